What follows belongs to an exercise in optimizing a design on an open flow for small area, a short achievable clock period and few clock cycles; a production flow would make more cautious choices. Where RTL was checked, it was by simulation tests only, not by an equivalence proof against the original. Runs are listed by start time; runs that overlapped did not see each other's results, and the first one shown may already differ from the original design. Some runs may be left out. An edit can pass the tests and still lose a function that they never use. No functional check of the RTL was part of runs 2, 5 to 11, 16, 17, 21 and 22. Power and IR drop assume default switching activity.

**config.mk**
```make
export PLATFORM = sky130hd
export DESIGN_NAME = milight_periph
export DESIGN_NICKNAME = milight_periph
export VERILOG_FILES = /design/flow/design.v
export SDC_FILE = /design/flow/constraint.sdc
export NUM_CORES = 4
export LEC_CHECK = 0
export CAP_MARGIN = 20
export CORE_MARGIN = 2
export CORE_UTILIZATION = 40
export SLEW_MARGIN = 20
```
**constraint.sdc**
```tcl
create_clock -name core_clock -period 6.0 [get_ports {clk}]
set_input_delay 1.2000 -clock core_clock [delete_from_list [all_inputs] [get_ports {clk}]]
set_output_delay 1.2000 -clock core_clock [all_outputs]
set_load 0.01 [all_outputs]
```
**design.v**
```verilog
module milight_bus #(
    parameter [7:0] DEFINED      = 8'h3F,   
    parameter       FLAG_IDX     = 1,       
    parameter [7:0] K3           = 8'h00,   
    parameter [7:0] K4           = 8'h00,   
    parameter       ATTN_EN      = 1,       
    parameter       ATTN_REL_EN  = 1,       
    parameter       ATTN_ACTIVE  = 1,       
    parameter [3:0] T_ASSERT     = 4'd3,
    parameter [3:0] T_HOLD       = 4'd7,
    parameter [3:0] T_RASSERT    = 4'd3,
    parameter [3:0] T_RHOLD      = 4'd7
) (
    input  wire       clk,
    input  wire       rst,
    input  wire       op_valid,
    input  wire [3:0] op,
    input  wire [9:0] arg,
    output reg  [7:0] resp,
    output wire       busy,
    output wire       attn_pin
);
    localparam OP_ACT   = 4'd1;
    localparam OP_CFG   = 4'd2;
    localparam OP_START = 4'd3;
    localparam OP_RESET = 4'd4;
    localparam OP_TICK  = 4'd5;
    localparam OP_STEP  = 4'd6;
    localparam OP_ARB   = 4'd7;
    localparam OP_TMO   = 4'd8;
    localparam OP_W     = 4'd9;
    localparam [7:0] R_OK    = 8'h00;
    localparam [7:0] R_BUSUN = 8'h01;
    localparam [7:0] R_BUSY  = 8'h02;
    localparam [7:0] R_INVAL = 8'h03;
    localparam [7:0] R_REF   = 8'hFF;
    localparam TX_DEPTH = 8;
    localparam [3:0] TX_LOW_THRESH = 4'd2;
    localparam [1:0] RX_DEPTH = 2'd2;
    localparam [1:0] E_IDLE = 2'd0, E_ADDR = 2'd1, E_XFER = 2'd2;
    localparam [1:0] D_NONE = 2'd0, D_READ = 2'd1, D_WRITE = 2'd2;
    localparam [2:0] P_IDLE = 3'd0, P_SET = 3'd1, P_ASSERT = 3'd2, P_HOLD = 3'd3,
                     P_CLEARED = 3'd4, P_RASSERT = 3'd5, P_RHOLD = 3'd6;
    reg  [7:0] img [0:4];
    reg        configured;
    reg  [6:0] own_addr;
    reg        engine_en;
    reg  [1:0] eng_state;
    reg  [1:0] dir;
    reg  [2:0] rp;
    reg  [7:0] txf [0:TX_DEPTH-1];
    reg  [2:0] tx_head;
    reg  [3:0] tx_cnt;
    reg  [1:0] rx_cnt;
    reg [15:0] evq [0:1];
    reg  [1:0] ev_cnt;
    reg  [1:0] fe_sel;
    reg        fe_active;
    reg  [2:0] phase;
    reg  [7:0] seq_mask;
    reg  [3:0] timer;
    reg        attn;
    reg        filling;
    reg  [3:0] fill_left;
    assign busy     = (ev_cnt != 2'd0) | filling;
    assign attn_pin = ATTN_ACTIVE ? attn : ~attn;
    wire [1:0] wk = arg[9:8];
    wire [7:0] wd = arg[7:0];
    wire [7:0] p  = arg[7:0];
    wire addr_match = engine_en && (wd[7:1] == own_addr);
    wire timed      = (phase == P_ASSERT) || (phase == P_HOLD) ||
                      (phase == P_RASSERT) || (phase == P_RHOLD);
    wire step_ok    = (phase == P_SET) || (phase == P_CLEARED) || (timed && timer == 4'd0);
    wire class_ok   = (p == 8'h02) || (p == 8'h03) || (p == 8'h06);
    wire [7:0] tx_head_byte = txf[tx_head];
    reg        ev0_v, ev1_v;
    reg [15:0] ev0, ev1;
    always @* begin
        resp  = R_OK;
        ev0_v = 1'b0;
        ev1_v = 1'b0;
        ev0   = 16'h0000;
        ev1   = 16'h0000;
        case (op)
            OP_ACT: begin
                if (!engine_en || !configured)            resp = R_BUSUN;
                else if (phase != P_IDLE)                 resp = R_BUSY;
                else if (p == 8'h00 || (p & ~DEFINED) != 8'h00) resp = R_INVAL;
            end
            OP_CFG: begin
                if (phase != P_IDLE)  resp = R_BUSY;
                else if (!class_ok)   resp = R_REF;
            end
            OP_START: begin
                if (engine_en) resp = R_BUSY;
            end
            OP_STEP: begin
                if (!step_ok) resp = 8'h01;
            end
            OP_ARB: begin
                if (fe_sel == D_READ) begin
                    ev0_v = 1'b1;
                    ev0   = 16'h8000;
                end else begin
                    resp = 8'h01;
                end
            end
            OP_TMO: begin
                if (fe_active) begin
                    ev0_v = 1'b1;
                    ev0   = 16'hA000;
                end else begin
                    resp = 8'h01;
                end
            end
            OP_W: begin
                case (wk)
                    2'b00: begin  
                        if (addr_match) begin
                            ev0_v = 1'b1;
                            ev0   = {8'h10, wd};
                        end else begin
                            resp = 8'h01;  
                        end
                    end
                    2'b01: begin  
                        if (fe_sel == D_WRITE) begin
                            ev0_v = 1'b1;
                            ev0   = (rx_cnt < RX_DEPTH) ? {8'h30, wd} : 16'hB000;
                        end else begin
                            resp = 8'h01;  
                        end
                    end
                    2'b10: begin  
                        if (wd[7:1] != 7'd0) begin
                            resp = R_REF;
                        end else if (fe_sel == D_READ) begin
                            resp = (tx_cnt != 4'd0) ? tx_head_byte : 8'hFF;
                            if (tx_cnt == TX_LOW_THRESH + 4'd1) begin
                                ev0_v = 1'b1;
                                ev0   = {8'h20, 4'd0, (4'd8 - TX_LOW_THRESH)};
                                if (wd[0]) begin
                                    ev1_v = 1'b1;
                                    ev1   = 16'h9000;
                                end
                            end else if (wd[0]) begin
                                ev0_v = 1'b1;
                                ev0   = 16'h9000;
                            end
                        end else begin
                            resp = 8'hFF;  
                        end
                    end
                    default: begin  
                        if (wd != 8'h00) begin
                            resp = R_REF;
                        end else if (fe_active) begin
                            ev0_v = 1'b1;
                            ev0   = 16'h4000;
                        end
                    end
                endcase
            end
            default: resp = R_OK;
        endcase
    end
    wire [15:0] ev      = evq[0];
    wire [3:0]  ev_code = ev[15:12];
    wire [3:0]  tx_free = 4'd8 - tx_cnt;
    integer i;
    always @(posedge clk) begin
        if (rst || (op_valid && op == OP_RESET)) begin
            for (i = 0; i < 5; i = i + 1) img[i] <= 8'h00;
            configured <= 1'b0;
            own_addr   <= 7'd0;
            engine_en  <= 1'b0;
            eng_state  <= E_IDLE;
            dir        <= D_NONE;
            rp         <= 3'd0;
            tx_head    <= 3'd0;
            tx_cnt     <= 4'd0;
            rx_cnt     <= 2'd0;
            ev_cnt     <= 2'd0;
            fe_sel     <= D_NONE;
            fe_active  <= 1'b0;
            phase      <= P_IDLE;
            seq_mask   <= 8'h00;
            timer      <= 4'd0;
            attn       <= 1'b0;
            filling    <= 1'b0;
            fill_left  <= 4'd0;
        end else if (op_valid) begin
            if (ev0_v) begin
                evq[0] <= ev0;
                evq[1] <= ev1;
                ev_cnt <= ev1_v ? 2'd2 : 2'd1;
            end
            case (op)
                OP_ACT: if (resp == R_OK) begin
                    img[FLAG_IDX] <= img[FLAG_IDX] | p;
                    seq_mask      <= p;
                    phase         <= P_SET;
                end
                OP_CFG: if (resp == R_OK) begin
                    img[0]     <= p;
                    img[1]     <= 8'h00;
                    img[2]     <= 8'h00;
                    img[3]     <= K3;
                    img[4]     <= K4;
                    configured <= 1'b1;
                end
                OP_START: if (resp == R_OK) begin
                    own_addr  <= p[6:0];
                    engine_en <= 1'b1;
                end
                OP_TICK: if (timed && timer != 4'd0) timer <= timer - 4'd1;
                OP_STEP: case (phase)
                    P_SET: begin
                        attn  <= (ATTN_EN != 0);
                        timer <= T_ASSERT;
                        phase <= P_ASSERT;
                    end
                    P_ASSERT: if (timer == 4'd0) begin
                        attn  <= 1'b0;
                        timer <= T_HOLD;
                        phase <= P_HOLD;
                    end
                    P_HOLD: if (timer == 4'd0) begin
                        img[FLAG_IDX] <= img[FLAG_IDX] & ~seq_mask;
                        phase         <= P_CLEARED;
                    end
                    P_CLEARED: begin
                        if (ATTN_REL_EN != 0) begin
                            attn  <= 1'b1;
                            timer <= T_RASSERT;
                            phase <= P_RASSERT;
                        end else begin
                            phase <= P_IDLE;
                        end
                    end
                    P_RASSERT: if (timer == 4'd0) begin
                        attn  <= 1'b0;
                        timer <= T_RHOLD;
                        phase <= P_RHOLD;
                    end
                    P_RHOLD: if (timer == 4'd0) begin
                        phase <= P_IDLE;
                    end
                    default: ;
                endcase
                OP_ARB: if (fe_sel == D_READ) fe_sel <= D_NONE;
                OP_TMO: if (fe_active) begin
                    fe_sel    <= D_NONE;
                    fe_active <= 1'b0;
                end
                OP_W: case (wk)
                    2'b00: begin
                        if (addr_match) begin
                            fe_sel    <= wd[0] ? D_READ : D_WRITE;
                            fe_active <= 1'b1;
                        end else begin
                            fe_sel <= D_NONE;
                        end
                    end
                    2'b01: begin
                        if (fe_sel == D_WRITE && rx_cnt < RX_DEPTH) rx_cnt <= rx_cnt + 2'd1;
                    end
                    2'b10: begin
                        if (wd[7:1] == 7'd0 && fe_sel == D_READ) begin
                            if (tx_cnt != 4'd0) begin
                                tx_head <= tx_head + 3'd1;
                                tx_cnt  <= tx_cnt - 4'd1;
                            end
                            if (wd[0]) fe_sel <= D_NONE;
                        end
                    end
                    default: begin
                        if (wd == 8'h00) begin
                            if (fe_active) fe_active <= 1'b0;
                            fe_sel <= D_NONE;
                        end
                    end
                endcase
                default: ;
            endcase
        end else if (filling) begin
            txf[tx_head + tx_cnt[2:0]] <= img[rp];
            tx_cnt    <= tx_cnt + 4'd1;
            rp        <= (rp == 3'd4) ? 3'd0 : rp + 3'd1;
            fill_left <= fill_left - 4'd1;
            if (fill_left == 4'd1) filling <= 1'b0;
        end else if (ev_cnt != 2'd0) begin
            evq[0] <= evq[1];
            ev_cnt <= ev_cnt - 2'd1;
            case (ev_code)
                4'h1: begin
                    if (ev[0]) begin  
                        tx_head   <= 3'd0;
                        tx_cnt    <= 4'd0;
                        rp        <= 3'd0;
                        fill_left <= 4'd5;
                        filling   <= 1'b1;
                        dir       <= D_READ;
                    end else begin    
                        dir       <= D_WRITE;
                    end
                    eng_state <= E_ADDR;
                end
                4'h2: begin  
                    if (dir == D_READ && eng_state != E_IDLE) begin
                        fill_left <= tx_free;
                        filling   <= (tx_free != 4'd0);
                        eng_state <= E_XFER;
                    end
                end
                4'h3: begin  
                    if (rx_cnt != 2'd0) rx_cnt <= rx_cnt - 2'd1;
                    if (dir == D_WRITE && eng_state != E_IDLE) eng_state <= E_XFER;
                end
                4'h4, 4'h8, 4'h9, 4'hA, 4'hB: begin  
                    eng_state <= E_IDLE;
                    dir       <= D_NONE;
                end
                default: ;
            endcase
        end
    end
endmodule
module milight_periph (
    input  wire        clk,
    input  wire        rst,
    input  wire        in_valid,
    output wire        in_ready,
    input  wire [1:0]  in_kind,
    input  wire [15:0] in_word,
    output reg         out_valid,
    output reg  [7:0]  out_data,
    output wire [1:0]  attn
);
    localparam OP_NONE  = 4'd0;
    localparam OP_ACT   = 4'd1;
    localparam OP_CFG   = 4'd2;
    localparam OP_START = 4'd3;
    localparam OP_RESET = 4'd4;
    localparam OP_TICK  = 4'd5;
    localparam OP_STEP  = 4'd6;
    localparam OP_ARB   = 4'd7;
    localparam OP_TMO   = 4'd8;
    localparam OP_W     = 4'd9;
    wire       busy0, busy1;
    wire [7:0] resp0, resp1;
    assign in_ready = !busy0 && !busy1;
    wire accept = in_valid && in_ready;
    reg  [3:0] op;
    reg        to0, to1;       
    reg        top_ans;        
    reg  [7:0] top_resp;
    wire [3:0] cmd_op  = in_word[15:12];
    wire [3:0] cmd_bus = in_word[11:8];
    wire [7:0] cmd_p   = in_word[7:0];
    wire [3:0] sq_op   = in_word[7:4];
    wire [3:0] sq_bus  = in_word[3:0];
    always @* begin
        op       = OP_NONE;
        to0      = 1'b0;
        to1      = 1'b0;
        top_ans  = 1'b1;
        top_resp = 8'hFF;
        case (in_kind)
            2'd0: begin
                case (cmd_op)
                    4'h1, 4'h2, 4'h3: begin
                        op = (cmd_op == 4'h1) ? OP_ACT : (cmd_op == 4'h2) ? OP_CFG : OP_START;
                        if (cmd_op == 4'h3 && cmd_p[7]) begin
                            top_resp = 8'hFF;                  
                        end else if (cmd_bus >= 4'd2) begin
                            top_resp = 8'h01;                  
                        end else begin
                            top_ans = 1'b0;
                            to0 = (cmd_bus == 4'd0);
                            to1 = (cmd_bus == 4'd1);
                        end
                    end
                    4'hF: begin
                        if (in_word[11:0] == 12'h000) begin
                            op       = OP_RESET;
                            to0      = 1'b1;
                            to1      = 1'b1;
                            top_resp = 8'h00;
                        end
                    end
                    default: top_resp = 8'hFF;
                endcase
            end
            2'd1: begin
                if (sq_bus < 4'd2) begin
                    case (sq_op)
                        4'h1: op = OP_TICK;
                        4'h2: op = OP_STEP;
                        4'h4: op = OP_ARB;
                        4'h5: op = OP_TMO;
                        default: op = OP_NONE;
                    endcase
                    if (op != OP_NONE) begin
                        top_ans = 1'b0;
                        to0 = (sq_bus == 4'd0);
                        to1 = (sq_bus == 4'd1);
                    end else if (sq_op == 4'h3) begin
                        top_resp = 8'h01;    
                    end
                end
            end
            default: begin
                op      = OP_W;
                top_ans = 1'b0;
                to0     = (in_kind == 2'd2);
                to1     = (in_kind == 2'd3);
            end
        endcase
    end
    milight_bus #(
        .DEFINED(8'h3F), .FLAG_IDX(1), .K3(8'h00), .K4(8'h00),
        .ATTN_EN(1), .ATTN_REL_EN(1), .ATTN_ACTIVE(0),
        .T_ASSERT(4'd3), .T_HOLD(4'd7), .T_RASSERT(4'd3), .T_RHOLD(4'd7)
    ) u_bus0 (
        .clk(clk), .rst(rst),
        .op_valid(accept && to0), .op(op), .arg(in_word[9:0]),
        .resp(resp0), .busy(busy0), .attn_pin(attn[0])
    );
    milight_bus #(
        .DEFINED(8'hC6), .FLAG_IDX(2), .K3(8'h5A), .K4(8'h81),
        .ATTN_EN(1), .ATTN_REL_EN(0), .ATTN_ACTIVE(1),
        .T_ASSERT(4'd2), .T_HOLD(4'd5), .T_RASSERT(4'd2), .T_RHOLD(4'd5)
    ) u_bus1 (
        .clk(clk), .rst(rst),
        .op_valid(accept && to1), .op(op), .arg(in_word[9:0]),
        .resp(resp1), .busy(busy1), .attn_pin(attn[1])
    );
    always @(posedge clk) begin
        if (rst) begin
            out_valid <= 1'b0;
            out_data  <= 8'h00;
        end else begin
            out_valid <= accept;
            if (accept)
                out_data <= top_ans ? top_resp : (to0 ? resp0 : resp1);
        end
    end
endmodule
```
**run.sh**
```bash
#!/bin/bash
# synth_recipe.tcl (not shown) runs the flow's synth.tcl, then flattens the netlist and writes it again
# the make line also repeats each setting of config.mk as NAME=value (left out here)
make -C /OpenROAD-flow-scripts/flow DESIGN_CONFIG=/design/flow/config.mk WORK_HOME=/design/flow/orfs CLKGATE_MAP_FILE= SYNTH_SCRIPT=/design/flow/synth_recipe.tcl finish
```
==> results of run 1 <==
==> metrics by stage <==
stage,cells,cell area (µm²),utilization,setup slack [ns]
3_5_place_dp,1844,15370,0.4299,0.8804
3_3_place_gp,1844,15370,0.4299,0.9660
2_1_floorplan,1406,14580,-,2.102
4_1_cts,1905,16450,0.4604,1.436
5_1_grt,1905,16450,0.4604,1.105
6_report,1905,16450,0.4604,1.315
==> Yosys cell counts (all sizes together) (17+ instances only) <==
master  number  share of area
mux4        32          0.049
nand2b      18         0.0077
a211oi      20          0.011
clkbuf      56          0.014
nor3        32          0.014
inv         48          0.012
nor2       178          0.046
xor2        19          0.011
edfxtp     140           0.29
nand3       17         0.0058
and2        17         0.0073
nand2      109          0.028
o21ai       68          0.023
buf         27         0.0092
a21oi       83          0.029
ha          31          0.027
mux2i       54          0.037
dfxtp      149           0.20
nor2b       17         0.0073
==> metal layers <==
metal	share of wire	routed length, µm
met5	0	0
met4	0.020	781
met3	0.061	2376
met2	0.45	17720
met1	0.47	18290
==> power by group through the flow <==
| stage | combinational [W] | sequential (W) | clock (W) |
|---|---|---|---|
| finish | 0.000633 | 0.00219 | 0.00199 |
| global route | 0.000695 | 0.00220 | 0.00211 |
| CTS | 0.000629 | 0.00219 | 0.00203 |
| detailed placement | 0.000626 | 0.00223 | 0 |
| global placement | 0.000614 | 0.00223 | 0 |
| floorplan | 0.000407 | 0.00222 | 0 |
==> logic make-up after synthesis <==
kind of cell / share of synthesized area
and+or+nand+nor: 0.1754
AOI/OAI and AO/OA: 0.1549
DFF: 0.4930
buffers and inverters: 0.03596
muxes: 0.08961
xor gates and xnor gates: 0.02103
adders and majority gates: 0.03004
==> worst max-delay path, delay by kind of cell <==
kind | cells | cell delay [ns]
and+or+nand+nor | 4 | 2.28
AOI/OAI and AO/OA | 3 | 0.98
buffers and inverters | 1 | 0.61
==> cell usage in the layout (no fill, tap or decap), drive strengths merged, types with 16 or more instances in the layout <==
cell type	Yosys	final
nand3	17	17
a21oi	83	83
clkdlybuf4s50	0	32
dfxtp	149	149
o21ai	68	68
nor2b	17	17
and2	17	17
xnor2	16	16
nor3	32	32
mux2i	54	54
nor2	178	178
nand2b	18	18
mux4	32	32
clkbuf	56	45
inv	48	49
or3	16	16
xor2	19	19
buf	27	28
ha	31	31
a31oi	16	16
edfxtp	140	140
a211oi	20	20
nand2	109	109
==> flip-flops by register name, indices dropped and copies added (netlist names), 3 cells and up, named ones only <==
name	cells
out_data	8
u_bus0.evq	6
u_bus0.fill_left	4
u_bus0.img	16
u_bus0.own_addr	7
u_bus0.phase	3
u_bus0.rp	3
u_bus0.seq_mask	8
u_bus0.timer	4
u_bus0.tx_cnt	4
u_bus0.tx_head	3
u_bus0.txf	64
u_bus1.evq	6
u_bus1.fill_left	4
u_bus1.img	16
u_bus1.own_addr	7
u_bus1.phase	3
u_bus1.rp	3
u_bus1.seq_mask	8
u_bus1.timer	4
u_bus1.tx_cnt	4
u_bus1.tx_head	3
u_bus1.txf	64
==> path summary, 6_finish.rpt <==
path                                        end                          start
setup / recovery  u_bus1.img[2][4]$_SDFFE_PP0P_                     in_word[3]
hold / removal    u_bus1.img[2][0]$_SDFFE_PP0P_  u_bus1.img[2][0]$_SDFFE_PP0P_
setup reg to reg  u_bus1.tx_cnt[0]$_SDFFE_PP0P_    u_bus0.filling$_SDFFE_PP0N_
hold reg to reg   u_bus1.img[2][0]$_SDFFE_PP0P_  u_bus1.img[2][0]$_SDFFE_PP0P_
==> final cells by class <==
class                      instances  area (µm²)
clock buffer                      45       953.4
inverter                          48       180.2
tap                              461       576.8
sequential                       289        7187
fill                            3381       19290
multi-input combinational        986        6879
timing repair buffer              60       543.0
clock inverter                    16       135.1
==> flow_summary_export.csv, run 1 <==
group,metric,value,unit
worst_setup_path,critPathSlowestCell,"nor4b_2",
die,dieHeight,194.9,µm
global_route,grt_pass1_wl,61530,µm
pwr,p_int,0.003530,W
synth,ys_seq_area_frac,0.4930,
global_route,grt_use_met2,0.3208,
sta,fin_setup_tns,0,ns
sta,hold_viol,0,
detailed_routing,final_antenna_net_count,0,
clocking,clk_pin_slew,0.06,ns
synth,synth_cell_type_count,88,
pwr,fin_total_pwr,0.004817,W
pwr,p_sw,0.001286,W
worst_setup_path,r2r_slack,1.72,ns
detailed_routing,routed_via_density,5.746,
synth,synth_ff_type,"dfxtp_1",
detailed_routing,num_vias,10947,
worst_hold_path,hold_path.class,"flop to flop",
cells_and_area,drive_above_1_share,0.1157,
sta,fin_hold_ws,0.4491,ns
sta,worstMarginPinSlew,1.014,ns
worst_setup_path,crit_path_end_kind,"flop",
clocking,post_cts_buffers,0,
cells_and_area,final_nets,1473,
sta,slew_headroom,0.3237,
worst_setup_path,critical_path_required,6.39,ns
worst_setup_path,arrival,5.07,ns
global_route,antenna_found_initial,0,
die,dieArea,0.03799,mm²
synth,synth_cells,1406,
worst_setup_path,cp_cell_sequence,"clkdlybuf4s50_1 > nor3_2 > and4_1 > o211ai_1 > nor4b_2 > o21ai_0 > nor3_1 > a21oi_1",
global_route,grt_util_met1,0.2938,
pwr,power.density,292.7,mW/mm²
outcome,status,"timing/DRC/antenna clean",
clocking,cts_buffers,34,
sta,max_freq,213.4,MHz
die,start_util,0.4079,
pwr,swShare,0.2671,
clocking,clkLatencyLatePin,0.53,ns
worst_setup_path,path_max_fanout,8,
sta,skew,0.02250,ns
pwr,power_frac_clock,0.413,
flow_run,cap_violations,0,
detailed_routing,wl_per_cell,20.56,µm
global_route,grt.total_usage,0.2068,
place,place_congestion,1.002,
pwr,pwr-share-comb,0.131,
sta,fin_crit_sh,0.7808,
clocking,cts_tree,"done",
clocking,post_cts_resized,0,
clocking,htree_levels,2,
worst_setup_path,ff2ff_path_depth,10,
pwr,leakagePower,5.736,nW
worst_setup_path,slowest_delay,0.96,ns
die,ioPinCount,33,
detailed_routing,dr.first_iter.drc_count,917,
global_route,gr-usage-met3,0.04164,
cells_and_area,diodes,0,
die,fp.dieW,194.9,µm
detailed_routing,drc,0,
pwr,p_seq_frac,0.455,
sta,finalCriticalPeriod,4.685,ns
synth,mappedNetlistArea,0.01458,mm²
global_route,grt_pass1_vias,10658,
die,core_region_area,0.03574,mm²
clocking,hold_buffers,0,
sta,finalMaxSlewViolations,0,
worst_setup_path,crit_type,"primary input to flop",
pwr,ir_drop,0.1633,mV
global_route,grt_busiest_layer,"met2",
synth,async_reset_ff_frac,0,
worst_hold_path,whs_path_depth,2,
global_route,grt_max_degree,32,
cells_and_area,synthToLayoutAreaGrowth,12.87,%
synth,synth_edf_count,140,
synth,ys_seq_elements,289,
place,portBuffers,32,
sta,rsz0062_at_grt,"false",
detailed_routing,dr.pass1.iters,5,
clocking,clockBufferDepth,3,
place,dp_hpwl,28360,µm
detailed_routing,wl,39170,µm
global_route,grt-ovfl-total,0,
clocking,clkSinkCount,289,
die,rows,69,
synth,yosysWarnings,7,
synth,syn_area_per_cell,10.37,µm²
sta,setup_viol,0,
clocking,clock-root-buffer,"clkbuf_16",
synth,syn-num-nets,1460,
worst_setup_path,critPathLaunchType,"primary input",
Testbench counts, summed over its fixed seeds: cycles 50,650.
==> run 2, diff against run 1 <==
==> design.v (replaced) <==
module milight_bus #(
    parameter [7:0] DEFINED      = 8'h3F,   
    parameter       FLAG_IDX     = 1,       
    parameter [7:0] K3           = 8'h00,   
    parameter [7:0] K4           = 8'h00,   
    parameter       ATTN_EN      = 1,       
    parameter       ATTN_REL_EN  = 1,       
    parameter       ATTN_ACTIVE  = 1,       
    parameter [2:0] T_ASSERT     = 3'd3,
    parameter [2:0] T_HOLD       = 3'd7,
    parameter [2:0] T_RASSERT    = 3'd3,
    parameter [2:0] T_RHOLD      = 3'd7
) (
    input  wire       clk,
    input  wire       rst,         
    input  wire       do_act,      
    input  wire       do_cfg,      
    input  wire       do_start,    
    input  wire       do_tick,
    input  wire       do_step,
    input  wire       do_arb,
    input  wire       do_tmo,
    input  wire       do_wstart,   
    input  wire       do_wread,
    input  wire       do_wstop,
    input  wire [7:0] p,
    input  wire       match,       
    output wire       ready_ok,    
    output wire       idle,        
    output wire       en,          
    output wire       step_ok,
    output wire       fe_rd_o,
    output wire       fe_wr_o,
    output wire       fe_act_o,
    output wire [6:0] own_addr_o,
    output reg  [7:0] head,        
    output reg        attn_pin
);
    localparam [2:0] P_IDLE = 3'b000, P_CLEARED = 3'b001, P_RASSERT = 3'b010,
                     P_RHOLD = 3'b011, P_SET = 3'b100, P_ASSERT = 3'b101,
                     P_HOLD = 3'b110;
    localparam [0:0] PIN_IDLE = (ATTN_ACTIVE == 0);
    reg  [1:0] cc;           
    reg        engine_en;
    reg  [6:0] own_addr;
    reg        fe_rd, fe_wr, fe_active;
    reg  [2:0] phase;
    reg  [7:0] seq_mask;
    reg  [2:0] timer;
    reg  [1:0] s0_cc, s1_cc;   
    reg  [7:0] s0_fl, s1_fl;
    reg        ptr;            
    reg  [2:0] cnt;            
    reg  [2:0] h;              
    assign en       = engine_en;
    assign ready_ok = engine_en && (cc != 2'd0);
    assign idle     = (phase == P_IDLE);
    wire   tz       = (timer == 3'd0);
    assign step_ok  = !idle && tz;
    assign fe_rd_o  = fe_rd;
    assign fe_wr_o  = fe_wr;
    assign fe_act_o = fe_active;
    assign own_addr_o = own_addr;
    wire [7:0] flags = phase[2] ? (seq_mask & DEFINED) : 8'h00;
    wire       cnt8_7  = !cnt[2] && !cnt[1];
    wire       cnt3    =  cnt[2] && !cnt[1];
    wire [4:0] hi      = {h[2] & !h[1], h[2] & h[1], h[1] & h[0], !h[1] & h[0], !h[2] & !h[0]};
    wire       from_s1 = ptr ^ cnt8_7;
    wire [1:0] s_cc    = from_s1 ? s1_cc : s0_cc;
    wire [7:0] s_fl    = (from_s1 ? s1_fl : s0_fl) & DEFINED;
    wire       s_cfg   = (s_cc != 2'd0);
    always @* begin
        head = 8'h00;
        if (hi[0]) head = head | {5'd0, s_cc == 2'd3, s_cfg, s_cc == 2'd2};
        if (hi[FLAG_IDX]) head = head | s_fl;
        if (hi[3] && s_cfg) head = head | K3;
        if (hi[4] && s_cfg) head = head | K4;
    end
    wire addr_r = do_wstart && match && p[0];
    wire pop    = do_wread && fe_rd;
    wire refill = addr_r || (pop && cnt3);
    always @(posedge clk) begin
        if (rst) begin
            cc        <= 2'd0;
            engine_en <= 1'b0;
            fe_rd     <= 1'b0;
            fe_wr     <= 1'b0;
            fe_active <= 1'b0;
            phase     <= P_IDLE;
            timer     <= 3'd0;
            attn_pin  <= PIN_IDLE;
        end else begin
            if (do_act && ready_ok && idle) begin
                seq_mask <= p;
                phase    <= P_SET;
            end
            if (do_cfg && idle)
                cc <= {p[0] | p[2], ~p[0]};
            if (do_start && !engine_en) begin
                own_addr  <= p[6:0];
                engine_en <= 1'b1;
            end
            if (do_tick && !tz)
                timer <= timer - 3'd1;
            if (do_step && tz) case (phase)
                P_SET: begin
                    timer    <= T_ASSERT;
                    phase    <= P_ASSERT;
                    attn_pin <= (ATTN_EN != 0) ? ~PIN_IDLE : PIN_IDLE;
                end
                P_ASSERT: begin
                    timer    <= T_HOLD;
                    phase    <= P_HOLD;
                    attn_pin <= PIN_IDLE;
                end
                P_HOLD: phase <= P_CLEARED;
                P_CLEARED: begin
                    if (ATTN_REL_EN != 0) begin
                        timer    <= T_RASSERT;
                        phase    <= P_RASSERT;
                        attn_pin <= ~PIN_IDLE;
                    end else begin
                        phase    <= P_IDLE;
                    end
                end
                P_RASSERT: begin
                    timer    <= T_RHOLD;
                    phase    <= P_RHOLD;
                    attn_pin <= PIN_IDLE;
                end
                P_RHOLD: phase <= P_IDLE;
                default: ;
            endcase
            if (do_arb) fe_rd <= 1'b0;
            if (do_tmo || do_wstop) begin
                fe_rd     <= 1'b0;
                fe_wr     <= 1'b0;
                fe_active <= 1'b0;
            end
            if (do_wstart) begin
                fe_rd <= match &&  p[0];
                fe_wr <= match && !p[0];
                if (match) fe_active <= 1'b1;
            end
            if (pop && p[0]) fe_rd <= 1'b0;
        end
    end
    always @(posedge clk) begin
        if (refill) begin
            ptr <= ~ptr;
            if (ptr) begin
                s0_cc <= cc;
                s0_fl <= flags;
            end else begin
                s1_cc <= cc;
                s1_fl <= flags;
            end
        end
        if (addr_r) begin
            cnt <= 3'b111;
            h   <= 3'b000;
        end else if (pop) begin
            cnt <= {cnt[1:0], ~cnt[2]};
            h   <= {h[1:0], !h[2] && !h[1]};
        end
    end
endmodule
module milight_periph (
    input  wire        clk,
    input  wire        rst,
    input  wire        in_valid,
    output wire        in_ready,
    input  wire [1:0]  in_kind,
    input  wire [15:0] in_word,
    output reg         out_valid,
    output reg  [7:0]  out_data,
    output wire [1:0]  attn
);
    localparam [3:0] A_00      = 4'd0,    
                     A_01      = 4'd1,    
                     A_FF      = 4'd2,    
                     A_TICK    = 4'd3,
                     A_ACT     = 4'd4,    
                     A_ACT_BAD = 4'd5,    
                     A_CFG     = 4'd6,    
                     A_CFG_BAD = 4'd7,    
                     A_START   = 4'd8,
                     A_STEP    = 4'd9,
                     A_ARB     = 4'd10,
                     A_TMO     = 4'd11,
                     A_WSTART  = 4'd12,
                     A_WWRITE  = 4'd13,
                     A_WREAD   = 4'd14,
                     A_WSTOP   = 4'd15;
    wire [3:0] cmd_op  = in_word[15:12];
    wire [3:0] cmd_bus = in_word[11:8];
    wire [7:0] ip      = in_word[7:0];
    wire [3:0] sq_op   = in_word[7:4];
    wire [3:0] sq_bus  = in_word[3:0];
    wire [1:0] wk      = in_word[9:8];
    wire [7:0] defd     = cmd_bus[0] ? 8'hC6 : 8'h3F;
    wire       mask_bad = (ip == 8'h00) || ((ip & ~defd) != 8'h00);
    wire       class_ok = (ip == 8'h02) || (ip == 8'h03) || (ip == 8'h06);
    wire       cbus_bad = (cmd_bus[3:1] != 3'd0);
    reg  [3:0] act_d;
    reg        bus_d;
    always @* begin
        act_d = A_FF;
        bus_d = in_kind[0];
        case (in_kind)
            2'd0: begin
                bus_d = cmd_bus[0];
                case (cmd_op)
                    4'h1: act_d = cbus_bad ? A_01 : mask_bad ? A_ACT_BAD : A_ACT;
                    4'h2: act_d = cbus_bad ? A_01 : class_ok ? A_CFG : A_CFG_BAD;
                    4'h3: act_d = ip[7] ? A_FF : cbus_bad ? A_01 : A_START;
                    4'hF: act_d = (in_word[11:0] == 12'h000) ? A_00 : A_FF;
                    default: act_d = A_FF;
                endcase
            end
            2'd1: begin
                bus_d = sq_bus[0];
                if (sq_bus[3:1] == 3'd0) case (sq_op)
                    4'h1: act_d = A_TICK;
                    4'h2: act_d = A_STEP;
                    4'h3: act_d = A_01;
                    4'h4: act_d = A_ARB;
                    4'h5: act_d = A_TMO;
                    default: act_d = A_FF;
                endcase
            end
            default: case (wk)
                2'b00: act_d = A_WSTART;
                2'b01: act_d = A_WWRITE;
                2'b10: act_d = (ip[7:1] != 7'd0) ? A_FF : A_WREAD;
                default: act_d = (ip != 8'h00) ? A_FF : A_WSTOP;
            endcase
        endcase
    end
    reg        v;
    reg        brst;       
    reg  [4:0] ab;         
    wire [3:0] act = ab[3:0];
    wire       bq  = ab[4];
    reg  [7:0] p;
    reg        match0, match1;    
    reg        rdy;
    wire       en0, en1;
    wire [6:0] own0, own1;
    wire       accept = in_valid && rdy;
    assign     in_ready = rdy;
    always @(posedge clk) begin
        v      <= accept && !rst;
        brst   <= rst || (accept && in_kind == 2'd0 && in_word == 16'hF000);
        ab     <= {bus_d, act_d};
        p      <= ip;
        match0 <= !brst && en0 && (ip[7:1] == own0);
        match1 <= !brst && en1 && (ip[7:1] == own1);
        rdy    <= rst || !(accept && in_kind == 2'd0 && cmd_op == 4'h3);
    end
    wire a_act   = v && (act == A_ACT);
    wire a_cfg   = v && (act == A_CFG);
    wire a_start = v && (act == A_START);
    wire a_tick  = v && (act == A_TICK);
    wire a_step  = v && (act == A_STEP);
    wire a_arb   = v && (act == A_ARB);
    wire a_tmo   = v && (act == A_TMO);
    wire a_wst   = v && (act == A_WSTART);
    wire a_wrd   = v && (act == A_WREAD);
    wire a_wsp   = v && (act == A_WSTOP);
    wire       rok0, idle0, sok0, frd0, fwr0, fac0;
    wire       rok1, idle1, sok1, frd1, fwr1, fac1;
    wire [7:0] head0, head1;
    milight_bus #(
        .DEFINED(8'h3F), .FLAG_IDX(1), .K3(8'h00), .K4(8'h00),
        .ATTN_EN(1), .ATTN_REL_EN(1), .ATTN_ACTIVE(0),
        .T_ASSERT(3'd3), .T_HOLD(3'd7), .T_RASSERT(3'd3), .T_RHOLD(3'd7)
    ) u_bus0 (
        .clk(clk), .rst(brst),
        .do_act(a_act && !bq), .do_cfg(a_cfg && !bq), .do_start(a_start && !bq),
        .do_tick(a_tick && !bq), .do_step(a_step && !bq),
        .do_arb(a_arb && !bq), .do_tmo(a_tmo && !bq),
        .do_wstart(a_wst && !bq), .do_wread(a_wrd && !bq), .do_wstop(a_wsp && !bq),
        .p(p), .match(match0),
        .ready_ok(rok0), .idle(idle0), .en(en0), .step_ok(sok0), .fe_rd_o(frd0),
        .fe_wr_o(fwr0), .fe_act_o(fac0), .own_addr_o(own0), .head(head0), .attn_pin(attn[0])
    );
    milight_bus #(
        .DEFINED(8'hC6), .FLAG_IDX(2), .K3(8'h5A), .K4(8'h81),
        .ATTN_EN(1), .ATTN_REL_EN(0), .ATTN_ACTIVE(1),
        .T_ASSERT(3'd2), .T_HOLD(3'd5), .T_RASSERT(3'd2), .T_RHOLD(3'd5)
    ) u_bus1 (
        .clk(clk), .rst(brst),
        .do_act(a_act && bq), .do_cfg(a_cfg && bq), .do_start(a_start && bq),
        .do_tick(a_tick && bq), .do_step(a_step && bq),
        .do_arb(a_arb && bq), .do_tmo(a_tmo && bq),
        .do_wstart(a_wst && bq), .do_wread(a_wrd && bq), .do_wstop(a_wsp && bq),
        .p(p), .match(match1),
        .ready_ok(rok1), .idle(idle1), .en(en1), .step_ok(sok1), .fe_rd_o(frd1),
        .fe_wr_o(fwr1), .fe_act_o(fac1), .own_addr_o(own1), .head(head1), .attn_pin(attn[1])
    );
    wire       rok  = bq ? rok1  : rok0;
    wire       idle = bq ? idle1 : idle0;
    wire       en   = bq ? en1   : en0;
    wire       sok  = bq ? sok1  : sok0;
    wire       frd  = bq ? frd1  : frd0;
    wire       fwr  = bq ? fwr1  : fwr0;
    wire       fac  = bq ? fac1  : fac0;
    wire [7:0] head = bq ? head1 : head0;
    reg [7:0] resp;
    always @* begin
        case (act)
            A_00, A_TICK, A_WSTOP: resp = 8'h00;
            A_01:      resp = 8'h01;
            A_FF:      resp = 8'hFF;
            A_ACT:     resp = !rok ? 8'h01 : !idle ? 8'h02 : 8'h00;
            A_ACT_BAD: resp = !rok ? 8'h01 : !idle ? 8'h02 : 8'h03;
            A_CFG:     resp = !idle ? 8'h02 : 8'h00;
            A_CFG_BAD: resp = !idle ? 8'h02 : 8'hFF;
            A_START:   resp = {6'd0, en, 1'b0};
            A_STEP:    resp = {7'd0, !sok};
            A_ARB:     resp = {7'd0, !frd};
            A_TMO:     resp = {7'd0, !fac};
            A_WSTART:  resp = {7'd0, !(bq ? match1 : match0)};
            A_WWRITE:  resp = {7'd0, !fwr};
            default:   resp = frd ? head : 8'hFF;    
        endcase
    end
    always @(posedge clk) begin
        if (rst) out_valid <= 1'b0;
        else     out_valid <= v;
        out_data <= resp;
    end
endmodule
==> flow/run.sh (new file) <==
#!/bin/bash
# The standard layout (standard.sh, with the standard flow's synthesis) with two changes:
# the port buffers are buf_2 cells, and the clock tree is built from a
# clkbuf_16 root and clkbuf_4 cluster buffers, without dummy loads.
export BUFFER_PORTS_ARGS="-buffer_cell sky130_fd_sc_hd__buf_2"
export CTS_ARGS="-sink_clustering_enable -repair_clock_nets -buf_list sky130_fd_sc_hd__clkbuf_4 -root_buf sky130_fd_sc_hd__clkbuf_16 -dont_use_dummy_load -sink_clustering_size 30"
bash standard.sh > standard.log 2>&1
==> standard.sh (new file) <==
#!/bin/bash
# synth_recipe.tcl (not shown) runs the flow's synth.tcl, then flattens the netlist and writes it again
# the make line also repeats each setting of config.mk as NAME=value (left out here)
make -C /OpenROAD-flow-scripts/flow DESIGN_CONFIG=/design/flow/config.mk WORK_HOME=/design/flow/orfs CLKGATE_MAP_FILE= SYNTH_SCRIPT=/design/flow/synth_recipe.tcl "${@:-finish}"
--- a/config.mk
+++ b/config.mk
@@ -9,3 +9,4 @@
 export CORE_MARGIN = 2
 export CORE_UTILIZATION = 40
+export SETUP_SLACK_MARGIN = 3.9
 export SLEW_MARGIN = 20
removed: run.sh
==> run 2 against run 1 <==
Still clean. Sequential cell count fell by 170. Via count fell by 64%. Sequential power down about 60%. Die area is 62% lower. Area after synthesis fell by 63%. Final cell count decreased by 61%. Setup slack improved by 2.4 ns. Wire length down 71%. First-iteration DRC count shrank 61%. Synthesized cell count down 63%. Critical endpoint is now ab[1]$_DFF_P_. Highest routed layer unchanged.
==> flow_summary_export.csv, run 2 <==
group,metric,value,unit
synth,ys_top_cells_by_area,"edfxtp_1 (30%), dfxtp_1 (24%), mux2i_1 (4.6%)",
worst_setup_path,crit_type,"primary input to flop",
global_route,grt.total_usage,0.1673,
worst_setup_path,critical_path_required,6.21,ns
synth,yosys.area_share.adder,0.009242,
place,dp.cells,708,
cells_and_area,diodes,0,
synth,synth.top_cells.by_count,"dfxtp_1 (65), edfxtp_1 (54), nand2_1 (50), nor2_1 (40), o21ai_0 (28)",
worst_setup_path,path_max_fanout,6,
pwr,leakagePower,2.188,nW
sta,worst_slack,3.695,ns
synth,syn-num-nets,549,
sta,finalMaxSlewViolations,0,
detailed_routing,dr.pass1.iters,4,
worst_setup_path,arrival,2.52,ns
place,pre_cts_ws,3.186,ns
cells_and_area,final_common_cell,"dfxtp_1",
global_route,grt-ovfl-total,0,
sta,setup_viol,0,
clocking,cts_tree,"done",
detailed_routing,wl,11460,µm
synth,synthSimpleGateAreaFrac,0.2052,
pwr,power.density,220.3,mW/mm²
synth,syn_area_per_cell,10.33,µm²
die,ioPinCount,33,
synth,async_reset_ff_frac,0,
sta,slew_headroom,0.6330,
clocking,clkSinkCount,119,
place,dp_hpwl,8133,µm
clocking,cts_buffers,17,
synth,ys_seq_elements,119,
sta,finalCriticalPeriod,2.305,ns
detailed_routing,final_antenna_net_count,0,
sta,skew,0.03173,ns
synth,mappedNetlistArea,0.005415,mm²
clocking,htree_levels,4,
sta,worstMarginPinSlew,0.5455,ns
global_route,grt_pass1_wl,18730,µm
synth,muxShareOfSynthArea,0.05314,
synth,ys_seq_area_frac,0.5397,
die,dieArea,0.01448,mm²
die,fp.dieW,120.4,µm
cells_and_area,final_cell_mix,"dfxtp_1 (63), edfxtp_1 (54), nand2_1 (49)",
die,rows,42,
outcome,status,"timing/DRC/antenna clean",
flow_run,cap_violations,0,
cells_and_area,fillers,1258,
pwr,ir_drop,0.1206,mV
detailed_routing,num_vias,3951,
cells_and_area,final_cells,739,
sta,fin_crit_sh,0.3842,
worst_setup_path,critPathLaunchType,"primary input",
die,start_util,0.4089,
place,place_congestion,0.8821,
synth,synth_ff_type,"dfxtp_1",
synth,synth_edf_count,54,
synth,yosys.area.top_type,"edfxtp_1",
clocking,clock-root-buffer,"clkbuf_16",
worst_hold_path,hold_path.class,"flop to flop",
sta,rsz0062_at_grt,"true",
clocking,clkLatencyLatePin,0.36,ns
clocking,clockBufferDepth,2,
cells_and_area,final_nets,590,
sta,fin_hold_ws,0.4372,ns
synth,synth_cell_type_count,61,
cells_and_area,synthToLayoutAreaGrowth,13.61,%
synth,synth_xor_area_frac,0.03235,
sta,fin_setup_tns,0,ns
synth,synth_top_area_frac,0.2994,
global_route,grt_max_degree,28,
sta,max_freq,433.9,MHz
detailed_routing,drc,0,
synth,synth_most_common_cell,"dfxtp_1",
detailed_routing,dr.first_iter.drc_count,359,
cells_and_area,drive_above_1_share,0.1865,
synth,synth_compound_area_frac,0.1245,
worst_setup_path,crit_path_end_kind,"flop",
die,core_region_area,0.01324,mm²
place,portBuffers,32,
detailed_routing,wl_per_cell,15.51,µm
synth,synth_cells,524,
detailed_routing,routed_via_density,5.346,
synth,yosysWarnings,3,
clocking,hold_buffers,0,
synth,synth_comb_area_leader,"simple AND/OR/NAND/NOR gates",
clocking,clk_pin_slew,0.08,ns
pwr,fin_total_pwr,0.001356,W
global_route,grt_pass1_vias,3767,
global_route,antenna_found_initial,0,
die,dieHeight,120.4,µm
sta,hold_viol,0,
[run 2: cell types whose count changed in the layout (fill, tap and decap cells not counted), sizes merged, moves of 39 or more]
cell / change
a21oi: -59
dfxtp: -84
edfxtp: -86
nand2: -59
nor2: -136
o21ai: -39
[run 2: through the flow]
stage               instance area (µm²)    util
CTS                                6028  0.4552
floorplan                          5485       -
global placement                   5733  0.4329
global route                       6152  0.4646
finish                             6152  0.4646
detailed placement                 5733  0.4329
[run 2: critical path, cell delays in order]
cell and delay, ns:
buf_12 0.11, nor4_4 0.29, nand3b_1 0.16, or3b_4 0.41, a221oi_2 0.26, o31ai_1 0.08
[run 2: final timing paths]
kind | from | endpoint | slack, ns | cells past startpoint
max | in_word[4] | ab[1]$_DFF_P_ | 3.70 | 6
min | p[7]$_DFF_P_ | u_bus1.seq_mask[7]$_DFFE_PP_ | 0.44 | 0
min reg2reg | p[7]$_DFF_P_ | u_bus1.seq_mask[7]$_DFFE_PP_ | 0.44 | 0
max reg2reg | v$_DFF_P_ | u_bus1.s1_fl[2]$_DFFE_PP_ | 3.83 | 5
[run 2: what timing repair did]
item | in CTS | in global routing
setup buffers | 7 | 7
setup endpoints to repair | 55 | 52
gates resized for setup | 28 | 13
pin swaps | 11 | 10
[run 2: power by group]
group	internal, W	total (W)	switching, W
logic	0.0000428	0.000101	0.0000583
registers	0.000856	0.000870	0.0000138
clock network	0.000154	0.000384	0.000230
total	0.00105	0.00136	0.000302
[run 2: metal layers]
layer  global-route usage  up-vias  share of wire  routed length, µm
li1                     -     1974              -                  -
met1               0.2130     1826           0.46               5222
met2               0.2624      122           0.46               5326
met3              0.04906       29          0.048                553
met4              0.07849        0          0.032                362
met5                    0        -              0                  0
[run 2: final cells by class]
class | instances | area (µm²) | area share
Inverter | 20 | 75.07 | 0.01220
Timing Repair Buffer | 48 | 347.8 | 0.05654
Multi-Input combinational cell | 359 | 2439 | 0.3964
Tap cell | 176 | 220.2 | 0.03579
Clock buffer | 17 | 145.1 | 0.02359
Sequential cell | 119 | 2925 | 0.4755
[run 2: cell families (layout without fill, tap and decap cells)]
| family | count (synthesis) | after routing |
|---|---|---|
| mux | 27 | 27 |
| fa+ha+maj | 4 | 4 |
| flops | 119 | 119 |
| buf+inv | 46 | 85 |
| simple gates | 205 | 205 |
| xor+xnor | 20 | 20 |
| compound gates | 103 | 103 |
==> run 3, diff against run 2 <==
--- a/design.v
+++ b/design.v
@@ -177,70 +177,38 @@
     output wire [1:0]  attn
 );
-    localparam [3:0] A_00      = 4'd0,    
-                     A_01      = 4'd1,    
-                     A_FF      = 4'd2,    
-                     A_TICK    = 4'd3,
-                     A_ACT     = 4'd4,    
-                     A_ACT_BAD = 4'd5,    
-                     A_CFG     = 4'd6,    
-                     A_CFG_BAD = 4'd7,    
-                     A_START   = 4'd8,
-                     A_STEP    = 4'd9,
-                     A_ARB     = 4'd10,
-                     A_TMO     = 4'd11,
-                     A_WSTART  = 4'd12,
-                     A_WWRITE  = 4'd13,
-                     A_WREAD   = 4'd14,
-                     A_WSTOP   = 4'd15;
+    localparam [3:0] A_ACT    = 4'b0010,
+                     A_CFG    = 4'b0100,
+                     A_START  = 4'b0110,
+                     A_STEP   = 4'b1000,
+                     A_TICK   = 4'b1001,
+                     A_ARB    = 4'b1010,
+                     A_TMO    = 4'b1011,
+                     A_WSTART = 4'b1100,
+                     A_WWRITE = 4'b1101,
+                     A_WREAD  = 4'b1110,
+                     A_WSTOP  = 4'b1111;
     wire [3:0] cmd_op  = in_word[15:12];
-    wire [3:0] cmd_bus = in_word[11:8];
     wire [7:0] ip      = in_word[7:0];
     wire [3:0] sq_op   = in_word[7:4];
-    wire [3:0] sq_bus  = in_word[3:0];
     wire [1:0] wk      = in_word[9:8];
-    wire [7:0] defd     = cmd_bus[0] ? 8'hC6 : 8'h3F;
-    wire       mask_bad = (ip == 8'h00) || ((ip & ~defd) != 8'h00);
-    wire       class_ok = (ip == 8'h02) || (ip == 8'h03) || (ip == 8'h06);
-    wire       cbus_bad = (cmd_bus[3:1] != 3'd0);
-    reg  [3:0] act_d;
-    reg        bus_d;
-    always @* begin
-        act_d = A_FF;
-        bus_d = in_kind[0];
-        case (in_kind)
-            2'd0: begin
-                bus_d = cmd_bus[0];
-                case (cmd_op)
-                    4'h1: act_d = cbus_bad ? A_01 : mask_bad ? A_ACT_BAD : A_ACT;
-                    4'h2: act_d = cbus_bad ? A_01 : class_ok ? A_CFG : A_CFG_BAD;
-                    4'h3: act_d = ip[7] ? A_FF : cbus_bad ? A_01 : A_START;
-                    4'hF: act_d = (in_word[11:0] == 12'h000) ? A_00 : A_FF;
-                    default: act_d = A_FF;
-                endcase
-            end
-            2'd1: begin
-                bus_d = sq_bus[0];
-                if (sq_bus[3:1] == 3'd0) case (sq_op)
-                    4'h1: act_d = A_TICK;
-                    4'h2: act_d = A_STEP;
-                    4'h3: act_d = A_01;
-                    4'h4: act_d = A_ARB;
-                    4'h5: act_d = A_TMO;
-                    default: act_d = A_FF;
-                endcase
-            end
-            default: case (wk)
-                2'b00: act_d = A_WSTART;
-                2'b01: act_d = A_WWRITE;
-                2'b10: act_d = (ip[7:1] != 7'd0) ? A_FF : A_WREAD;
-                default: act_d = (ip != 8'h00) ? A_FF : A_WSTOP;
-            endcase
-        endcase
-    end
-    reg        v;
+    wire       k_cmd   = (in_kind == 2'd0);
+    wire       k_sq    = (in_kind == 2'd1);
+    wire       cb_ok   = (in_word[11:9] == 3'd0);
+    wire       sb_ok   = (in_word[3:1] == 3'd0);
+    wire [3:0] op_d  = k_cmd ? {1'b0, cmd_op[1:0], 1'b0} :
+                       k_sq  ? {2'b10, sq_op[2], sq_op[0]} : {2'b11, wk};
+    wire       bus_d = k_cmd ? in_word[8] : k_sq ? in_word[0] : in_kind[0];
+    wire cmd_ok = (cmd_op == 4'h1) || (cmd_op == 4'h2) || (cmd_op == 4'h3 && !ip[7]);
+    wire sq_ok  = (sq_op == 4'h1) || (sq_op == 4'h2) || (sq_op == 4'h4) || (sq_op == 4'h5);
+    wire w_ok   = !(wk == 2'b10 && ip[7:1] != 7'd0) && !(wk == 2'b11 && ip != 8'h00);
+    wire ex_d   = k_cmd ? cmd_ok && cb_ok : k_sq ? sq_ok && sb_ok : w_ok;
+    wire c00_d  = k_cmd && (in_word == 16'hF000);
+    wire c01_d  = k_cmd ? cmd_ok && !cb_ok : k_sq && sb_ok && (sq_op == 4'h3);
+    reg        v;          
+    reg        ex;         
+    reg        c00, c01;   
     reg        brst;       
-    reg  [4:0] ab;         
-    wire [3:0] act = ab[3:0];
-    wire       bq  = ab[4];
+    reg  [3:0] op;
+    reg        bq;
     reg  [7:0] p;
     reg        match0, match1;    
@@ -252,21 +220,28 @@
     always @(posedge clk) begin
         v      <= accept && !rst;
-        brst   <= rst || (accept && in_kind == 2'd0 && in_word == 16'hF000);
-        ab     <= {bus_d, act_d};
+        ex     <= accept && !rst && ex_d;
+        c00    <= c00_d;
+        c01    <= c01_d;
+        brst   <= rst || (accept && c00_d);
+        op     <= op_d;
+        bq     <= bus_d;
         p      <= ip;
         match0 <= !brst && en0 && (ip[7:1] == own0);
         match1 <= !brst && en1 && (ip[7:1] == own1);
-        rdy    <= rst || !(accept && in_kind == 2'd0 && cmd_op == 4'h3);
+        rdy    <= rst || !(accept && k_cmd && cmd_op == 4'h3);
     end
-    wire a_act   = v && (act == A_ACT);
-    wire a_cfg   = v && (act == A_CFG);
-    wire a_start = v && (act == A_START);
-    wire a_tick  = v && (act == A_TICK);
-    wire a_step  = v && (act == A_STEP);
-    wire a_arb   = v && (act == A_ARB);
-    wire a_tmo   = v && (act == A_TMO);
-    wire a_wst   = v && (act == A_WSTART);
-    wire a_wrd   = v && (act == A_WREAD);
-    wire a_wsp   = v && (act == A_WSTOP);
+    wire a_act   = ex && (op == A_ACT);
+    wire a_cfg   = ex && (op == A_CFG);
+    wire a_start = ex && (op == A_START);
+    wire a_tick  = ex && (op == A_TICK);
+    wire a_step  = ex && (op == A_STEP);
+    wire a_arb   = ex && (op == A_ARB);
+    wire a_tmo   = ex && (op == A_TMO);
+    wire a_wst   = ex && (op == A_WSTART);
+    wire a_wrd   = ex && (op == A_WREAD);
+    wire a_wsp   = ex && (op == A_WSTOP);
+    wire [7:0] defd     = bq ? 8'hC6 : 8'h3F;
+    wire       mask_bad = (p == 8'h00) || ((p & ~defd) != 8'h00);
+    wire       class_ok = (p == 8'h02) || (p == 8'h03) || (p == 8'h06);
     wire       rok0, idle0, sok0, frd0, fwr0, fac0;
     wire       rok1, idle1, sok1, frd1, fwr1, fac1;
@@ -278,5 +253,6 @@
     ) u_bus0 (
         .clk(clk), .rst(brst),
-        .do_act(a_act && !bq), .do_cfg(a_cfg && !bq), .do_start(a_start && !bq),
+        .do_act(a_act && !bq && !mask_bad), .do_cfg(a_cfg && !bq && class_ok),
+        .do_start(a_start && !bq),
         .do_tick(a_tick && !bq), .do_step(a_step && !bq),
         .do_arb(a_arb && !bq), .do_tmo(a_tmo && !bq),
@@ -292,5 +268,6 @@
     ) u_bus1 (
         .clk(clk), .rst(brst),
-        .do_act(a_act && bq), .do_cfg(a_cfg && bq), .do_start(a_start && bq),
+        .do_act(a_act && bq && !mask_bad), .do_cfg(a_cfg && bq && class_ok),
+        .do_start(a_start && bq),
         .do_tick(a_tick && bq), .do_step(a_step && bq),
         .do_arb(a_arb && bq), .do_tmo(a_tmo && bq),
@@ -300,29 +277,28 @@
         .fe_wr_o(fwr1), .fe_act_o(fac1), .own_addr_o(own1), .head(head1), .attn_pin(attn[1])
     );
-    wire       rok  = bq ? rok1  : rok0;
-    wire       idle = bq ? idle1 : idle0;
-    wire       en   = bq ? en1   : en0;
-    wire       sok  = bq ? sok1  : sok0;
-    wire       frd  = bq ? frd1  : frd0;
-    wire       fwr  = bq ? fwr1  : fwr0;
-    wire       fac  = bq ? fac1  : fac0;
-    wire [7:0] head = bq ? head1 : head0;
+    wire       rok  = bq ? rok1   : rok0;
+    wire       idle = bq ? idle1  : idle0;
+    wire       en   = bq ? en1    : en0;
+    wire       sok  = bq ? sok1   : sok0;
+    wire       frd  = bq ? frd1   : frd0;
+    wire       fwr  = bq ? fwr1   : fwr0;
+    wire       fac  = bq ? fac1   : fac0;
+    wire       m    = bq ? match1 : match0;
+    wire [7:0] head = bq ? head1  : head0;
     reg [7:0] resp;
     always @* begin
-        case (act)
-            A_00, A_TICK, A_WSTOP: resp = 8'h00;
-            A_01:      resp = 8'h01;
-            A_FF:      resp = 8'hFF;
-            A_ACT:     resp = !rok ? 8'h01 : !idle ? 8'h02 : 8'h00;
-            A_ACT_BAD: resp = !rok ? 8'h01 : !idle ? 8'h02 : 8'h03;
-            A_CFG:     resp = !idle ? 8'h02 : 8'h00;
-            A_CFG_BAD: resp = !idle ? 8'h02 : 8'hFF;
-            A_START:   resp = {6'd0, en, 1'b0};
-            A_STEP:    resp = {7'd0, !sok};
-            A_ARB:     resp = {7'd0, !frd};
-            A_TMO:     resp = {7'd0, !fac};
-            A_WSTART:  resp = {7'd0, !(bq ? match1 : match0)};
-            A_WWRITE:  resp = {7'd0, !fwr};
-            default:   resp = frd ? head : 8'hFF;    
+        if (!ex) resp = c00 ? 8'h00 : c01 ? 8'h01 : 8'hFF;
+        else case (op)
+            A_ACT:    resp = !rok ? 8'h01 : !idle ? 8'h02 : mask_bad ? 8'h03 : 8'h00;
+            A_CFG:    resp = !idle ? 8'h02 : class_ok ? 8'h00 : 8'hFF;
+            A_START:  resp = {6'd0, en, 1'b0};
+            A_STEP:   resp = {7'd0, !sok};
+            A_ARB:    resp = {7'd0, !frd};
+            A_TMO:    resp = {7'd0, !fac};
+            A_WSTART: resp = {7'd0, !m};
+            A_WWRITE: resp = {7'd0, !fwr};
+            A_WREAD:  resp = frd ? head : 8'hFF;
+            A_WSTOP:  resp = 8'h00;
+            default:  resp = 8'h00;    
         endcase
     end
==> run 3 against run 2 <==
Maximum frequency increased by 14%. Clock skew hardly changed. Sequential power increased by 2%. Non-clock buffer count down 4. Clock-buffer cell count stayed put. Combinational power down 32%. Final area fell by 1.0%. Clock power rose by 3%. First-iteration DRC count fell by 23%. Wire length rose by 2.5%. Largest power group unchanged.
==> flow_summary_export.csv, run 3 <==
group,metric,value,unit
worst_setup_path,crit_path_end_kind,"primary output",
sta,setup_viol,0,
synth,ys_seq_area_frac,0.5491,
synth,ys_top_cells_by_area,"edfxtp_1 (30%), dfxtp_1 (25%), nand2_1 (3.8%)",
global_route,antenna_found_initial,0,
global_route,grt_pass1_vias,3833,
synth,synth_top_area_frac,0.2985,
sta,max_freq,496.2,MHz
clocking,cts_buffers,17,
cells_and_area,synthToLayoutAreaGrowth,12.11,%
global_route,grt-ovfl-total,0,
clocking,clkLatencyLatePin,0.37,ns
place,place_congestion,0.9304,
place,portBuffers,32,
flow_run,cap_violations,0,
worst_setup_path,slowest_delay,0.33,ns
detailed_routing,final_antenna_net_count,0,
worst_setup_path,ff2ff_path_depth,3,
detailed_routing,wl,11750,µm
synth,synth_cells,522,
clocking,clockBufferDepth,2,
die,start_util,0.4102,
sta,finalMaxSlewViolations,0,
worst_setup_path,arrival,0.82,ns
pwr,power.density,222.7,mW/mm²
cells_and_area,multi_input_area,0.002371,mm²
die,dieHeight,120.5,µm
detailed_routing,dr.pass1.iters,5,
worst_hold_path,hold_path.class,"flop to flop",
worst_hold_path,min_from,"v$_DFF_P_",
synth,async_reset_ff_frac,0,
worst_setup_path,cp_cell_sequence,"buf_2",
sta,skew,0.03159,ns
synth,yosysWarnings,3,
pwr,ir_drop,0.1358,mV
detailed_routing,dr.first_iter.drc_count,276,
synth,syn-num-nets,547,
cells_and_area,final_common_cell,"dfxtp_1",
synth,synth_cell_type_count,74,
worst_setup_path,timing.rr.end,"u_bus1.own_addr[3]$_DFFE_PP_",
die,core_region_area,0.01324,mm²
global_route,grt_pass1_wl,19490,µm
cells_and_area,diodes,0,
sta,slew_headroom,0.6074,
sta,fin_setup_tns,0,ns
synth,synth_edf_count,54,
sta,finalCriticalPeriod,2.015,ns
pwr,leakagePower,2.199,nW
sta,worstMarginPinSlew,0.5857,ns
worst_setup_path,critical_path_required,4.80,ns
synth,mappedNetlistArea,0.005433,mm²
cells_and_area,drive_above_1_share,0.2147,
synth,synth_ff_type,"dfxtp_1",
clocking,htree_levels,4,
synth,ys_seq_elements,122,
place,dp.cells,707,
worst_setup_path,r2r_start,"op[0]$_SDFF_PP0_",
worst_setup_path,path_max_fanout,1,
worst_setup_path,r2r_slack,3.99,ns
detailed_routing,drc,0,
synth,synth_most_common_cell,"dfxtp_1",
die,ioPinCount,33,
global_route,grt.total_usage,0.1780,
detailed_routing,routed_via_density,5.373,
global_route,grt_max_degree,31,
detailed_routing,num_vias,3949,
clocking,clk_pin_slew,0.09,ns
clocking,cts_tree,"done",
place,dp_hpwl,8652,µm
clocking,hold_buffers,0,
die,rows,42,
worst_setup_path,cpLargestDelayFamily,"flip-flops",
sta,rsz0062_at_grt,"true",
sta,hold_viol,0,
cells_and_area,final_cell_mix,"dfxtp_1 (55), nand2_1 (54), edfxtp_1 (54)",
die,fp.dieW,120.5,µm
worst_hold_path,whs_path_depth,1,
cells_and_area,final_nets,586,
worst_hold_path,worstHoldEndpoint,"out_valid$_SDFF_PP0_",
detailed_routing,wl_per_cell,15.99,µm
outcome,status,"timing/DRC/antenna clean",
clocking,clkSinkCount,122,
worst_setup_path,critPathLaunchType,"flop",
cells_and_area,final_cells,735,
cells_and_area,regArea,0.003014,mm²
cells_and_area,fillers,1288,
clocking,clock-root-buffer,"clkbuf_16",
synth,syn_area_per_cell,10.41,µm²
worst_setup_path,critPathSlowestCell,"dfxtp_1",
synth,yosys.area.top_type,"edfxtp_1",
worst_setup_path,critPathBufInv,1,
worst_setup_path,crit_type,"flop to primary output",
synth,synth.top_cells.by_count,"dfxtp_1 (68), nand2_1 (55), edfxtp_1 (54), nor2_1 (44), a21oi_1 (26)",
die,dieArea,0.01453,mm²
sta,fin_crit_sh,0.3359,
-- run 3: worst max-delay path by stage --
stage                              from                      endpoint  slack, ns  cells past startpoint
floorplan                 op[2]$_DFF_P_     u_bus0.s0_cc[0]$_DFFE_PP_       3.87                      7
global placement           p[0]$_DFF_P_  u_bus0.seq_mask[1]$_DFFE_PP_       3.43                      6
detailed placement           bq$_DFF_P_     u_bus1.s1_fl[6]$_DFFE_PP_       3.35                      4
CTS                          in_word[1]                    ex$_DFF_P_       3.90                      6
global route           op[0]$_SDFF_PP0_  u_bus1.own_addr[2]$_DFFE_PP_       3.89                      3
finish              out_data[0]$_DFF_P_                   out_data[0]       3.98                      1
-- run 3: per-stage QoR --
| step | instance area, µm² | util | setup WS, ns | hold slack [ns] | total power, W |
|---|---|---|---|---|---|
| after global routing | 6091 | 0.4599 | 3.893 | 0.4694 | 0.001417 |
| final | 6091 | 0.4599 | 3.985 | 0.4522 | 0.001356 |
| after floorplan | 5441 | - | 3.868 | 0.4138 | 0.0009437 |
| after global placement | 5708 | 0.4310 | 3.431 | 0.4477 | 0.0009707 |
| after CTS | 5968 | 0.4507 | 3.898 | 0.4563 | 0.001367 |
| after detailed placement | 5708 | 0.4310 | 3.349 | 0.4460 | 0.0009714 |
-- run 3: area by class of cell --
cell class                      instances  area share
Tap cell                              176     0.03615
Sequential cell                       122      0.4949
Timing Repair Buffer                   44     0.04108
Inverter                               24     0.01479
Multi-Input combinational cell        352      0.3893
Clock buffer                           17     0.02383
-- run 3: kinds of logic after synthesis --
| kind of cell | after synthesis | synth area share |
|---|---|---|
| AOI/OAI and AO/OA | 110 | 0.1327 |
| xor gates and xnor gates | 20 | 0.03570 |
| adders and majority gates | 4 | 0.009213 |
| buffers and inverters | 48 | 0.03892 |
| DFF | 122 | 0.5491 |
| muxes | 20 | 0.03823 |
| and+or+nand+nor | 198 | 0.1962 |
-- run 3: where the power goes --
part | total, W | internal [W] | switching (W)
Sequential | 0.000890 | 0.000871 | 0.0000193
Combinational | 0.0000691 | 0.0000294 | 0.0000397
Clock | 0.000397 | 0.000155 | 0.000242
-- run 3: per-layer routing --
metal	vias to the layer above	GRT usage	share of wire
met5	-	0	0
met4	0	0.07922	0.018
met3	16	0.04575	0.042
met2	112	0.2903	0.49
met1	1854	0.2224	0.45
li1	1967	-	-
-- run 3: repair_timing --
item	in CTS	in global routing
cloned	0	0
endpoints found under the setup margin	71	53
gates resized for setup	34	14
hold endpoints to repair	0	0
setup buffers	2	9
pin swaps	4	3
Testbench counts for the RTL of run 3, summed over its fixed seeds: cycles 24,063.
==> run 4, diff against run 3 <==
--- a/config.mk
+++ b/config.mk
@@ -9,4 +9,4 @@
 export CORE_MARGIN = 2
 export CORE_UTILIZATION = 40
-export SETUP_SLACK_MARGIN = 3.9
+export SETUP_SLACK_MARGIN = 4.0
 export SLEW_MARGIN = 20
==> run 4 against run 3 <==
Still clean. Worst hold slack got worse by 0.012 ns. Area after synthesis stayed put. Register-to-register slack about the same. Clock skew rose by 0.0078 ns. Critical path type is now flop to flop. Largest cell class unchanged. Largest power group unchanged.
==> flow_summary_export.csv, run 4 <==
group,metric,value,unit
outcome,status,"timing/DRC/antenna clean",
synth,synth_xor_area_frac,0.03570,
die,core_region_area,0.01324,mm²
worst_setup_path,cpLargestDelayFamily,"compound AO/OA/AOI/OAI gates",
sta,hold_viol,0,
synth,yosys.area_share.adder,0.009212,
worst_setup_path,arrival,2.20,ns
cells_and_area,final_cells,754,
synth,yosys.area.top_type,"edfxtp_1",
synth,synth_comb_area_leader,"simple AND/OR/NAND/NOR gates",
pwr,leakagePower,2.311,nW
synth,synth_edf_count,54,
synth,async_reset_ff_frac,0,
worst_setup_path,crit_type,"flop to flop",
clocking,clock-root-buffer,"clkbuf_16",
global_route,grt_max_degree,31,
sta,fin_hold_ws,0.4404,ns
global_route,antenna_found_initial,0,
place,place_congestion,0.9327,
sta,setup_viol,0,
cells_and_area,final_nets,605,
synth,yosysWarnings,3,
detailed_routing,drc,0,
clocking,clk_pin_slew,0.07,ns
synth,synthSimpleGateAreaFrac,0.1962,
synth,synth_most_common_cell,"dfxtp_1",
flow_run,cap_violations,0,
sta,finalCriticalPeriod,1.999,ns
sta,fin_setup_tns,0,ns
synth,synth_cells,522,
clocking,htree_levels,4,
synth,syn-num-nets,547,
die,fp.dieW,120.5,µm
cells_and_area,final_common_cell,"edfxtp_1",
synth,synth_top_area_frac,0.2985,
place,dp.cells,707,
detailed_routing,wl,12480,µm
synth,syn_area_per_cell,10.41,µm²
worst_setup_path,critPathSlowestCell,"dfxtp_1",
clocking,clkLatencyLatePin,0.36,ns
synth,ys_seq_elements,122,
worst_setup_path,r2r_start,"u_bus1.engine_en$_SDFFE_PP0P_",
worst_setup_path,critPathLaunchType,"flop",
cells_and_area,fin_util,0.4817,
synth,muxShareOfSynthArea,0.03823,
cells_and_area,regArea,0.003028,mm²
place,post_dp_cell_area,0.005734,mm²
synth,mappedNetlistArea,0.005433,mm²
detailed_routing,final_antenna_net_count,0,
worst_setup_path,endpoint,"out_data[0]$_DFF_P_",
detailed_routing,dr.pass1.iters,5,
die,dieArea,0.01453,mm²
detailed_routing,num_vias,4122,
worst_setup_path,crit_cells,6,
clocking,cts_buffers,17,
die,start_util,0.4102,
place,dp_hpwl,8762,µm
sta,max_freq,500.2,MHz
place,portBuffers,32,
cells_and_area,final_cell_mix,"edfxtp_1 (54), nand2_1 (53), dfxtp_1 (48)",
synth,ys_seq_area_frac,0.5491,
worst_setup_path,critical_path_required,6.20,ns
clocking,cts_tree,"done",
die,rows,42,
synth,synth_cell_type_count,74,
worst_setup_path,crit_path_end_kind,"flop",
synth,synth.top_cells.by_count,"dfxtp_1 (68), nand2_1 (55), edfxtp_1 (54), nor2_1 (44), a21oi_1 (26)",
pwr,ir_drop,0.1310,mV
global_route,grt.total_usage,0.1779,
sta,fin_crit_sh,0.3332,
cells_and_area,drive_above_1_share,0.2647,
sta,rsz0062_at_grt,"true",
worst_setup_path,slowest_delay,0.49,ns
worst_setup_path,critPathBufInv,0,
worst_setup_path,timing.rr.end,"out_data[0]$_DFF_P_",
cells_and_area,multi_input_area,0.002445,mm²
worst_setup_path,crit_start,"u_bus1.engine_en$_SDFFE_PP0P_",
sta,finalMaxSlewViolations,0,
cells_and_area,synthToLayoutAreaGrowth,17.41,%
detailed_routing,routed_via_density,5.467,
worst_setup_path,cp_cell_sequence,"o21ai_1 > mux2_2 > a221oi_1 > nand3_1 > a311oi_1 > o32ai_1",
pwr,power.density,213.5,mW/mm²
sta,worstMarginPinSlew,0.5648,ns
synth,synth_ff_type,"dfxtp_1",
sta,slew_headroom,0.6216,
cells_and_area,fillers,1245,
clocking,clockBufferDepth,2,
worst_setup_path,r2r_slack,4.00,ns
global_route,grt_pass1_vias,3951,
clocking,clkSinkCount,122,
clocking,hold_buffers,0,
worst_setup_path,path_max_fanout,5,
worst_hold_path,hold_path.class,"flop to flop",
synth,synth_compound_area_frac,0.1327,
global_route,grt_pass1_wl,19660,µm
die,ioPinCount,33,
die,dieHeight,120.5,µm
synth,ys_top_cells_by_area,"edfxtp_1 (30%), dfxtp_1 (25%), nand2_1 (3.8%)",
detailed_routing,wl_per_cell,16.55,µm
global_route,grt-ovfl-total,0,
cells_and_area,diodes,0,
sta,skew,0.03944,ns
detailed_routing,dr.first_iter.drc_count,264,
worst_setup_path,ff2ff_path_depth,6,
cells_and_area,post-route-cell-area,0.006379,mm²
-- run 4: cell types whose count changed in the layout (fill, tap and decap cells not counted), sizes merged --
cell / before / now
buf: 44 / 63
-- run 4: layout make-up --
type | count | share of cell area
clock buffers | 17 | 0.02275
repair buffers | 63 | 0.07062
multi-input cells | 352 | 0.3833
inverters | 24 | 0.01412
well taps | 176 | 0.03452
flip-flops and latches | 122 | 0.4747
-- run 4: through the flow --
step	total power, W	worst slack (ns)
5_1_grt	0.001422	3.915
3_5_place_dp	0.0009737	3.385
2_1_floorplan	0.0009443	3.868
6_report	0.001362	4.001
3_3_place_gp	0.0009723	3.486
4_1_cts	0.001368	3.928
-- run 4: metal layers --
metal	wire [µm]	GRT usage
met1	5573	0.2186
met3	560	0.04340
met4	272	0.08212
met2	6077	0.2952
met5	0	0
-- run 4: where the power goes --
part | switching, W | total [W] | internal (W)
clock network | 0.000231 | 0.000385 | 0.000154
registers | 0.0000150 | 0.000886 | 0.000871
logic | 0.0000528 | 0.0000910 | 0.0000382
total | 0.000298 | 0.00136 | 0.00106
-- run 4: logic make-up (layout without fill, tap and decap cells) --
logic type	count (synthesis)	count (layout)
compound gates	110	110
xor+xnor	20	20
fa+ha+maj	4	4
buf+inv	48	104
flops	122	122
mux	20	20
simple gates	198	198
-- run 4: how the worst min path moves through the flow --
stage,start,endpoint,cells past startpoint
floorplan,v$_DFF_P_,out_valid$_SDFF_PP0_,1
global placement,v$_DFF_P_,out_valid$_SDFF_PP0_,1
detailed placement,v$_DFF_P_,out_valid$_SDFF_PP0_,1
CTS,v$_DFF_P_,out_valid$_SDFF_PP0_,1
global route,v$_DFF_P_,out_valid$_SDFF_PP0_,1
finish,v$_DFF_P_,out_valid$_SDFF_PP0_,1
-- run 4: timing repair --
action	in CTS	in global routing
setup buffers	10	20
resized for setup	45	27
pin swaps	9	9
endpoints found under the setup margin	87	76
==> run 5, diff against run 4 <==
--- a/design.v
+++ b/design.v
@@ -203,9 +203,9 @@
     wire w_ok   = !(wk == 2'b10 && ip[7:1] != 7'd0) && !(wk == 2'b11 && ip != 8'h00);
     wire ex_d   = k_cmd ? cmd_ok && cb_ok : k_sq ? sq_ok && sb_ok : w_ok;
-    wire c00_d  = k_cmd && (in_word == 16'hF000);
+    wire rst_d  = k_cmd && (in_word == 16'hF000);    
     wire c01_d  = k_cmd ? cmd_ok && !cb_ok : k_sq && sb_ok && (sq_op == 4'h3);
     reg        v;          
     reg        ex;         
-    reg        c00, c01;   
+    reg        c01;        
     reg        brst;       
     reg  [3:0] op;
@@ -221,7 +221,6 @@
         v      <= accept && !rst;
         ex     <= accept && !rst && ex_d;
-        c00    <= c00_d;
         c01    <= c01_d;
-        brst   <= rst || (accept && c00_d);
+        brst   <= rst || (accept && rst_d);
         op     <= op_d;
         bq     <= bus_d;
@@ -288,5 +287,5 @@
     reg [7:0] resp;
     always @* begin
-        if (!ex) resp = c00 ? 8'h00 : c01 ? 8'h01 : 8'hFF;
+        if (!ex) resp = brst ? 8'h00 : c01 ? 8'h01 : 8'hFF;
         else case (op)
             A_ACT:    resp = !rok ? 8'h01 : !idle ? 8'h02 : mask_bad ? 8'h03 : 8'h00;
--- a/config.mk
+++ b/config.mk
@@ -9,4 +9,4 @@
 export CORE_MARGIN = 2
 export CORE_UTILIZATION = 40
-export SETUP_SLACK_MARGIN = 4.0
+export SETUP_SLACK_MARGIN = 3.8
 export SLEW_MARGIN = 20
==> run 5 against run 4 <==
Critical path type is now primary input to flop. Clock power increased by 2%. First-iteration DRC count rose by 8.3%. Non-clock buffer count decreased by 21. Sequential cell count down 1. Clock-buffer cell count is the same.
==> flow_summary_export.csv, run 5 <==
group,metric,value,unit
flow_run,cap_violations,0,
worst_setup_path,critical_path_required,6.28,ns
clocking,clock-root-buffer,"clkbuf_16",
place,portBuffers,32,
sta,finalMaxSlewViolations,0,
die,rows,42,
sta,fin_setup_tns,0,ns
cells_and_area,diodes,0,
die,start_util,0.4075,
sta,rsz0062_at_grt,"true",
synth,syn_area_per_cell,10.26,µm²
global_route,grt_use_met2,0.2814,
clocking,cts_tree,"done",
cells_and_area,final_nets,584,
global_route,gr-usage-met3,0.04515,
sta,worst_slack,3.769,ns
pwr,ir_drop,0.1370,mV
cells_and_area,drive_above_1_share,0.1885,
clocking,htree_levels,4,
synth,ys_seq_elements,121,
cells_and_area,fin_util,0.4572,
worst_setup_path,crit_type,"primary input to flop",
place,place_congestion,0.8700,
synth,synth_cell_type_count,65,
clocking,clkLatencyLatePin,0.36,ns
global_route,grt_pass1_vias,3749,
clocking,hold_buffers,0,
global_route,grt_max_degree,31,
synth,synth.top_cells.by_count,"dfxtp_1 (67), nand2_1 (58), edfxtp_1 (54), nor2_1 (47), o21ai_0 (33)",
place,dp_hpwl,8476,µm
global_route,grt_busiest_layer,"met2",
sta,setup_viol,0,
die,ioPinCount,33,
sta,max_freq,448.2,MHz
sta,slew_headroom,0.4725,
die,core_region_area,0.01314,mm²
synth,synth_ff_type,"dfxtp_1",
clocking,clkSinkCount,121,
cells_and_area,final_cell_mix,"nand2_1 (58), dfxtp_1 (58), edfxtp_1 (54)",
detailed_routing,num_vias,3969,
synth,yosys.area.top_type,"edfxtp_1",
global_route,grt.total_usage,0.1731,
detailed_routing,drc,0,
synth,mappedNetlistArea,0.005354,mm²
detailed_routing,wl,11730,µm
cells_and_area,fillers,1275,
die,dieArea,0.01433,mm²
worst_setup_path,path_max_fanout,3,
place,pre_cts_ws,3.225,ns
synth,ys_top_cells_by_area,"edfxtp_1 (30%), dfxtp_1 (25%), nand2_1 (4.1%)",
sta,skew,0.03650,ns
sta,fin_crit_sh,0.3719,
pwr,power.density,225.2,mW/mm²
synth,synth_edf_count,54,
worst_setup_path,critPathLaunchType,"primary input",
clocking,cts_buffers,17,
global_route,grt_pass1_wl,18880,µm
worst_setup_path,crit_path_end_kind,"flop",
synth,synth_most_common_cell,"dfxtp_1",
outcome,status,"timing/DRC/antenna clean",
detailed_routing,dr.first_iter.drc_count,286,
synth,async_reset_ff_frac,0,
synth,yosysWarnings,3,
clocking,clk_pin_slew,0.09,ns
sta,finalCriticalPeriod,2.231,ns
sta,worstMarginPinSlew,0.7813,ns
die,dieHeight,119.7,µm
global_route,antenna_found_initial,0,
synth,synth_top_area_frac,0.3029,
cells_and_area,synthToLayoutAreaGrowth,12.20,%
die,fp.dieW,119.7,µm
synth,syn-num-nets,547,
pwr,leakagePower,2.163,nW
worst_setup_path,arrival,2.51,ns
synth,synth_cells,522,
synth,ys_seq_area_frac,0.5534,
detailed_routing,routed_via_density,5.415,
clocking,clockBufferDepth,2,
sta,hold_viol,0,
global_route,grt_util_met1,0.2194,
global_route,grt-ovfl-total,0,
detailed_routing,dr.pass1.iters,5,
detailed_routing,final_antenna_net_count,0,
detailed_routing,wl_per_cell,16.00,µm
worst_hold_path,hold_path.class,"flop to flop",
run 5: area by class of cell:
| type | instances | area [µm²] | area share |
|---|---|---|---|
| Timing Repair Buffer | 42 | 251.5 | 0.04187 |
| Clock buffer | 17 | 145.1 | 0.02416 |
| Inverter | 19 | 71.32 | 0.01187 |
| Multi-Input combinational cell | 358 | 2337 | 0.3891 |
| Tap cell | 176 | 220.2 | 0.03666 |
| Sequential cell | 121 | 2982 | 0.4964 |
run 5: repair_timing:
item | in CTS | in global routing
endpoints found under the setup margin | 62 | 48
pin swaps | 4 | 12
gates resized for setup | 21 | 26
setup buffers | 2 | 6
run 5: worst max-delay path, stage by stage:
cell	delay, ns
buf_8	0.10
or4_4	0.55
nor4_4	0.26
nand2_1	0.08
nand2_1	0.06
a222oi_1	0.07
nor3_1	0.19
run 5: path summary, 6_finish.rpt:
kind,start,end,depth (start not counted),slack [ns]
max,in_word[1],ex$_DFF_P_,7,3.77
min,v$_DFF_P_,out_valid$_SDFF_PP0_,1,0.45
min reg2reg,v$_DFF_P_,out_valid$_SDFF_PP0_,1,0.45
max reg2reg,p[4]$_DFF_P_,out_data[0]$_DFF_P_,6,3.85
run 5: metrics by stage:
step / instance area, µm² / power, W / cells / hold WS [ns]
6_report: 6007 / 0.001353 / 733 / 0.4512
5_1_grt: 6007 / 0.001421 / 733 / 0.4659
4_1_cts: 5863 / 0.001365 / 727 / 0.4577
3_5_place_dp: 5640 / 0.0009707 / 708 / 0.4428
3_3_place_gp: 5640 / 0.0009693 / 708 / 0.4358
2_1_floorplan: 5360 / 0.0009405 / 522 / 0.4138
run 5: layer usage:
layer | up-vias | routed length [µm]
met4 | 0 | 179
met1 | 1862 | 5175
met2 | 129 | 5669
met3 | 16 | 701
met5 | - | 0
li1 | 1962 | -
run 5: cell families (layout without fill, tap and decap cells):
family	count (synthesis)	in the layout	synth area share
buffers and inverters	43	78	0.03482
AND/OR/NAND/NOR	205	205	0.1979
adder cells (fa/ha/maj)	4	4	0.009348
AO/OA/AOI/OAI	111	111	0.1334
flip-flops	121	121	0.5534
multiplexers	17	17	0.03669
XOR/XNOR	21	21	0.03435
run 5: power breakdown:
group / leakage [nW] / switching (W) / internal [W]
Sequential: 1.05 / 0.0000189 / 0.000866
Clock: 0.0859 / 0.000239 / 0.000154
Combinational: 1.02 / 0.0000421 / 0.0000323
Total: 2.16 / 0.000300 / 0.00105
==> run 6, diff against run 5 <==
--- a/config.mk
+++ b/config.mk
@@ -9,4 +9,4 @@
 export CORE_MARGIN = 2
 export CORE_UTILIZATION = 40
-export SETUP_SLACK_MARGIN = 3.8
+export SETUP_SLACK_MARGIN = 3.9
 export SLEW_MARGIN = 20
==> run 6 against run 5 <==
Clock power grew 1%. Combinational power up 13%. Non-clock buffer count is 1 higher. Clock skew increased by 0.0037 ns. Area after synthesis stayed put. Synthesized cell count unchanged. Sequential share of layout area decreased by 0.56 points. Critical path type is now flop to flop. Largest cell class unchanged.
==> flow_summary_export.csv, run 6 <==
group,metric,value,unit
place,portBuffers,32,
worst_setup_path,crit_type,"flop to flop",
sta,fin_setup_tns,0,ns
pwr,ir_drop,0.1410,mV
synth,ys_seq_area_frac,0.5534,
pwr,p_sw,0.0003067,W
worst_setup_path,path_max_fanout,4,
pwr,power.density,224.6,mW/mm²
global_route,grt_pass1_vias,3808,
cells_and_area,drive_above_1_share,0.2061,
global_route,grt-ovfl-total,0,
die,fp.dieW,119.7,µm
die,ioPinCount,33,
worst_setup_path,cp_cell_sequence,"buf_6 > or4_4 > mux2i_2 > nand2_2 > nor2_2 > nand4_1 > nor2_4",
sta,rsz0062_at_grt,"true",
worst_hold_path,whs_path_depth,1,
worst_hold_path,min_from,"v$_DFF_P_",
global_route,grt_pass1_wl,19100,µm
cells_and_area,fin_util,0.4617,
synth,synth_most_common_cell,"dfxtp_1",
pwr,pwr-share-comb,0.062,
synth,yosysWarnings,3,
cells_and_area,final_cell_mix,"dfxtp_1 (60), nand2_1 (57), edfxtp_1 (54)",
outcome,status,"timing/DRC/antenna clean",
clocking,clk_pin_slew,0.09,ns
synth,synth_cell_type_count,65,
sta,finalCriticalPeriod,2.116,ns
place,dp_hpwl,8625,µm
sta,max_freq,472.6,MHz
worst_hold_path,hold_path.class,"flop to flop",
sta,worstMarginPinSlew,0.8968,ns
worst_setup_path,critPathSlowestCell,"or4_4",
cells_and_area,final_nets,585,
pwr,swShare,0.2252,
sta,setup_viol,0,
detailed_routing,wl,11920,µm
detailed_routing,wl_per_cell,16.24,µm
synth,synth_cells,522,
synth,synth_ff_type,"dfxtp_1",
detailed_routing,drc,0,
cells_and_area,post-route-cell-area,0.006066,mm²
die,rows,42,
die,dieArea,0.01433,mm²
flow_run,cap_violations,0,
clocking,clkSinkCount,121,
detailed_routing,routed_via_density,5.372,
synth,ys_top_cells_by_area,"edfxtp_1 (30%), dfxtp_1 (25%), nand2_1 (4.1%)",
clocking,clockBufferDepth,2,
sta,worst_slack,3.884,ns
synth,yosys.area.top_type,"edfxtp_1",
detailed_routing,dr.pass1.iters,4,
synth,ys_seq_elements,121,
cells_and_area,diodes,0,
synth,syn_area_per_cell,10.26,µm²
cells_and_area,final_common_cell,"dfxtp_1",
sta,finalMaxSlewViolations,0,
worst_setup_path,crit_start,"p[0]$_DFF_P_",
sta,skew,0.04016,ns
worst_setup_path,r2r_start,"p[0]$_DFF_P_",
global_route,grt_max_degree,31,
detailed_routing,num_vias,3943,
pwr,leakagePower,2.174,nW
worst_setup_path,critical_path_required,6.06,ns
synth,async_reset_ff_frac,0,
synth,mappedNetlistArea,0.005354,mm²
worst_setup_path,crit_path_end_kind,"flop",
synth,synth_top_area_frac,0.3029,
place,pre_cts_ws,3.454,ns
die,start_util,0.4075,
place,post_dp_cell_area,0.005675,mm²
clocking,htree_levels,4,
pwr,p_seq_frac,0.646,
worst_setup_path,slowest_delay,0.48,ns
pwr,fin_total_pwr,0.001362,W
cells_and_area,fillers,1238,
die,dieHeight,119.7,µm
cells_and_area,synthToLayoutAreaGrowth,13.30,%
worst_setup_path,critPathLaunchType,"flop",
clocking,cts_buffers,17,
global_route,antenna_found_initial,0,
pwr,power_frac_clock,0.292,
sta,hold_viol,0,
worst_setup_path,arrival,2.18,ns
global_route,grt.total_usage,0.1756,
synth,synth.top_cells.by_count,"dfxtp_1 (67), nand2_1 (58), edfxtp_1 (54), nor2_1 (47), o21ai_0 (33)",
synth,synth_edf_count,54,
detailed_routing,final_antenna_net_count,0,
synth,syn-num-nets,547,
die,core_region_area,0.01314,mm²
sta,fin_crit_sh,0.3527,
worst_setup_path,ff2ff_path_depth,7,
detailed_routing,dr.first_iter.drc_count,242,
place,place_congestion,0.9012,
pwr,p_int,0.001055,W
clocking,clock-root-buffer,"clkbuf_16",
clocking,clkLatencyLatePin,0.37,ns
clocking,cts_tree,"done",
sta,slew_headroom,0.3946,
## run 6: cell counts after synthesis
Identical to the previous run, type by type.
## run 6: logic make-up (layout without fill, tap and decap cells)
kind of cell,Yosys count,in the layout,share of synthesized area
buffers and inverters,43,79,0.03482
adders and majority gates,4,4,0.009348
and+or+nand+nor,205,205,0.1979
muxes,17,17,0.03669
AOI/OAI and AO/OA,111,111,0.1334
DFF,121,121,0.5534
xor gates and xnor gates,21,21,0.03435
## run 6: power by group through the flow
stage	clock network [W]	logic, W	registers, W
after floorplan	0	0.0000477	0.000893
after global placement	0	0.0000742	0.000897
after detailed placement	0	0.0000751	0.000898
after CTS	0.000418	0.0000790	0.000880
after global routing	0.000444	0.0000914	0.000882
final	0.000398	0.0000841	0.000880
## run 6: final cells by class
cell class | instances | area (µm²) | share of cell area
multi-input combinational | 358 | 2379 | 0.3921
clock buffer | 17 | 145.1 | 0.02393
inverter | 19 | 75.07 | 0.01238
sequential | 121 | 2977 | 0.4907
tap | 176 | 220.2 | 0.03630
timing repair buffer | 43 | 270.3 | 0.04455
## run 6: routing by layer
| layer | share of wire | track usage |
|---|---|---|
| met1 | 0.46 | 0.2199 |
| met2 | 0.48 | 0.2775 |
| met3 | 0.045 | 0.04753 |
| met4 | 0.022 | 0.09265 |
| met5 | 0 | 0 |
## run 6: per-stage QoR
stage / cells / hold slack [ns]
finish: 734 / 0.4421
global route: 734 / 0.4701
CTS: 730 / 0.4467
detailed placement: 709 / 0.4251
global placement: 709 / 0.4254
floorplan: 522 / 0.4138
## run 6: critical path, delay by kind of cell, from the launching register on
family | cells | cell delay (ns)
AND/OR/NAND/NOR | 5 | 1.16
flip-flops | 1 | 0.32
multiplexers | 1 | 0.21
buffers and inverters | 1 | 0.11
## run 6: final timing paths
kind                                                endpoint  slack [ns]
worst max-delay path            u_bus1.seq_mask[2]$_DFFE_PP_        3.88
worst min-delay path                    out_valid$_SDFF_PP0_        0.44
worst max register to register  u_bus1.seq_mask[2]$_DFFE_PP_        3.88
worst min register to register          out_valid$_SDFF_PP0_        0.44
## run 6: repair_timing
item | in CTS | in global routing
resized for setup | 27 | 25
pin swaps | 8 | 8
hold endpoints to repair | 0 | 0
hold buffers | 0 | 0
setup endpoints to repair | 49 | 48
setup buffers | 4 | 4
==> run 7, diff against run 6 <==
--- a/design.v
+++ b/design.v
@@ -204,4 +204,8 @@
     wire ex_d   = k_cmd ? cmd_ok && cb_ok : k_sq ? sq_ok && sb_ok : w_ok;
     wire rst_d  = k_cmd && (in_word == 16'hF000);    
+    wire [7:0] defd     = in_word[8] ? 8'hC6 : 8'h3F;
+    wire       mask_bad = (ip == 8'h00) || ((ip & ~defd) != 8'h00);
+    wire       class_ok = (ip == 8'h02) || (ip == 8'h03) || (ip == 8'h06);
+    wire       bad_d    = cmd_op[1] ? !class_ok : mask_bad;
     wire c01_d  = k_cmd ? cmd_ok && !cb_ok : k_sq && sb_ok && (sq_op == 4'h3);
     reg        v;          
@@ -209,4 +213,5 @@
     reg        c01;        
     reg        brst;       
+    reg        bad;        
     reg  [3:0] op;
     reg        bq;
@@ -224,4 +229,5 @@
         brst   <= rst || (accept && rst_d);
         op     <= op_d;
+        bad    <= bad_d;
         bq     <= bus_d;
         p      <= ip;
@@ -240,7 +246,4 @@
     wire a_wrd   = ex && (op == A_WREAD);
     wire a_wsp   = ex && (op == A_WSTOP);
-    wire [7:0] defd     = bq ? 8'hC6 : 8'h3F;
-    wire       mask_bad = (p == 8'h00) || ((p & ~defd) != 8'h00);
-    wire       class_ok = (p == 8'h02) || (p == 8'h03) || (p == 8'h06);
     wire       rok0, idle0, sok0, frd0, fwr0, fac0;
     wire       rok1, idle1, sok1, frd1, fwr1, fac1;
@@ -252,5 +255,5 @@
     ) u_bus0 (
         .clk(clk), .rst(brst),
-        .do_act(a_act && !bq && !mask_bad), .do_cfg(a_cfg && !bq && class_ok),
+        .do_act(a_act && !bq && !bad), .do_cfg(a_cfg && !bq && !bad),
         .do_start(a_start && !bq),
         .do_tick(a_tick && !bq), .do_step(a_step && !bq),
@@ -267,5 +270,5 @@
     ) u_bus1 (
         .clk(clk), .rst(brst),
-        .do_act(a_act && bq && !mask_bad), .do_cfg(a_cfg && bq && class_ok),
+        .do_act(a_act && bq && !bad), .do_cfg(a_cfg && bq && !bad),
         .do_start(a_start && bq),
         .do_tick(a_tick && bq), .do_step(a_step && bq),
@@ -289,6 +292,6 @@
         if (!ex) resp = brst ? 8'h00 : c01 ? 8'h01 : 8'hFF;
         else case (op)
-            A_ACT:    resp = !rok ? 8'h01 : !idle ? 8'h02 : mask_bad ? 8'h03 : 8'h00;
-            A_CFG:    resp = !idle ? 8'h02 : class_ok ? 8'h00 : 8'hFF;
+            A_ACT:    resp = !rok ? 8'h01 : !idle ? 8'h02 : bad ? 8'h03 : 8'h00;
+            A_CFG:    resp = !idle ? 8'h02 : bad ? 8'hFF : 8'h00;
             A_START:  resp = {6'd0, en, 1'b0};
             A_STEP:   resp = {7'd0, !sok};
==> run 7 against run 6 <==
Core utilization grew 0.29 points. Via count grew 0.96%. Largest cell class unchanged. Synthesized cell count grew 0.77%.
==> flow_summary_export.csv, run 7 <==
group,metric,value,unit
outcome,status,"timing/DRC/antenna clean",
clocking,clkLatencyLatePin,0.37,ns
cells_and_area,synthToLayoutAreaGrowth,14.43,%
synth,ys_seq_area_frac,0.5592,
cells_and_area,final_cells,742,
sta,finalMaxSlewViolations,0,
worst_setup_path,critical_path_required,6.27,ns
detailed_routing,routed_via_density,5.365,
place,dp.cells,711,
detailed_routing,wl_per_cell,15.43,µm
clocking,clock-root-buffer,"clkbuf_16",
cells_and_area,diodes,0,
global_route,grt-ovfl-total,0,
cells_and_area,final_common_cell,"dfxtp_1",
detailed_routing,dr.first_iter.drc_count,235,
detailed_routing,wl,11450,µm
synth,synth_ff_type,"dfxtp_1",
cells_and_area,multi_input_area,0.002350,mm²
synth,synth_cell_type_count,59,
sta,max_freq,455.1,MHz
sta,skew,0.03983,ns
die,start_util,0.4060,
detailed_routing,drc,0,
global_route,grt_max_degree,32,
worst_hold_path,min_from,"p[7]$_DFF_P_",
worst_setup_path,critPathLaunchType,"primary input",
synth,synth.top_cells.by_count,"dfxtp_1 (68), nor2_1 (57), edfxtp_1 (54), nand2_1 (48), o21ai_0 (41)",
pwr,leakagePower,2.134,nW
worst_setup_path,critPathSlowestCell,"or4_4",
global_route,grt.total_usage,0.1693,
worst_setup_path,path_max_fanout,4,
cells_and_area,final_nets,593,
pwr,power.density,222.5,mW/mm²
clocking,clockBufferDepth,2,
sta,hold_viol,0,
synth,synth_edf_count,54,
sta,slew_headroom,0.6084,
synth,mappedNetlistArea,0.005334,mm²
worst_setup_path,r2r_start,"ex$_DFF_P_",
worst_setup_path,arrival,2.47,ns
sta,finalCriticalPeriod,2.197,ns
worst_setup_path,ff2ff_path_depth,5,
clocking,clkSinkCount,122,
synth,yosysWarnings,3,
worst_setup_path,timing.rr.end,"u_bus1.s1_cc[0]$_DFFE_PP_",
worst_setup_path,critPathBufInv,1,
sta,fin_setup_tns,0,ns
die,fp.dieW,119.5,µm
synth,synth_top_area_frac,0.3040,
worst_setup_path,slowest_delay,0.54,ns
synth,synth_most_common_cell,"dfxtp_1",
worst_setup_path,cpLargestDelayFamily,"simple AND/OR/NAND/NOR gates",
worst_setup_path,crit_path_end_kind,"flop",
sta,setup_viol,0,
worst_hold_path,worstHoldEndpoint,"u_bus1.seq_mask[7]$_DFFE_PP_",
clocking,clk_pin_slew,0.07,ns
cells_and_area,final_cell_mix,"dfxtp_1 (63), edfxtp_1 (54), nor2_1 (52)",
sta,fin_crit_sh,0.3662,
detailed_routing,dr.pass1.iters,4,
die,rows,42,
global_route,grt_pass1_wl,18520,µm
pwr,ir_drop,0.1563,mV
synth,syn_area_per_cell,10.14,µm²
place,dp_hpwl,8143,µm
place,place_congestion,0.9218,
cells_and_area,drive_above_1_share,0.1855,
die,dieArea,0.01427,mm²
worst_hold_path,hold_path.class,"flop to flop",
global_route,antenna_found_initial,0,
synth,synth_cells,526,
sta,worstMarginPinSlew,0.5865,ns
cells_and_area,fillers,1249,
cells_and_area,regArea,0.002992,mm²
die,core_region_area,0.01314,mm²
synth,ys_top_cells_by_area,"edfxtp_1 (30%), dfxtp_1 (26%), nor2_1 (4.0%)",
die,dieHeight,119.5,µm
clocking,htree_levels,4,
synth,syn-num-nets,551,
synth,yosys.area.top_type,"edfxtp_1",
global_route,grt_pass1_vias,3700,
detailed_routing,num_vias,3981,
flow_run,cap_violations,0,
detailed_routing,final_antenna_net_count,0,
worst_setup_path,r2r_slack,3.98,ns
worst_setup_path,crit_type,"primary input to flop",
die,ioPinCount,33,
synth,ys_seq_elements,122,
place,portBuffers,32,
clocking,cts_buffers,17,
worst_hold_path,whs_path_depth,0,
worst_setup_path,cp_cell_sequence,"buf_8 > or4_4 > or2_4 > o21ai_1 > a211oi_1 > nor3_1",
clocking,cts_tree,"done",
synth,async_reset_ff_frac,0,
sta,rsz0062_at_grt,"true",
-- run 7: changes by cell type after synthesis, moves of 4 or more --
cell / before / now
nand3_1: 13 / 17
nor3b_1: 8 / 2
o21ai_0: 33 / 41
nand2_1: 58 / 48
buf_2: 2 / 7
nor2_1: 47 / 57
and2_1: 15 / 11
nand3b_1: 1 / 6
-- run 7: per-layer routing --
layer  routed length [µm]  share of wire  track usage
met1                 5174           0.45       0.2193
met2                 5459           0.48       0.2661
met3                  661          0.058      0.05220
met4                  150          0.013      0.06471
met5                    0              0            0
-- run 7: report_power, final --
group	internal, W	switching (W)	total [W]
Sequential	0.000873	0.0000166	0.000890
Combinational	0.0000290	0.0000404	0.0000694
Clock	0.000154	0.000244	0.000399
-- run 7: logic make-up (layout without fill, tap and decap cells) --
group                      Yosys count  count (layout)  share of synthesized area
and+or+nand+nor                    204             204                     0.1902
DFF                                122             122                     0.5592
AOI/OAI and AO/OA                  116             116                     0.1349
buffers and inverters               41              81                    0.03190
xor gates and xnor gates            22              22                    0.03753
muxes                               17              17                    0.03683
adders and majority gates            4               4                   0.009383
-- run 7: worst max path at each step --
| stage | cells after the start | slack [ns] | startpoint | endpoint |
|---|---|---|---|---|
| after floorplan | 4 | 3.54 | in_word[7] | brst$_DFF_P_ |
| after global placement | 5 | 3.32 | in_word[7] | brst$_DFF_P_ |
| after detailed placement | 5 | 3.28 | in_word[7] | brst$_DFF_P_ |
| after CTS | 6 | 3.82 | in_word[2] | ex$_DFF_P_ |
| after global routing | 7 | 3.73 | in_word[2] | bad$_DFF_P_ |
| final | 6 | 3.80 | in_word[2] | ex$_DFF_P_ |
-- run 7: through the flow --
stage | hold slack [ns] | util | instance area [µm²] | setup slack [ns] | total power (W)
4_1_cts | 0.4065 | 0.4580 | 6017 | 3.822 | 0.001372
3_5_place_dp | 0.3887 | 0.4293 | 5640 | 3.283 | 0.0009717
6_report | 0.4066 | 0.4646 | 6103 | 3.803 | 0.001358
3_3_place_gp | 0.3921 | 0.4290 | 5635 | 3.318 | 0.0009711
2_1_floorplan | 0.3855 | - | 5354 | 3.537 | 0.0009420
5_1_grt | 0.4279 | 0.4646 | 6103 | 3.732 | 0.001413
-- run 7: cell type report --
type	count	area share
repair buffers	47	0.05453
well taps	176	0.03608
flip-flops and latches	122	0.4902
clock buffers	17	0.02378
inverters	17	0.01046
multi-input cells	363	0.3850
-- run 7: what timing repair did --
action / CTS / global route
hold endpoints to repair: 0 / 0
gates resized for setup: 29 / 10
hold buffers: 0 / 0
setup buffers: 10 / 4
pin swaps: 11 / 4
setup endpoints to repair: 64 / 55
-- run 7: worst reg2reg max path: stages (launching register included) --
cell and delay, ns:
dfxtp_1 0.57, and3_1 0.34, nand3_1 0.18, nor2_2 0.19, a31oi_1 0.12, nor2_2 0.29
==> run 8, diff against run 7 <==
--- a/config.mk
+++ b/config.mk
@@ -9,4 +9,5 @@
 export CORE_MARGIN = 2
 export CORE_UTILIZATION = 40
+export PLACE_DENSITY = 0.8
 export SETUP_SLACK_MARGIN = 3.9
 export SLEW_MARGIN = 20
==> run 8 against run 7 <==
Via count rose by 3.5%. Worst hold slack improved by 0.013 ns. Clock-buffer cell count did not move. Register-to-register slack barely moved. Final cell count did not move. Clock power rose by 1%. Wire length rose by 3.4%. Final area rose by 0.21%. Setup slack got worse by 0.022 ns. Maximum frequency fell by 0.99%. Largest power group unchanged. Highest routed layer unchanged.
==> flow_summary_export.csv, run 8 <==
group,metric,value,unit
clocking,cts_tree,"done",
sta,setup_viol,0,
synth,yosys.area_share.adder,0.009383,
pwr,power.density,223.2,mW/mm²
place,pre_cts_ws,3.251,ns
worst_setup_path,critPathSlowestCell,"or4_4",
clocking,clkLatencyLatePin,0.38,ns
synth,mappedNetlistArea,0.005334,mm²
synth,ys_seq_elements,122,
pwr,leakagePower,2.142,nW
cells_and_area,synthToLayoutAreaGrowth,14.66,%
clocking,cts_buffers,17,
clocking,clock-root-buffer,"clkbuf_16",
synth,yosysWarnings,3,
detailed_routing,drc,0,
synth,syn-num-nets,551,
global_route,grt-ovfl-total,0,
die,ioPinCount,33,
place,dp_hpwl,8020,µm
worst_hold_path,hold_path.class,"flop to flop",
global_route,grt_max_degree,32,
detailed_routing,dr.first_iter.drc_count,354,
die,rows,42,
die,dieHeight,119.5,µm
sta,slew_headroom,0.6406,
detailed_routing,final_antenna_net_count,0,
cells_and_area,fillers,1216,
global_route,grt_pass1_vias,3858,
die,dieArea,0.01427,mm²
synth,synth_comb_area_leader,"simple AND/OR/NAND/NOR gates",
pwr,ir_drop,0.1578,mV
sta,skew,0.05308,ns
sta,fin_hold_ws,0.4201,ns
synth,synth_most_common_cell,"dfxtp_1",
synth,synth_edf_count,54,
worst_setup_path,arrival,2.48,ns
cells_and_area,regArea,0.002993,mm²
global_route,grt.total_usage,0.1730,
synth,synth_cells,526,
place,portBuffers,32,
detailed_routing,wl_per_cell,15.95,µm
sta,rsz0062_at_grt,"true",
sta,finalCriticalPeriod,2.219,ns
sta,finalMaxSlewViolations,0,
worst_setup_path,critical_path_required,6.26,ns
die,fp.dieW,119.5,µm
cells_and_area,diodes,0,
synth,synth_compound_area_frac,0.1349,
clocking,clk_pin_slew,0.08,ns
synth,synth.top_cells.by_count,"dfxtp_1 (68), nor2_1 (57), edfxtp_1 (54), nand2_1 (48), o21ai_0 (41)",
sta,hold_viol,0,
synth,muxShareOfSynthArea,0.03683,
global_route,antenna_found_initial,0,
flow_run,cap_violations,0,
synth,ys_seq_area_frac,0.5592,
worst_setup_path,crit_path_end_kind,"flop",
synth,yosys.area.top_type,"edfxtp_1",
sta,fin_crit_sh,0.3699,
synth,synth_xor_area_frac,0.03753,
worst_setup_path,r2r_slack,3.97,ns
detailed_routing,dr.pass1.iters,5,
cells_and_area,final_cell_mix,"dfxtp_1 (62), edfxtp_1 (54), nor2_1 (52)",
synth,synthSimpleGateAreaFrac,0.1902,
worst_setup_path,cp_cell_sequence,"buf_8 > or4_4 > or2_4 > o21ai_2 > a211oi_1 > nor3_1",
sta,fin_setup_tns,0,ns
clocking,htree_levels,4,
clocking,clockBufferDepth,2,
die,core_region_area,0.01314,mm²
synth,async_reset_ff_frac,0,
synth,synth_top_area_frac,0.3040,
detailed_routing,num_vias,4122,
cells_and_area,final_common_cell,"dfxtp_1",
worst_setup_path,slowest_delay,0.55,ns
die,start_util,0.4060,
worst_setup_path,path_max_fanout,4,
clocking,clkSinkCount,122,
detailed_routing,routed_via_density,5.555,
worst_setup_path,crit_type,"primary input to flop",
cells_and_area,drive_above_1_share,0.1908,
cells_and_area,final_nets,593,
synth,syn_area_per_cell,10.14,µm²
outcome,status,"timing/DRC/antenna clean",
global_route,grt_pass1_wl,19110,µm
place,place_congestion,0.8934,
sta,worstMarginPinSlew,0.5384,ns
detailed_routing,wl,11840,µm
cells_and_area,multi_input_area,0.002377,mm²
sta,max_freq,450.6,MHz
synth,ys_top_cells_by_area,"edfxtp_1 (30%), dfxtp_1 (26%), nor2_1 (4.0%)",
worst_setup_path,critPathLaunchType,"primary input",
sta,worst_slack,3.781,ns
synth,synth_cell_type_count,59,
synth,synth_ff_type,"dfxtp_1",
run 8: per-stage QoR:
stage                     total power, W  utilization  cells  area, µm²
final                           0.001365       0.4655    742       6116
after global routing            0.001415       0.4655    742       6116
after CTS                       0.001368       0.4540    736       5964
after detailed placement       0.0009708       0.4290    711       5635
after global placement         0.0009694       0.4290    711       5635
after floorplan                0.0009420            -    526       5354
run 8: final timing paths:
check,start,endpoint,cells after the start
min reg2reg,p[7]$_DFF_P_,u_bus1.seq_mask[7]$_DFFE_PP_,0
min,p[7]$_DFF_P_,u_bus1.seq_mask[7]$_DFFE_PP_,0
max,in_word[3],ex$_DFF_P_,6
max reg2reg,ex$_DFF_P_,u_bus1.s1_cc[1]$_DFFE_PP_,6
run 8: final cells by class:
cell class              count  share of cell area
clock buffers              17             0.02373
multi-input cells         363              0.3887
flip-flops and latches    122              0.4894
repair buffers             47             0.05176
well taps                 176             0.03601
inverters                  17             0.01043
run 8: cell families after synthesis:
| group | count (synthesis) |
|---|---|
| compound gates | 116 |
| flops | 122 |
| buf+inv | 41 |
| mux | 17 |
| xor+xnor | 22 |
| simple gates | 204 |
| fa+ha+maj | 4 |
run 8: metal layers:
layer | wire [µm] | vias to the layer above | global-route usage
met1 | 5018 | 1956 | 0.2121
met2 | 5721 | 163 | 0.2818
met4 | 269 | 0 | 0.06912
li1 | - | 1976 | -
met5 | 0 | - | 0
met3 | 826 | 27 | 0.05651
run 8: what timing repair did:
item,in CTS,in global routing
setup buffers,8,6
setup endpoints to repair,64,65
hold buffers,0,0
hold endpoints to repair,0,0
gates resized for setup,26,18
pin swaps,10,7
run 8: power by group:
part,total (W),internal [W],switching (W)
combinational,0.0000704,0.0000288,0.0000415
clock,0.000404,0.000154,0.000250
sequential,0.000890,0.000873,0.0000166
total,0.00136,0.00106,0.000308
run 8: critical path, delay by kind of cell:
kind                   cells  cell delay (ns)
AOI/OAI and AO/OA          2             0.22
and+or+nand+nor            3             0.98
buffers and inverters      1             0.09
==> run 9, diff against run 8 <==
--- a/config.mk
+++ b/config.mk
@@ -8,6 +8,5 @@
 export CAP_MARGIN = 20
 export CORE_MARGIN = 2
-export CORE_UTILIZATION = 40
-export PLACE_DENSITY = 0.8
+export CORE_UTILIZATION = 55
 export SETUP_SLACK_MARGIN = 3.9
 export SLEW_MARGIN = 20
==> run 9 against run 8 <==
Register-to-register slack is essentially flat. Highest routed layer unchanged. Critical path type unchanged. Worst hold slack lost 0.0025 ns. Power shrank 0.47%.
==> flow_summary_export.csv, run 9 <==
group,metric,value,unit
synth,synth_edf_count,54,
synth,yosysWarnings,3,
worst_setup_path,cpLargestDelayFamily,"simple AND/OR/NAND/NOR gates",
worst_setup_path,critPathLaunchType,"primary input",
clocking,clkSinkCount,122,
place,portBuffers,32,
clocking,clock-root-buffer,"clkbuf_16",
place,dp_hpwl,8212,µm
die,rows,35,
pwr,power.density,223.2,mW/mm²
sta,slew_headroom,0.6617,
worst_setup_path,cp_cell_sequence,"buf_8 > or4_4 > or2_4 > buf_6 > a41oi_2 > nor2_1 > a21oi_1",
die,dieHeight,102.5,µm
synth,synth.top_cells.by_count,"dfxtp_1 (68), nor2_1 (57), edfxtp_1 (54), nand2_1 (48), o21ai_0 (41)",
global_route,antenna_found_initial,0,
worst_setup_path,path_max_fanout,5,
cells_and_area,diodes,0,
cells_and_area,final_cell_mix,"dfxtp_1 (63), edfxtp_1 (54), nor2_1 (53)",
detailed_routing,wl,11680,µm
clocking,htree_levels,4,
synth,ys_top_cells_by_area,"edfxtp_1 (30%), dfxtp_1 (26%), nor2_1 (4.0%)",
detailed_routing,num_vias,4097,
synth,mappedNetlistArea,0.005334,mm²
synth,synth_top_area_frac,0.3040,
cells_and_area,synthToLayoutAreaGrowth,14.10,%
detailed_routing,drc,0,
cells_and_area,final_nets,595,
sta,finalCriticalPeriod,2.268,ns
outcome,status,"timing/DRC/antenna clean",
die,core_region_area,0.009328,mm²
sta,skew,0.02571,ns
worst_setup_path,crit_type,"primary input to flop",
worst_setup_path,critPathSlowestCell,"or4_4",
worst_setup_path,critPathBufInv,2,
clocking,clk_pin_slew,0.09,ns
clocking,hold_buffers,0,
clocking,cts_tree,"done",
detailed_routing,final_antenna_net_count,0,
synth,syn_area_per_cell,10.14,µm²
detailed_routing,wl_per_cell,16.76,µm
sta,worstMarginPinSlew,0.4947,ns
synth,ys_seq_elements,122,
worst_setup_path,critical_path_required,6.28,ns
flow_run,cap_violations,0,
sta,rsz0062_at_grt,"true",
sta,setup_viol,0,
clocking,clockBufferDepth,2,
global_route,grt_pass1_vias,3841,
clocking,cts_buffers,17,
synth,yosys.area.top_type,"edfxtp_1",
global_route,grt_pass1_wl,18650,µm
detailed_routing,routed_via_density,5.878,
global_route,grt-ovfl-total,0,
die,ioPinCount,33,
detailed_routing,dr.pass1.iters,5,
sta,fin_crit_sh,0.3780,
cells_and_area,final_common_cell,"dfxtp_1",
clocking,clkLatencyLatePin,0.35,ns
detailed_routing,dr.first_iter.drc_count,283,
synth,synth_cell_type_count,59,
synth,synth_ff_type,"dfxtp_1",
worst_setup_path,arrival,2.55,ns
global_route,grt.total_usage,0.2381,
die,fp.dieW,102.5,µm
synth,ys_seq_area_frac,0.5592,
synth,synth_cells,526,
worst_setup_path,crit_path_end_kind,"flop",
cells_and_area,fin_util,0.6524,
synth,syn-num-nets,551,
place,place_congestion,0.8645,
worst_hold_path,hold_path.class,"flop to flop",
sta,fin_setup_tns,0,ns
pwr,leakagePower,2.159,nW
worst_setup_path,slowest_delay,0.55,ns
synth,synth_most_common_cell,"dfxtp_1",
sta,hold_viol,0,
die,dieArea,0.01050,mm²
cells_and_area,drive_above_1_share,0.1901,
synth,async_reset_ff_frac,0,
global_route,grt_max_degree,32,
pwr,ir_drop,0.1609,mV
die,start_util,0.5718,
sta,max_freq,440.9,MHz
sta,finalMaxSlewViolations,0,
run 9: per-layer routing:
metal,vias up,global-route usage,share of wire
met5,-,0,0
met2,148,0.3836,0.48
met1,1935,0.2961,0.43
li1,1983,-,-
met4,0,0.1036,0.033
met3,31,0.07387,0.064
run 9: logic make-up after synthesis:
kind of cell / after synthesis / share of synthesized area
simple gates: 204 / 0.1902
flops: 122 / 0.5592
compound gates: 116 / 0.1349
buf+inv: 41 / 0.03190
xor+xnor: 22 / 0.03753
mux: 17 / 0.03683
fa+ha+maj: 4 / 0.009383
run 9: stage by stage:
stage                power, W  worst slack, ns  cells  instance area (µm²)  hold WS [ns]
detailed placement  0.0009720            3.282    664                 5577        0.4020
global placement    0.0009712            3.303    664                 5577        0.3995
global route         0.001414            3.729    697                 6086        0.4333
floorplan           0.0009420            3.537    526                 5354        0.3855
finish               0.001358            3.732    697                 6086        0.4176
CTS                  0.001361            3.726    689                 5924        0.4218
run 9: power breakdown:
| group | internal [W] | total [W] | leakage (nW) | switching, W |
|---|---|---|---|---|
| combinational | 0.0000304 | 0.0000725 | 1.08 | 0.0000421 |
| clock | 0.000155 | 0.000396 | 0.0859 | 0.000241 |
| sequential | 0.000873 | 0.000890 | 0.990 | 0.0000172 |
run 9: final cells by class:
cell class,instances,area [µm²]
fill,772,3242
inverter,17,63.81
tap,129,161.4
clock buffer,17,145.1
timing repair buffer,49,345.3
sequential,122,2994
multi-input combinational,363,2376
run 9: worst register-to-register path: cells and delay by family (launching register included):
| kind | cells | cell delay [ns] |
|---|---|---|
| flip-flops | 1 | 0.60 |
| buffers and inverters | 1 | 0.18 |
| AO/OA/AOI/OAI | 1 | 0.36 |
| AND/OR/NAND/NOR | 3 | 0.57 |
run 9: worst paths after layout:
kind	start	end	slack [ns]	cells after the start
worst min-delay path	p[7]$_DFF_P_	u_bus1.seq_mask[7]$_DFFE_PP_	0.42	0
worst max-delay path	in_word[1]	bad$_DFF_P_	3.73	7
worst max register to register	op[1]$_DFF_P_	u_bus0.s1_cc[1]$_DFFE_PP_	3.96	5
worst min register to register	p[7]$_DFF_P_	u_bus1.seq_mask[7]$_DFFE_PP_	0.42	0
run 9: timing repair:
item / in CTS / in global routing
endpoints found under the setup margin: 63 / 65
setup buffers: 8 / 8
gates resized for setup: 27 / 21
pin swaps: 12 / 14
cloned: 0 / 0
==> run 10, diff against run 9 <==
--- a/design.v
+++ b/design.v
@@ -201,6 +201,6 @@
     wire cmd_ok = (cmd_op == 4'h1) || (cmd_op == 4'h2) || (cmd_op == 4'h3 && !ip[7]);
     wire sq_ok  = (sq_op == 4'h1) || (sq_op == 4'h2) || (sq_op == 4'h4) || (sq_op == 4'h5);
-    wire w_ok   = !(wk == 2'b10 && ip[7:1] != 7'd0) && !(wk == 2'b11 && ip != 8'h00);
-    wire ex_d   = k_cmd ? cmd_ok && cb_ok : k_sq ? sq_ok && sb_ok : w_ok;
+    wire w_ok   = !wk[1] || (ip[7:1] == 7'd0 && !(wk[0] && ip[0]));
+    wire ex_d   = k_cmd ? cmd_ok && cb_ok : k_sq && sq_ok && sb_ok;
     wire rst_d  = k_cmd && (in_word == 16'hF000);    
     wire [7:0] defd     = in_word[8] ? 8'hC6 : 8'h3F;
@@ -211,4 +211,5 @@
     reg        v;          
     reg        ex;         
+    reg        ex_w;       
     reg        c01;        
     reg        brst;       
@@ -226,4 +227,5 @@
         v      <= accept && !rst;
         ex     <= accept && !rst && ex_d;
+        ex_w   <= accept && !rst && in_kind[1] && w_ok;
         c01    <= c01_d;
         brst   <= rst || (accept && rst_d);
@@ -243,7 +245,7 @@
     wire a_arb   = ex && (op == A_ARB);
     wire a_tmo   = ex && (op == A_TMO);
-    wire a_wst   = ex && (op == A_WSTART);
-    wire a_wrd   = ex && (op == A_WREAD);
-    wire a_wsp   = ex && (op == A_WSTOP);
+    wire a_wst   = ex_w && (op[1:0] == A_WSTART[1:0]);    
+    wire a_wrd   = ex_w && (op[1:0] == A_WREAD[1:0]);
+    wire a_wsp   = ex_w && (op[1:0] == A_WSTOP[1:0]);
     wire       rok0, idle0, sok0, frd0, fwr0, fac0;
     wire       rok1, idle1, sok1, frd1, fwr1, fac1;
@@ -290,5 +292,5 @@
     reg [7:0] resp;
     always @* begin
-        if (!ex) resp = brst ? 8'h00 : c01 ? 8'h01 : 8'hFF;
+        if (op[3:2] == 2'b11 ? !ex_w : !ex) resp = brst ? 8'h00 : c01 ? 8'h01 : 8'hFF;
         else case (op)
             A_ACT:    resp = !rok ? 8'h01 : !idle ? 8'h02 : bad ? 8'h03 : 8'h00;
--- a/config.mk
+++ b/config.mk
@@ -8,5 +8,5 @@
 export CAP_MARGIN = 20
 export CORE_MARGIN = 2
-export CORE_UTILIZATION = 55
+export CORE_UTILIZATION = 40
 export SETUP_SLACK_MARGIN = 3.9
 export SLEW_MARGIN = 20
==> run 10 against run 9 <==
Critical endpoint is now ex$_DFF_P_. First-iteration DRC count shrank 15%. Register-to-register slack improved by 0.06 ns. Combinational power is 13% higher. Sequential power about the same.
==> flow_summary_export.csv, run 10 <==
group,metric,value,unit
outcome,status,"timing/DRC/antenna clean",
clocking,clock-root-buffer,"clkbuf_16",
place,dp.cells,711,
worst_setup_path,crit_start,"in_kind[0]",
place,place_congestion,0.8469,
synth,synth_ff_type,"dfxtp_1",
sta,hold_viol,0,
sta,slew_headroom,0.6814,
cells_and_area,synthToLayoutAreaGrowth,13.01,%
global_route,grt-ovfl-total,0,
worst_setup_path,arrival,2.65,ns
die,fp.dieW,120.4,µm
place,dp_hpwl,8738,µm
synth,synth_cell_type_count,69,
die,core_region_area,0.01324,mm²
pwr,leakagePower,2.253,nW
sta,worstMarginPinSlew,0.4773,ns
worst_setup_path,r2r_start,"u_bus1.ptr$_DFFE_PN_",
synth,synth.top_cells.by_count,"dfxtp_1 (69), edfxtp_1 (54), nor2_1 (53), nand2_1 (43), a21oi_1 (31)",
clocking,clockBufferDepth,2,
cells_and_area,final_cell_mix,"dfxtp_1 (67), edfxtp_1 (54), nor2_1 (45)",
cells_and_area,diodes,0,
die,dieHeight,120.4,µm
clocking,clkSinkCount,123,
detailed_routing,dr.pass1.iters,4,
sta,worst_slack,3.649,ns
die,rows,42,
pwr,p_seq_frac,0.651,
pwr,p_int,0.001067,W
cells_and_area,fin_util,0.4629,
worst_setup_path,critPathLaunchType,"primary input",
clocking,clk_pin_slew,0.09,ns
cells_and_area,fillers,1278,
global_route,grt.total_usage,0.1765,
die,ioPinCount,33,
global_route,grt_pass1_wl,19580,µm
synth,yosysWarnings,3,
global_route,antenna_found_initial,0,
sta,fin_setup_tns,0,ns
pwr,power_frac_clock,0.289,
cells_and_area,final_nets,588,
synth,synth_cells,525,
die,dieArea,0.01451,mm²
synth,syn-num-nets,550,
clocking,cts_tree,"done",
place,portBuffers,32,
synth,mappedNetlistArea,0.005424,mm²
worst_hold_path,hold_path.class,"flop to flop",
synth,syn_area_per_cell,10.33,µm²
cells_and_area,final_cells,737,
sta,rsz0062_at_grt,"true",
sta,skew,0.03184,ns
worst_setup_path,slowest_delay,0.48,ns
detailed_routing,routed_via_density,5.412,
pwr,pwr-share-comb,0.060,
detailed_routing,wl_per_cell,16.28,µm
flow_run,cap_violations,0,
detailed_routing,wl,12000,µm
sta,setup_viol,0,
synth,ys_seq_area_frac,0.5536,
synth,ys_seq_elements,123,
detailed_routing,final_antenna_net_count,0,
clocking,htree_levels,4,
sta,finalMaxSlewViolations,0,
worst_setup_path,path_max_fanout,2,
worst_setup_path,critical_path_required,6.30,ns
pwr,swShare,0.2225,
sta,finalCriticalPeriod,2.351,ns
place,pre_cts_ws,3.194,ns
synth,yosys.area.top_type,"edfxtp_1",
synth,async_reset_ff_frac,0,
synth,ys_top_cells_by_area,"edfxtp_1 (30%), dfxtp_1 (25%), mux2i_1 (4.1%)",
global_route,grt_max_degree,32,
worst_setup_path,critPathSlowestCell,"or4_4",
global_route,grt_pass1_vias,3867,
worst_setup_path,crit_type,"primary input to flop",
worst_setup_path,endpoint,"ex$_DFF_P_",
sta,max_freq,425.3,MHz
pwr,ir_drop,0.1300,mV
synth,synth_top_area_frac,0.2990,
detailed_routing,dr.first_iter.drc_count,240,
worst_setup_path,ff2ff_path_depth,5,
synth,synth_edf_count,54,
cells_and_area,drive_above_1_share,0.1818,
detailed_routing,drc,0,
die,start_util,0.4096,
sta,fin_crit_sh,0.3919,
synth,synth_most_common_cell,"dfxtp_1",
pwr,power.density,223.8,mW/mm²
sta,fin_hold_ws,0.4145,ns
clocking,clkLatencyLatePin,0.36,ns
pwr,p_sw,0.0003052,W
cells_and_area,final_common_cell,"dfxtp_1",
worst_setup_path,cp_cell_sequence,"buf_8 > or2_4 > or4_4 > or4_4 > o41ai_2 > and2_1",
worst_setup_path,r2r_slack,4.02,ns
clocking,cts_buffers,17,
worst_setup_path,cpMostUsedCell,"or4_4",
worst_setup_path,crit_path_end_kind,"flop",
worst_setup_path,timing.rr.end,"out_data[1]$_DFF_P_",
detailed_routing,num_vias,3989,
## run 10: power groups by stage
stage / Sequential [W] / Clock (W) / Combinational, W
after global placement: 0.000911 / 0 / 0.0000721
after global routing: 0.000895 / 0.000444 / 0.0000899
after floorplan: 0.000906 / 0 / 0.0000475
after detailed placement: 0.000911 / 0 / 0.0000727
after CTS: 0.000893 / 0.000416 / 0.0000781
final: 0.000893 / 0.000397 / 0.0000817
## run 10: cells by family (layout without fill, tap and decap cells)
logic type,Yosys count,count (layout),synth area share
buffers and inverters,50,86,0.03921
AOI/OAI and AO/OA,109,109,0.1301
adders and majority gates,5,5,0.01107
xor gates and xnor gates,21,21,0.04083
and+or+nand+nor,192,192,0.1762
DFF,123,123,0.5536
muxes,25,25,0.04890
## run 10: through the flow
step	instance area, µm²	total power (W)
2_1_floorplan	5459	0.0009531
3_3_place_gp	5732	0.0009829
3_5_place_dp	5737	0.0009842
4_1_cts	6030	0.001387
5_1_grt	6130	0.001429
6_report	6130	0.001372
## run 10: repair_timing
action,CTS,global route
resized for setup,27,22
setup buffers,5,4
gates cloned,0,0
pin swaps,6,7
setup endpoints to repair,67,54
endpoints found under the hold margin,0,0
hold buffers,0,0
## run 10: metal layers
layer / wire length [µm] / vias to the layer above / track usage
li1: - / 1966 / -
met1: 5586 / 1894 / 0.2318
met2: 5603 / 116 / 0.2768
met3: 645 / 13 / 0.04811
met4: 161 / 0 / 0.07049
met5: 0 / - / 0
## run 10: worst max-delay path: cells and delay by family
kind	cells	cell delay, ns
AND/OR/NAND/NOR	4	1.31
buffers and inverters	1	0.09
AO/OA/AOI/OAI	1	0.06
## run 10: cell type report
| cell class | instances | area (µm²) | area share |
|---|---|---|---|
| Multi-Input combinational cell | 352 | 2375 | 0.3874 |
| Sequential cell | 123 | 3008 | 0.4907 |
| Clock buffer | 17 | 145.1 | 0.02368 |
| Tap cell | 176 | 220.2 | 0.03593 |
| Inverter | 25 | 95.09 | 0.01551 |
| Timing Repair Buffer | 44 | 286.5 | 0.04674 |
## run 10: worst min path at each step
stage | start | end | slack, ns | cells after the start
3_5_place_dp | p[7]$_DFF_P_ | u_bus1.seq_mask[7]$_DFFE_PP_ | 0.39 | 0
5_1_grt | p[7]$_DFF_P_ | u_bus1.seq_mask[7]$_DFFE_PP_ | 0.42 | 0
2_1_floorplan | p[7]$_DFF_P_ | u_bus1.seq_mask[7]$_DFFE_PP_ | 0.39 | 0
6_report | p[7]$_DFF_P_ | u_bus1.seq_mask[7]$_DFFE_PP_ | 0.41 | 0
3_3_place_gp | p[7]$_DFF_P_ | u_bus1.seq_mask[7]$_DFFE_PP_ | 0.40 | 0
4_1_cts | p[7]$_DFF_P_ | u_bus1.seq_mask[7]$_DFFE_PP_ | 0.42 | 0
==> run 11, diff against run 10 <==
--- a/design.v
+++ b/design.v
@@ -147,6 +147,11 @@
     end
     always @(posedge clk) begin
-        if (refill) begin
+        if (rst)
+            ptr <= 1'b0;
+        else if (refill)
             ptr <= ~ptr;
+    end
+    always @(posedge clk) begin
+        if (refill) begin
             if (ptr) begin
                 s0_cc <= cc;
==> run 11 against run 10 <==
Still clean. Register-to-register slack worse by 0.02 ns. Final area increased by 1.5%. Critical path type unchanged. Clock power about the same. Synthesized cell count is 1.5% higher. Largest power group unchanged. Sequential cell count did not move. Via count grew 0.63%. Wire length increased by 0.18%. Final cell count grew 0.95%. Global-route usage is 0.30 points lower. Maximum frequency is 1.5% lower.
==> flow_summary_export.csv, run 11 <==
group,metric,value,unit
outcome,status,"timing/DRC/antenna clean",
worst_setup_path,ff2ff_path_depth,4,
global_route,grt_pass1_wl,19400,µm
synth,syn_area_per_cell,10.18,µm²
worst_setup_path,critical_path_required,6.27,ns
global_route,grt.total_usage,0.1734,
worst_hold_path,hold_path.class,"flop to flop",
cells_and_area,drive_above_1_share,0.2113,
detailed_routing,wl_per_cell,16.15,µm
worst_setup_path,crit_type,"primary input to flop",
synth,mappedNetlistArea,0.005426,mm²
global_route,grt-ovfl-total,0,
worst_setup_path,r2r_start,"op[1]$_DFF_P_",
detailed_routing,routed_via_density,5.395,
synth,ys_seq_area_frac,0.5497,
sta,worstMarginPinSlew,0.6559,ns
worst_setup_path,slowest_delay,0.48,ns
synth,synth_cell_type_count,57,
clocking,clkSinkCount,123,
detailed_routing,drc,0,
sta,rsz0062_at_grt,"true",
cells_and_area,synthToLayoutAreaGrowth,14.62,%
pwr,ir_drop,0.1819,mV
synth,async_reset_ff_frac,0,
detailed_routing,wl,12020,µm
die,fp.dieW,120.5,µm
cells_and_area,final_nets,595,
sta,max_freq,418.9,MHz
clocking,htree_levels,4,
clocking,clkLatencyLatePin,0.36,ns
synth,synth_top_area_frac,0.2878,
synth,synth_most_common_cell,"dfxtp_1",
place,portBuffers,32,
worst_setup_path,timing.rr.end,"u_bus0.s1_fl[0]$_DFFE_PP_",
synth,yosysWarnings,3,
global_route,antenna_found_initial,0,
worst_setup_path,critPathSlowestCell,"or4_4",
synth,ys_top_cells_by_area,"edfxtp_1 (29%), dfxtp_1 (26%), nor2_1 (3.7%)",
global_route,grt_max_degree,30,
cells_and_area,final_common_cell,"dfxtp_1",
place,place_congestion,0.9576,
synth,yosys.area.top_type,"edfxtp_1",
cells_and_area,final_cell_mix,"dfxtp_1 (64), nor2_1 (52), edfxtp_1 (52)",
worst_setup_path,cpMostUsedCell,"or4_4",
die,dieHeight,120.5,µm
sta,finalMaxSlewViolations,0,
worst_setup_path,cp_cell_sequence,"buf_8 > or2_4 > or4_4 > or4_4 > o41ai_2 > and2_1",
worst_setup_path,crit_path_end_kind,"flop",
flow_run,cap_violations,0,
cells_and_area,diodes,0,
die,start_util,0.4098,
pwr,leakagePower,2.329,nW
pwr,power.density,221.2,mW/mm²
worst_setup_path,critPathLaunchType,"primary input",
die,core_region_area,0.01324,mm²
synth,synth_cells,533,
clocking,clk_pin_slew,0.08,ns
sta,fin_crit_sh,0.3979,
synth,syn-num-nets,558,
detailed_routing,num_vias,4014,
sta,setup_viol,0,
global_route,grt_pass1_vias,3852,
die,rows,42,
sta,skew,0.03249,ns
sta,fin_setup_tns,0,ns
detailed_routing,dr.pass1.iters,6,
clocking,cts_buffers,17,
place,dp_hpwl,8435,µm
cells_and_area,fillers,1287,
worst_setup_path,arrival,2.66,ns
detailed_routing,dr.first_iter.drc_count,356,
worst_setup_path,r2r_slack,4.00,ns
sta,slew_headroom,0.5604,
cells_and_area,regArea,0.002994,mm²
synth,synth.top_cells.by_count,"dfxtp_1 (71), nor2_1 (54), edfxtp_1 (52), nand2_1 (44), o21ai_0 (35)",
clocking,hold_buffers,0,
worst_setup_path,crit_start,"in_kind[0]",
sta,finalCriticalPeriod,2.387,ns
synth,synth_ff_type,"dfxtp_1",
die,ioPinCount,33,
clocking,cts_tree,"done",
clocking,clock-root-buffer,"clkbuf_16",
clocking,clockBufferDepth,2,
detailed_routing,final_antenna_net_count,0,
worst_hold_path,whs_path_depth,1,
worst_setup_path,path_max_fanout,2,
die,dieArea,0.01451,mm²
synth,ys_seq_elements,123,
cells_and_area,multi_input_area,0.002436,mm²
sta,hold_viol,0,
sta,fin_hold_ws,0.4555,ns
synth,synth_edf_count,52,
worst_setup_path,endpoint,"ex$_DFF_P_",
## run 11: layer usage
layer	routed length, µm	GRT usage
met5	0	0
met3	598	0.04953
met4	305	0.06977
met1	5506	0.2255
met2	5607	0.2726
## run 11: worst min-delay path by stage
stage                  from                            to  slack, ns
3_5_place_dp   p[7]$_DFF_P_  u_bus1.seq_mask[7]$_DFFE_PP_       0.42
2_1_floorplan  p[7]$_DFF_P_  u_bus1.seq_mask[7]$_DFFE_PP_       0.39
3_3_place_gp   p[7]$_DFF_P_  u_bus1.seq_mask[7]$_DFFE_PP_       0.43
6_report          v$_DFF_P_          out_valid$_SDFF_PP0_       0.46
5_1_grt        p[7]$_DFF_P_  u_bus1.seq_mask[7]$_DFFE_PP_       0.46
4_1_cts        p[7]$_DFF_P_  u_bus1.seq_mask[7]$_DFFE_PP_       0.44
## run 11: critical path: cells and delay by family
kind                   cells  cell delay, ns
AND/OR/NAND/NOR            4            1.31
AO/OA/AOI/OAI              1            0.06
buffers and inverters      1            0.10
## run 11: cell families after synthesis
logic type / share of synthesized area
adders and majority gates: 0.01107
xor gates and xnor gates: 0.03551
buffers and inverters: 0.04058
AOI/OAI and AO/OA: 0.1321
muxes: 0.05050
DFF: 0.5497
and+or+nand+nor: 0.1805
## run 11: timing repair
action                     4_1_cts  5_1_grt
setup buffers                    9        3
hold endpoints to repair         0        0
resized for setup               31       32
setup endpoints to repair       68       51
pin swaps                        5        6
gates cloned                     0        1
## run 11: layout make-up
| cell class | instances | share of cell area |
|---|---|---|
| sequential | 123 | 0.4814 |
| multi-input combinational | 361 | 0.3917 |
| timing repair buffer | 47 | 0.05552 |
| tap | 176 | 0.03541 |
| clock buffer | 17 | 0.02334 |
| inverter | 20 | 0.01267 |
## run 11: power breakdown
part	switching (W)	total [W]	internal, W
combinational	0.0000503	0.0000895	0.0000392
sequential	0.0000142	0.000892	0.000878
clock	0.000240	0.000394	0.000155
total	0.000304	0.00138	0.00107
## run 11: per-stage QoR
stage                 util  worst slack [ns]  cell area [µm²]  cells  total power, W
floorplan                -             3.291             5456    533       0.0009500
global placement    0.4307             3.198             5703    714       0.0009799
detailed placement  0.4307             3.172             5703    714       0.0009811
CTS                 0.4570             3.646             6052    740        0.001381
global route        0.4697             3.600             6220    744        0.001435
finish              0.4697             3.613             6220    744        0.001376
==> run 12, diff against run 11 <==
--- a/design.v
+++ b/design.v
@@ -182,15 +182,9 @@
     output wire [1:0]  attn
 );
-    localparam [3:0] A_ACT    = 4'b0010,
-                     A_CFG    = 4'b0100,
-                     A_START  = 4'b0110,
-                     A_STEP   = 4'b1000,
-                     A_TICK   = 4'b1001,
-                     A_ARB    = 4'b1010,
-                     A_TMO    = 4'b1011,
-                     A_WSTART = 4'b1100,
-                     A_WWRITE = 4'b1101,
-                     A_WREAD  = 4'b1110,
-                     A_WSTOP  = 4'b1111;
+    localparam [1:0] C_ACT    = 2'b01, C_CFG   = 2'b10, C_START = 2'b11,    
+                     S_STEP   = 2'b00, S_TICK  = 2'b01,                     
+                     S_ARB    = 2'b10, S_TMO   = 2'b11,
+                     W_START  = 2'b00, W_WRITE = 2'b01,                     
+                     W_READ   = 2'b10, W_STOP  = 2'b11;
     wire [3:0] cmd_op  = in_word[15:12];
     wire [7:0] ip      = in_word[7:0];
@@ -201,11 +195,9 @@
     wire       cb_ok   = (in_word[11:9] == 3'd0);
     wire       sb_ok   = (in_word[3:1] == 3'd0);
-    wire [3:0] op_d  = k_cmd ? {1'b0, cmd_op[1:0], 1'b0} :
-                       k_sq  ? {2'b10, sq_op[2], sq_op[0]} : {2'b11, wk};
+    wire [1:0] op_d  = k_cmd ? cmd_op[1:0] : k_sq ? {sq_op[2], sq_op[0]} : wk;
     wire       bus_d = k_cmd ? in_word[8] : k_sq ? in_word[0] : in_kind[0];
     wire cmd_ok = (cmd_op == 4'h1) || (cmd_op == 4'h2) || (cmd_op == 4'h3 && !ip[7]);
     wire sq_ok  = (sq_op == 4'h1) || (sq_op == 4'h2) || (sq_op == 4'h4) || (sq_op == 4'h5);
     wire w_ok   = !wk[1] || (ip[7:1] == 7'd0 && !(wk[0] && ip[0]));
-    wire ex_d   = k_cmd ? cmd_ok && cb_ok : k_sq && sq_ok && sb_ok;
     wire rst_d  = k_cmd && (in_word == 16'hF000);    
     wire [7:0] defd     = in_word[8] ? 8'hC6 : 8'h3F;
@@ -215,10 +207,11 @@
     wire c01_d  = k_cmd ? cmd_ok && !cb_ok : k_sq && sb_ok && (sq_op == 4'h3);
     reg        v;          
-    reg        ex;         
+    reg        ex_c;       
+    reg        ex_s;       
     reg        ex_w;       
     reg        c01;        
     reg        brst;       
     reg        bad;        
-    reg  [3:0] op;
+    reg  [1:0] op;
     reg        bq;
     reg  [7:0] p;
@@ -231,5 +224,6 @@
     always @(posedge clk) begin
         v      <= accept && !rst;
-        ex     <= accept && !rst && ex_d;
+        ex_c   <= accept && !rst && k_cmd && cmd_ok && cb_ok;
+        ex_s   <= accept && !rst && k_sq && sq_ok && sb_ok;
         ex_w   <= accept && !rst && in_kind[1] && w_ok;
         c01    <= c01_d;
@@ -243,14 +237,14 @@
         rdy    <= rst || !(accept && k_cmd && cmd_op == 4'h3);
     end
-    wire a_act   = ex && (op == A_ACT);
-    wire a_cfg   = ex && (op == A_CFG);
-    wire a_start = ex && (op == A_START);
-    wire a_tick  = ex && (op == A_TICK);
-    wire a_step  = ex && (op == A_STEP);
-    wire a_arb   = ex && (op == A_ARB);
-    wire a_tmo   = ex && (op == A_TMO);
-    wire a_wst   = ex_w && (op[1:0] == A_WSTART[1:0]);    
-    wire a_wrd   = ex_w && (op[1:0] == A_WREAD[1:0]);
-    wire a_wsp   = ex_w && (op[1:0] == A_WSTOP[1:0]);
+    wire a_act   = ex_c && (op == C_ACT);
+    wire a_cfg   = ex_c && (op == C_CFG);
+    wire a_start = ex_c && (op == C_START);
+    wire a_tick  = ex_s && (op == S_TICK);
+    wire a_step  = ex_s && (op == S_STEP);
+    wire a_arb   = ex_s && (op == S_ARB);
+    wire a_tmo   = ex_s && (op == S_TMO);
+    wire a_wst   = ex_w && (op == W_START);
+    wire a_wrd   = ex_w && (op == W_READ);
+    wire a_wsp   = ex_w && (op == W_STOP);
     wire       rok0, idle0, sok0, frd0, fwr0, fac0;
     wire       rok1, idle1, sok1, frd1, fwr1, fac1;
@@ -297,18 +291,20 @@
     reg [7:0] resp;
     always @* begin
-        if (op[3:2] == 2'b11 ? !ex_w : !ex) resp = brst ? 8'h00 : c01 ? 8'h01 : 8'hFF;
-        else case (op)
-            A_ACT:    resp = !rok ? 8'h01 : !idle ? 8'h02 : bad ? 8'h03 : 8'h00;
-            A_CFG:    resp = !idle ? 8'h02 : bad ? 8'hFF : 8'h00;
-            A_START:  resp = {6'd0, en, 1'b0};
-            A_STEP:   resp = {7'd0, !sok};
-            A_ARB:    resp = {7'd0, !frd};
-            A_TMO:    resp = {7'd0, !fac};
-            A_WSTART: resp = {7'd0, !m};
-            A_WWRITE: resp = {7'd0, !fwr};
-            A_WREAD:  resp = frd ? head : 8'hFF;
-            A_WSTOP:  resp = 8'h00;
-            default:  resp = 8'h00;    
-        endcase
+        if (ex_c) case (op)
+            C_ACT:    resp = !rok ? 8'h01 : !idle ? 8'h02 : bad ? 8'h03 : 8'h00;
+            C_CFG:    resp = !idle ? 8'h02 : bad ? 8'hFF : 8'h00;
+            default:  resp = {6'd0, en, 1'b0};                   
+        endcase else if (ex_s) case (op)
+            S_STEP:   resp = {7'd0, !sok};
+            S_TICK:   resp = 8'h00;
+            S_ARB:    resp = {7'd0, !frd};
+            default:  resp = {7'd0, !fac};                       
+        endcase else if (ex_w) case (op)
+            W_START:  resp = {7'd0, !m};
+            W_WRITE:  resp = {7'd0, !fwr};
+            W_READ:   resp = frd ? head : 8'hFF;
+            default:  resp = 8'h00;                              
+        endcase else
+            resp = brst ? 8'h00 : c01 ? 8'h01 : 8'hFF;
     end
     always @(posedge clk) begin
==> run 12 against run 11 <==
Still clean. Final area fell by 3.9%. Sequential share of layout area rose by 1.5 points. Via count rose by 5.0%. Sequential power fell by 1%. Die area barely moved. Clock skew fell by 0.0029 ns. Wire length rose by 1.6%. Global-route usage fell by 0.062 points. Largest cell class unchanged. Largest power group unchanged. Highest routed layer unchanged.
==> flow_summary_export.csv, run 12 <==
group,metric,value,unit
global_route,grt_pass1_vias,3873,
cells_and_area,final_common_cell,"dfxtp_1",
flow_run,cap_violations,0,
detailed_routing,dr.pass1.iters,6,
synth,synth_ff_type,"dfxtp_1",
die,start_util,0.4095,
worst_setup_path,path_max_fanout,3,
cells_and_area,fin_util,0.4512,
pwr,power.density,228.5,mW/mm²
cells_and_area,drive_above_1_share,0.1502,
place,dp.cells,721,
cells_and_area,regArea,0.002969,mm²
cells_and_area,final_cells,742,
global_route,grt_max_degree,31,
worst_setup_path,crit_type,"flop to primary output",
outcome,status,"timing/DRC/antenna clean",
cells_and_area,synthToLayoutAreaGrowth,10.20,%
synth,synth_edf_count,52,
synth,syn-num-nets,569,
detailed_routing,dr.first_iter.drc_count,348,
sta,max_freq,487.5,MHz
global_route,grt.total_usage,0.1728,
detailed_routing,final_antenna_net_count,0,
synth,mappedNetlistArea,0.005423,mm²
worst_setup_path,critical_path_required,4.80,ns
clocking,cts_buffers,17,
worst_setup_path,cp_cell_sequence,"buf_2",
global_route,grt-ovfl-total,0,
die,core_region_area,0.01324,mm²
cells_and_area,fillers,1275,
clocking,clkLatencyLatePin,0.36,ns
sta,setup_viol,0,
sta,worstMarginPinSlew,0.7073,ns
clocking,cts_tree,"done",
clocking,clkSinkCount,122,
synth,async_reset_ff_frac,0,
detailed_routing,routed_via_density,5.682,
global_route,grt_pass1_wl,19290,µm
sta,fin_setup_tns,0,ns
sta,fin_crit_sh,0.3419,
cells_and_area,diodes,0,
pwr,ir_drop,0.2230,mV
detailed_routing,num_vias,4216,
synth,synth.top_cells.by_count,"dfxtp_1 (70), edfxtp_1 (52), nor2_1 (52), nand2_1 (50), o21ai_0 (30)",
clocking,clk_pin_slew,0.08,ns
synth,synth_cells,539,
die,rows,42,
place,dp_hpwl,8873,µm
clocking,clock-root-buffer,"clkbuf_16",
clocking,htree_levels,4,
sta,hold_viol,0,
worst_setup_path,slowest_delay,0.37,ns
detailed_routing,drc,0,
die,fp.dieW,120.4,µm
synth,synth_top_area_frac,0.2880,
synth,syn_area_per_cell,10.06,µm²
synth,yosys.area.top_type,"edfxtp_1",
worst_setup_path,critPathBufInv,1,
synth,ys_seq_area_frac,0.5464,
pwr,leakagePower,2.088,nW
sta,finalMaxSlewViolations,0,
sta,slew_headroom,0.5259,
synth,synth_cell_type_count,65,
die,ioPinCount,33,
sta,worst_slack,3.949,ns
place,pre_cts_ws,3.239,ns
cells_and_area,final_cell_mix,"dfxtp_1 (67), edfxtp_1 (52), nand2_1 (50)",
detailed_routing,wl,12210,µm
worst_setup_path,critPathSlowestCell,"dfxtp_1",
sta,finalCriticalPeriod,2.051,ns
worst_hold_path,hold_path.class,"flop to flop",
synth,synth_most_common_cell,"dfxtp_1",
detailed_routing,wl_per_cell,16.46,µm
place,portBuffers,32,
worst_setup_path,cpLargestDelayFamily,"flip-flops",
synth,ys_top_cells_by_area,"edfxtp_1 (29%), dfxtp_1 (26%), nor2_1 (3.6%)",
worst_setup_path,crit_path_end_kind,"primary output",
worst_setup_path,critPathLaunchType,"flop",
die,dieArea,0.01450,mm²
place,place_congestion,0.9177,
global_route,antenna_found_initial,0,
synth,yosysWarnings,3,
sta,rsz0062_at_grt,"false",
sta,skew,0.02956,ns
clocking,clockBufferDepth,2,
cells_and_area,final_nets,598,
cells_and_area,multi_input_area,0.002391,mm²
worst_setup_path,arrival,0.85,ns
clocking,hold_buffers,0,
synth,ys_seq_elements,122,
die,dieHeight,120.4,µm
run 12: timing repair:
item,in CTS,in global routing
setup buffers,0,3
gates resized for setup,10,16
pin swaps,0,2
cloned,0,1
setup endpoints to repair,62,36
run 12: layout make-up:
type | count | area share
Timing Repair Buffer | 36 | 0.03245
Clock buffer | 17 | 0.02429
Tap cell | 176 | 0.03685
Sequential cell | 122 | 0.4969
Multi-Input combinational cell | 376 | 0.4001
Inverter | 15 | 0.009422
run 12: cell families (layout without fill, tap and decap cells):
kind of cell / Yosys count / in the layout / synth area share
AO/OA/AOI/OAI: 118 / 118 / 0.1428
flip-flops: 122 / 122 / 0.5464
adder cells (fa/ha/maj): 9 / 9 / 0.02077
multiplexers: 15 / 15 / 0.02953
AND/OR/NAND/NOR: 214 / 215 / 0.1968
buffers and inverters: 42 / 68 / 0.03299
XOR/XNOR: 19 / 19 / 0.03069
run 12: where the power goes:
group | switching, W | leakage [nW] | internal (W)
sequential | 0.0000122 | 1.10 | 0.000871
clock | 0.000242 | 0.0859 | 0.000155
combinational | 0.0000530 | 0.906 | 0.0000328
run 12: per-stage QoR:
stage / hold WS, ns / power (W) / instance area, µm²
after detailed placement: 0.3887 / 0.0009822 / 5693
after global routing: 0.4039 / 0.001426 / 5976
after floorplan: 0.3855 / 0.0009476 / 5428
final: 0.4006 / 0.001365 / 5976
after global placement: 0.3918 / 0.0009814 / 5693
after CTS: 0.3988 / 0.001373 / 5869
run 12: worst paths after layout:
path,startpoint,end,cells past startpoint,slack (ns)
max,rdy$_DFF_P_,in_ready,1,3.95
min,p[7]$_DFF_P_,u_bus1.seq_mask[7]$_DFFE_PP_,0,0.40
max reg2reg,bq$_DFF_P_,out_data[1]$_DFF_P_,5,3.97
min reg2reg,p[7]$_DFF_P_,u_bus1.seq_mask[7]$_DFFE_PP_,0,0.40
run 12: layer usage:
layer,vias up,global-route usage,share of wire
met1,2009,0.2287,0.47
met5,-,0,0
met3,33,0.05377,0.064
li1,1999,-,-
met2,175,0.2627,0.44
met4,0,0.07122,0.031
Testbench counts for the RTL of run 12, summed over its fixed seeds: cycles 24,063.
==> run 13, diff against run 12 <==
==> flow/run.sh (replaced) <==
#!/bin/bash
# The standard layout (standard.sh) with three changes:
# - synthesis maps no half/full adder cells (ADDER_MAP_FILE empty), so ABC
#   maps all logic; the registers are those of the standard synthesis;
# - the port buffers are buf_2 cells;
# - the clock tree is built from a clkbuf_16 root and clkbuf_4 cluster
#   buffers, without dummy loads.
export BUFFER_PORTS_ARGS="-buffer_cell sky130_fd_sc_hd__buf_2"
export CTS_ARGS="-sink_clustering_enable -repair_clock_nets -buf_list sky130_fd_sc_hd__clkbuf_4 -root_buf sky130_fd_sc_hd__clkbuf_16 -dont_use_dummy_load -sink_clustering_size 30"
bash standard.sh ADDER_MAP_FILE= finish > standard.log 2>&1
==> run 13 against run 12 <==
Final cell count down 3.5%. Largest power group unchanged. Worst hold slack improved by 0.012 ns. Global-route usage is 0.58 points lower. Wire length down 7.4%.
==> flow_summary_export.csv, run 13 <==
group,metric,value,unit
worst_setup_path,timing.rr.end,"u_bus1.s0_fl[1]$_DFFE_PP_",
synth,synth_top_area_frac,0.2936,
synth,syn-num-nets,536,
worst_setup_path,cpLargestDelayFamily,"flip-flops",
worst_setup_path,crit_type,"flop to primary output",
sta,finalCriticalPeriod,2.042,ns
detailed_routing,final_antenna_net_count,0,
clocking,clkLatencyLatePin,0.37,ns
sta,rsz0062_at_grt,"true",
die,fp.dieW,119.3,µm
clocking,clkSinkCount,122,
pwr,leakagePower,2.067,nW
flow_run,cap_violations,0,
synth,ys_top_cells_by_area,"edfxtp_1 (29%), dfxtp_1 (26%), mux2i_1 (4.3%)",
place,post_dp_cell_area,0.005609,mm²
sta,worstMarginPinSlew,0.6852,ns
synth,mappedNetlistArea,0.005319,mm²
synth,yosys.area.top_type,"edfxtp_1",
sta,worst_slack,3.958,ns
worst_setup_path,endpoint,"attn[1]",
die,rows,42,
clocking,cts_buffers,17,
die,core_region_area,0.01314,mm²
synth,yosysWarnings,3,
clocking,cts_tree,"done",
worst_setup_path,ff2ff_path_depth,5,
place,place_congestion,0.8518,
sta,fin_crit_sh,0.3403,
synth,ys_seq_elements,122,
die,start_util,0.4049,
worst_setup_path,r2r_start,"op[0]$_DFF_P_",
sta,fin_setup_tns,0,ns
worst_setup_path,cp_cell_sequence,"buf_2",
worst_setup_path,critPathSlowestCell,"dfxtp_1",
synth,async_reset_ff_frac,0,
worst_setup_path,crit_start,"u_bus1.attn_pin$_SDFFE_PP0P_",
global_route,antenna_found_initial,0,
pwr,power.density,232.9,mW/mm²
synth,synth_cells,515,
die,ioPinCount,33,
global_route,grt-ovfl-total,0,
worst_setup_path,slowest_delay,0.36,ns
die,dieHeight,119.3,µm
sta,max_freq,489.8,MHz
cells_and_area,final_common_cell,"dfxtp_1",
worst_setup_path,critPathLaunchType,"flop",
global_route,grt.total_usage,0.1671,
worst_setup_path,path_max_fanout,3,
sta,setup_viol,0,
detailed_routing,routed_via_density,5.380,
sta,finalMaxSlewViolations,0,
die,dieArea,0.01424,mm²
global_route,grt_pass1_vias,3657,
worst_setup_path,crit_path_end_kind,"primary output",
worst_hold_path,hold_path.class,"flop to flop",
pwr,ir_drop,0.1637,mV
sta,hold_viol,0,
worst_setup_path,r2r_slack,3.99,ns
place,portBuffers,32,
clocking,htree_levels,4,
sta,slew_headroom,0.5407,
cells_and_area,drive_above_1_share,0.1667,
clocking,clk_pin_slew,0.08,ns
detailed_routing,wl,11310,µm
detailed_routing,dr.pass1.iters,5,
clocking,hold_buffers,0,
detailed_routing,dr.first_iter.drc_count,232,
worst_setup_path,arrival,0.84,ns
outcome,status,"timing/DRC/antenna clean",
worst_setup_path,critical_path_required,4.80,ns
place,dp_hpwl,8219,µm
cells_and_area,final_cell_mix,"dfxtp_1 (66), edfxtp_1 (52), nand2_1 (48)",
synth,synth_ff_type,"dfxtp_1",
place,pre_cts_ws,3.347,ns
cells_and_area,diodes,0,
global_route,grt_pass1_wl,18320,µm
synth,ys_seq_area_frac,0.5570,
cells_and_area,synthToLayoutAreaGrowth,9.927,%
worst_setup_path,critPathBufInv,1,
synth,synth_edf_count,52,
worst_setup_path,crit_cells,1,
synth,syn_area_per_cell,10.33,µm²
synth,synth.top_cells.by_count,"dfxtp_1 (70), edfxtp_1 (52), nand2_1 (48), nor2_1 (47), a21oi_1 (24)",
cells_and_area,final_cells,716,
detailed_routing,wl_per_cell,15.80,µm
synth,synth_most_common_cell,"dfxtp_1",
detailed_routing,drc,0,
clocking,clock-root-buffer,"clkbuf_16",
clocking,clockBufferDepth,2,
place,dp.cells,697,
synth,synth_cell_type_count,65,
cells_and_area,final_nets,563,
sta,skew,0.05149,ns
global_route,grt_max_degree,31,
cells_and_area,post-route-cell-area,0.005847,mm²
detailed_routing,num_vias,3852,
## run 13: what timing repair did
action                                  in CTS  in global routing
endpoints found under the hold margin        0                  0
pin swaps                                    1                  0
setup buffers                                1                  1
endpoints found under the setup margin      41                 33
resized for setup                           12                 10
## run 13: power breakdown
part | switching, W | internal (W)
Combinational | 0.0000526 | 0.0000311
Clock | 0.000242 | 0.000154
Sequential | 0.0000109 | 0.000871
Total | 0.000305 | 0.00106
## run 13: area by class of cell
| class | count | area [µm²] |
|---|---|---|
| flip-flops and latches | 122 | 2970 |
| inverters | 8 | 30.03 |
| fillers | 1274 | 7291 |
| multi-input cells | 356 | 2280 |
| clock buffers | 17 | 145.1 |
| well taps | 176 | 220.2 |
| repair buffers | 37 | 201.4 |
## run 13: logic make-up after synthesis
group,Yosys count,share of synthesized area
mux,24,0.04540
flops,122,0.5570
compound gates,108,0.1334
simple gates,207,0.2030
xor+xnor,17,0.02940
buf+inv,37,0.03176
## run 13: layer usage
metal / wire length [µm] / global-route usage / vias up
met5: 0 / 0 / -
met2: 5295 / 0.2611 / 86
met3: 537 / 0.04981 / 7
li1: - / - / 1925
met1: 5407 / 0.2235 / 1834
met4: 70 / 0.05294 / 0
## run 13: stage by stage
| step | power [W] | utilization | hold WS [ns] |
|---|---|---|---|
| 6_report | 0.001362 | 0.4450 | 0.4126 |
| 5_1_grt | 0.001414 | 0.4450 | 0.4222 |
| 4_1_cts | 0.001373 | 0.4414 | 0.4171 |
| 3_5_place_dp | 0.0009818 | 0.4270 | 0.3957 |
| 3_3_place_gp | 0.0009814 | 0.4266 | 0.3924 |
| 2_1_floorplan | 0.0009504 | - | 0.3855 |
## run 13: worst min path at each step
stage,cells after the start,end,start,slack (ns)
3_5_place_dp,0,u_bus1.seq_mask[7]$_DFFE_PP_,p[7]$_DFF_P_,0.40
3_3_place_gp,0,u_bus1.seq_mask[7]$_DFFE_PP_,p[7]$_DFF_P_,0.39
2_1_floorplan,0,u_bus1.seq_mask[7]$_DFFE_PP_,p[7]$_DFF_P_,0.39
4_1_cts,0,u_bus1.seq_mask[7]$_DFFE_PP_,p[7]$_DFF_P_,0.42
5_1_grt,0,u_bus1.seq_mask[7]$_DFFE_PP_,p[7]$_DFF_P_,0.42
6_report,0,u_bus1.seq_mask[7]$_DFFE_PP_,p[7]$_DFF_P_,0.41
==> run 14, diff against run 13 <==
--- a/config.mk
+++ b/config.mk
@@ -8,5 +8,5 @@
 export CAP_MARGIN = 20
 export CORE_MARGIN = 2
-export CORE_UTILIZATION = 40
+export CORE_UTILIZATION = 45
 export SETUP_SLACK_MARGIN = 3.9
 export SLEW_MARGIN = 20
==> run 14 against run 13 <==
Clock skew shrank 0.0047 ns. Maximum frequency grew 0.65%. Setup slack gained 0.013 ns. Sequential share of layout area grew 0.44 points. Final cell count shrank 4.5%. Critical path type unchanged.
==> flow_summary_export.csv, run 14 <==
group,metric,value,unit
outcome,status,"timing/DRC/antenna clean",
global_route,grt-ovfl-total,0,
global_route,antenna_found_initial,0,
worst_setup_path,critPathBufInv,1,
synth,yosysWarnings,3,
flow_run,cap_violations,0,
worst_setup_path,arrival,0.83,ns
place,portBuffers,32,
synth,yosys.area.top_type,"edfxtp_1",
synth,synth_cells,515,
sta,setup_viol,0,
synth,ys_seq_elements,122,
synth,synth_ff_type,"dfxtp_1",
place,dp_hpwl,8322,µm
synth,mappedNetlistArea,0.005319,mm²
place,place_congestion,0.9011,
synth,syn-num-nets,536,
worst_setup_path,slowest_delay,0.37,ns
global_route,grt_busiest_layer,"met2",
sta,worstMarginPinSlew,0.6848,ns
clocking,clkLatencyLatePin,0.37,ns
die,rows,39,
synth,async_reset_ff_frac,0,
die,start_util,0.4638,
worst_setup_path,crit_path_end_kind,"primary output",
detailed_routing,wl,11380,µm
detailed_routing,drc,0,
die,ioPinCount,33,
worst_setup_path,path_max_fanout,3,
sta,max_freq,493.0,MHz
cells_and_area,diodes,0,
detailed_routing,num_vias,3865,
synth,synth_edf_count,52,
synth,ys_seq_area_frac,0.5570,
place,post_dp_cell_area,0.005568,mm²
global_route,gr-usage-met3,0.05731,
detailed_routing,dr.pass1.iters,4,
sta,hold_viol,0,
clocking,clk_pin_slew,0.10,ns
detailed_routing,wl_per_cell,16.64,µm
synth,synth.top_cells.by_count,"dfxtp_1 (70), edfxtp_1 (52), nand2_1 (48), nor2_1 (47), a21oi_1 (24)",
pwr,ir_drop,0.1747,mV
synth,ys_top_cells_by_area,"edfxtp_1 (29%), dfxtp_1 (26%), mux2i_1 (4.3%)",
cells_and_area,drive_above_1_share,0.1719,
pwr,power.density,234.5,mW/mm²
worst_hold_path,hold_path.class,"flop to flop",
synth,synth_cell_type_count,65,
global_route,grt_pass1_wl,18890,µm
worst_setup_path,critical_path_required,4.80,ns
cells_and_area,post-route-cell-area,0.005812,mm²
worst_setup_path,critPathSlowestCell,"dfxtp_2",
worst_setup_path,crit_type,"flop to primary output",
worst_setup_path,cpLargestDelayFamily,"flip-flops",
clocking,cts_tree,"done",
sta,skew,0.04682,ns
detailed_routing,dr.first_iter.drc_count,275,
global_route,grt_max_degree,18,
sta,fin_setup_tns,0,ns
cells_and_area,synthToLayoutAreaGrowth,9.268,%
detailed_routing,routed_via_density,5.651,
global_route,grt_pass1_vias,3785,
die,core_region_area,0.01147,mm²
sta,finalCriticalPeriod,2.028,ns
cells_and_area,final_cell_mix,"dfxtp_1 (62), edfxtp_1 (52), nand2_1 (47)",
sta,slew_headroom,0.5410,
pwr,leakagePower,2.077,nW
synth,synth_most_common_cell,"dfxtp_1",
cells_and_area,final_nets,564,
clocking,cts_buffers,17,
pwr,fin_total_pwr,0.001363,W
sta,fin_crit_sh,0.3381,
worst_setup_path,cp_cell_sequence,"buf_6",
synth,synth_top_area_frac,0.2936,
worst_setup_path,critPathLaunchType,"flop",
clocking,clock-root-buffer,"clkbuf_16",
die,dieHeight,112.7,µm
cells_and_area,fillers,1035,
sta,finalMaxSlewViolations,0,
global_route,grt_use_met2,0.2950,
detailed_routing,final_antenna_net_count,0,
global_route,grt.total_usage,0.1928,
global_route,grt_util_met1,0.2537,
clocking,clkSinkCount,122,
clocking,clockBufferDepth,2,
cells_and_area,final_common_cell,"dfxtp_1",
die,fp.dieW,112.7,µm
synth,syn_area_per_cell,10.33,µm²
sta,rsz0062_at_grt,"true",
die,dieArea,0.01271,mm²
clocking,htree_levels,4,
[run 14: cell counts after synthesis]
Identical to the previous run, type by type.
[run 14: per-layer routing]
metal  vias to the layer above  wire length, µm
met5                         -                0
met4                         0              250
met3                        14              468
met2                        97             5338
met1                      1828             5322
li1                       1926                -
[run 14: cells by family after synthesis]
kind of cell | after synthesis | synth area share
and+or+nand+nor | 207 | 0.2030
DFF | 122 | 0.5570
AOI/OAI and AO/OA | 108 | 0.1334
muxes | 24 | 0.04540
xor gates and xnor gates | 17 | 0.02940
buffers and inverters | 37 | 0.03176
[run 14: area by class of cell]
type / instances / area, µm² / area share
inverters: 8 / 30.03 / 0.005167
multi-input cells: 356 / 2268 / 0.3903
repair buffers: 38 / 211.5 / 0.03638
clock buffers: 17 / 145.1 / 0.02497
flip-flops and latches: 122 / 2978 / 0.5124
well taps: 143 / 178.9 / 0.03079
[run 14: final timing paths]
check                               startpoint                      endpoint  slack, ns  cells past startpoint
setup / recovery  u_bus1.attn_pin$_SDFFE_PP0P_                       attn[1]       3.97                      1
hold / removal                    p[7]$_DFF_P_  u_bus1.seq_mask[7]$_DFFE_PP_       0.41                      0
setup reg to reg    u_bus1.cnt[2]$_SDFFE_PP1P_           out_data[0]$_DFF_P_       3.97                      5
hold reg to reg                   p[7]$_DFF_P_  u_bus1.seq_mask[7]$_DFFE_PP_       0.41                      0
[run 14: repair_timing]
item | in CTS | in global routing
hold buffers | 0 | 0
pin swaps | 1 | 0
setup endpoints to repair | 51 | 40
setup buffers | 3 | 0
resized for setup | 13 | 12
[run 14: power by group]
group	leakage, nW	internal (W)	switching [W]	total (W)
combinational	0.910	0.0000311	0.0000485	0.0000796
clock	0.0859	0.000155	0.000242	0.000397
sequential	1.08	0.000871	0.0000155	0.000886
total	2.08	0.00106	0.000306	0.00136
[run 14: per-stage QoR]
stage,cells,util,setup WS [ns],hold slack (ns)
2_1_floorplan,515,-,3.913,0.3855
3_3_place_gp,664,0.4851,3.451,0.3982
3_5_place_dp,664,0.4855,3.391,0.3951
4_1_cts,684,0.5035,3.919,0.4094
5_1_grt,684,0.5068,3.897,0.4197
6_report,684,0.5068,3.972,0.4069
==> run 15, diff against run 14 <==
--- a/design.v
+++ b/design.v
@@ -91,14 +91,10 @@
             attn_pin  <= PIN_IDLE;
         end else begin
-            if (do_act && ready_ok && idle) begin
-                seq_mask <= p;
+            if (do_act && ready_ok && idle)
                 phase    <= P_SET;
-            end
             if (do_cfg && idle)
                 cc <= {p[0] | p[2], ~p[0]};
-            if (do_start && !engine_en) begin
-                own_addr  <= p[6:0];
+            if (do_start && !engine_en)
                 engine_en <= 1'b1;
-            end
             if (do_tick && !tz)
                 timer <= timer - 3'd1;
@@ -147,4 +143,8 @@
     end
     always @(posedge clk) begin
+        if (idle)       seq_mask <= p;
+        if (!engine_en) own_addr <= p[6:0];
+    end
+    always @(posedge clk) begin
         if (rst)
             ptr <= 1'b0;
--- a/config.mk
+++ b/config.mk
@@ -8,5 +8,5 @@
 export CAP_MARGIN = 20
 export CORE_MARGIN = 2
-export CORE_UTILIZATION = 45
+export CORE_UTILIZATION = 40
 export SETUP_SLACK_MARGIN = 3.9
 export SLEW_MARGIN = 20
==> run 15 against run 14 <==
Clock skew rose by 0.0084 ns. Die area grew 13%. Core utilization down 6.2 points. Power is 0.11% higher. Non-clock buffer count stayed put. Global-route usage is 2.5 points lower. Maximum frequency is 0.16% higher.
==> flow_summary_export.csv, run 15 <==
group,metric,value,unit
outcome,status,"timing/DRC/antenna clean",
clocking,htree_levels,4,
detailed_routing,drc,0,
sta,worstMarginPinSlew,0.6547,ns
synth,synth_ff_type,"dfxtp_1",
die,start_util,0.4079,
cells_and_area,regArea,0.002972,mm²
clocking,cts_tree,"done",
pwr,fin_total_pwr,0.001364,W
synth,synth_edf_count,52,
global_route,grt.total_usage,0.1682,
worst_setup_path,arrival,0.83,ns
die,dieArea,0.01434,mm²
pwr,leakagePower,2.115,nW
worst_setup_path,slowest_delay,0.35,ns
cells_and_area,post-route-cell-area,0.005847,mm²
place,post_dp_cell_area,0.005602,mm²
sta,slew_headroom,0.5595,
synth,ys_top_cells_by_area,"edfxtp_1 (29%), dfxtp_1 (26%), mux2i_1 (3.5%)",
clocking,clockBufferDepth,2,
sta,max_freq,493.8,MHz
detailed_routing,wl,11230,µm
global_route,grt_pass1_wl,18470,µm
global_route,grt-ovfl-total,0,
worst_setup_path,critical_path_required,4.80,ns
sta,skew,0.05524,ns
cells_and_area,final_common_cell,"dfxtp_1",
clocking,clkLatencyLatePin,0.37,ns
sta,hold_viol,0,
global_route,grt_pass1_vias,3622,
synth,ys_seq_area_frac,0.5529,
place,portBuffers,32,
synth,synth_most_common_cell,"dfxtp_1",
synth,yosysWarnings,3,
synth,syn-num-nets,537,
synth,synth.top_cells.by_count,"dfxtp_1 (70), edfxtp_1 (52), nor2_1 (48), nand2_1 (46), a21oi_1 (33)",
cells_and_area,diodes,0,
synth,yosys.area.top_type,"edfxtp_1",
worst_setup_path,crit_path_end_kind,"primary output",
synth,syn_area_per_cell,10.39,µm²
die,ioPinCount,33,
clocking,clock-root-buffer,"clkbuf_16",
die,dieHeight,119.7,µm
worst_setup_path,r2r_start,"op[0]$_DFF_P_",
die,core_region_area,0.01314,mm²
cells_and_area,multi_input_area,0.002267,mm²
sta,finalMaxSlewViolations,0,
synth,async_reset_ff_frac,0,
place,place_congestion,0.8681,
worst_setup_path,crit_type,"flop to primary output",
worst_setup_path,path_max_fanout,3,
worst_setup_path,cpLargestDelayFamily,"flip-flops",
synth,synth_cell_type_count,67,
clocking,clkSinkCount,122,
die,fp.dieW,119.7,µm
pwr,power.density,233.4,mW/mm²
worst_hold_path,hold_path.class,"flop to flop",
synth,synth_cells,516,
synth,synth_top_area_frac,0.2914,
cells_and_area,final_cell_mix,"dfxtp_1 (65), edfxtp_1 (52), nor2_1 (46), nand2_1 (46), a21oi_1 (33)",
cells_and_area,fillers,1269,
synth,mappedNetlistArea,0.005359,mm²
sta,fin_hold_ws,0.4405,ns
pwr,ir_drop,0.1556,mV
cells_and_area,final_cells,718,
flow_run,cap_violations,0,
worst_setup_path,cp_cell_sequence,"buf_2",
sta,rsz0062_at_grt,"true",
worst_setup_path,critPathBufInv,1,
place,dp.cells,696,
die,rows,42,
worst_hold_path,min_from,"p[7]$_DFF_P_",
detailed_routing,routed_via_density,5.407,
worst_setup_path,crit_start,"u_bus0.attn_pin$_SDFFE_PP1P_",
detailed_routing,wl_per_cell,15.64,µm
sta,setup_viol,0,
cells_and_area,drive_above_1_share,0.1587,
sta,fin_crit_sh,0.3375,
detailed_routing,dr.pass1.iters,6,
synth,ys_seq_elements,122,
global_route,grt_max_degree,33,
detailed_routing,num_vias,3882,
cells_and_area,synthToLayoutAreaGrowth,9.106,%
cells_and_area,final_nets,565,
global_route,antenna_found_initial,0,
worst_setup_path,critPathLaunchType,"flop",
clocking,clk_pin_slew,0.09,ns
sta,finalCriticalPeriod,2.025,ns
place,dp_hpwl,8138,µm
sta,fin_setup_tns,0,ns
worst_setup_path,critPathSlowestCell,"dfxtp_1",
detailed_routing,dr.first_iter.drc_count,321,
detailed_routing,final_antenna_net_count,0,
clocking,cts_buffers,17,
## run 15: cell count changes in the layout (fill, tap and decap cells not counted), moves of 5 or more
cell / before / now
nor3_2: 7 / 2
nand2b_1: 12 / 3
o21ai_0: 20 / 27
o21ai_1: 8 / 0
a21oi_1: 24 / 33
## run 15: routing by layer
| metal | global-route usage | wire, µm | vias up | part of all wire |
|---|---|---|---|---|
| met1 | 0.2207 | 5226 | 1815 | 0.47 |
| met2 | 0.2632 | 5191 | 121 | 0.46 |
| met5 | 0 | 0 | - | 0 |
| met4 | 0.06765 | 209 | 0 | 0.019 |
| met3 | 0.04705 | 601 | 16 | 0.054 |
| li1 | - | - | 1930 | - |
## run 15: path summary, 6_finish.rpt
| kind | slack, ns | to | depth (start not counted) |
|---|---|---|---|
| max | 3.97 | attn[0] | 1 |
| min reg2reg | 0.44 | u_bus1.seq_mask[7]$_DFFE_PN_ | 0 |
| max reg2reg | 4.00 | u_bus1.timer[1]$_SDFF_PP0_ | 4 |
| min | 0.44 | u_bus1.seq_mask[7]$_DFFE_PN_ | 0 |
## run 15: where the power goes
part | total [W] | internal, W | switching, W
clock | 0.000393 | 0.000154 | 0.000238
combinational | 0.0000722 | 0.0000290 | 0.0000432
sequential | 0.000900 | 0.000880 | 0.0000193
## run 15: cell type report
type / instances / share of cell area
tap: 176 / 0.03766
timing repair buffer: 38 / 0.03510
sequential: 122 / 0.5082
multi-input combinational: 355 / 0.3878
clock buffer: 17 / 0.02482
inverter: 10 / 0.006420
## run 15: logic make-up (layout without fill, tap and decap cells)
group,after synthesis,after routing,synth area share
and+or+nand+nor,202,202,0.1978
DFF,122,122,0.5529
AOI/OAI and AO/OA,115,115,0.1357
buffers and inverters,39,65,0.03619
muxes,22,22,0.04436
xor gates and xnor gates,16,16,0.03315
## run 15: repair_timing
item / in CTS / in global routing
setup buffers: 0 / 5
setup endpoints to repair: 42 / 29
gates resized for setup: 10 / 8
pin swaps: 0 / 1
hold buffers: 0 / 0
## run 15: metrics by stage
| stage | setup slack (ns) | utilization |
|---|---|---|
| after global routing | 3.884 | 0.4450 |
| after detailed placement | 3.407 | 0.4264 |
| after CTS | 3.927 | 0.4398 |
| final | 3.975 | 0.4450 |
| after global placement | 3.505 | 0.4264 |
| after floorplan | 3.895 | - |
Testbench counts for the RTL of run 15, summed over its fixed seeds: cycles 24,063.
==> run 16, diff against run 15 <==
--- a/design.v
+++ b/design.v
@@ -201,8 +201,4 @@
     wire w_ok   = !wk[1] || (ip[7:1] == 7'd0 && !(wk[0] && ip[0]));
     wire rst_d  = k_cmd && (in_word == 16'hF000);    
-    wire [7:0] defd     = in_word[8] ? 8'hC6 : 8'h3F;
-    wire       mask_bad = (ip == 8'h00) || ((ip & ~defd) != 8'h00);
-    wire       class_ok = (ip == 8'h02) || (ip == 8'h03) || (ip == 8'h06);
-    wire       bad_d    = cmd_op[1] ? !class_ok : mask_bad;
     wire c01_d  = k_cmd ? cmd_ok && !cb_ok : k_sq && sb_ok && (sq_op == 4'h3);
     reg        v;          
@@ -212,5 +208,4 @@
     reg        c01;        
     reg        brst;       
-    reg        bad;        
     reg  [1:0] op;
     reg        bq;
@@ -230,5 +225,4 @@
         brst   <= rst || (accept && rst_d);
         op     <= op_d;
-        bad    <= bad_d;
         bq     <= bus_d;
         p      <= ip;
@@ -237,4 +231,8 @@
         rdy    <= rst || !(accept && k_cmd && cmd_op == 4'h3);
     end
+    wire [7:0] defd     = bq ? 8'hC6 : 8'h3F;
+    wire       mask_bad = (p == 8'h00) || ((p & ~defd) != 8'h00);
+    wire       class_ok = (p == 8'h02) || (p == 8'h03) || (p == 8'h06);
+    wire       bad      = op[1] ? !class_ok : mask_bad;
     wire a_act   = ex_c && (op == C_ACT);
     wire a_cfg   = ex_c && (op == C_CFG);
==> run 16 against run 15 <==
Wire length up 5.7%. Via count increased by 3.3%. Clock skew fell by 0.014 ns. Setup slack got worse by 0.0064 ns. Still clean.
==> flow_summary_export.csv, run 16 <==
group,metric,value,unit
outcome,status,"timing/DRC/antenna clean",
die,rows,42,
clocking,clkLatencyLatePin,0.37,ns
worst_setup_path,cpLargestDelayFamily,"flip-flops",
synth,synth_cell_type_count,66,
detailed_routing,wl,11870,µm
synth,syn-num-nets,529,
worst_setup_path,critical_path_required,4.80,ns
global_route,grt_max_degree,29,
place,dp.cells,694,
cells_and_area,final_cell_mix,"dfxtp_1 (65), edfxtp_1 (52), nand2_1 (39)",
worst_setup_path,critPathLaunchType,"flop",
place,dp_hpwl,8654,µm
sta,fin_setup_tns,0,ns
synth,yosys.area.top_type,"edfxtp_1",
synth,synth_edf_count,52,
clocking,clockBufferDepth,2,
cells_and_area,final_common_cell,"dfxtp_1",
synth,mappedNetlistArea,0.005333,mm²
detailed_routing,routed_via_density,5.619,
global_route,grt_pass1_vias,3870,
clocking,clkSinkCount,121,
place,pre_cts_ws,3.036,ns
sta,slew_headroom,0.5882,
worst_hold_path,whs_path_depth,1,
cells_and_area,final_cells,714,
detailed_routing,wl_per_cell,16.62,µm
pwr,power.density,231.5,mW/mm²
clocking,clock-root-buffer,"clkbuf_16",
synth,async_reset_ff_frac,0,
pwr,p_sw,0.0003095,W
place,place_congestion,0.8572,
clocking,cts_tree,"done",
worst_setup_path,path_max_fanout,3,
sta,rsz0062_at_grt,"true",
synth,ys_seq_area_frac,0.5519,
cells_and_area,final_nets,561,
cells_and_area,diodes,0,
sta,finalCriticalPeriod,2.032,ns
pwr,leakagePower,2.106,nW
worst_hold_path,min_from,"v$_DFF_P_",
cells_and_area,fillers,1278,
place,portBuffers,32,
worst_setup_path,crit_type,"flop to primary output",
die,ioPinCount,33,
synth,ys_seq_elements,121,
cells_and_area,synthToLayoutAreaGrowth,11.17,%
global_route,grt-ovfl-total,0,
sta,worst_slack,3.968,ns
worst_setup_path,r2r_slack,4.00,ns
sta,setup_viol,0,
sta,fin_crit_sh,0.3386,
synth,synth_cells,508,
synth,yosysWarnings,3,
detailed_routing,num_vias,4012,
worst_setup_path,cp_cell_sequence,"buf_2",
worst_setup_path,crit_path_end_kind,"primary output",
detailed_routing,final_antenna_net_count,0,
die,dieArea,0.01427,mm²
worst_setup_path,critPathSlowestCell,"dfxtp_2",
worst_setup_path,endpoint,"in_ready",
pwr,p_seq_frac,0.650,
sta,max_freq,492.2,MHz
die,dieHeight,119.5,µm
global_route,antenna_found_initial,0,
pwr,pwr-share-comb,0.060,
worst_hold_path,hold_path.class,"flop to flop",
clocking,clk_pin_slew,0.10,ns
flow_run,cap_violations,0,
pwr,ir_drop,0.1778,mV
synth,synth.top_cells.by_count,"dfxtp_1 (69), edfxtp_1 (52), nand2_1 (39), nor2_1 (38), o21ai_0 (36)",
pwr,p_int,0.001063,W
synth,syn_area_per_cell,10.50,µm²
worst_setup_path,r2r_start,"op[1]$_DFF_P_",
clocking,cts_buffers,17,
pwr,power_frac_clock,0.290,
worst_setup_path,timing.rr.end,"u_bus1.s0_cc[1]$_DFFE_PP_",
die,core_region_area,0.01314,mm²
worst_setup_path,ff2ff_path_depth,4,
die,start_util,0.4059,
worst_setup_path,crit_cells,1,
detailed_routing,drc,0,
cells_and_area,drive_above_1_share,0.1747,
clocking,htree_levels,4,
worst_setup_path,crit_start,"rdy$_DFF_P_",
sta,skew,0.04116,ns
worst_setup_path,slowest_delay,0.35,ns
sta,worstMarginPinSlew,0.6130,ns
synth,synth_most_common_cell,"dfxtp_1",
pwr,swShare,0.2255,
synth,synth_ff_type,"dfxtp_1",
synth,synth_top_area_frac,0.2928,
detailed_routing,dr.first_iter.drc_count,331,
sta,hold_viol,0,
detailed_routing,dr.pass1.iters,5,
global_route,grt_pass1_wl,19750,µm
sta,finalMaxSlewViolations,0,
worst_setup_path,critPathBufInv,1,
die,fp.dieW,119.5,µm
synth,ys_top_cells_by_area,"edfxtp_1 (29%), dfxtp_1 (26%), o21ai_0 (3.4%)",
sta,fin_hold_ws,0.4520,ns
worst_setup_path,arrival,0.83,ns
global_route,grt.total_usage,0.1789,
## run 16: cell types whose count changed after synthesis, sizes merged, moves of 6 or more
cell,before,now
clkbuf,21,15
nand2,46,39
nand2b,3,12
nor2,50,38
o21ai,28,36
or3,4,10
## run 16: logic make-up after synthesis
logic type,Yosys count,share of synthesized area
flip-flops,121,0.5519
XOR/XNOR,15,0.02464
buffers and inverters,32,0.02581
AO/OA/AOI/OAI,125,0.1518
multiplexers,22,0.04692
AND/OR/NAND/NOR,193,0.1990
## run 16: how the worst min path moves through the flow
| stage | endpoint | slack [ns] |
|---|---|---|
| CTS | out_valid$_SDFF_PP0_ | 0.46 |
| global placement | out_valid$_SDFF_PP0_ | 0.44 |
| global route | out_valid$_SDFF_PP0_ | 0.46 |
| floorplan | out_valid$_SDFF_PP0_ | 0.41 |
| finish | out_valid$_SDFF_PP0_ | 0.45 |
| detailed placement | out_valid$_SDFF_PP0_ | 0.43 |
## run 16: cell type report
cell class / instances / area [µm²] / area share
inverter: 8 / 33.78 / 0.005699
multi-input combinational: 355 / 2381 / 0.4016
sequential: 121 / 2950 / 0.4977
timing repair buffer: 37 / 197.7 / 0.03335
tap: 176 / 220.2 / 0.03715
clock buffer: 17 / 145.1 / 0.02448
## run 16: timing repair
| item | 4_1_cts | 5_1_grt |
|---|---|---|
| pin swaps | 0 | 1 |
| setup endpoints to repair | 41 | 37 |
| hold endpoints to repair | 0 | 0 |
| setup buffers | 3 | 0 |
| gates resized for setup | 15 | 17 |
| hold buffers | 0 | 0 |
## run 16: metrics by stage
step	cell area, µm²	utilization	power [W]
after floorplan	5339	-	0.0009516
after global placement	5627	0.4283	0.0009834
after detailed placement	5627	0.4283	0.0009849
after CTS	5848	0.4451	0.001387
after global routing	5928	0.4512	0.001434
final	5928	0.4512	0.001373
## run 16: per-layer routing
metal	share of wire	up-vias	wire, µm	GRT usage
li1	-	1957	-	-
met1	0.45	1918	5355	0.2284
met2	0.48	110	5656	0.2839
met3	0.048	27	572	0.04358
met4	0.024	0	283	0.08750
met5	0	-	0	0
## run 16: power groups by stage
stage	clock (W)	sequential [W]	combinational, W
after floorplan	0	0.000903	0.0000487
after global placement	0	0.000909	0.0000748
after detailed placement	0	0.000910	0.0000751
after CTS	0.000416	0.000892	0.0000799
after global routing	0.000449	0.000895	0.0000909
final	0.000398	0.000892	0.0000827
==> run 17, diff against run 16 <==
--- a/design.v
+++ b/design.v
@@ -35,9 +35,6 @@
     output wire [6:0] own_addr_o,
     output reg  [7:0] head,        
-    output reg        attn_pin
+    output wire       attn_pin
 );
-    localparam [2:0] P_IDLE = 3'b000, P_CLEARED = 3'b001, P_RASSERT = 3'b010,
-                     P_RHOLD = 3'b011, P_SET = 3'b100, P_ASSERT = 3'b101,
-                     P_HOLD = 3'b110;
     localparam [0:0] PIN_IDLE = (ATTN_ACTIVE == 0);
     reg  [1:0] cc;           
@@ -45,7 +42,8 @@
     reg  [6:0] own_addr;
     reg        fe_rd, fe_wr, fe_active;
-    reg  [2:0] phase;
+    reg        pin;            
+    reg  [1:0] m;              
     reg  [7:0] seq_mask;
-    reg  [2:0] timer;
+    reg  [2:0] t;              
     reg  [1:0] s0_cc, s1_cc;   
     reg  [7:0] s0_fl, s1_fl;
@@ -55,12 +53,20 @@
     assign en       = engine_en;
     assign ready_ok = engine_en && (cc != 2'd0);
-    assign idle     = (phase == P_IDLE);
-    wire   tz       = (timer == 3'd0);
-    assign step_ok  = !idle && tz;
+    wire   rel      = (ATTN_REL_EN != 0) && m[0];    
+    wire   asrt     = (pin != PIN_IDLE);
+    wire   untimed  = !asrt && !m[1] && !rel;
+    wire   timed    = asrt || m[1];
+    wire   tz       = (t == 3'd0);
+    assign idle     = untimed && tz;
+    assign step_ok  = untimed ? !tz : tz;
+    wire   p_set    = untimed && (t == 3'd1);
+    wire   p_clr    = untimed && (t == 3'd2);
+    wire   flag_on  = p_set || (asrt && !rel) || (!asrt && m[1] && !rel);
+    assign attn_pin = pin;
     assign fe_rd_o  = fe_rd;
     assign fe_wr_o  = fe_wr;
     assign fe_act_o = fe_active;
     assign own_addr_o = own_addr;
-    wire [7:0] flags = phase[2] ? (seq_mask & DEFINED) : 8'h00;
+    wire [7:0] flags = flag_on ? (seq_mask & DEFINED) : 8'h00;
     wire       cnt8_7  = !cnt[2] && !cnt[1];
     wire       cnt3    =  cnt[2] && !cnt[1];
@@ -87,45 +93,45 @@
             fe_wr     <= 1'b0;
             fe_active <= 1'b0;
-            phase     <= P_IDLE;
-            timer     <= 3'd0;
-            attn_pin  <= PIN_IDLE;
+            pin       <= PIN_IDLE;
+            m         <= 2'b00;
+            t         <= 3'd0;
         end else begin
             if (do_act && ready_ok && idle)
-                phase    <= P_SET;
+                t <= 3'd1;                               
             if (do_cfg && idle)
                 cc <= {p[0] | p[2], ~p[0]};
             if (do_start && !engine_en)
                 engine_en <= 1'b1;
-            if (do_tick && !tz)
-                timer <= timer - 3'd1;
-            if (do_step && tz) case (phase)
-                P_SET: begin
-                    timer    <= T_ASSERT;
-                    phase    <= P_ASSERT;
-                    attn_pin <= (ATTN_EN != 0) ? ~PIN_IDLE : PIN_IDLE;
-                end
-                P_ASSERT: begin
-                    timer    <= T_HOLD;
-                    phase    <= P_HOLD;
-                    attn_pin <= PIN_IDLE;
-                end
-                P_HOLD: phase <= P_CLEARED;
-                P_CLEARED: begin
+            if (do_tick && timed && !tz)
+                t <= t - 3'd1;
+            if (do_step && step_ok) begin
+                if (p_set) begin                         
+                    pin <= (ATTN_EN != 0) ? ~PIN_IDLE : PIN_IDLE;
+                    m   <= (ATTN_EN != 0) ? 2'b00 : 2'b10;
+                    t   <= (ATTN_EN != 0) ? T_ASSERT : T_HOLD;
+                end else if (asrt && !rel) begin         
+                    pin <= PIN_IDLE;
+                    m   <= 2'b10;
+                    t   <= T_HOLD;
+                end else if (!asrt && m[1] && !rel) begin   
+                    m   <= 2'b00;
+                    t   <= 3'd2;
+                end else if (p_clr) begin                
                     if (ATTN_REL_EN != 0) begin
-                        timer    <= T_RASSERT;
-                        phase    <= P_RASSERT;
-                        attn_pin <= ~PIN_IDLE;
+                        pin <= ~PIN_IDLE;
+                        m   <= 2'b01;
+                        t   <= T_RASSERT;
                     end else begin
-                        phase    <= P_IDLE;
+                        t   <= 3'd0;
                     end
+                end else if (asrt) begin                 
+                    pin <= PIN_IDLE;
+                    m   <= 2'b11;
+                    t   <= T_RHOLD;
+                end else begin                           
+                    m   <= 2'b00;
+                    t   <= 3'd0;
                 end
-                P_RASSERT: begin
-                    timer    <= T_RHOLD;
-                    phase    <= P_RHOLD;
-                    attn_pin <= PIN_IDLE;
-                end
-                P_RHOLD: phase <= P_IDLE;
-                default: ;
-            endcase
+            end
             if (do_arb) fe_rd <= 1'b0;
             if (do_tmo || do_wstop) begin
==> run 17 against run 16 <==
Worst hold slack barely moved. Sequential share of layout area fell by 1.0 points. Maximum frequency is essentially flat. Via count decreased by 0.82%. Final area increased by 0.65%. Clock power decreased by 3%. Combinational power rose by 4.1%. Largest cell class unchanged.
==> flow_summary_export.csv, run 17 <==
group,metric,value,unit
sta,worst_slack,3.967,ns
global_route,antenna_found_initial,0,
place,dp_hpwl,8420,µm
sta,rsz0062_at_grt,"true",
global_route,grt-ovfl-total,0,
sta,fin_setup_tns,0,ns
worst_setup_path,arrival,0.83,ns
outcome,status,"timing/DRC/antenna clean",
synth,mappedNetlistArea,0.005269,mm²
worst_setup_path,critical_path_required,4.80,ns
detailed_routing,drc,0,
sta,finalCriticalPeriod,2.033,ns
synth,synth_cells,515,
synth,synth_most_common_cell,"dfxtp_1",
worst_setup_path,cpLargestDelayFamily,"flip-flops",
synth,synth.top_cells.by_count,"dfxtp_1 (66), nor2_1 (53), edfxtp_1 (52), nand2_1 (49), o21ai_0 (35)",
detailed_routing,wl_per_cell,16.23,µm
sta,finalMaxSlewViolations,0,
worst_setup_path,r2r_slack,3.99,ns
clocking,clkLatencyLatePin,0.36,ns
die,start_util,0.4141,
cells_and_area,drive_above_1_share,0.1896,
die,ioPinCount,33,
worst_setup_path,cp_cell_sequence,"buf_2",
synth,synth_ff_type,"dfxtp_1",
worst_setup_path,crit_path_end_kind,"primary output",
place,portBuffers,32,
synth,syn-num-nets,536,
synth,synth_xor_area_frac,0.03325,
worst_setup_path,path_max_fanout,4,
die,fp.dieW,118.8,µm
die,core_region_area,0.01272,mm²
global_route,grt_pass1_vias,3833,
synth,synth_compound_area_frac,0.1437,
pwr,leakagePower,2.061,nW
detailed_routing,dr.pass1.iters,6,
flow_run,cap_violations,0,
synth,yosys.area.top_type,"edfxtp_1",
worst_hold_path,whs_path_depth,1,
global_route,grt_max_degree,30,
sta,setup_viol,0,
clocking,clockBufferDepth,2,
synth,ys_top_cells_by_area,"edfxtp_1 (30%), dfxtp_1 (25%), mux2i_1 (4.0%)",
clocking,hold_buffers,0,
sta,worstMarginPinSlew,0.5456,ns
synth,syn_area_per_cell,10.23,µm²
synth,yosysWarnings,3,
synth,synthSimpleGateAreaFrac,0.1954,
clocking,htree_levels,4,
clocking,clkSinkCount,118,
worst_setup_path,critPathBufInv,1,
cells_and_area,final_cell_mix,"dfxtp_1 (56), edfxtp_1 (52), nor2_1 (51)",
die,rows,41,
cells_and_area,final_common_cell,"dfxtp_1",
place,pre_cts_ws,2.813,ns
place,place_congestion,0.9144,
detailed_routing,routed_via_density,5.443,
worst_hold_path,min_from,"v$_DFF_P_",
die,dieArea,0.01411,mm²
worst_setup_path,critPathLaunchType,"flop",
sta,fin_crit_sh,0.3388,
worst_setup_path,critPathSlowestCell,"dfxtp_4",
detailed_routing,dr.first_iter.drc_count,320,
worst_hold_path,hold_path.class,"flop to flop",
worst_setup_path,timing.rr.end,"out_data[0]$_DFF_P_",
sta,skew,0.04047,ns
die,dieHeight,118.8,µm
synth,async_reset_ff_frac,0,
detailed_routing,num_vias,3979,
global_route,grt_pass1_wl,19040,µm
synth,synth_cell_type_count,60,
synth,synth_top_area_frac,0.2964,
cells_and_area,final_nets,582,
cells_and_area,diodes,0,
clocking,cts_buffers,17,
detailed_routing,final_antenna_net_count,0,
worst_hold_path,worstHoldEndpoint,"out_valid$_SDFF_PP0_",
synth,synth_edf_count,52,
clocking,cts_tree,"done",
sta,max_freq,492.0,MHz
worst_setup_path,crit_type,"flop to primary output",
synth,yosys.area_share.adder,0,
clocking,clock-root-buffer,"clkbuf_16",
pwr,power.density,225.7,mW/mm²
global_route,grt.total_usage,0.1751,
clocking,clk_pin_slew,0.08,ns
detailed_routing,wl,11860,µm
worst_setup_path,r2r_start,"p[1]$_DFF_P_",
cells_and_area,synthToLayoutAreaGrowth,13.25,%
synth,synth_comb_area_leader,"simple AND/OR/NAND/NOR gates",
synth,ys_seq_elements,118,
synth,muxShareOfSynthArea,0.05272,
sta,hold_viol,0,
pwr,ir_drop,0.1484,mV
worst_setup_path,ff2ff_path_depth,6,
synth,ys_seq_area_frac,0.5471,
worst_setup_path,slowest_delay,0.36,ns
sta,slew_headroom,0.6347,
[run 17: per-layer routing]
metal / track usage / share of wire / up-vias / wire, µm
met1: 0.2263 / 0.46 / 1866 / 5469
met3: 0.05116 / 0.052 / 21 / 616
met5: 0 / 0 / - / 0
met2: 0.2730 / 0.46 / 113 / 5512
li1: - / - / 1979 / -
met4: 0.07515 / 0.022 / 0 / 263
[run 17: cells by family (layout without fill, tap and decap cells)]
kind of cell              Yosys count  count (layout)
and+or+nand+nor                   202             202
muxes                              25              25
xor gates and xnor gates           20              20
buffers and inverters              32              76
DFF                               118             118
AOI/OAI and AO/OA                 118             118
[run 17: where the power goes]
part	internal, W	switching, W	leakage, nW
Combinational	0.0000360	0.0000501	0.949
Sequential	0.000853	0.0000198	1.03
Clock	0.000154	0.000234	0.0859
Total	0.00104	0.000304	2.06
[run 17: cell type report]
| class | instances | area, µm² |
|---|---|---|
| clock buffers | 17 | 145.1 |
| fillers | 1225 | 6755 |
| inverters | 11 | 45.04 |
| multi-input cells | 365 | 2370 |
| flip-flops and latches | 118 | 2908 |
| well taps | 172 | 215.2 |
| repair buffers | 48 | 284.0 |
[run 17: what timing repair did]
action,in CTS,in global routing
setup buffers,4,10
pin swaps,5,6
endpoints found under the setup margin,62,46
gates resized for setup,24,18
[run 17: worst max path at each step]
stage                               startpoint                         to  slack, ns  cells after the start
floorplan           u_bus1.cnt[2]$_SDFFE_PP1P_        out_data[2]$_DFF_P_       3.94                      6
global placement                 op[1]$_DFF_P_  u_bus0.s1_fl[2]$_DFFE_PP_       3.00                      5
detailed placement               op[1]$_DFF_P_  u_bus0.s1_fl[2]$_DFFE_PP_       2.81                      5
CTS                               p[0]$_DFF_P_  u_bus0.cc[1]$_SDFFE_PP0P_       3.90                      6
global route                      p[3]$_DFF_P_  u_bus1.cc[0]$_SDFFE_PP0P_       3.86                      7
finish                 u_bus1.pin$_SDFFE_PP0P_                    attn[1]       3.97                      1
[run 17: per-stage QoR]
step | util | power [W] | cells | area [µm²] | hold WS, ns
after floorplan | - | 0.0009296 | 515 | 5271 | 0.4138
after global placement | 0.4368 | 0.0009645 | 700 | 5557 | 0.4345
after detailed placement | 0.4374 | 0.0009651 | 700 | 5564 | 0.4285
after CTS | 0.4567 | 0.001356 | 721 | 5811 | 0.4534
after global routing | 0.4690 | 0.001411 | 731 | 5967 | 0.4673
final | 0.4690 | 0.001347 | 731 | 5967 | 0.4518
==> run 18, diff against run 17 <==
==> design.v: back to that of run 15 <==
--- a/config.mk
+++ b/config.mk
@@ -9,4 +9,4 @@
 export CORE_MARGIN = 2
 export CORE_UTILIZATION = 40
-export SETUP_SLACK_MARGIN = 3.9
+export SETUP_SLACK_MARGIN = 3.85
 export SLEW_MARGIN = 20
==> run 18 against run 17 <==
Core utilization shrank 2.7 points. Combinational power shrank 16%. Clock-buffer cell count is the same. Worst hold slack lost 0.030 ns. Global-route usage shrank 0.59 points. Sequential share of layout area grew 2.4 points. Final cell count shrank 2.2%. Maximum frequency shrank 1.6%. Setup slack lost 0.033 ns. Critical path type is now flop to flop.
==> flow_summary_export.csv, run 18 <==
group,metric,value,unit
global_route,grt-ovfl-total,0,
synth,mappedNetlistArea,0.005359,mm²
die,dieHeight,119.7,µm
global_route,antenna_found_initial,0,
synth,synth_xor_area_frac,0.03315,
synth,synth_cell_type_count,67,
cells_and_area,final_nets,562,
clocking,hold_buffers,0,
worst_setup_path,crit_type,"flop to flop",
die,ioPinCount,33,
cells_and_area,final_cell_mix,"dfxtp_1 (67), edfxtp_1 (52), nor2_1 (46), nand2_1 (46), a21oi_1 (33)",
synth,ys_seq_area_frac,0.5529,
outcome,status,"timing/DRC/antenna clean",
synth,synth_top_area_frac,0.2914,
global_route,grt_max_degree,33,
synth,async_reset_ff_frac,0,
place,place_congestion,0.8696,
worst_setup_path,critical_path_required,6.27,ns
sta,setup_viol,0,
worst_setup_path,crit_path_end_kind,"flop",
synth,ys_seq_elements,122,
global_route,grt.total_usage,0.1692,
place,dp_hpwl,8022,µm
worst_hold_path,min_from,"p[7]$_DFF_P_",
die,dieArea,0.01434,mm²
synth,syn_area_per_cell,10.39,µm²
worst_setup_path,critPathLaunchType,"flop",
worst_setup_path,timing.rr.end,"u_bus1.timer[1]$_SDFF_PP0_",
synth,synth_compound_area_frac,0.1357,
sta,max_freq,484.0,MHz
die,core_region_area,0.01314,mm²
clocking,htree_levels,4,
sta,hold_viol,0,
synth,synth_cells,516,
clocking,clk_pin_slew,0.08,ns
detailed_routing,routed_via_density,5.350,
detailed_routing,dr.first_iter.drc_count,321,
synth,yosys.area.top_type,"edfxtp_1",
cells_and_area,synthToLayoutAreaGrowth,8.312,%
pwr,leakagePower,2.102,nW
flow_run,cap_violations,0,
die,start_util,0.4079,
detailed_routing,wl,11090,µm
sta,rsz0062_at_grt,"true",
worst_hold_path,whs_path_depth,0,
clocking,clkSinkCount,122,
die,fp.dieW,119.7,µm
synth,ys_top_cells_by_area,"edfxtp_1 (29%), dfxtp_1 (26%), mux2i_1 (3.5%)",
sta,slew_headroom,0.5381,
cells_and_area,diodes,0,
clocking,cts_tree,"done",
clocking,clkLatencyLatePin,0.36,ns
detailed_routing,drc,0,
clocking,clockBufferDepth,2,
synth,synth_edf_count,52,
synth,synth_comb_area_leader,"simple AND/OR/NAND/NOR gates",
synth,yosysWarnings,3,
cells_and_area,final_cells,715,
sta,worstMarginPinSlew,0.6865,ns
pwr,ir_drop,0.1556,mV
synth,syn-num-nets,537,
pwr,power.density,234.7,mW/mm²
worst_hold_path,hold_path.class,"flop to flop",
detailed_routing,num_vias,3825,
place,portBuffers,32,
clocking,cts_buffers,17,
global_route,grt_pass1_vias,3692,
die,rows,42,
sta,finalMaxSlewViolations,0,
synth,yosys.area_share.adder,0,
synth,muxShareOfSynthArea,0.04436,
detailed_routing,dr.pass1.iters,4,
sta,fin_setup_tns,0,ns
clocking,clock-root-buffer,"clkbuf_16",
worst_setup_path,path_max_fanout,10,
cells_and_area,drive_above_1_share,0.1447,
cells_and_area,final_common_cell,"dfxtp_1",
detailed_routing,final_antenna_net_count,0,
synth,synth_most_common_cell,"dfxtp_1",
detailed_routing,wl_per_cell,15.51,µm
sta,finalCriticalPeriod,2.066,ns
worst_setup_path,r2r_start,"op[0]$_DFF_P_",
worst_hold_path,worstHoldEndpoint,"u_bus1.seq_mask[7]$_DFFE_PN_",
global_route,grt_pass1_wl,18690,µm
worst_setup_path,arrival,2.34,ns
worst_setup_path,ff2ff_path_depth,4,
sta,fin_crit_sh,0.3443,
worst_setup_path,r2r_slack,3.93,ns
synth,synth.top_cells.by_count,"dfxtp_1 (70), edfxtp_1 (52), nor2_1 (48), nand2_1 (46), a21oi_1 (33)",
synth,synth_ff_type,"dfxtp_1",
synth,synthSimpleGateAreaFrac,0.1978,
sta,skew,0.04065,ns
place,dp.cells,696,
## run 18: cell count changes after synthesis, sizes merged, moves of 4 or more
cell | previous run | this run
a31oi | 4 | 9
nand4 | 10 | 6
o21ai | 35 | 28
a21o | 0 | 4
o31ai | 2 | 6
dfxtp | 66 | 70
clkbuf | 13 | 21
o2111ai | 4 | 0
## run 18: worst max path at each step
stage | start | end | slack [ns]
after CTS | ex_w$_DFF_P_ | u_bus0.s0_fl[5]$_DFFE_PP_ | 3.86
after detailed placement | bq$_DFF_P_ | u_bus1.s0_cc[1]$_DFFE_PP_ | 3.43
after floorplan | in_word[4] | bad$_DFF_P_ | 3.86
after global routing | op[0]$_DFF_P_ | u_bus1.timer[1]$_SDFF_PP0_ | 3.84
after global placement | bq$_DFF_P_ | u_bus1.s0_fl[1]$_DFFE_PP_ | 3.51
final | op[0]$_DFF_P_ | u_bus1.timer[1]$_SDFF_PP0_ | 3.93
## run 18: final cells by class
| cell class | instances | area (µm²) |
|---|---|---|
| Tap cell | 176 | 220.2 |
| Fill cell | 1249 | 7333 |
| Sequential cell | 122 | 2969 |
| Clock buffer | 17 | 145.1 |
| Multi-Input combinational cell | 355 | 2250 |
| Inverter | 10 | 37.54 |
| Timing Repair Buffer | 35 | 182.7 |
## run 18: logic make-up (layout without fill, tap and decap cells)
group / after synthesis / count (layout)
muxes: 22 / 22
xor gates and xnor gates: 16 / 16
and+or+nand+nor: 202 / 202
buffers and inverters: 39 / 62
DFF: 122 / 122
AOI/OAI and AO/OA: 115 / 115
## run 18: metrics by stage
step | utilization | setup WS [ns] | area (µm²) | total power, W | hold slack [ns]
2_1_floorplan | - | 3.864 | 5365 | 0.0009590 | 0.3855
3_3_place_gp | 0.4260 | 3.509 | 5597 | 0.0009879 | 0.3933
3_5_place_dp | 0.4260 | 3.428 | 5597 | 0.0009887 | 0.4091
4_1_cts | 0.4400 | 3.858 | 5781 | 0.001380 | 0.4250
5_1_grt | 0.4418 | 3.843 | 5804 | 0.001432 | 0.4411
6_report | 0.4418 | 3.934 | 5804 | 0.001362 | 0.4222
## run 18: routing by layer
layer | routed length [µm] | vias to the layer above | global-route usage
met1 | 5382 | 1785 | 0.2260
li1 | - | 1934 | -
met4 | 191 | 0 | 0.06250
met3 | 526 | 12 | 0.05608
met2 | 4989 | 94 | 0.2561
met5 | 0 | - | 0
## run 18: where the power goes
group	internal [W]	total (W)	leakage (nW)	switching, W
clock	0.000154	0.000391	0.0859	0.000237
sequential	0.000880	0.000899	1.07	0.0000189
combinational	0.0000290	0.0000721	0.949	0.0000432
## run 18: worst max-delay path: stages (launching register included)
cell,delay [ns]
dfxtp_1,0.61
nor2b_2,0.34
nand3_1,0.19
or4b_2,0.68
a31oi_1,0.19
## run 18: what timing repair did
action                                  CTS  global route
gates resized for setup                   8             5
endpoints found under the setup margin   41            32
pin swaps                                 0             0
setup buffers                             2             0
Testbench counts for the RTL of run 18, summed over its fixed seeds: cycles 24,063.
==> run 19, diff against run 18 <==
--- a/config.mk
+++ b/config.mk
@@ -9,4 +9,4 @@
 export CORE_MARGIN = 2
 export CORE_UTILIZATION = 40
-export SETUP_SLACK_MARGIN = 3.85
+export SETUP_SLACK_MARGIN = 3.95
 export SLEW_MARGIN = 20
==> run 19 against run 18 <==
Still clean. Global-route usage is 0.25 points higher. Final cell count is 0.56% higher. Setup slack better by 0.056 ns. Clock skew is 0.011 ns lower. Maximum frequency is 2.8% higher. Wire length is 6.1% higher. Sequential power hardly changed. Register-to-register slack better by 0.13 ns. Sequential share of layout area is 0.38 points lower. Sequential cell count stayed put. Critical path type is now flop to primary output. Critical endpoint is now attn[1].
==> flow_summary_export.csv, run 19 <==
group,metric,value,unit
sta,skew,0.02971,ns
sta,rsz0062_at_grt,"false",
sta,fin_crit_sh,0.3351,
worst_setup_path,critPathLaunchType,"flop",
worst_setup_path,timing.rr.end,"u_bus0.s1_cc[0]$_DFFE_PP_",
synth,synth_ff_type,"dfxtp_1",
synth,synth_edf_count,52,
worst_setup_path,path_max_fanout,2,
worst_hold_path,min_from,"p[7]$_DFF_P_",
place,dp_hpwl,8425,µm
worst_setup_path,critPathBufInv,1,
worst_setup_path,r2r_slack,4.06,ns
synth,async_reset_ff_frac,0,
die,dieHeight,119.7,µm
place,portBuffers,32,
synth,yosysWarnings,3,
global_route,grt_max_degree,33,
worst_setup_path,crit_type,"flop to primary output",
sta,finalCriticalPeriod,2.010,ns
flow_run,cap_violations,0,
worst_hold_path,worstHoldEndpoint,"u_bus1.seq_mask[7]$_DFFE_PN_",
clocking,cts_tree,"done",
synth,ys_seq_elements,122,
sta,hold_viol,0,
sta,finalMaxSlewViolations,0,
detailed_routing,routed_via_density,5.396,
synth,synth_most_common_cell,"dfxtp_1",
synth,syn_area_per_cell,10.39,µm²
cells_and_area,fin_util,0.4468,
clocking,htree_levels,4,
sta,setup_viol,0,
cells_and_area,diodes,0,
pwr,ir_drop,0.1374,mV
synth,ys_seq_area_frac,0.5529,
detailed_routing,final_antenna_net_count,0,
sta,fin_setup_tns,0,ns
clocking,clkSinkCount,122,
worst_setup_path,critPathSlowestCell,"dfxtp_2",
place,place_congestion,0.8567,
clocking,clockBufferDepth,2,
worst_setup_path,cp_cell_sequence,"buf_6",
cells_and_area,final_common_cell,"dfxtp_1",
synth,synth.top_cells.by_count,"dfxtp_1 (70), edfxtp_1 (52), nor2_1 (48), nand2_1 (46), a21oi_1 (33)",
clocking,clock-root-buffer,"clkbuf_16",
pwr,leakagePower,2.123,nW
synth,synth_top_area_frac,0.2914,
detailed_routing,dr.pass1.iters,4,
worst_setup_path,cpLargestDelayFamily,"flip-flops",
global_route,antenna_found_initial,0,
sta,max_freq,497.4,MHz
sta,slew_headroom,0.5793,
clocking,clk_pin_slew,0.11,ns
clocking,clkLatencyLatePin,0.36,ns
detailed_routing,num_vias,3880,
cells_and_area,final_cell_mix,"dfxtp_1 (60), edfxtp_1 (52), nor2_1 (46), nand2_1 (46), a21oi_1 (33)",
worst_setup_path,crit_path_end_kind,"primary output",
synth,synth_cell_type_count,67,
worst_setup_path,arrival,0.81,ns
die,start_util,0.4079,
worst_setup_path,ff2ff_path_depth,5,
global_route,grt.total_usage,0.1717,
synth,yosys.area.top_type,"edfxtp_1",
cells_and_area,final_nets,566,
clocking,cts_buffers,17,
global_route,grt-ovfl-total,0,
detailed_routing,wl_per_cell,16.37,µm
worst_setup_path,r2r_start,"ex_w$_DFF_P_",
worst_hold_path,hold_path.class,"flop to flop",
cells_and_area,synthToLayoutAreaGrowth,9.526,%
pwr,power.density,233.9,mW/mm²
worst_hold_path,whs_path_depth,0,
worst_setup_path,critical_path_required,4.80,ns
sta,worstMarginPinSlew,0.6252,ns
detailed_routing,drc,0,
global_route,grt_pass1_wl,18940,µm
worst_setup_path,slowest_delay,0.34,ns
die,fp.dieW,119.7,µm
cells_and_area,drive_above_1_share,0.1676,
synth,ys_top_cells_by_area,"edfxtp_1 (29%), dfxtp_1 (26%), mux2i_1 (3.5%)",
synth,synth_cells,516,
die,ioPinCount,33,
synth,syn-num-nets,537,
die,core_region_area,0.01314,mm²
detailed_routing,dr.first_iter.drc_count,258,
die,rows,42,
clocking,hold_buffers,0,
die,dieArea,0.01434,mm²
outcome,status,"timing/DRC/antenna clean",
detailed_routing,wl,11770,µm
global_route,grt_pass1_vias,3668,
synth,mappedNetlistArea,0.005359,mm²
[run 19: what timing repair did]
action | CTS | global route
setup endpoints to repair | 46 | 41
gates cloned | 0 | 1
pin swaps | 0 | 1
resized for setup | 13 | 10
setup buffers | 1 | 4
[run 19: cell families after synthesis]
| group | synth area share |
|---|---|
| AND/OR/NAND/NOR | 0.1978 |
| flip-flops | 0.5529 |
| AO/OA/AOI/OAI | 0.1357 |
| buffers and inverters | 0.03619 |
| multiplexers | 0.04436 |
| XOR/XNOR | 0.03315 |
[run 19: how the worst max path moves through the flow]
| stage | startpoint | endpoint | slack [ns] | cells after the start |
|---|---|---|---|---|
| after floorplan | in_word[7] | bad$_DFF_P_ | 3.94 | 6 |
| after global placement | bq$_DFF_P_ | u_bus0.s0_cc[0]$_DFFE_PP_ | 3.52 | 5 |
| after detailed placement | bq$_DFF_P_ | u_bus0.s1_fl[0]$_DFFE_PP_ | 3.41 | 5 |
| after CTS | out_data[1]$_DFF_P_ | out_data[1] | 3.96 | 1 |
| after global routing | ex_w$_DFF_P_ | u_bus0.s1_fl[5]$_DFFE_PP_ | 3.94 | 5 |
| final | u_bus1.attn_pin$_SDFFE_PP0P_ | attn[1] | 3.99 | 1 |
[run 19: stage by stage]
stage	power, W	hold slack [ns]	instance area, µm²	instances	worst slack, ns
floorplan	0.0009595	0.3855	5374	516	3.940
global placement	0.0009880	0.4169	5602	696	3.523
detailed placement	0.0009905	0.4089	5602	696	3.408
CTS	0.001383	0.4212	5794	714	3.961
global route	0.001432	0.4238	5869	719	3.939
finish	0.001373	0.4232	5869	719	3.990
[run 19: layout make-up]
class,count,area (µm²)
clock buffer,17,145.1
fill,1295,7268
inverter,10,37.54
multi-input combinational,356,2268
sequential,122,2980
tap,176,220.2
timing repair buffer,38,217.7
[run 19: routing by layer]
layer | global-route usage | part of all wire | up-vias
met5 | 0 | 0 | -
li1 | - | - | 1927
met3 | 0.04990 | 0.054 | 9
met2 | 0.2596 | 0.46 | 107
met1 | 0.2377 | 0.48 | 1837
met4 | 0.05515 | 0.013 | 0
[run 19: power breakdown]
part	leakage (nW)	switching, W	internal [W]
combinational	0.969	0.0000470	0.0000305
sequential	1.07	0.0000176	0.000880
clock	0.0859	0.000243	0.000155
total	2.12	0.000308	0.00107
==> run 20, diff against run 19 <==
--- a/config.mk
+++ b/config.mk
@@ -9,4 +9,4 @@
 export CORE_MARGIN = 2
 export CORE_UTILIZATION = 40
-export SETUP_SLACK_MARGIN = 3.95
+export SETUP_SLACK_MARGIN = 4.0
 export SLEW_MARGIN = 20
==> run 20 against run 19 <==
Power is essentially flat. Critical path depth is the same. Sequential power is essentially flat. Combinational power grew 5.0%. Area after synthesis is the same. Maximum frequency grew 0.67%. Core utilization grew 1.1 points. Wire length shrank 0.92%. Still clean. Die area is the same.
==> flow_summary_export.csv, run 20 <==
group,metric,value,unit
synth,synth_xor_area_frac,0.03315,
sta,fin_hold_ws,0.4428,ns
synth,syn-num-nets,537,
synth,synth_compound_area_frac,0.1357,
synth,synth_cell_type_count,67,
synth,yosys.area.top_type,"edfxtp_1",
synth,async_reset_ff_frac,0,
synth,ys_top_cells_by_area,"edfxtp_1 (29%), dfxtp_1 (26%), mux2i_1 (3.5%)",
sta,rsz0062_at_grt,"true",
place,portBuffers,32,
synth,yosys.area_share.adder,0,
sta,max_freq,500.7,MHz
place,place_congestion,0.8883,
synth,synth_cells,516,
global_route,antenna_found_initial,0,
die,dieHeight,119.7,µm
worst_hold_path,min_from,"p[7]$_DFF_P_",
global_route,grt.total_usage,0.1721,
clocking,cts_tree,"done",
die,start_util,0.4079,
synth,ys_seq_elements,122,
sta,fin_crit_sh,0.3329,
sta,slew_headroom,0.6226,
sta,finalMaxSlewViolations,0,
worst_setup_path,crit_start,"u_bus1.attn_pin$_SDFFE_PP0P_",
worst_setup_path,path_max_fanout,2,
detailed_routing,drc,0,
cells_and_area,final_nets,576,
die,fp.dieW,119.7,µm
global_route,grt_max_degree,33,
sta,hold_viol,0,
synth,synth.top_cells.by_count,"dfxtp_1 (70), edfxtp_1 (52), nor2_1 (48), nand2_1 (46), a21oi_1 (33)",
worst_setup_path,critPathLaunchType,"flop",
worst_setup_path,crit_cells,1,
die,dieArea,0.01434,mm²
cells_and_area,drive_above_1_share,0.1971,
worst_setup_path,cp_cell_sequence,"buf_6",
worst_setup_path,critPathSlowestCell,"dfxtp_2",
worst_setup_path,cpLargestDelayFamily,"flip-flops",
worst_hold_path,hold_path.class,"flop to flop",
worst_setup_path,crit_path_end_kind,"primary output",
cells_and_area,final_cell_mix,"dfxtp_1 (54), edfxtp_1 (52), nor2_1 (46), nand2_1 (46), a21oi_1 (33)",
worst_setup_path,ff2ff_path_depth,6,
cells_and_area,diodes,0,
detailed_routing,num_vias,4002,
detailed_routing,final_antenna_net_count,0,
sta,fin_setup_tns,0,ns
outcome,status,"timing/DRC/antenna clean",
global_route,grt-ovfl-total,0,
synth,synthSimpleGateAreaFrac,0.1978,
worst_setup_path,slowest_delay,0.33,ns
die,ioPinCount,33,
synth,synth_top_area_frac,0.2914,
clocking,clk_pin_slew,0.09,ns
clocking,clkSinkCount,122,
clocking,clockBufferDepth,2,
synth,yosysWarnings,3,
worst_setup_path,r2r_start,"u_bus1.phase[0]$_SDFF_PP0_",
detailed_routing,wl_per_cell,16.00,µm
detailed_routing,dr.pass1.iters,5,
detailed_routing,wl,11660,µm
worst_setup_path,critPathBufInv,1,
synth,synth_comb_area_leader,"simple AND/OR/NAND/NOR gates",
place,dp_hpwl,8296,µm
cells_and_area,final_common_cell,"dfxtp_1",
clocking,cts_buffers,17,
sta,worstMarginPinSlew,0.5654,ns
flow_run,cap_violations,0,
synth,syn_area_per_cell,10.39,µm²
clocking,clkLatencyLatePin,0.36,ns
detailed_routing,routed_via_density,5.490,
sta,finalCriticalPeriod,1.997,ns
worst_setup_path,crit_type,"flop to primary output",
global_route,grt_pass1_vias,3778,
synth,synth_edf_count,52,
die,core_region_area,0.01314,mm²
cells_and_area,synthToLayoutAreaGrowth,12.14,%
sta,setup_viol,0,
worst_setup_path,critical_path_required,4.80,ns
sta,skew,0.02987,ns
clocking,htree_levels,4,
pwr,ir_drop,0.1197,mV
worst_hold_path,whs_path_depth,0,
global_route,grt_pass1_wl,19010,µm
synth,muxShareOfSynthArea,0.04436,
synth,ys_seq_area_frac,0.5529,
synth,synth_most_common_cell,"dfxtp_1",
pwr,leakagePower,2.186,nW
synth,mappedNetlistArea,0.005359,mm²
pwr,power.density,228.6,mW/mm²
synth,synth_ff_type,"dfxtp_1",
clocking,clock-root-buffer,"clkbuf_16",
worst_setup_path,arrival,0.80,ns
die,rows,42,
detailed_routing,dr.first_iter.drc_count,340,
==> run 20: cell counts after synthesis <==
No cell type changed its count.
==> run 20: layer usage <==
metal / vias to the layer above / GRT usage / routed length, µm
li1: 1948 / - / -
met3: 18 / 0.05466 / 581
met4: 0 / 0.06765 / 172
met2: 125 / 0.2614 / 5401
met1: 1911 / 0.2293 / 5507
met5: - / 0 / 0
==> run 20: layout make-up <==
type                       count  area (µm²)
inverter                      10       37.54
clock buffer                  17       145.1
fill                        1266        7128
tap                          176       220.2
timing repair buffer          48       336.6
sequential                   122        2988
multi-input combinational    356        2282
==> run 20: path summary, 6_finish.rpt <==
kind | slack [ns] | endpoint
worst min register to register | 0.44 | u_bus1.seq_mask[7]$_DFFE_PN_
worst max register to register | 4.10 | out_data[1]$_DFF_P_
worst min-delay path | 0.44 | u_bus1.seq_mask[7]$_DFFE_PN_
worst max-delay path | 4.00 | attn[1]
==> run 20: power by group <==
group          internal [W]  total (W)  switching [W]
clock network      0.000155   0.000394       0.000239
registers          0.000880   0.000899      0.0000184
logic             0.0000342  0.0000813      0.0000471
total               0.00107    0.00137       0.000305
==> run 20: repair_timing <==
item / in CTS / in global routing
gates resized for setup: 21 / 16
setup buffers: 5 / 10
hold buffers: 0 / 0
pin swaps: 0 / 4
cloned: 0 / 1
endpoints found under the setup margin: 68 / 47
==> run 20: through the flow <==
step | instances | setup WS [ns] | util | power [W] | area (µm²)
3_5_place_dp | 696 | 3.381 | 0.4275 | 0.0009914 | 5617
5_1_grt | 729 | 3.944 | 0.4574 | 0.001438 | 6010
6_report | 729 | 4.003 | 0.4574 | 0.001374 | 6010
4_1_cts | 718 | 3.961 | 0.4468 | 0.001389 | 5869
3_3_place_gp | 696 | 3.529 | 0.4275 | 0.0009894 | 5617
2_1_floorplan | 516 | 4.006 | - | 0.0009613 | 5406
==> run 20: cell families (layout without fill, tap and decap cells) <==
group / Yosys count / in the layout
buffers and inverters: 39 / 75
muxes: 22 / 22
and+or+nand+nor: 202 / 203
DFF: 122 / 122
AOI/OAI and AO/OA: 115 / 115
xor gates and xnor gates: 16 / 16
==> run 21, diff against run 20 <==
--- a/design.v
+++ b/design.v
@@ -201,8 +201,4 @@
     wire w_ok   = !wk[1] || (ip[7:1] == 7'd0 && !(wk[0] && ip[0]));
     wire rst_d  = k_cmd && (in_word == 16'hF000);    
-    wire [7:0] defd     = in_word[8] ? 8'hC6 : 8'h3F;
-    wire       mask_bad = (ip == 8'h00) || ((ip & ~defd) != 8'h00);
-    wire       class_ok = (ip == 8'h02) || (ip == 8'h03) || (ip == 8'h06);
-    wire       bad_d    = cmd_op[1] ? !class_ok : mask_bad;
     wire c01_d  = k_cmd ? cmd_ok && !cb_ok : k_sq && sb_ok && (sq_op == 4'h3);
     reg        v;          
@@ -212,5 +208,4 @@
     reg        c01;        
     reg        brst;       
-    reg        bad;        
     reg  [1:0] op;
     reg        bq;
@@ -230,5 +225,4 @@
         brst   <= rst || (accept && rst_d);
         op     <= op_d;
-        bad    <= bad_d;
         bq     <= bus_d;
         p      <= ip;
@@ -237,4 +231,8 @@
         rdy    <= rst || !(accept && k_cmd && cmd_op == 4'h3);
     end
+    wire [7:0] defd     = bq ? 8'hC6 : 8'h3F;
+    wire       mask_bad = (p == 8'h00) || ((p & ~defd) != 8'h00);
+    wire       class_ok = (p == 8'h02) || (p == 8'h03) || (p == 8'h06);
+    wire       bad      = op[1] ? !class_ok : mask_bad;
     wire a_act   = ex_c && (op == C_ACT);
     wire a_cfg   = ex_c && (op == C_CFG);
--- a/config.mk
+++ b/config.mk
@@ -9,4 +9,4 @@
 export CORE_MARGIN = 2
 export CORE_UTILIZATION = 40
-export SETUP_SLACK_MARGIN = 4.0
+export SETUP_SLACK_MARGIN = 3.95
 export SLEW_MARGIN = 20
==> run 21 against run 20 <==
Still clean on timing, DRC and antenna. Via count rose by 0.35%. Sequential power barely moved. Global-route usage rose by 0.48 points. Largest cell class unchanged. Largest power group unchanged.
==> flow_summary_export.csv, run 21 <==
group,metric,value,unit
cells_and_area,fillers,1265,
die,ioPinCount,33,
cells_and_area,post-route-cell-area,0.005938,mm²
place,dp_hpwl,8576,µm
worst_setup_path,critPathSlowestCell,"dfxtp_2",
worst_setup_path,critPathLaunchType,"flop",
sta,finalCriticalPeriod,2.023,ns
detailed_routing,wl_per_cell,16.68,µm
global_route,gr-usage-met3,0.05891,
pwr,leakagePower,2.108,nW
synth,synth_cell_type_count,66,
place,pre_cts_ws,3.063,ns
clocking,hold_buffers,0,
place,dp.cells,693,
clocking,htree_levels,4,
die,start_util,0.4059,
cells_and_area,final_nets,559,
detailed_routing,dr.pass1.iters,5,
worst_setup_path,crit_type,"flop to primary output",
synth,synth.top_cells.by_count,"dfxtp_1 (69), edfxtp_1 (52), nand2_1 (39), nor2_1 (38), o21ai_0 (36)",
global_route,grt_use_met2,0.2700,
global_route,antenna_found_initial,0,
cells_and_area,synthToLayoutAreaGrowth,11.36,%
detailed_routing,drc,0,
die,core_region_area,0.01314,mm²
synth,yosys.area.top_type,"edfxtp_1",
die,rows,42,
detailed_routing,wl,11880,µm
clocking,cts_buffers,17,
synth,mappedNetlistArea,0.005333,mm²
worst_setup_path,cp_cell_sequence,"buf_6",
synth,synth_cells,508,
synth,synth_most_common_cell,"dfxtp_1",
cells_and_area,final_common_cell,"dfxtp_1",
die,fp.dieW,119.5,µm
synth,ys_seq_elements,121,
clocking,clk_pin_slew,0.10,ns
sta,finalMaxSlewViolations,0,
sta,slew_headroom,0.5745,
synth,syn_area_per_cell,10.50,µm²
sta,hold_viol,0,
flow_run,cap_violations,0,
worst_setup_path,crit_path_end_kind,"primary output",
outcome,status,"timing/DRC/antenna clean",
synth,synth_top_area_frac,0.2928,
worst_setup_path,critPathBufInv,1,
clocking,clock-root-buffer,"clkbuf_16",
worst_setup_path,arrival,0.82,ns
global_route,grt.total_usage,0.1770,
sta,fin_crit_sh,0.3372,
worst_setup_path,cpLargestDelayFamily,"flip-flops",
sta,max_freq,494.3,MHz
die,dieArea,0.01427,mm²
synth,ys_seq_area_frac,0.5519,
global_route,grt_pass1_vias,3777,
global_route,grt_pass1_wl,19510,µm
place,portBuffers,32,
sta,worstMarginPinSlew,0.6334,ns
pwr,power.density,229.8,mW/mm²
sta,fin_setup_tns,0,ns
worst_setup_path,slowest_delay,0.36,ns
clocking,clkLatencyLatePin,0.36,ns
global_route,grt_util_met1,0.2292,
worst_setup_path,critical_path_required,4.80,ns
die,dieHeight,119.5,µm
cells_and_area,diodes,0,
cells_and_area,final_cell_mix,"dfxtp_1 (61), edfxtp_1 (52), nand2_1 (39)",
detailed_routing,routed_via_density,5.640,
clocking,cts_tree,"done",
cells_and_area,drive_above_1_share,0.1772,
place,place_congestion,0.8797,
global_route,grt_busiest_layer,"met2",
synth,ys_top_cells_by_area,"edfxtp_1 (29%), dfxtp_1 (26%), o21ai_0 (3.4%)",
place,post_dp_cell_area,0.005628,mm²
synth,syn-num-nets,529,
sta,skew,0.03853,ns
detailed_routing,num_vias,4016,
detailed_routing,final_antenna_net_count,0,
global_route,grt-ovfl-total,0,
synth,yosysWarnings,3,
clocking,clkSinkCount,121,
sta,worst_slack,3.977,ns
worst_hold_path,hold_path.class,"flop to flop",
pwr,ir_drop,0.1181,mV
sta,setup_viol,0,
sta,rsz0062_at_grt,"true",
synth,async_reset_ff_frac,0,
global_route,grt_max_degree,30,
detailed_routing,dr.first_iter.drc_count,331,
cells_and_area,final_cells,712,
worst_setup_path,path_max_fanout,3,
synth,synth_edf_count,52,
clocking,clockBufferDepth,2,
synth,synth_ff_type,"dfxtp_1",
-- run 21: area by class of cell --
class,instances,area (µm²),area share
clock buffers,17,145.1,0.02444
well taps,176,220.2,0.03708
multi-input cells,355,2385,0.4016
flip-flops and latches,121,2963,0.4989
inverters,8,30.03,0.005057
repair buffers,35,195.2,0.03287
-- run 21: routing by layer --
layer  routed length [µm]  up-vias
li1                     -     1947
met5                    0        -
met3                  593       29
met4                  363        0
met2                 5541      130
met1                 5377     1910
-- run 21: path summary, 6_finish.rpt --
check                     from              endpoint  slack, ns  cells past startpoint
setup reg to reg  p[3]$_DFF_P_   out_data[2]$_DFF_P_       4.02                      5
hold reg to reg      v$_DFF_P_  out_valid$_SDFF_PP0_       0.46                      1
setup / recovery   rdy$_DFF_P_              in_ready       3.98                      1
hold / removal       v$_DFF_P_  out_valid$_SDFF_PP0_       0.46                      1
-- run 21: cell families after synthesis --
kind of cell | Yosys count | synth area share
simple gates | 193 | 0.1990
buf+inv | 32 | 0.02581
compound gates | 125 | 0.1518
mux | 22 | 0.04692
flops | 121 | 0.5519
xor+xnor | 15 | 0.02464
-- run 21: through the flow --
| step | power, W | hold slack [ns] | util |
|---|---|---|---|
| after floorplan | 0.0009518 | 0.4138 | - |
| after global placement | 0.0009828 | 0.4382 | 0.4284 |
| after detailed placement | 0.0009841 | 0.4332 | 0.4284 |
| after CTS | 0.001378 | 0.4615 | 0.4443 |
| after global routing | 0.001432 | 0.4967 | 0.4520 |
| final | 0.001365 | 0.4575 | 0.4520 |
-- run 21: where the power goes --
group	internal, W	total [W]	switching [W]
clock network	0.000154	0.000392	0.000237
logic	0.0000336	0.0000760	0.0000424
registers	0.000873	0.000897	0.0000239
total	0.00106	0.00136	0.000304
-- run 21: timing repair --
item                                   in CTS  in global routing
resized for setup                          20                 21
pin swaps                                   0                  3
setup endpoints to repair                  65                 45
setup buffers                               1                  1
endpoints found under the hold margin       0                  0
==> run 22, diff against run 21 <==
==> design.v: back to that of run 17 <==
==> run 22 against run 21 <==
Sequential cell count down 3. Maximum frequency up 0.92%. Global-route usage down 0.21 points. Register-to-register slack about the same. Sequential power down 2.7%. Clock skew down 0.016 ns. Highest routed layer unchanged. Die area down 1.2%. Worst hold slack worse by 0.0032 ns. Power down 0.88%. Critical path depth unchanged. Clock-buffer cell count unchanged. Sequential share of layout area down 1.5 points.
==> flow_summary_export.csv, run 22 <==
group,metric,value,unit
outcome,status,"timing/DRC/antenna clean",
cells_and_area,diodes,0,
flow_run,cap_violations,0,
clocking,clock-root-buffer,"clkbuf_16",
sta,fin_crit_sh,0.3341,
sta,fin_setup_tns,0,ns
clocking,htree_levels,4,
detailed_routing,wl_per_cell,16.42,µm
worst_setup_path,path_max_fanout,2,
cells_and_area,synthToLayoutAreaGrowth,14.34,%
die,rows,41,
global_route,grt_util_met1,0.2243,
worst_setup_path,critPathLaunchType,"flop",
pwr,leakagePower,2.089,nW
sta,finalCriticalPeriod,2.005,ns
cells_and_area,final_cell_mix,"dfxtp_1 (52), edfxtp_1 (52), nor2_1 (50)",
global_route,grt_pass1_vias,3855,
synth,synth_ff_type,"dfxtp_1",
synth,yosys.area_share.adder,0,
pwr,fin_total_pwr,0.001353,W
worst_setup_path,critical_path_required,4.80,ns
place,place_congestion,0.8959,
synth,synth.top_cells.by_count,"dfxtp_1 (66), nor2_1 (53), edfxtp_1 (52), nand2_1 (49), o21ai_0 (35)",
worst_setup_path,crit_type,"flop to primary output",
clocking,clkSinkCount,118,
synth,syn_area_per_cell,10.23,µm²
detailed_routing,final_antenna_net_count,0,
synth,synth_comb_area_leader,"simple AND/OR/NAND/NOR gates",
sta,worstMarginPinSlew,0.5464,ns
synth,async_reset_ff_frac,0,
synth,mappedNetlistArea,0.005269,mm²
pwr,swShare,0.2303,
place,dp_hpwl,8351,µm
clocking,clkLatencyLatePin,0.35,ns
sta,slew_headroom,0.6341,
sta,skew,0.02254,ns
synth,synth_cells,515,
synth,synth_edf_count,52,
detailed_routing,num_vias,4088,
die,start_util,0.4141,
sta,rsz0062_at_grt,"true",
detailed_routing,dr.first_iter.drc_count,352,
global_route,grt_use_met2,0.2723,
synth,syn-num-nets,536,
global_route,grt.total_usage,0.1748,
synth,synth_xor_area_frac,0.03325,
global_route,gr-usage-met3,0.05405,
die,dieArea,0.01411,mm²
global_route,grt_busiest_layer,"met2",
pwr,ir_drop,0.1324,mV
die,core_region_area,0.01272,mm²
pwr,power.density,224.6,mW/mm²
global_route,grt_pass1_wl,19230,µm
synth,synthSimpleGateAreaFrac,0.1954,
worst_setup_path,cp_cell_sequence,"buf_6",
worst_setup_path,critPathSlowestCell,"dfxtp_4",
sta,hold_viol,0,
worst_hold_path,hold_path.class,"flop to flop",
sta,finalMaxSlewViolations,0,
clocking,cts_tree,"done",
synth,ys_seq_elements,118,
synth,yosys.area.top_type,"edfxtp_1",
global_route,grt_max_degree,30,
detailed_routing,drc,0,
clocking,clockBufferDepth,2,
worst_setup_path,arrival,0.80,ns
synth,synth_top_area_frac,0.2964,
clocking,cts_buffers,17,
place,portBuffers,32,
synth,synth_compound_area_frac,0.1437,
synth,ys_top_cells_by_area,"edfxtp_1 (30%), dfxtp_1 (25%), mux2i_1 (4.0%)",
worst_setup_path,cpLargestDelayFamily,"flip-flops",
synth,synth_most_common_cell,"dfxtp_1",
worst_setup_path,critPathBufInv,1,
detailed_routing,wl,12070,µm
global_route,antenna_found_initial,0,
pwr,power_frac_clock,0.292,
synth,muxShareOfSynthArea,0.05272,
pwr,pwr-share-comb,0.063,
synth,synth_cell_type_count,60,
cells_and_area,final_nets,586,
detailed_routing,routed_via_density,5.562,
synth,ys_seq_area_frac,0.5471,
detailed_routing,dr.pass1.iters,5,
sta,setup_viol,0,
worst_setup_path,slowest_delay,0.35,ns
pwr,p_seq_frac,0.645,
die,ioPinCount,33,
clocking,clk_pin_slew,0.08,ns
die,fp.dieW,118.8,µm
global_route,grt-ovfl-total,0,
cells_and_area,drive_above_1_share,0.2131,
synth,yosysWarnings,3,
worst_setup_path,crit_path_end_kind,"primary output",
sta,max_freq,498.8,MHz
pwr,p_sw,0.0003116,W
pwr,p_int,0.001041,W
die,dieHeight,118.8,µm
-- run 22: cell count changes in the layout (fill, tap and decap cells not counted), moves of 5 or more --
cell / change
o31a_1: +5
nor2_1: +13
nand2_1: +10
nand2b_1: -8
nor2b_1: +5
mux2i_1: +5
and2_1: -5
dfxtp_1: -9
buf_4: +17
-- run 22: path summary, 6_finish.rpt --
check                           from              endpoint  slack, ns  cells past startpoint
min                        v$_DFF_P_  out_valid$_SDFF_PP0_       0.45                      1
max reg2reg  u_bus1.pin$_SDFFE_PP0P_   out_data[0]$_DFF_P_       4.01                      6
max          u_bus0.pin$_SDFFE_PP1P_               attn[0]       4.00                      1
min reg2reg                v$_DFF_P_  out_valid$_SDFF_PP0_       0.45                      1
-- run 22: power by group through the flow --
stage,Sequential [W],Combinational [W],Clock (W)
after detailed placement,0.000894,0.0000693,0
final,0.000873,0.0000850,0.000395
after global placement,0.000894,0.0000687,0
after floorplan,0.000883,0.0000467,0
after global routing,0.000876,0.0000932,0.000445
after CTS,0.000875,0.0000732,0.000406
-- run 22: cells by family after synthesis --
family	count (synthesis)
simple gates	202
compound gates	118
flops	118
buf+inv	32
mux	25
xor+xnor	20
-- run 22: through the flow --
| step | instances | cell area (µm²) | hold slack (ns) | setup slack (ns) | utilization |
|---|---|---|---|---|---|
| CTS | 720 | 5823 | 0.4581 | 3.937 | 0.4577 |
| global route | 735 | 6025 | 0.4796 | 3.889 | 0.4735 |
| detailed placement | 700 | 5564 | 0.4459 | 2.857 | 0.4374 |
| floorplan | 515 | 5279 | 0.4138 | 3.954 | - |
| global placement | 700 | 5564 | 0.4339 | 2.985 | 0.4374 |
| finish | 735 | 6025 | 0.4543 | 3.995 | 0.4735 |
-- run 22: routing by layer --
layer  up-vias  routed length (µm)
met5         -                   0
met4         0                 308
met3        31                 704
met2       152                5665
met1      1923                5391
li1       1982                   -
-- run 22: final cells by class --
| class | instances | area, µm² |
|---|---|---|
| inverter | 11 | 45.04 |
| timing repair buffer | 52 | 316.6 |
| fill | 1251 | 6698 |
| multi-input combinational | 365 | 2385 |
| clock buffer | 17 | 145.1 |
| sequential | 118 | 2918 |
| tap | 172 | 215.2 |
-- run 22: timing repair --
| item | CTS | global route |
|---|---|---|
| gates resized for setup | 30 | 26 |
| hold buffers | 0 | 0 |
| setup endpoints to repair | 67 | 49 |
| setup buffers | 3 | 15 |
| pin swaps | 4 | 11 |
| gates cloned | 0 | 0 |

[afterwards: timing with drivers on the ports]
How much do the figures lean on ideal ports? The routed layouts below were timed once more, with nothing changed but the port constraints. Step 1, drivers: a clkbuf_16 drives clk and a buf_2 each remaining input, both assumed. Step 2 moves the port delays by t, midway between the first and last clock arrival at a register: inputs arrive t later, outputs are due t later. That takes back most of the time a late clock gives input paths. Three values: ideal, step 1, step 2; two values: the first two.
run	shift t [ns]	setup WS [ns]	hold slack, ns	worst slew at a driven data input, ns
run 1	0.566	1.315 / 1.345 / 0.780	0.449 / 0.449 / 0.449	0.07
run 2	0.373	3.695 / 3.684 / 3.311	0.437 / 0.437 / 0.437	0.06
run 3	0.399	3.985 / 3.940 / 3.654	0.452 / 0.452 / 0.452	0.03
run 4	0.378	4.001 / 3.963 / 3.706	0.440 / 0.440 / 0.440	0.03
run 5	0.382	3.769 / 3.768 / 3.387	0.451 / 0.451 / 0.451	0.05
run 6	0.387	3.884 / 3.884 / 3.533	0.442 / 0.442 / 0.442	0.05
run 7	0.390	3.803 / 3.805 / 3.415	0.407 / 0.407 / 0.407	0.05
run 8	0.390	3.781 / 3.781 / 3.391	0.420 / 0.420 / 0.420	0.05
run 9	0.379	3.732 / 3.734 / 3.355	0.418 / 0.418 / 0.418	0.05
run 10	0.387	3.649 / 3.650 / 3.263	0.414 / 0.414 / 0.414	0.05
run 11	0.381	3.613 / 3.612 / 3.231	0.456 / 0.456 / 0.456	0.05
run 12	0.386	3.949 / 3.909 / 3.733	0.401 / 0.401 / 0.401	0.03
run 13	0.385	3.958 / 3.918 / 3.800	0.413 / 0.413 / 0.413	0.03
run 14	0.386	3.972 / 3.933 / 3.733	0.407 / 0.407 / 0.407	0.03
run 15	0.383	3.975 / 3.934 / 3.629	0.441 / 0.441 / 0.441	0.03
run 16	0.383	3.968 / 3.933 / 3.616	0.452 / 0.452 / 0.452	0.03
run 17	0.384	3.967 / 3.927 / 3.653	0.452 / 0.452 / 0.452	0.03
run 18	0.388	3.934 / 3.902 / 3.623	0.422 / 0.422 / 0.422	0.03
run 19	0.386	3.990 / 3.949 / 3.666	0.423 / 0.423 / 0.423	0.03
run 20	0.390	4.003 / 3.963 / 3.658	0.443 / 0.443 / 0.443	0.03
run 21	0.379	3.977 / 3.940 / 3.672	0.458 / 0.458 / 0.458	0.03
run 22	0.381	3.995 / 3.957 / 3.726	0.454 / 0.454 / 0.454	0.03
After both steps every run listed still meets setup and hold. The setup slack of run 1, which loses most, moves by +0.030 ns with the drivers and by -0.535 ns with both steps.
